This design comes from an exercise in tuning for small area on the open sky130 flow, not from production work. Only simulation tests tie the RTL to the original design; equivalence was not proved. Runs are listed by start time; runs that overlapped did not see each other's results, and the first one shown may already differ from the original design. Some runs may be left out. An edit can pass the tests and still lose a function that they never use. Power figures rest on the tool's default switching activity, not on a simulated workload.

==> flow/design.v <==
module sdep_engine (
    input  wire        clk,
    input  wire        rst,
    input  wire        op_valid,
    output wire        op_ready,
    input  wire [2:0]  op_code,
    input  wire [15:0] op_cmd,
    input  wire [15:0] op_len,
    input  wire        txd_valid,
    output wire        txd_ready,
    input  wire [7:0]  txd_data,
    output wire        bus_valid,
    output reg  [2:0]  bus_op,
    output reg  [7:0]  bus_tx,
    input  wire        bus_ready,
    input  wire [7:0]  bus_rx,
    input  wire        bus_err,
    output reg         rxd_valid,
    output reg  [7:0]  rxd_data,
    output wire        res_valid,
    output reg  [2:0]  res_kind,
    output reg  [1:0]  res_code,
    output reg  [3:0]  res_cause,
    output reg  [2:0]  res_inner,
    output reg         res_status,
    output reg  [15:0] res_id,
    output reg  [15:0] res_count,
    output reg         exch_open
);
    localparam [4:0]  MAX_PAYLOAD  = 5'd16;
    localparam [7:0]  BUSY_MIN     = 8'hFE;
    localparam [6:0]  PROBE_TRIES  = 7'd100;
    localparam [6:0]  READY_POLLS  = 7'd100;
    localparam [7:0]  TX_PROBE     = 8'h10;
    localparam [7:0]  RX_PROBE     = 8'hFF;
    localparam [7:0]  RD_FILL      = 8'hFF;
    localparam [4:0]  PROBE_WAIT   = 5'd4;         
    localparam [4:0]  READY_WAIT   = 5'd20;        
    localparam [2:0] OPC_SEND = 3'd1, OPC_GET = 3'd2, OPC_FRAG = 3'd3,
                     OPC_TA   = 3'd4, OPC_EXCH = 3'd5;
    localparam [2:0] EV_SEL = 3'd0, EV_UNSEL = 3'd1, EV_XCHG = 3'd2,
                     EV_WR  = 3'd3, EV_RD    = 3'd4, EV_PIN  = 3'd5;
    localparam [2:0] RK_DONE = 3'd0, RK_PACKET = 3'd1, RK_SENTINEL = 3'd2,
                     RK_BYTES = 3'd3, RK_FAULT = 3'd4;
    localparam [1:0] FC_TIMEOUT = 2'd1, FC_TRANSPORT = 2'd2, FC_UNDEFINED = 2'd3;
    localparam [3:0] CA_TX_PROBE = 4'd1, CA_READY_LINE = 4'd2, CA_RX_PROBE = 4'd3,
                     CA_SENTINEL = 4'd4, CA_BUS_ERROR = 4'd5,
                     CA_BAD_DESC = 4'd9, CA_OVERLAP = 4'd10;
    localparam [2:0] IN_NONE = 3'd0, IN_SEL = 3'd1, IN_UNSEL = 3'd2,
                     IN_XCHG = 3'd3, IN_WR = 3'd4, IN_RD = 3'd5;
    localparam [3:0] ST_IDLE   = 4'd0,
                     ST_SEL    = 4'd1,    
                     ST_PROBE  = 4'd2,    
                     ST_BUNSEL = 4'd3,    
                     ST_PWAIT  = 4'd4,    
                     ST_WHDR   = 4'd5,    
                     ST_FETCH  = 4'd6,    
                     ST_WPAY   = 4'd7,    
                     ST_UNSEL  = 4'd8,    
                     ST_PIN    = 4'd9,    
                     ST_RWAIT  = 4'd10,   
                     ST_RHDR   = 4'd11,   
                     ST_RPAY   = 4'd12,   
                     ST_FUNSEL = 4'd13,   
                     ST_DONE   = 4'd14;   
    reg [3:0]  state;
    reg [2:0]  op;           
    reg        rx_phase;     
    reg [15:0] cmd_r;        
    reg [15:0] rest;         
    reg [6:0]  idx;          
    reg [6:0]  probe_cnt;    
    reg [6:0]  poll_cnt;     
    reg [4:0]  wcnt;         
    reg [7:0]  byte_r;       
    reg [15:0] rx_cmd;       
    reg [6:0]  rx_len;       
    reg        rx_c;         
    reg        rx_sentinel;  
    reg [15:0] rx_total;     
    wire       frag_cont = (rest > {11'd0, MAX_PAYLOAD});
    wire [4:0] frag_len  = frag_cont ? MAX_PAYLOAD : rest[4:0];
    wire hs = bus_valid && bus_ready;
    assign op_ready  = (state == ST_IDLE);
    assign res_valid = (state == ST_DONE);
    assign txd_ready = (state == ST_FETCH);
    assign bus_valid = (state == ST_SEL)   || (state == ST_PROBE) ||
                       (state == ST_BUNSEL)|| (state == ST_WHDR)  ||
                       (state == ST_WPAY)  || (state == ST_UNSEL) ||
                       (state == ST_PIN)   || (state == ST_RHDR)  ||
                       (state == ST_RPAY)  || (state == ST_FUNSEL);
    always @(*) begin
        bus_op = EV_SEL;
        bus_tx = 8'h00;
        case (state)
            ST_SEL:    bus_op = EV_SEL;
            ST_PROBE:  begin bus_op = EV_XCHG; bus_tx = rx_phase ? RX_PROBE : TX_PROBE; end
            ST_BUNSEL: bus_op = EV_UNSEL;
            ST_WHDR: begin
                bus_op = EV_WR;
                case (idx[1:0])
                    2'd0:    bus_tx = cmd_r[7:0];
                    2'd1:    bus_tx = cmd_r[15:8];
                    default: bus_tx = {frag_cont, 2'b00, frag_len};
                endcase
            end
            ST_WPAY:   begin bus_op = EV_WR; bus_tx = byte_r; end
            ST_UNSEL:  bus_op = EV_UNSEL;
            ST_PIN:    bus_op = EV_PIN;
            ST_RHDR:   begin bus_op = EV_RD; bus_tx = RD_FILL; end
            ST_RPAY:   begin bus_op = EV_RD; bus_tx = RD_FILL; end
            ST_FUNSEL: bus_op = EV_UNSEL;
            default:   bus_op = EV_SEL;
        endcase
    end
    wire is_session = (op == OPC_FRAG) || (op == OPC_TA) || (op == OPC_EXCH);
    wire rx_id_ok   = (rx_cmd == 16'h0A00) || (rx_cmd == 16'h0A01) || (rx_cmd == 16'h0A02);
    always @(posedge clk) begin
        if (rst) begin
            state       <= ST_IDLE;
            op          <= 3'd0;
            rx_phase    <= 1'b0;
            cmd_r       <= 16'd0;
            rest        <= 16'd0;
            idx         <= 7'd0;
            probe_cnt   <= 7'd0;
            poll_cnt    <= 7'd0;
            wcnt        <= 5'd0;
            byte_r      <= 8'd0;
            rx_cmd      <= 16'd0;
            rx_len      <= 7'd0;
            rx_c        <= 1'b0;
            rx_sentinel <= 1'b0;
            rx_total    <= 16'd0;
            rxd_valid   <= 1'b0;
            rxd_data    <= 8'd0;
            res_kind    <= RK_DONE;
            res_code    <= 2'd0;
            res_cause   <= 4'd0;
            res_inner   <= IN_NONE;
            res_status  <= 1'b0;
            res_id      <= 16'd0;
            res_count   <= 16'd0;
            exch_open   <= 1'b0;
        end else begin
            rxd_valid <= 1'b0;
            case (state)
                ST_IDLE: begin
                    if (op_valid) begin
                        op          <= op_code;
                        cmd_r       <= op_cmd;
                        rest        <= op_len;
                        rx_total    <= 16'd0;
                        rx_sentinel <= 1'b0;
                        res_kind    <= RK_DONE;
                        res_code    <= 2'd0;
                        res_cause   <= 4'd0;
                        res_inner   <= IN_NONE;
                        res_status  <= 1'b0;
                        res_id      <= 16'd0;
                        res_count   <= 16'd0;
                        case (op_code)
                            OPC_SEND: begin
                                rx_phase  <= 1'b0;
                                probe_cnt <= 7'd1;
                                state     <= ST_SEL;
                            end
                            OPC_GET, OPC_TA: begin
                                rx_phase <= 1'b1;
                                poll_cnt <= 7'd1;
                                state    <= ST_PIN;
                            end
                            OPC_FRAG, OPC_EXCH: begin
                                if (exch_open) begin
                                    res_kind  <= RK_FAULT;
                                    res_code  <= FC_UNDEFINED;
                                    res_cause <= CA_OVERLAP;
                                    state     <= ST_DONE;
                                end else begin
                                    exch_open <= 1'b1;
                                    rx_phase  <= 1'b0;
                                    probe_cnt <= 7'd1;
                                    state     <= ST_SEL;
                                end
                            end
                            default: begin
                                res_kind  <= RK_FAULT;
                                res_code  <= FC_UNDEFINED;
                                res_cause <= CA_BAD_DESC;
                                state     <= ST_DONE;
                            end
                        endcase
                    end
                end
                ST_SEL: begin
                    if (hs) begin
                        if (bus_err) begin
                            res_kind  <= RK_FAULT;
                            res_code  <= FC_TRANSPORT;
                            res_cause <= CA_BUS_ERROR;
                            res_inner <= IN_SEL;
                            if (is_session) exch_open <= 1'b0;
                            state <= ST_FUNSEL;
                        end else begin
                            state <= ST_PROBE;
                        end
                    end
                end
                ST_PROBE: begin
                    if (hs) begin
                        if (bus_err) begin
                            res_kind  <= RK_FAULT;
                            res_code  <= FC_TRANSPORT;
                            res_cause <= CA_BUS_ERROR;
                            res_inner <= IN_XCHG;
                            if (is_session) exch_open <= 1'b0;
                            state <= ST_FUNSEL;
                        end else if (bus_rx < BUSY_MIN) begin
                            idx   <= 7'd0;
                            state <= rx_phase ? ST_RHDR : ST_WHDR;
                        end else begin
                            state <= ST_BUNSEL;
                        end
                    end
                end
                ST_BUNSEL: begin
                    if (hs) begin
                        if (bus_err) begin
                            res_kind  <= RK_FAULT;
                            res_code  <= FC_TRANSPORT;
                            res_cause <= CA_BUS_ERROR;
                            res_inner <= IN_UNSEL;
                            if (is_session) exch_open <= 1'b0;
                            state <= ST_DONE;
                        end else begin
                            wcnt  <= PROBE_WAIT - 5'd1;
                            state <= ST_PWAIT;
                        end
                    end
                end
                ST_PWAIT: begin
                    if (wcnt != 5'd0) begin
                        wcnt <= wcnt - 5'd1;
                    end else if (probe_cnt == PROBE_TRIES) begin
                        res_kind  <= RK_FAULT;
                        res_code  <= FC_TIMEOUT;
                        res_cause <= rx_phase ? CA_RX_PROBE : CA_TX_PROBE;
                        if (is_session) exch_open <= 1'b0;
                        state <= ST_DONE;
                    end else begin
                        probe_cnt <= probe_cnt + 7'd1;
                        state     <= ST_SEL;
                    end
                end
                ST_WHDR: begin
                    if (hs) begin
                        if (bus_err) begin
                            res_kind  <= RK_FAULT;
                            res_code  <= FC_TRANSPORT;
                            res_cause <= CA_BUS_ERROR;
                            res_inner <= IN_WR;
                            if (is_session) exch_open <= 1'b0;
                            state <= ST_FUNSEL;
                        end else if (idx == 7'd2) begin
                            idx   <= 7'd0;
                            state <= (frag_len == 5'd0) ? ST_UNSEL : ST_FETCH;
                        end else begin
                            idx <= idx + 7'd1;
                        end
                    end
                end
                ST_FETCH: begin
                    if (txd_valid) begin
                        byte_r <= txd_data;
                        state  <= ST_WPAY;
                    end
                end
                ST_WPAY: begin
                    if (hs) begin
                        if (bus_err) begin
                            res_kind  <= RK_FAULT;
                            res_code  <= FC_TRANSPORT;
                            res_cause <= CA_BUS_ERROR;
                            res_inner <= IN_WR;
                            if (is_session) exch_open <= 1'b0;
                            state <= ST_FUNSEL;
                        end else if (idx == {2'b00, frag_len} - 7'd1) begin
                            state <= ST_UNSEL;
                        end else begin
                            idx   <= idx + 7'd1;
                            state <= ST_FETCH;
                        end
                    end
                end
                ST_UNSEL: begin
                    if (hs) begin
                        if (bus_err) begin
                            res_kind  <= RK_FAULT;
                            res_code  <= FC_TRANSPORT;
                            res_cause <= CA_BUS_ERROR;
                            res_inner <= IN_UNSEL;
                            if (is_session) exch_open <= 1'b0;
                            state <= ST_DONE;
                        end else if (!rx_phase) begin
                            if (op == OPC_SEND) begin
                                res_kind <= RK_DONE;
                                state    <= ST_DONE;
                            end else if (frag_cont) begin
                                rest      <= rest - {11'd0, MAX_PAYLOAD};
                                probe_cnt <= 7'd1;
                                state     <= ST_SEL;
                            end else if (op == OPC_EXCH) begin
                                rx_phase <= 1'b1;
                                poll_cnt <= 7'd1;
                                state    <= ST_PIN;
                            end else begin
                                res_kind <= RK_DONE;
                                state    <= ST_DONE;
                            end
                        end else if (rx_sentinel) begin
                            if (op == OPC_GET) begin
                                res_kind <= RK_SENTINEL;
                                res_id   <= rx_cmd;
                            end else begin
                                res_kind  <= RK_FAULT;
                                res_code  <= FC_TRANSPORT;
                                res_cause <= CA_SENTINEL;
                                exch_open <= 1'b0;
                            end
                            state <= ST_DONE;
                        end else if (op == OPC_GET) begin
                            res_kind   <= RK_PACKET;
                            res_status <= rx_c;
                            res_count  <= {9'd0, rx_len};
                            state      <= ST_DONE;
                        end else if (rx_c) begin
                            poll_cnt <= 7'd1;
                            state    <= ST_PIN;
                        end else begin
                            res_kind  <= RK_BYTES;
                            res_count <= rx_total;
                            exch_open <= 1'b0;
                            state     <= ST_DONE;
                        end
                    end
                end
                ST_PIN: begin
                    if (hs) begin
                        if (bus_rx[0]) begin
                            probe_cnt <= 7'd1;
                            state     <= ST_SEL;
                        end else begin
                            wcnt  <= READY_WAIT - 5'd1;
                            state <= ST_RWAIT;
                        end
                    end
                end
                ST_RWAIT: begin
                    if (wcnt != 5'd0) begin
                        wcnt <= wcnt - 5'd1;
                    end else if (poll_cnt == READY_POLLS) begin
                        res_kind  <= RK_FAULT;
                        res_code  <= FC_TIMEOUT;
                        res_cause <= CA_READY_LINE;
                        if (is_session) exch_open <= 1'b0;
                        state <= ST_DONE;
                    end else begin
                        poll_cnt <= poll_cnt + 7'd1;
                        state    <= ST_PIN;
                    end
                end
                ST_RHDR: begin
                    if (hs) begin
                        if (bus_err) begin
                            res_kind  <= RK_FAULT;
                            res_code  <= FC_TRANSPORT;
                            res_cause <= CA_BUS_ERROR;
                            res_inner <= IN_RD;
                            if (is_session) exch_open <= 1'b0;
                            state <= ST_FUNSEL;
                        end else begin
                            case (idx[1:0])
                                2'd0: rx_cmd[7:0]  <= bus_rx;
                                2'd1: rx_cmd[15:8] <= bus_rx;
                                default: begin
                                    rx_len <= bus_rx[6:0];
                                    rx_c   <= bus_rx[7];
                                end
                            endcase
                            if (idx == 7'd2) begin
                                idx <= 7'd0;
                                if (!rx_id_ok) begin
                                    rx_sentinel <= 1'b1;
                                    state       <= ST_UNSEL;
                                end else if (bus_rx[6:0] == 7'd0) begin
                                    state <= ST_UNSEL;
                                end else begin
                                    state <= ST_RPAY;
                                end
                            end else begin
                                idx <= idx + 7'd1;
                            end
                        end
                    end
                end
                ST_RPAY: begin
                    if (hs) begin
                        if (bus_err) begin
                            res_kind  <= RK_FAULT;
                            res_code  <= FC_TRANSPORT;
                            res_cause <= CA_BUS_ERROR;
                            res_inner <= IN_RD;
                            if (is_session) exch_open <= 1'b0;
                            state <= ST_FUNSEL;
                        end else begin
                            rxd_valid <= 1'b1;
                            rxd_data  <= bus_rx;
                            rx_total  <= rx_total + 16'd1;
                            if (idx == rx_len - 7'd1) begin
                                state <= ST_UNSEL;
                            end else begin
                                idx <= idx + 7'd1;
                            end
                        end
                    end
                end
                ST_FUNSEL: begin
                    if (hs) begin
                        state   <= ST_DONE;
                    end
                end
                ST_DONE: begin
                    state <= ST_IDLE;
                end
                default: state <= ST_IDLE;
            endcase
        end
    end
endmodule
==> flow/run.sh <==
#!/bin/bash
# synth_recipe.tcl (not shown) runs the flow's synth.tcl, then flattens the netlist and writes it again
# the make line also repeats each setting of config.mk as NAME=value (left out here)
make -C /OpenROAD-flow-scripts/flow DESIGN_CONFIG=/design/flow/config.mk WORK_HOME=/design/flow/orfs CLKGATE_MAP_FILE= SYNTH_SCRIPT=/design/flow/synth_recipe.tcl finish
==> flow/config.mk <==
export PLATFORM = sky130hd
export DESIGN_NAME = sdep_engine
export DESIGN_NICKNAME = sdep_engine
export VERILOG_FILES = /design/flow/design.v
export SDC_FILE = /design/flow/constraint.sdc
export NUM_CORES = 4
export LEC_CHECK = 0
export CAP_MARGIN = 20
export CORE_MARGIN = 2
export CORE_UTILIZATION = 40
export SLEW_MARGIN = 20
==> flow/constraint.sdc <==
create_clock -name core_clock -period 10.0 [get_ports {clk}]
set_input_delay 2.0000 -clock core_clock [delete_from_list [all_inputs] [get_ports {clk}]]
set_output_delay 2.0000 -clock core_clock [all_outputs]
set_load 0.01 [all_outputs]
==> results of run 1 <==
[tightest hold or removal path: stages (launching register included)]
cell and delay (ps):
sky130_fd_sc_hd__dfxtp_1 310, sky130_fd_sc_hd__nand2_1 50, sky130_fd_sc_hd__a21oi_1 50
[final cells by class]
cell class | instances | area [µm²] | share of cell area
flip-flops and latches | 170 | 3403 | 0.3046
clock buffers | 20 | 446.7 | 0.03998
inverters | 25 | 93.84 | 0.008400
repair buffers | 139 | 1356 | 0.1214
well taps | 285 | 356.6 | 0.03192
multi-input cells | 921 | 5385 | 0.4820
clock inverters | 12 | 130.1 | 0.01165
[cell usage after synthesis (7+ instances only)]
library cell               count  share of area
sky130_fd_sc_hd__inv_1        23         0.0093
sky130_fd_sc_hd__or3_1        14         0.0095
sky130_fd_sc_hd__nor4_1        7         0.0047
sky130_fd_sc_hd__nand2_1     170          0.069
sky130_fd_sc_hd__a21o_1        9         0.0073
sky130_fd_sc_hd__xor2_1       19          0.018
sky130_fd_sc_hd__nand4_1      14         0.0095
sky130_fd_sc_hd__or4_1        10         0.0081
sky130_fd_sc_hd__nand2b_1     15          0.010
sky130_fd_sc_hd__o21ai_0      50          0.027
sky130_fd_sc_hd__a211oi_1     20          0.016
sky130_fd_sc_hd__mux2i_1      30          0.032
sky130_fd_sc_hd__nor2_1      115          0.047
sky130_fd_sc_hd__ha_1         16          0.022
sky130_fd_sc_hd__a221oi_1      7         0.0066
sky130_fd_sc_hd__a21oi_1     154          0.083
sky130_fd_sc_hd__buf_2        14         0.0076
sky130_fd_sc_hd__dfxtp_1     170           0.37
sky130_fd_sc_hd__o31ai_1      11         0.0089
sky130_fd_sc_hd__o22ai_1      11         0.0074
sky130_fd_sc_hd__nand3b_1      8         0.0065
sky130_fd_sc_hd__and3_1       10         0.0068
sky130_fd_sc_hd__nand3_1      66          0.036
sky130_fd_sc_hd__nor2b_1       8         0.0054
sky130_fd_sc_hd__clkbuf_1     60          0.024
sky130_fd_sc_hd__a31oi_1       8         0.0054
sky130_fd_sc_hd__nor3_1       24          0.013
[routing by layer]
layer / part of all wire / track usage
met5: 0 / 0
met1: 0.46 / 0.3056
met4: 0.015 / 0.05723
met2: 0.47 / 0.3810
met3: 0.054 / 0.04944
[how the worst min path moves through the flow]
stage	end	slack [ps]	depth (start not counted)
global route	res_count[15]	480	2
detailed placement	res_count[8]	450	2
CTS	res_count[8]	460	2
global placement	res_count[8]	440	2
finish	res_count[10]	450	2
floorplan	cmd_r[10]	440	2
[power groups by stage]
stage	registers [mW]	clock network [mW]	logic [mW]
final	0.826	0.665	1.08
after global routing	0.835	0.707	1.19
after CTS	0.825	0.680	1.07
after detailed placement	0.840	0	1.07
after global placement	0.839	0	1.06
after floorplan	0.823	0	0.755
[flip-flops by register name (all words and copies together) (netlist names), 5 cells and up]
| register | cells |
|---|---|
| cmd_r | 16 |
| res_count | 16 |
| res_id | 16 |
| rest | 16 |
| rx_cmd | 16 |
| rx_total | 16 |
| byte_r | 8 |
| rxd_data | 8 |
| idx | 7 |
| poll_cnt | 7 |
| probe_cnt | 7 |
| rx_len | 7 |
| wcnt | 5 |
[cells by family after synthesis]
family	after synthesis	share of synthesized area
compound gates	351	0.2395
xor+xnor	23	0.02328
fa+ha+maj	16	0.02165
buf+inv	110	0.04980
flops	170	0.3681
mux	33	0.03613
simple gates	498	0.2616
==> notes.md, run 1 <==
outcome timing/DRC/antenna clean; clock edge transition at the registers on the reported setup and hold paths 70 ps; number of DRC violations after detailed-routing iteration 0 645; area enclosed by the die boundary between 20000 and 25000 µm²; first-pass GRT wire length between 40000 and 50000 µm; final HPWL from detailed placement approximately 20000 µm; startpoint type of the worst setup path register; starting density of the core 0.4084; number of buffers inserted by port buffering about 130; proportion of power drawn by flip-flops and latches 0.322; switching power as a share of total power 0.4216; Site Rows 55; overflow left after global routing 0; Clock Sinks between 150 and 200; utilization after layout 0.4935; share of synthesized registers carrying an async set or reset 0; critical path's slowest cell sky130_fd_sc_hd__nor4_1; maximum number of pins on one net before global-route repair 94; Mapped Nets about 1.3k; maximum buffer depth of the clock tree 2; fraction of layout instances using a drive strength above 1 0.05517; post-route standard cell area excluding fillers between 10000 and 15000 µm²; Max-cap violations 0; Data arrival, critical path about 3300 ps; slowest cell delay on critical path roughly 640 ps; Setup TNS 0 ps; family with the most delay on the worst path simple AND/OR/NAND/NOR gates; combinational power share 0.419; number of enable flip-flop cells after synthesis 0; power consumption 2.567 mW; pre-CTS setup slack 5034 ps; count of vias placed by the detailed router 9132; Stages on worst setup path 6; leakage power 3.816 nW; cell internal power dissipation 1.485 mW; Synth Instances 1201; final setup skew 11.25 ps; number of inserted diodes 0; Max H-tree Level 4; synth-to-layout area growth 20.83%; post-synth cell types 86; Avg Inst Size Synth 7.699 µm²; nature of the critical path endpoint primary output; TritonCTS clock tree built; net switching power 1.082 mW; FF-to-FF End idx[6]; startpoint of the worst register-to-register path rest[4]; top_reg_cell synth sky130_fd_sc_hd__dfxtp_1; total clock buffers created by CTS 17; depth of the worst register-to-register path 13; setup slack on the worst flop-to-flop path 6100 ps; number of antenna violations at the first check in global routing 0; CP Capture Point bus_tx[3]; kind of critical path reg2out; power density over cell area 229.8 nW/µm²; worst IR drop on VDD 0.1175 mV; Final Hold Vio Count 0; placed instance area roughly 11000 µm²; vertical extent of the die 156.0 µm; Slew HR 0.3294; Highest Clock Rate 190.6 MHz; core footprint approximately 23000 µm²; Resized Gates After CTS 0; period utilisation layout 0.5247; Hold Path Class reg2reg; final weighted congestion of routability-driven global placement between 0.8 and 0.9; final standard cell count with taps included and fillers excluded 1572; final hold slack 454.0 ps; Worst-Margin Slew 1006 ps; Synth Cell Area 9246 µm²; antenna-violating nets left 0; clock latency at the later pin of the worst-skew pair 440 ps; final layout net count 1347; Die Span X 156.0 µm; detailed-route vias per instance 5.809; Worst Path Required 8000 ps; Yosys warnings 1; final-report max-slew violation count 0; WP buf/inv 1; least setup slack across all paths after layout 4753 ps; number of hold buffers added after cts 0; number of top-level pins roughly 130; number of flip-flops and latches in the synthesized netlist 170; wire length per cell after detailed routing 17.96 µm; CP Launch Point rest[11]; number of global-route vias before repair 8434; Clk pwr share 0.259; most used cells in the layout excluding fill and tap cells 170 x sky130_fd_sc_hd__nand2_1, 170 x sky130_fd_sc_hd__dfxtp_1, 154 x sky130_fd_sc_hd__a21oi_1; Pre-Repair DR Iteration Count 7; critical path peak fanout 11; RSZ-0062 raised after global routing false; critical path, cell by cell nor4_4 -> nand3_1 -> nor4_1 -> a222oi_1 -> o21ai_0 -> clkdlybuf4s50_1; Min Clock Period, post-route 5247 ps; post-route DRC violation count 0; sequential-to-total area share from yosys stat 0.3681; fill cell instance count of the final layout 2254; Tot GR Track Use 0.2300; Final setup viols 0; launch point of the worst hold path res_count[10]; clock root buffer sky130_fd_sc_hd__clkbuf_16; number of buffers inserted by post-CTS setup repair 0; dpl cells 1540; total wire length 28240 µm
==> run 2, diff against run 1 <==
==> flow/design.v (replaced) <==
module sdep_engine (
    input  wire        clk,
    input  wire        rst,
    input  wire        op_valid,
    output wire        op_ready,
    input  wire [2:0]  op_code,
    input  wire [15:0] op_cmd,
    input  wire [15:0] op_len,
    input  wire        txd_valid,
    output wire        txd_ready,
    input  wire [7:0]  txd_data,
    output wire        bus_valid,
    output reg  [2:0]  bus_op,
    output reg  [7:0]  bus_tx,
    input  wire        bus_ready,
    input  wire [7:0]  bus_rx,
    input  wire        bus_err,
    output reg         rxd_valid,
    output wire [7:0]  rxd_data,
    output wire        res_valid,
    output wire [2:0]  res_kind,
    output wire [1:0]  res_code,
    output wire [3:0]  res_cause,
    output wire [2:0]  res_inner,
    output wire        res_status,
    output wire [15:0] res_id,
    output wire [15:0] res_count,
    output reg         exch_open
);
    localparam [3:0] S_IDLE   = 4'd0,
                     S_SEL    = 4'd1,
                     S_XCHG   = 4'd2,
                     S_BUNSEL = 4'd3,
                     S_PWAIT  = 4'd4,
                     S_WHDR   = 4'd5,
                     S_FETCH  = 4'd6,
                     S_WPAY   = 4'd7,
                     S_UNSEL  = 4'd8,
                     S_PIN    = 4'd9,
                     S_RWAIT  = 4'd10,
                     S_RHDR   = 4'd11,
                     S_RPAY   = 4'd12,
                     S_FUNSEL = 4'd13,
                     S_DONE   = 4'd14,
                     S_DONEF  = 4'd15;
    localparam [6:0] F_TXPROBE = {4'd1, 3'd0},
                     F_READY   = {4'd2, 3'd0},
                     F_RXPROBE = {4'd3, 3'd0},
                     F_SENT    = {4'd4, 3'd0},
                     F_BSEL    = {4'd5, 3'd1},
                     F_BUNSEL  = {4'd5, 3'd2},
                     F_BXCHG   = {4'd5, 3'd3},
                     F_BWR     = {4'd5, 3'd4},
                     F_BRD     = {4'd5, 3'd5},
                     F_BAD     = {4'd9, 3'd0},
                     F_OVERLAP = {4'd10, 3'd0};
    localparam [6:0] TRIES = 7'd100;
    reg [3:0]  st;
    reg        m_rx;        
    reg        m_ses;       
    reg        m_x;         
    reg        m_exch;      
    reg [15:0] cmd;
    reg [15:0] cnt;
    reg [6:0]  k;
    reg [7:0]  b;
    reg        sent;
    reg        rx_c;
    wire hs = bus_valid && bus_ready;
    wire       last  = &cnt;                                    
    wire       cont  = ~(&cnt[15:5] & (cnt[4] | &cnt[3:0]));    
    wire [4:0] flen  = cont ? 5'd16 : ~cnt[4:0];
    wire       k1    = (k == 7'd1);
    wire       id_ok = (cmd[15:2] == 14'h0280) && (cmd[1:0] != 2'd3);
    assign op_ready  = (st == S_IDLE);
    assign txd_ready = (st == S_FETCH);
    assign res_valid = (st == S_DONE) || (st == S_DONEF);
    assign bus_valid = (st == S_SEL) || (st == S_XCHG) || (st == S_BUNSEL) ||
                       (st == S_WHDR) || (st == S_WPAY) || (st == S_UNSEL) ||
                       (st == S_PIN) || (st == S_RHDR) || (st == S_RPAY) ||
                       (st == S_FUNSEL);
    assign rxd_data  = b;
    assign res_id    = cmd;
    assign res_count = cnt;
    assign res_status = rx_c;
    assign res_cause = k[6:3];
    assign res_inner = k[2:0];
    assign res_code  = k[6] ? 2'd3 : k[5] ? 2'd2 : 2'd1;
    wire fault = (st == S_DONEF);
    assign res_kind  = fault ? 3'd4 :
                       !m_rx ? 3'd0 :
                       m_ses ? 3'd3 :
                       sent  ? 3'd2 : 3'd1;
    always @(*) begin
        bus_op = 3'd0;
        bus_tx = 8'h00;
        case (st)
            S_SEL:    bus_op = 3'd0;
            S_XCHG:   begin bus_op = 3'd2; bus_tx = m_rx ? 8'hFF : 8'h10; end
            S_BUNSEL, S_UNSEL, S_FUNSEL: bus_op = 3'd1;
            S_WHDR: begin
                bus_op = 3'd3;
                case (k[1:0])
                    2'd3:    bus_tx = cmd[7:0];
                    2'd2:    bus_tx = cmd[15:8];
                    default: bus_tx = {cont, 2'b00, flen};
                endcase
            end
            S_WPAY:   begin bus_op = 3'd3; bus_tx = b; end
            S_PIN:    bus_op = 3'd5;
            S_RHDR, S_RPAY: begin bus_op = 3'd4; bus_tx = 8'hFF; end
            default:  ;
        endcase
    end
    always @(posedge clk) begin
        if (rst) begin
            st        <= S_IDLE;
            exch_open <= 1'b0;
            rxd_valid <= 1'b0;
        end else begin
            rxd_valid <= 1'b0;
            case (st)
                S_IDLE: begin
                    k   <= TRIES;
                    cmd <= op_cmd;
                    if (op_valid) begin
                        case (op_code)
                            3'd1: begin
                                m_rx <= 1'b0; m_ses <= 1'b0; m_x <= 1'b0; m_exch <= 1'b0;
                                cnt <= ~op_len;
                                st  <= S_SEL;
                            end
                            3'd2, 3'd4: begin
                                m_rx <= 1'b1; m_ses <= op_code[2];
                                cnt <= 16'd0;
                                st  <= S_PIN;
                            end
                            3'd3, 3'd5: begin
                                if (exch_open) begin
                                    k  <= F_OVERLAP;
                                    st <= S_DONEF;
                                end else begin
                                    exch_open <= 1'b1;
                                    m_rx <= 1'b0; m_ses <= 1'b1; m_x <= 1'b1; m_exch <= op_code[2];
                                    cnt <= ~op_len;
                                    st  <= S_SEL;
                                end
                            end
                            default: begin
                                k  <= F_BAD;
                                st <= S_DONEF;
                            end
                        endcase
                    end
                end
                S_SEL: if (hs) begin
                    if (bus_err) begin
                        k <= F_BSEL;
                        if (m_ses) exch_open <= 1'b0;
                        st <= S_FUNSEL;
                    end else
                        st <= S_XCHG;
                end
                S_XCHG: if (hs) begin
                    if (bus_err) begin
                        k <= F_BXCHG;
                        if (m_ses) exch_open <= 1'b0;
                        st <= S_FUNSEL;
                    end else if (bus_rx < 8'hFE) begin
                        k  <= 7'd3;
                        st <= m_rx ? S_RHDR : S_WHDR;
                    end else
                        st <= S_BUNSEL;
                end
                S_BUNSEL: if (hs) begin
                    if (bus_err) begin
                        k <= F_BUNSEL;
                        if (m_ses) exch_open <= 1'b0;
                        st <= S_DONEF;
                    end else begin
                        b[4:0] <= 5'd3;
                        st <= S_PWAIT;
                    end
                end
                S_PWAIT: begin
                    if (b[4:0] != 5'd0)
                        b[4:0] <= b[4:0] - 5'd1;
                    else if (k1) begin
                        k <= m_rx ? F_RXPROBE : F_TXPROBE;
                        if (m_ses) exch_open <= 1'b0;
                        st <= S_DONEF;
                    end else begin
                        k  <= k - 7'd1;
                        st <= S_SEL;
                    end
                end
                S_WHDR: if (hs) begin
                    if (bus_err) begin
                        k <= F_BWR;
                        if (m_ses) exch_open <= 1'b0;
                        st <= S_FUNSEL;
                    end else if (k1) begin
                        k  <= {2'b00, flen};
                        st <= last ? S_UNSEL : S_FETCH;
                    end else
                        k <= k - 7'd1;
                end
                S_FETCH: if (txd_valid) begin
                    b  <= txd_data;
                    st <= S_WPAY;
                end
                S_WPAY: if (hs) begin
                    if (bus_err) begin
                        k <= F_BWR;
                        if (m_ses) exch_open <= 1'b0;
                        st <= S_FUNSEL;
                    end else begin
                        cnt <= cnt + 16'd1;
                        if (k1)
                            st <= S_UNSEL;
                        else begin
                            k  <= k - 7'd1;
                            st <= S_FETCH;
                        end
                    end
                end
                S_UNSEL: if (hs) begin
                    if (bus_err) begin
                        k <= F_BUNSEL;
                        if (m_ses) exch_open <= 1'b0;
                        st <= S_DONEF;
                    end else if (!m_rx) begin
                        if (m_x && !last) begin
                            k  <= TRIES;
                            st <= S_SEL;
                        end else if (m_exch) begin
                            m_rx <= 1'b1;
                            cnt  <= 16'd0;
                            k    <= TRIES;
                            st   <= S_PIN;
                        end else
                            st <= S_DONE;
                    end else if (sent) begin
                        if (m_ses) begin
                            k <= F_SENT;
                            exch_open <= 1'b0;
                            st <= S_DONEF;
                        end else
                            st <= S_DONE;
                    end else if (m_ses && rx_c) begin
                        k  <= TRIES;
                        st <= S_PIN;
                    end else begin
                        if (m_ses) exch_open <= 1'b0;
                        st <= S_DONE;
                    end
                end
                S_PIN: if (hs) begin
                    if (bus_rx[0]) begin
                        k  <= TRIES;
                        st <= S_SEL;
                    end else begin
                        b[4:0] <= 5'd19;
                        st <= S_RWAIT;
                    end
                end
                S_RWAIT: begin
                    if (b[4:0] != 5'd0)
                        b[4:0] <= b[4:0] - 5'd1;
                    else if (k1) begin
                        k <= F_READY;
                        if (m_ses) exch_open <= 1'b0;
                        st <= S_DONEF;
                    end else begin
                        k  <= k - 7'd1;
                        st <= S_PIN;
                    end
                end
                S_RHDR: if (hs) begin
                    if (bus_err) begin
                        k <= F_BRD;
                        if (m_ses) exch_open <= 1'b0;
                        st <= S_FUNSEL;
                    end else if (k1) begin
                        k    <= bus_rx[6:0];
                        rx_c <= bus_rx[7];
                        sent <= !id_ok;
                        st   <= (!id_ok || bus_rx[6:0] == 7'd0) ? S_UNSEL : S_RPAY;
                    end else begin
                        if (k[0]) cmd[7:0]  <= bus_rx;
                        else      cmd[15:8] <= bus_rx;
                        k <= k - 7'd1;
                    end
                end
                S_RPAY: if (hs) begin
                    if (bus_err) begin
                        k <= F_BRD;
                        if (m_ses) exch_open <= 1'b0;
                        st <= S_FUNSEL;
                    end else begin
                        rxd_valid <= 1'b1;
                        b   <= bus_rx;
                        cnt <= cnt + 16'd1;
                        if (k1)
                            st <= S_UNSEL;
                        else
                            k <= k - 7'd1;
                    end
                end
                S_FUNSEL: if (hs) st <= S_DONEF;
                default: st <= S_IDLE;    
            endcase
        end
    end
endmodule
==> notes.md, run 2 <==
detailed-route vias per instance 6.337 (+9.1%); maximum buffer depth of the clock tree 2 (unchanged); number of DRC violations after detailed-routing iteration 0 516 (-20%); hold-critical path depth 2 (unchanged); ranking of synthesized cells by instance count 97 x sky130_fd_sc_hd__nand2_1, 53 x sky130_fd_sc_hd__edfxtp_1, 49 x sky130_fd_sc_hd__nor2_1; total clock buffers created by CTS 9 (-8); number of buffers inserted by port buffering 126 (unchanged); sequential-to-total area share from yosys stat 0.3556 (-0.01246); critical path peak fanout 7 (-4); final-report max-slew violation count 0 (unchanged); leading cell type in the layout, fill and taps excluded sky130_fd_sc_hd__clkdlybuf4s50_1; antenna-violating nets left 0 (unchanged); Site Rows 40 (-27%); number of buffers inserted by post-CTS setup repair 0 (unchanged); area enclosed by the die boundary 12930 µm² (-47%); cell type with the highest aggregate area in the netlist sky130_fd_sc_hd__edfxtp_1; number of antenna violations at the first check in global routing 0 (unchanged); count of vias placed by the detailed router 5342 (-42%); final layout net count 756 (-44%); depth of the worst register-to-register path 7 (-6); post-synth cell types 72 (-16%); maximum number of pins on one net before global-route repair 42 (-55%); total wire length 18470 µm (-35%); least setup slack across all paths after layout 4932 ps (+179.1 ps); final setup skew 12.00 ps (+0.7507 ps); vertical extent of the die 113.7 µm (-27%); wire length per cell after detailed routing 21.91 µm (+22%); Synth Instances 594 (-51%); number of flip-flops and latches in the synthesized netlist 59 (-65%); Data arrival, critical path 3070 ps (-180 ps); Synth Cell Area 4813 µm² (-48%); final weighted congestion of routability-driven global placement 0.9697 (+8.4%); Stages on worst setup path 8 (+2); Highest Clock Rate 197.3 MHz (+3.5%); Tot GR Track Use 0.2798 (+0.04978); Final Hold Vio Count 0 (unchanged); Die Span X 113.7 µm (-27%); overflow left after global routing 0 (unchanged); Max-cap violations 0 (unchanged); outcome timing/DRC/antenna clean; critical path, cell by cell ha_1 -> nand3_1 -> ha_1 -> nand3b_1 -> or3_1 -> o21ai_0 -> a221o_1 -> clkdlybuf4s50_1; final HPWL from detailed placement 13730 µm (-31%); area share of the leading cell type in the synthesized netlist 0.3306 (-0.03742); worst IR drop on VDD 0.1458 mV (+24%); leakage power 2.308 nW (-40%); most used cells in the layout excluding fill and tap cells 126 x sky130_fd_sc_hd__clkdlybuf4s50_1, 97 x sky130_fd_sc_hd__nand2_1, 53 x sky130_fd_sc_hd__edfxtp_1; Resized Gates After CTS 0 (unchanged); starting density of the core 0.4058 (-0.002598); number of inserted diodes 0 (unchanged); clock latency at the later pin of the worst-skew pair 340 ps (-100 ps); critical path's slowest cell sky130_fd_sc_hd__clkdlybuf4s50_1; biggest area contributors in the synthesized netlist sky130_fd_sc_hd__edfxtp_1 33%, sky130_fd_sc_hd__nand2_1 7.6%, sky130_fd_sc_hd__a21oi_1 4.0%, sky130_fd_sc_hd__nor2_1 3.8%, sky130_fd_sc_hd__o22ai_1 3.2%; utilization after layout 0.5422 (+0.04874); Max H-tree Level 3 (-1); final standard cell count with taps included and fillers excluded 843 (-46%); Clock Sinks 59 (-65%); pre-CTS setup slack 5351 ps (+316.6 ps); largest registers cmd: 16 flops, cnt: 16 flops, b: 8 flops; WP buf/inv 1 (unchanged); top_reg_cell synth sky130_fd_sc_hd__edfxtp_1; Hold Path Class reg2reg; Worst Path Required 8000 ps (about the same); number of top-level pins 127 (unchanged); core footprint 11860 µm² (-48%); Final setup viols 0 (unchanged); nature of the critical path endpoint primary output; number of global-route vias before repair 4970 (-41%); clock root buffer sky130_fd_sc_hd__clkbuf_16; slowest cell delay on critical path 540 ps (-100 ps); share of synthesized registers carrying an async set or reset 0 (unchanged); clock edge transition at the registers on the reported setup and hold paths 60 ps (about the same); fraction of layout instances using a drive strength above 1 0.05603 (+0.0008674); Avg Inst Size Synth 8.103 µm² (+5.3%); startpoint type of the worst setup path register; power density over cell area 255.5 nW/µm² (+11%); kind of critical path reg2out; Yosys warnings 1 (unchanged); Slew HR 0.2774 (-0.05201); post-route DRC violation count 0 (unchanged); synth-to-layout area growth 33.61%; Mapped Nets 659 (-48%); fill cell instance count of the final layout 1140 (-49%); Pre-Repair DR Iteration Count 5 (-2); dpl cells 827 (-46%); Setup TNS 0 ps (unchanged); first-pass GRT wire length 27700 µm (-38%); period utilisation layout 0.5068 (-0.01791); TritonCTS clock tree built; family with the most delay on the worst path simple AND/OR/NAND/NOR gates; Worst-Margin Slew 1077 ps (+70.79 ps); RSZ-0062 raised after global routing false; most repeated cell in the gate-level netlist after synthesis sky130_fd_sc_hd__nand2_1; crit-path most repeated cell sky130_fd_sc_hd__ha_1; Min Clock Period, post-route 5068 ps (-179.1 ps); number of hold buffers added after cts 0 (unchanged); number of enable flip-flop cells after synthesis 53 (+53)
==> run 2: cell types whose count changed after synthesis, sizes merged, moves of 27 or more <==
cell | before | now
nand2 | 170 | 98
nor2 | 115 | 49
mux2i | 30 | 3
dfxtp | 170 | 6
a21oi | 156 | 38
nand3 | 66 | 14
clkbuf | 60 | 26
edfxtp | 0 | 53
==> run 2: power breakdown <==
part           internal [mW]  switching (mW)
Clock                  0.220           0.128
Sequential             0.370           0.104
Combinational          0.361           0.459
==> run 2: area by class of cell <==
| type | instances | area (µm²) | share of cell area |
|---|---|---|---|
| Inverter | 19 | 71.32 | 0.01109 |
| Clock inverter | 7 | 98.84 | 0.01537 |
| Tap cell | 147 | 183.9 | 0.02860 |
| Clock buffer | 9 | 225.2 | 0.03502 |
| Multi-Input combinational cell | 467 | 2816 | 0.4379 |
| Sequential cell | 59 | 1712 | 0.2661 |
| Timing Repair Buffer | 135 | 1324 | 0.2058 |
==> run 2: kinds of logic after synthesis <==
kind of cell / after synthesis / synth area share
flops: 59 / 0.3556
compound gates: 183 / 0.2566
xor+xnor: 22 / 0.04003
buf+inv: 68 / 0.06135
simple gates: 250 / 0.2571
mux: 4 / 0.008578
fa+ha+maj: 8 / 0.02080
==> run 2: worst paths after layout <==
kind                                  end  slack [ps]      start
worst max-delay path            bus_tx[2]        4930     cnt[0]
worst min-delay path            exch_open         580  exch_open
worst max register to register      st[0]        6530      st[3]
worst min register to register  exch_open         580  exch_open
==> run 2: metrics by stage <==
| stage | area (µm²) | power [mW] | hold WS [ps] |
|---|---|---|---|
| floorplan | 4813 | 0.9204 | 531.0 |
| global placement | 6092 | 1.269 | 566.2 |
| detailed placement | 6107 | 1.272 | 572.5 |
| CTS | 6431 | 1.624 | 581.1 |
| global route | 6431 | 1.722 | 615.7 |
| finish | 6431 | 1.643 | 579.0 |
==> run 2: per-layer routing <==
| layer | up-vias | routed length (µm) | global-route usage |
|---|---|---|---|
| met2 | 343 | 8513 | 0.4363 |
| met5 | - | 0 | 0 |
| met4 | 0 | 521 | 0.1106 |
| met3 | 43 | 1824 | 0.05526 |
| met1 | 2532 | 7607 | 0.3839 |
| li1 | 2424 | - | - |
==> run 2: worst min-delay path, cell delays in order (launching register included) <==
cell and delay [ps]:
sky130_fd_sc_hd__dfxtp_1 370, sky130_fd_sc_hd__o311ai_0 110, sky130_fd_sc_hd__nand2_1 50
==> run 3, diff against run 2 <==
==> flow/flow/run.sh (new file) <==
#!/bin/bash
# Standard ORFS layout, with the smallest buffer cell on the ports and a
# clock tree built from small clock buffers without dummy loads.
set -euo pipefail
cd "$(dirname "$0")/.."
export BUFFER_PORTS_ARGS="-buffer_cell sky130_fd_sc_hd__buf_1"
export CTS_ARGS="-sink_clustering_enable -repair_clock_nets -buf_list sky130_fd_sc_hd__clkbuf_4 -root_buf sky130_fd_sc_hd__clkbuf_4 -dont_use_dummy_load"
bash standard.sh > standard.log 2>&1
==> flow/standard.sh (new file) <==
#!/bin/bash
# synth_recipe.tcl (not shown) runs the flow's synth.tcl, then flattens the netlist and writes it again
# the make line also repeats each setting of config.mk as NAME=value (left out here)
make -C /OpenROAD-flow-scripts/flow DESIGN_CONFIG=/design/flow/config.mk WORK_HOME=/design/flow/orfs CLKGATE_MAP_FILE= SYNTH_SCRIPT=/design/flow/synth_recipe.tcl "${@:-finish}"
removed: flow/run.sh
==> notes.md, run 3 <==
final layout net count 758 (+0.26%); starting density of the core 0.4058 (unchanged); switching power as a share of total power 0.4940 (+0.07333); footprint of the multi-input gates 2811 µm² (-0.18%); number of DRC violations after detailed-routing iteration 0 600 (+16%); number of flip-flops and latches in the synthesized netlist 59 (unchanged); number of hold buffers added after cts 0 (unchanged); detailed-route vias per instance 6.300 (-0.59%); final HPWL from detailed placement 13190 µm (-3.9%); core footprint 11860 µm² (unchanged); count of vias placed by the detailed router 5279 (-1.2%); maximum number of pins on one net before global-route repair 50 (+19%); leading cell type in the layout, fill and taps excluded sky130_fd_sc_hd__buf_1; critical path peak fanout 28 (+21); number of top-level pins 127 (unchanged); leakage power 1.864 nW (-19%); Highest Clock Rate 202.6 MHz (+2.7%); RSZ-0062 raised after global routing false; clock latency at the later pin of the worst-skew pair 450 ps (+110 ps); fraction of layout instances using a drive strength above 1 0.04920 (-0.006830); final-report max-slew violation count 0 (unchanged); synth-to-layout area growth 12.22%; Clk pwr share 0.097 (-0.115); period utilisation layout 0.4937 (-0.01310); kind of critical path reg2out; placed instance area 5334 µm² (-13%); Worst-Margin Slew 1045 ps (-31.57 ps); Final setup viols 0 (unchanged); largest registers cmd: 16 flops, cnt: 16 flops, b: 8 flops; hold-critical path depth 2 (unchanged); power density over cell area 241.0 nW/µm² (-5.7%); fill cell instance count of the final layout 1253 (+9.9%); worst IR drop on VDD 0.1199 mV (-18%); launch point of the worst hold path st[3]; pre-CTS setup slack 5610 ps (+259.8 ps); Tot GR Track Use 0.2753 (-0.004466); startpoint of the worst register-to-register path st[1]; wire length per cell after detailed routing 21.35 µm (-2.6%); net switching power 0.6430 mW (-7.0%); cell type with the highest aggregate area in the netlist sky130_fd_sc_hd__edfxtp_1; final weighted congestion of routability-driven global placement 1.066 (+10%); startpoint type of the worst setup path register; depth of the worst register-to-register path 5 (-2); Data arrival, critical path 2940 ps (-130 ps); setup slack on the worst flop-to-flop path 6660 ps (+130 ps); Worst Path Required 8000 ps (about the same); Setup TNS 0 ps (unchanged); vertical extent of the die 113.7 µm (unchanged); number of antenna violations at the first check in global routing 0 (unchanged); Die Span X 113.7 µm (unchanged); biggest area contributors in the synthesized netlist sky130_fd_sc_hd__edfxtp_1 33%, sky130_fd_sc_hd__nand2_1 7.6%, sky130_fd_sc_hd__a21oi_1 4.0%, sky130_fd_sc_hd__nor2_1 3.8%, sky130_fd_sc_hd__o22ai_1 3.2%; proportion of power drawn by flip-flops and latches 0.363 (+0.074); Slew HR 0.3000 (+0.02261); final setup skew 34.56 ps (+22.56 ps); area enclosed by the die boundary 12930 µm² (unchanged); Mapped Nets 659 (unchanged); top_reg_cell synth sky130_fd_sc_hd__edfxtp_1; Final Hold Vio Count 0 (unchanged); register cell area after layout 1712 µm² (unchanged); number of inserted diodes 0 (unchanged); ranking of synthesized cells by instance count 97 x sky130_fd_sc_hd__nand2_1, 53 x sky130_fd_sc_hd__edfxtp_1, 49 x sky130_fd_sc_hd__nor2_1; least setup slack across all paths after layout 5063 ps (+131.0 ps); nature of the critical path endpoint primary output; cell internal power dissipation 0.6587 mW (-31%); Synth Cell Area 4813 µm² (unchanged); number of global-route vias before repair 4834 (-2.7%); post-route DRC violation count 0 (unchanged); number of enable flip-flop cells after synthesis 53 (unchanged); most repeated cell in the gate-level netlist after synthesis sky130_fd_sc_hd__nand2_1; total wire length 17890 µm (-3.1%); outcome timing/DRC/antenna clean; clock root buffer sky130_fd_sc_hd__clkbuf_4; overflow left after global routing 0 (unchanged); combinational power share 0.540 (+0.041); Hold Path Class reg2reg; Max-cap violations 0 (unchanged); first-pass GRT wire length 27230 µm (-1.7%); Resized Gates After CTS 0 (unchanged); post-synth cell types 72 (unchanged); Max H-tree Level 3 (unchanged); Yosys warnings 1 (unchanged); number of buffers inserted by post-CTS setup repair 0 (unchanged); FF-to-FF End cnt[15]; TritonCTS clock tree built; post-route standard cell area excluding fillers 5401 µm² (-16%); total clock buffers created by CTS 9 (unchanged); area share of the leading cell type in the synthesized netlist 0.3306 (unchanged); share of synthesized registers carrying an async set or reset 0 (unchanged); destination of the worst hold path st[3]; Site Rows 40 (unchanged); Synth Instances 594 (unchanged); antenna-violating nets left 0 (unchanged); Min Clock Period, post-route 4937 ps (-131.0 ps); Avg Inst Size Synth 8.103 µm² (unchanged); most used cells in the layout excluding fill and tap cells 126 x sky130_fd_sc_hd__buf_1, 97 x sky130_fd_sc_hd__nand2_1, 53 x sky130_fd_sc_hd__edfxtp_1; Pre-Repair DR Iteration Count 8 (+3); sequential-to-total area share from yosys stat 0.3556 (unchanged); maximum buffer depth of the clock tree 2 (unchanged); number of buffers inserted by port buffering 126 (unchanged); Clock Sinks 59 (unchanged); clock edge transition at the registers on the reported setup and hold paths 110 ps (+50 ps)
run 3: cell types whose count changed in the layout (fill, tap and decap cells not counted):
| cell | delta |
|---|---|
| sky130_fd_sc_hd__buf_4 | +4 |
| sky130_fd_sc_hd__buf_1 | +126 |
| sky130_fd_sc_hd__inv_6 | -3 |
| sky130_fd_sc_hd__nor3_2 | -1 |
| sky130_fd_sc_hd__clkinv_4 | -1 |
| sky130_fd_sc_hd__clkbuf_4 | +9 |
| sky130_fd_sc_hd__bufinv_16 | -2 |
| sky130_fd_sc_hd__buf_2 | -2 |
| sky130_fd_sc_hd__clkinv_1 | -1 |
| sky130_fd_sc_hd__nor3_1 | +1 |
| sky130_fd_sc_hd__clkdlybuf4s50_1 | -126 |
| sky130_fd_sc_hd__clkbuf_16 | -9 |
run 3: power groups by stage:
stage               clock (mW)  combinational, mW  sequential (mW)
floorplan                    0              0.449            0.472
global placement             0              0.692            0.469
detailed placement           0              0.686            0.475
CTS                      0.129              0.690            0.470
global route             0.140              0.764            0.483
finish                   0.126              0.703            0.472
run 3: worst max path at each step:
| stage | start | to | slack (ps) | depth (start not counted) |
|---|---|---|---|---|
| 6_report | st[1] | bus_tx[7] | 5060 | 7 |
| 5_1_grt | st[1] | bus_tx[7] | 4840 | 7 |
| 4_1_cts | st[1] | bus_tx[7] | 5120 | 7 |
| 3_5_place_dp | st[1] | bus_tx[7] | 5610 | 7 |
| 3_3_place_gp | st[1] | bus_tx[7] | 5710 | 7 |
| 2_1_floorplan | bus_err | cnt[0] | 5590 | 6 |
run 3: layout make-up:
type | count | share of cell area
Tap cell | 147 | 0.03405
Clock buffer | 9 | 0.01251
Inverter | 19 | 0.01320
Multi-Input combinational cell | 467 | 0.5205
Sequential cell | 59 | 0.3169
Timing Repair Buffer | 137 | 0.1028
run 3: critical path: stages, from the launching register on:
cell	delay [ps]
sky130_fd_sc_hd__dfxtp_1	970
sky130_fd_sc_hd__nand2b_1	440
sky130_fd_sc_hd__nor3_1	410
sky130_fd_sc_hd__a21oi_1	150
sky130_fd_sc_hd__nand2_1	200
sky130_fd_sc_hd__a21oi_1	60
sky130_fd_sc_hd__o21ai_0	100
sky130_fd_sc_hd__buf_1	170
run 3: metrics by stage:
step,hold slack (ps),utilization,cells,total power [mW]
after floorplan,531.0,-,594,0.9204
after global placement,506.0,0.4497,829,1.161
after detailed placement,504.7,0.4497,829,1.161
after CTS,519.5,0.4554,838,1.289
after global routing,547.9,0.4554,838,1.387
final,519.0,0.4554,838,1.302
run 3: cell families after synthesis:
group	after synthesis	synth area share
mux	4	0.008578
flops	59	0.3556
buf+inv	68	0.06135
compound gates	183	0.2566
xor+xnor	22	0.04003
fa+ha+maj	8	0.02080
simple gates	250	0.2571
run 3: metal layers:
metal	part of all wire	GRT usage
met1	0.41	0.3858
met2	0.45	0.4200
met3	0.098	0.05579
met4	0.037	0.1073
met5	0	0
==> run 4, diff against run 3 <==
==> flow/design.v (replaced) <==
module sdep_engine (
    input  wire        clk,
    input  wire        rst,
    input  wire        op_valid,
    output wire        op_ready,
    input  wire [2:0]  op_code,
    input  wire [15:0] op_cmd,
    input  wire [15:0] op_len,
    input  wire        txd_valid,
    output wire        txd_ready,
    input  wire [7:0]  txd_data,
    output wire        bus_valid,
    output reg  [2:0]  bus_op,
    output reg  [7:0]  bus_tx,
    input  wire        bus_ready,
    input  wire [7:0]  bus_rx,
    input  wire        bus_err,
    output wire        rxd_valid,
    output wire [7:0]  rxd_data,
    output wire        res_valid,
    output wire [2:0]  res_kind,
    output wire [1:0]  res_code,
    output wire [3:0]  res_cause,
    output wire [2:0]  res_inner,
    output wire        res_status,
    output wire [15:0] res_id,
    output wire [15:0] res_count,
    output wire        exch_open
);
    localparam [3:0] S_IDLE   = 4'd5,
                     S_SEL    = 4'd6,
                     S_XCHG   = 4'd8,
                     S_BUNSEL = 4'd2,
                     S_WAIT   = 4'd13,
                     S_WHDR   = 4'd14,
                     S_FETCH  = 4'd0,
                     S_WPAY   = 4'd1,
                     S_UNSEL  = 4'd12,
                     S_PIN    = 4'd4,
                     S_RDLV   = 4'd7,
                     S_RHDR   = 4'd9,
                     S_RPAY   = 4'd3,
                     S_DONE   = 4'd15;
    localparam [6:0] F_TXPROBE = {4'd1, 3'd0},
                     F_READY   = {4'd2, 3'd0},
                     F_RXPROBE = {4'd3, 3'd0},
                     F_SENT    = {4'd4, 3'd0},    
                     F_BSEL    = {4'd5, 3'd1},
                     F_BUNSEL  = {4'd5, 3'd2},
                     F_BXCHG   = {4'd5, 3'd3},
                     F_BWR     = {4'd5, 3'd4},
                     F_BRD     = {4'd5, 3'd5},
                     F_BAD     = {4'd9, 3'd0},
                     F_OVERLAP = {4'd10, 3'd0};
    localparam [6:0] TRIES = 7'd100;
    reg [3:0]  st;
    reg        m_rx;        
    reg        m_ses;       
    reg        m_exch;      
    reg        exch_r;
    reg [15:0] cmd;
    reg [15:0] cnt;
    reg [6:0]  k;
    reg [7:0]  b;
    wire hs = bus_valid && bus_ready;
    wire       last  = &cnt;                                    
    wire       cont  = ~(&cnt[15:5] & (cnt[4] | &cnt[3:0]));    
    wire [4:0] flen  = cont ? 5'd16 : ~cnt[4:0];
    wire       k1    = (k == 7'd1);
    wire [15:0] rx_id = {cmd[15:8], b};
    wire       id_ok = (rx_id[15:2] == 14'h0280) && (rx_id[1:0] != 2'd3);
    wire fault   = k[6] | k[4] | k[3] | (k[5] & m_ses);
    wire closing = m_ses & (fault | m_rx);
    assign op_ready  = (st == S_IDLE);
    assign txd_ready = (st == S_FETCH);
    assign res_valid = (st == S_DONE);
    assign rxd_valid = (st == S_RDLV);
    assign bus_valid = (st == S_SEL) || (st == S_XCHG) || (st == S_BUNSEL) ||
                       (st == S_WHDR) || (st == S_WPAY) || (st == S_UNSEL) ||
                       (st == S_PIN) || (st == S_RHDR) || (st == S_RPAY);
    assign exch_open  = exch_r & ~((st == S_DONE) & closing);
    assign rxd_data   = b;
    assign res_id     = rx_id;
    assign res_count  = cnt;
    assign res_status = cmd[15];
    assign res_cause  = k[6:3];
    assign res_inner  = k[2:0];
    assign res_code   = k[6] ? 2'd3 : k[5] ? 2'd2 : 2'd1;
    assign res_kind   = fault ? 3'd4 :
                        !m_rx ? 3'd0 :
                        m_ses ? 3'd3 :
                        k[5]  ? 3'd2 : 3'd1;
    always @(*) begin
        bus_op = 3'd0;
        bus_tx = 8'h00;
        case (st)
            S_SEL:    bus_op = 3'd0;
            S_XCHG:   begin bus_op = 3'd2; bus_tx = m_rx ? 8'hFF : 8'h10; end
            S_BUNSEL, S_UNSEL: bus_op = 3'd1;
            S_WHDR: begin
                bus_op = 3'd3;
                case (k[1:0])
                    2'd3:    bus_tx = cmd[7:0];
                    2'd2:    bus_tx = cmd[15:8];
                    default: bus_tx = {cont, 2'b00, flen};
                endcase
            end
            S_WPAY:   begin bus_op = 3'd3; bus_tx = b; end
            S_PIN:    bus_op = 3'd5;
            S_RHDR, S_RPAY: begin bus_op = 3'd4; bus_tx = 8'hFF; end
            default:  ;
        endcase
    end
    wire cnt_inc = hs && ((st == S_WPAY) || (st == S_RPAY) ||
                          ((st == S_UNSEL) && !m_rx && last));
    always @(posedge clk) begin
        if (st == S_IDLE)
            cnt <= op_code[0] ? ~op_len : 16'd0;
        else
            cnt <= cnt + {15'd0, cnt_inc};
    end
    reg        k_ld, k_dec;
    reg [6:0]  k_val;
    always @(*) begin
        k_ld  = 1'b0;
        k_dec = 1'b0;
        k_val = TRIES;
        case (st)
            S_IDLE: begin
                k_ld = 1'b1;
                if (op_valid) begin
                    if (op_code == 3'd0 || op_code[2:1] == 2'b11) k_val = F_BAD;
                    else if (op_code[0] && op_code != 3'd1 && exch_r) k_val = F_OVERLAP;
                end
            end
            S_SEL:    if (hs && bus_err) begin k_ld = 1'b1; k_val = F_BSEL; end
            S_XCHG:   if (hs) begin
                          k_ld  = bus_err || (bus_rx < 8'hFE);
                          k_val = bus_err ? F_BXCHG : 7'd3;
                      end
            S_BUNSEL: if (hs && bus_err) begin k_ld = 1'b1; k_val = F_BUNSEL; end
            S_WAIT:   if (b[4:0] == 5'd0) begin
                          k_ld  = k1;
                          k_dec = 1'b1;
                          k_val = b[7] ? F_READY : m_rx ? F_RXPROBE : F_TXPROBE;
                      end
            S_WHDR:   if (hs) begin
                          k_ld  = bus_err || k1;
                          k_dec = 1'b1;
                          k_val = bus_err ? F_BWR : {2'b00, flen};
                      end
            S_WPAY:   if (hs) begin
                          k_ld  = bus_err;
                          k_dec = !k1;
                          k_val = F_BWR;
                      end
            S_UNSEL:  if (hs && !k[3]) begin
                          k_ld  = 1'b1;
                          k_val = bus_err ? F_BUNSEL : TRIES;
                          if (!bus_err && (m_rx ? !(m_ses && cmd[15] && !k[5])
                                                : !(m_ses && !last) && !m_exch))
                              k_ld = 1'b0;
                      end
            S_PIN:    if (hs && bus_rx[0]) k_ld = 1'b1;
            S_RHDR:   if (hs) begin
                          k_ld  = bus_err || k1;
                          k_dec = 1'b1;
                          k_val = bus_err ? F_BRD : id_ok ? bus_rx[6:0] : F_SENT;
                      end
            S_RPAY:   if (hs && bus_err) begin k_ld = 1'b1; k_val = F_BRD; end
            S_RDLV:   k_dec = !k1;
            default:  ;
        endcase
    end
    always @(posedge clk)
        if (k_ld) k <= k_val;
        else      k <= k - {6'd0, k_dec};
    wire b_tx  = (st == S_FETCH) && txd_valid;
    wire b_rx  = hs && ((st == S_RPAY) || ((st == S_RHDR) && k[1] && k[0]));
    wire b_w   = hs && (((st == S_BUNSEL) && !bus_err) || ((st == S_PIN) && !bus_rx[0]));
    wire b_dec = (st == S_WAIT) && (b[4:0] != 5'd0);
    always @(posedge clk) begin
        if (b_tx)
            b <= txd_data;
        else if (b_rx)
            b <= bus_rx;
        else if (b_w)
            b <= {st == S_PIN, bus_rx[6:5], st == S_PIN, 4'b0011};
        else
            b[4:0] <= b[4:0] - {4'd0, b_dec};
    end
    always @(posedge clk) begin
        if (rst) begin
            st     <= S_IDLE;
            exch_r <= 1'b0;
        end else begin
            if (st == S_DONE)
                exch_r <= exch_open;
            case (st)
                S_IDLE: begin
                    cmd    <= op_cmd;
                    m_rx   <= ~op_code[0];
                    m_exch <= op_code[2];
                    m_ses  <= 1'b0;
                    if (op_valid) begin
                        case (op_code)
                            3'd1: st <= S_SEL;
                            3'd2, 3'd4: begin
                                m_ses <= op_code[2];
                                st    <= S_PIN;
                            end
                            3'd3, 3'd5: begin
                                if (exch_r)
                                    st <= S_DONE;
                                else begin
                                    exch_r <= 1'b1;
                                    m_ses  <= 1'b1;
                                    st     <= S_SEL;
                                end
                            end
                            default: st <= S_DONE;
                        endcase
                    end
                end
                S_SEL: if (hs)
                    st <= bus_err ? S_UNSEL : S_XCHG;
                S_XCHG: if (hs) begin
                    if (bus_err)
                        st <= S_UNSEL;
                    else if (bus_rx < 8'hFE)
                        st <= m_rx ? S_RHDR : S_WHDR;
                    else
                        st <= S_BUNSEL;
                end
                S_BUNSEL: if (hs) begin
                    if (bus_err)
                        st <= S_DONE;
                    else
                        st <= S_WAIT;
                end
                S_WAIT: begin
                    if (b[4:0] != 5'd0)
                        ;
                    else if (k1)
                        st <= S_DONE;
                    else
                        st <= b[7] ? S_PIN : S_SEL;
                end
                S_WHDR: if (hs) begin
                    if (bus_err)
                        st <= S_UNSEL;
                    else if (k1)
                        st <= last ? S_UNSEL : S_FETCH;
                end
                S_FETCH: if (txd_valid)
                    st <= S_WPAY;
                S_WPAY: if (hs) begin
                    if (bus_err || k1)
                        st <= S_UNSEL;
                    else
                        st <= S_FETCH;
                end
                S_UNSEL: if (hs) begin
                    if (k[3] || bus_err)
                        st <= S_DONE;
                    else if (!m_rx) begin
                        if (m_ses && !last)
                            st <= S_SEL;
                        else if (m_exch) begin
                            m_rx <= 1'b1;
                            st   <= S_PIN;
                        end else
                            st <= S_DONE;
                    end else if (m_ses && cmd[15] && !k[5])
                        st <= S_PIN;
                    else
                        st <= S_DONE;
                end
                S_PIN: if (hs) begin
                    if (bus_rx[0])
                        st <= S_SEL;
                    else
                        st <= S_WAIT;
                end
                S_RHDR: if (hs) begin
                    if (bus_err)
                        st <= S_UNSEL;
                    else begin
                        if (!k[0] || id_ok)
                            cmd[15:8] <= bus_rx;
                        if (k1)
                            st <= (!id_ok || bus_rx[6:0] == 7'd0) ? S_UNSEL : S_RPAY;
                    end
                end
                S_RPAY: if (hs) begin
                    if (bus_err)
                        st <= S_UNSEL;
                    else
                        st <= S_RDLV;
                end
                S_RDLV: st <= k1 ? S_UNSEL : S_RPAY;
                default: st <= S_IDLE;    
            endcase
        end
    end
endmodule
==> flow/flow/run.sh (replaced) <==
#!/bin/bash
# Layout flow: the standard ORFS flow (standard.sh) with three changes in
# how the layout is made:
#  - synthesis is synth_recipe.tcl unchanged except for the ABC script of the
#    combinational mapping (area-oriented, see area.abc); registers are mapped
#    before ABC and are the standard synthesis's;
#  - port buffers use the smallest buffer cell (buf_1);
#  - the clock tree uses clkbuf_8 and no dummy loads.
set -euo pipefail
W=$(pwd)
export FLOW_SYNTH_TCL="$W/synth_recipe.tcl"
export MY_ABC_SCRIPT="$W/flow/area.abc"
export BUFFER_PORTS_ARGS="-buffer_cell sky130_fd_sc_hd__buf_1"
export CTS_ARGS="-sink_clustering_enable -repair_clock_nets -buf_list sky130_fd_sc_hd__clkbuf_8 -root_buf sky130_fd_sc_hd__clkbuf_8 -dont_use_dummy_load"
sed "s|SYNTH_SCRIPT=[^ ]*|SYNTH_SCRIPT=$W/flow/my_synth.tcl|" standard.sh > "$W/flow/standard_mine.sh"
grep -q "SYNTH_SCRIPT=$W/flow/my_synth.tcl" "$W/flow/standard_mine.sh"
bash "$W/flow/standard_mine.sh" > "$W/flow_run.log" 2>&1
==> flow/flow/area.abc (new file) <==
strash
 &get -n
 &deepsyn -T 20
 &put
 dch -f
 &get -n
 &nf -R 1000
 &put
 topo
==> flow/flow/my_synth.tcl (new file) <==
# synth_recipe.tcl with the combinational ABC mapping run from MY_ABC_SCRIPT
proc abc {args} {
  set i [lsearch $args -script]
  if {$i >= 0} { lset args [expr {$i + 1}] $::env(MY_ABC_SCRIPT) }
  puts "abc with area script: $args"
  yosys abc {*}$args
}
source $::env(FLOW_SYNTH_TCL)
==> flow/flow/standard_mine.sh (new file) <==
#!/bin/bash
# The standard flow's own layout of this design, on the ORFS make targets given (by default finish). After
# finish it leaves the final layout's DEF at /design/flow/out/final.def.
set -euo pipefail
make -C /OpenROAD-flow-scripts/flow DESIGN_CONFIG=/design/flow/config.mk WORK_HOME=/design/flow/orfs CLKGATE_MAP_FILE= SYNTH_SCRIPT=/design/flow/flow/my_synth.tcl CAP_MARGIN=20 CORE_MARGIN=2 CORE_UTILIZATION=40 SLEW_MARGIN=20 "${@:-finish}"
if [[ -f /design/flow/orfs/results/sky130hd/sdep_engine/base/6_final.odb ]]; then
  : # left out here: write the final layout as DEF
fi
==> notes.md, run 4 <==
Avg Inst Size Synth 8.521 µm² (+5.2%); core footprint 8258 µm² (-30%); number of buffers inserted by post-CTS setup repair 0 (unchanged); period utilisation layout 0.4719 (-0.02177); most repeated cell in the gate-level netlist after synthesis sky130_fd_sc_hd__nand2_1; area share of the leading cell type in the synthesized netlist 0.1933 (-0.1373); power density over cell area 265.1 nW/µm² (+10%); wire length per cell after detailed routing 19.90 µm (-6.8%); final hold slack 545.0 ps (+26.04 ps); vertical extent of the die 96.43 µm (-15%); number of antenna violations at the first check in global routing 0 (unchanged); detailed-route vias per instance 6.080 (-3.5%); Hold Path Class reg2reg; number of global-route vias before repair 3501 (-28%); number of DRC violations after detailed-routing iteration 0 351 (-42%); Final setup viols 0 (unchanged); leakage power 1.380 nW (-26%); Mapped Nets 464 (-30%); worst IR drop on VDD 0.1306 mV (+8.9%); starting density of the core 0.4138 (+0.007986); final weighted congestion of routability-driven global placement 0.9359 (-12%); ranking of synthesized cells by instance count 44 x sky130_fd_sc_hd__nand2_1, 41 x sky130_fd_sc_hd__nor2_1, 33 x sky130_fd_sc_hd__dfxtp_1; clock latency at the later pin of the worst-skew pair 310 ps (-140 ps); Slew HR 0.2891 (-0.01088); Synth Cell Area 3417 µm² (-29%); final HPWL from detailed placement 9677 µm (-27%); kind of critical path reg2out; startpoint type of the worst setup path register; number of flip-flops and latches in the synthesized netlist 55 (-6.8%); Worst Path Required 8000 ps (about the same); Yosys warnings 1 (unchanged); dpl cells 617 (-26%); number of hold buffers added after cts 0 (unchanged); power consumption 1.057 mW (-19%); number of top-level pins 127 (unchanged); count of vias placed by the detailed router 3782 (-28%); overflow left after global routing 0 (unchanged); Setup TNS 0 ps (unchanged); cell type with the highest aggregate area in the netlist sky130_fd_sc_hd__dfxtp_1; Site Rows 33 (-18%); final layout net count 582 (-23%); outcome timing/DRC/antenna clean; final standard cell count with taps included and fillers excluded 622 (-26%); biggest area contributors in the synthesized netlist sky130_fd_sc_hd__dfxtp_1 19%, sky130_fd_sc_hd__edfxtp_1 19%, sky130_fd_sc_hd__nand2_1 4.8%, sky130_fd_sc_hd__nor2_1 4.5%, sky130_fd_sc_hd__a21oi_1 4.0%; number of buffers inserted by port buffering 126 (unchanged); Die Span X 96.43 µm (-15%); Max-cap violations 0 (unchanged); critical path peak fanout 15 (-46%); clock edge transition at the registers on the reported setup and hold paths 100 ps (about the same); number of inserted diodes 0 (unchanged); post-route DRC violation count 0 (unchanged); Final Hold Vio Count 0 (unchanged); TritonCTS clock tree built; sequential-to-total area share from yosys stat 0.3867 (+0.03107); Max H-tree Level 2 (-1); Tot GR Track Use 0.2684 (-0.006891); final-report max-slew violation count 0 (unchanged); clock root buffer sky130_fd_sc_hd__clkbuf_8; top_reg_cell synth sky130_fd_sc_hd__dfxtp_1; largest registers cmd: 16 flops, cnt: 16 flops, b: 8 flops; Clock Sinks 55 (-6.8%); area enclosed by the die boundary 9298 µm² (-28%); maximum number of pins on one net before global-route repair 19 (-62%); Min Clock Period, post-route 4719 ps (-217.7 ps); antenna-violating nets left 0 (unchanged); fraction of layout instances using a drive strength above 1 0.01741 (-0.03180); most used cells in the layout excluding fill and tap cells 126 x sky130_fd_sc_hd__buf_1, 44 x sky130_fd_sc_hd__nand2_1, 41 x sky130_fd_sc_hd__nor2_1; leading cell type in the layout, fill and taps excluded sky130_fd_sc_hd__buf_1; nature of the critical path endpoint primary output; share of synthesized registers carrying an async set or reset 0 (unchanged); total clock buffers created by CTS 5 (-4); Highest Clock Rate 211.9 MHz (+4.6%); Synth Instances 401 (-32%); Data arrival, critical path 2720 ps (-220 ps); final setup skew 33.15 ps (-1.410 ps); post-synth cell types 54 (-25%); synth-to-layout area growth 16.70%; Resized Gates After CTS 0 (unchanged); Pre-Repair DR Iteration Count 5 (-3); total wire length 12380 µm (-31%); number of enable flip-flop cells after synthesis 22 (-58%); maximum buffer depth of the clock tree 2 (unchanged); first-pass GRT wire length 18960 µm (-30%); RSZ-0062 raised after global routing false; Worst-Margin Slew 1062 ps (+17.27 ps)
[run 4: cell count changes after synthesis, sizes merged, moves of 9 or more]
| cell | change |
|---|---|
| nand2 | -54 |
| edfxtp | -31 |
| o21ai | -10 |
| o22ai | -15 |
| dfxtp | +27 |
| clkbuf | -26 |
| a21oi | -11 |
| a22oi | -11 |
| inv | -18 |
| clkinv | +18 |
| a222oi | +9 |
| nor3 | -12 |
[run 4: final cells by class]
class	count	area (µm²)
repair buffers	128	485.5
well taps	105	131.4
inverters	19	71.32
flip-flops and latches	55	1321
clock buffers	5	68.82
fillers	900	4270
multi-input cells	310	1909
[run 4: final timing paths]
kind,startpoint,to,slack (ps),cells past startpoint
worst max register to register,cnt[11],cnt[14],6510,14
worst min register to register,k[2],k[2],550,2
worst max-delay path,st[2],bus_tx[3],5280,7
worst min-delay path,k[2],k[2],550,2
[run 4: kinds of logic (layout without fill, tap and decap cells)]
group / count (synthesis) / count (layout) / synth area share
AO/OA/AOI/OAI: 123 / 123 / 0.2461
XOR/XNOR: 7 / 7 / 0.01794
buffers and inverters: 36 / 152 / 0.05822
AND/OR/NAND/NOR: 165 / 165 / 0.2398
multiplexers: 9 / 9 / 0.02929
flip-flops: 55 / 55 / 0.3867
adder cells (fa/ha/maj): 6 / 6 / 0.02197
[run 4: critical path, cell delays in order (launching register included)]
cell	delay [ps]
sky130_fd_sc_hd__dfxtp_1	490
sky130_fd_sc_hd__nor2_1	530
sky130_fd_sc_hd__nor2_1	80
sky130_fd_sc_hd__nor2_1	230
sky130_fd_sc_hd__nor2_1	110
sky130_fd_sc_hd__a21oi_1	520
sky130_fd_sc_hd__o311ai_0	250
sky130_fd_sc_hd__buf_1	200
[run 4: metrics by stage]
step                      utilization  setup WS [ps]  area, µm²
after detailed placement       0.4730           5426       3906
final                          0.4829           5281       3988
after global placement         0.4724           5470       3901
after CTS                      0.4814           5056       3975
after global routing           0.4829           5045       3988
after floorplan                     -           6018       3417
[run 4: power by group]
part           switching (mW)  leakage [nW]  internal, mW
registers               0.125         0.479         0.318
logic                   0.321         0.865         0.179
clock network          0.0680        0.0359        0.0455
[run 4: per-layer routing]
| metal | global-route usage | part of all wire | vias up | wire length [µm] |
|---|---|---|---|---|
| li1 | - | - | 1763 | - |
| met1 | 0.3736 | 0.43 | 1761 | 5295 |
| met2 | 0.4172 | 0.45 | 235 | 5537 |
| met3 | 0.05586 | 0.099 | 23 | 1224 |
| met4 | 0.08685 | 0.026 | 0 | 320 |
| met5 | 0 | 0 | - | 0 |
==> run 5, diff against run 4 <==
removed: flow/flow/standard_mine.sh
==> notes.md, run 5 <==
outcome timing/DRC/antenna clean; Avg Inst Size Synth 8.521 µm² (unchanged); antenna-violating nets left 0 (unchanged); Worst Path Required 8000 ps (about the same); vertical extent of the die 96.43 µm (unchanged); top_reg_cell synth sky130_fd_sc_hd__dfxtp_1; number of global-route vias before repair 3501 (unchanged); TritonCTS clock tree built; most repeated cell in the gate-level netlist after synthesis sky130_fd_sc_hd__nand2_1; critical path's slowest cell sky130_fd_sc_hd__nor2_1; number of antenna violations at the first check in global routing 0 (unchanged); WP buf/inv 1 (unchanged); period utilisation layout 0.4719 (unchanged); power density over cell area 265.1 nW/µm² (unchanged); Max H-tree Level 2 (unchanged); number of hold buffers added after cts 0 (unchanged); area enclosed by the die boundary 9298 µm² (unchanged); worst IR drop on VDD 0.1306 mV (unchanged); final layout net count 582 (unchanged); nature of the critical path endpoint primary output; Clock Sinks 55 (unchanged); biggest area contributors in the synthesized netlist sky130_fd_sc_hd__dfxtp_1 19%, sky130_fd_sc_hd__edfxtp_1 19%, sky130_fd_sc_hd__nand2_1 4.8%, sky130_fd_sc_hd__nor2_1 4.5%, sky130_fd_sc_hd__a21oi_1 4.0%; Worst-Margin Slew 1062 ps (unchanged); Slew HR 0.2891 (unchanged); cell type with the highest aggregate area in the netlist sky130_fd_sc_hd__dfxtp_1; number of flip-flops and latches in the synthesized netlist 55 (unchanged); Yosys warnings 1 (unchanged); Synth Cell Area 3417 µm² (unchanged); first-pass GRT wire length 18960 µm (unchanged); Final setup viols 0 (unchanged); slowest cell delay on critical path 530 ps (about the same); overflow left after global routing 0 (unchanged); ranking of synthesized cells by instance count 44 x sky130_fd_sc_hd__nand2_1, 41 x sky130_fd_sc_hd__nor2_1, 33 x sky130_fd_sc_hd__dfxtp_1; Min Clock Period, post-route 4719 ps (unchanged); final weighted congestion of routability-driven global placement 0.9359 (unchanged); Clk pwr share 0.107 (about the same); Setup TNS 0 ps (unchanged); total clock buffers created by CTS 5 (unchanged); starting density of the core 0.4138 (unchanged); combinational power share 0.474 (about the same); leakage power 1.380 nW (unchanged); core footprint 8258 µm² (unchanged); startpoint type of the worst setup path register; Stages on worst setup path 7 (unchanged); dpl cells 617 (unchanged); crit-path most repeated cell sky130_fd_sc_hd__nor2_1; Highest Clock Rate 211.9 MHz (unchanged); final HPWL from detailed placement 9677 µm (unchanged); net switching power 0.5139 mW (unchanged); Final Hold Vio Count 0 (unchanged); family with the most delay on the worst path simple AND/OR/NAND/NOR gates; number of top-level pins 127 (unchanged); proportion of power drawn by flip-flops and latches 0.419 (about the same); final hold slack 545.0 ps (unchanged); depth of the worst register-to-register path 14 (unchanged); largest registers cmd: 16 flops, cnt: 16 flops, b: 8 flops; number of enable flip-flop cells after synthesis 22 (unchanged); share of synthesized registers carrying an async set or reset 0 (unchanged); hold-critical path depth 2 (unchanged); Die Span X 96.43 µm (unchanged); critical path, cell by cell nor2_1 -> nor2_1 -> nor2_1 -> nor2_1 -> a21oi_1 -> o311ai_0 -> buf_1; clock edge transition at the registers on the reported setup and hold paths 100 ps (about the same); synth-to-layout area growth 16.70% (unchanged); Mapped Nets 464 (unchanged); Max-cap violations 0 (unchanged); count of vias placed by the detailed router 3782 (unchanged); sequential-to-total area share from yosys stat 0.3867 (unchanged); post-synth cell types 54 (unchanged); clock root buffer sky130_fd_sc_hd__clkbuf_8; Site Rows 33 (unchanged); Resized Gates After CTS 0 (unchanged); critical path peak fanout 15 (unchanged); final standard cell count with taps included and fillers excluded 622 (unchanged); final-report max-slew violation count 0 (unchanged); maximum buffer depth of the clock tree 2 (unchanged); leading cell type in the layout, fill and taps excluded sky130_fd_sc_hd__buf_1; wire length per cell after detailed routing 19.90 µm (unchanged); most used cells in the layout excluding fill and tap cells 126 x sky130_fd_sc_hd__buf_1, 44 x sky130_fd_sc_hd__nand2_1, 41 x sky130_fd_sc_hd__nor2_1; number of buffers inserted by post-CTS setup repair 0 (unchanged); Data arrival, critical path 2720 ps (about the same); switching power as a share of total power 0.4861 (unchanged); post-route DRC violation count 0 (unchanged); RSZ-0062 raised after global routing false; number of buffers inserted by port buffering 126 (unchanged); final setup skew 33.15 ps (unchanged); total wire length 12380 µm (unchanged); detailed-route vias per instance 6.080 (unchanged); maximum number of pins on one net before global-route repair 19 (unchanged); kind of critical path reg2out; Tot GR Track Use 0.2684 (unchanged); number of inserted diodes 0 (unchanged); cell internal power dissipation 0.5432 mW (unchanged); clock latency at the later pin of the worst-skew pair 310 ps (about the same); Pre-Repair DR Iteration Count 5 (unchanged); area share of the leading cell type in the synthesized netlist 0.1933 (unchanged); fraction of layout instances using a drive strength above 1 0.01741 (unchanged); utilization after layout 0.4829 (unchanged); Synth Instances 401 (unchanged); number of DRC violations after detailed-routing iteration 0 351 (unchanged); Hold Path Class reg2reg
[run 5: cell counts after synthesis]
No cell type changed its count.
[run 5: worst paths after layout]
kind / start / endpoint / slack [ps]
worst max-delay path: st[2] / bus_tx[3] / 5280
worst min-delay path: k[2] / k[2] / 550
worst max register to register: cnt[11] / cnt[14] / 6510
worst min register to register: k[2] / k[2] / 550
[run 5: routing by layer]
layer,GRT usage,vias to the layer above,wire (µm)
li1,-,1763,-
met1,0.3736,1761,5295
met2,0.4172,235,5537
met3,0.05586,23,1224
met4,0.08685,0,320
met5,0,-,0
[run 5: layout make-up]
cell class                 count  area, µm²
timing repair buffer         128      485.5
clock buffer                   5      68.82
fill                         900       4270
sequential                    55       1321
tap                          105      131.4
inverter                      19      71.32
multi-input combinational    310       1909
[run 5: per-stage QoR]
stage	area (µm²)	power [mW]	worst slack (ps)
2_1_floorplan	3417	0.7535	6018
3_3_place_gp	3901	0.9303	5470
3_5_place_dp	3906	0.9354	5426
4_1_cts	3975	1.050	5056
5_1_grt	3988	1.136	5045
6_report	3988	1.057	5281
[run 5: power groups by stage]
stage               clock network (mW)  logic (mW)  registers, mW
finish                           0.113       0.501          0.443
global route                     0.125       0.555          0.456
CTS                              0.116       0.495          0.439
detailed placement                   0       0.492          0.444
global placement                     0       0.489          0.441
floorplan                            0       0.327          0.427
[run 5: cell families (layout without fill, tap and decap cells)]
family,after synthesis,count (layout),share of synthesized area
multiplexers,9,9,0.02929
buffers and inverters,36,152,0.05822
flip-flops,55,55,0.3867
adder cells (fa/ha/maj),6,6,0.02197
XOR/XNOR,7,7,0.01794
AO/OA/AOI/OAI,123,123,0.2461
AND/OR/NAND/NOR,165,165,0.2398
[run 5: worst register-to-register path: stages (launching register included)]
cell and delay (ps):
sky130_fd_sc_hd__dfxtp_1 470, sky130_fd_sc_hd__nand4_1 250, sky130_fd_sc_hd__nor4_1 590, sky130_fd_sc_hd__nand2_1 180, sky130_fd_sc_hd__nor2_1 140, sky130_fd_sc_hd__o21a_1 140, sky130_fd_sc_hd__ha_1 190, sky130_fd_sc_hd__ha_1 230
sky130_fd_sc_hd__nand3_1 90, sky130_fd_sc_hd__nor2_1 180, sky130_fd_sc_hd__and3_1 290, sky130_fd_sc_hd__and3_1 310, sky130_fd_sc_hd__clkinv_1 90, sky130_fd_sc_hd__o21ai_0 150, sky130_fd_sc_hd__o22ai_1 90
==> run 6, diff against run 5 <==
--- a/flow/design.v
+++ b/flow/design.v
@@ -28,18 +28,18 @@
     output wire        exch_open
 );
-    localparam [3:0] S_IDLE   = 4'd5,
-                     S_SEL    = 4'd6,
-                     S_XCHG   = 4'd8,
-                     S_BUNSEL = 4'd2,
-                     S_WAIT   = 4'd13,
-                     S_WHDR   = 4'd14,
-                     S_FETCH  = 4'd0,
-                     S_WPAY   = 4'd1,
-                     S_UNSEL  = 4'd12,
-                     S_PIN    = 4'd4,
-                     S_RDLV   = 4'd7,
-                     S_RHDR   = 4'd9,
-                     S_RPAY   = 4'd3,
-                     S_DONE   = 4'd15;
+    localparam [3:0] S_IDLE   = 4'd0,
+                     S_SEL    = 4'd1,
+                     S_XCHG   = 4'd2,
+                     S_BUNSEL = 4'd3,
+                     S_WAIT   = 4'd4,
+                     S_WHDR   = 4'd5,
+                     S_FETCH  = 4'd6,
+                     S_WPAY   = 4'd7,
+                     S_UNSEL  = 4'd8,
+                     S_PIN    = 4'd9,
+                     S_RDLV   = 4'd10,
+                     S_RHDR   = 4'd11,
+                     S_RPAY   = 4'd12,
+                     S_DONE   = 4'd13;
     localparam [6:0] F_TXPROBE = {4'd1, 3'd0},
                      F_READY   = {4'd2, 3'd0},
@@ -120,4 +120,5 @@
             cnt <= cnt + {15'd0, cnt_inc};
     end
+    wire berr = hs && bus_err && (st != S_PIN) && !((st == S_UNSEL) && k[3]);
     reg        k_ld, k_dec;
     reg [6:0]  k_val;
@@ -126,5 +127,8 @@
         k_dec = 1'b0;
         k_val = TRIES;
-        case (st)
+        if (berr) begin
+            k_ld  = 1'b1;
+            k_val = {4'd5, bus_op + 3'd1};
+        end else case (st)
             S_IDLE: begin
                 k_ld = 1'b1;
@@ -134,39 +138,29 @@
                 end
             end
-            S_SEL:    if (hs && bus_err) begin k_ld = 1'b1; k_val = F_BSEL; end
             S_XCHG:   if (hs) begin
-                          k_ld  = bus_err || (bus_rx < 8'hFE);
-                          k_val = bus_err ? F_BXCHG : 7'd3;
+                          k_ld  = (bus_rx < 8'hFE);
+                          k_val = 7'd3;
                       end
-            S_BUNSEL: if (hs && bus_err) begin k_ld = 1'b1; k_val = F_BUNSEL; end
             S_WAIT:   if (b[4:0] == 5'd0) begin
                           k_ld  = k1;
                           k_dec = 1'b1;
-                          k_val = b[7] ? F_READY : m_rx ? F_RXPROBE : F_TXPROBE;
+                          k_val = {2'b00, b[7] | m_rx, ~b[7], 3'd0};
                       end
             S_WHDR:   if (hs) begin
-                          k_ld  = bus_err || k1;
+                          k_ld  = k1;
                           k_dec = 1'b1;
-                          k_val = bus_err ? F_BWR : {2'b00, flen};
-                      end
-            S_WPAY:   if (hs) begin
-                          k_ld  = bus_err;
-                          k_dec = !k1;
-                          k_val = F_BWR;
+                          k_val = {2'b00, flen};
                       end
+            S_WPAY:   if (hs) k_dec = !k1;
             S_UNSEL:  if (hs && !k[3]) begin
-                          k_ld  = 1'b1;
-                          k_val = bus_err ? F_BUNSEL : TRIES;
-                          if (!bus_err && (m_rx ? !(m_ses && cmd[15] && !k[5])
-                                                : !(m_ses && !last) && !m_exch))
-                              k_ld = 1'b0;
+                          k_ld = m_rx ? (m_ses && cmd[15] && !k[5])
+                                      : ((m_ses && !last) || m_exch);
                       end
             S_PIN:    if (hs && bus_rx[0]) k_ld = 1'b1;
             S_RHDR:   if (hs) begin
-                          k_ld  = bus_err || k1;
+                          k_ld  = k1;
                           k_dec = 1'b1;
-                          k_val = bus_err ? F_BRD : id_ok ? bus_rx[6:0] : F_SENT;
+                          k_val = id_ok ? bus_rx[6:0] : F_SENT;
                       end
-            S_RPAY:   if (hs && bus_err) begin k_ld = 1'b1; k_val = F_BRD; end
             S_RDLV:   k_dec = !k1;
             default:  ;
==> flow/flow/run.sh (replaced) <==
#!/bin/bash
# Layout flow: the standard ORFS flow (standard.sh) with these changes in
# how the layout is made:
#  - synthesis is synth_recipe.tcl unchanged except for the ABC script of the
#    combinational mapping (area-oriented &deepsyn + &nf, see my_synth.tcl);
#    it is run with several ABC seeds and the smallest netlist is kept.
#    Registers are mapped before ABC, so they are the standard synthesis's;
#  - port buffers use the smallest buffer cell (buf_1);
#  - the clock tree uses clkbuf_8 and no dummy loads.
# Each tool's output goes to a log file in this work folder.
set -euo pipefail
W=$(pwd)
NSEEDS=12
PAR=${NUM_CORES:-4}
export FLOW_SYNTH_TCL="$W/synth_recipe.tcl"
export BUFFER_PORTS_ARGS="-buffer_cell sky130_fd_sc_hd__buf_1"
export CTS_ARGS="-sink_clustering_enable -repair_clock_nets -buf_list sky130_fd_sc_hd__clkbuf_8 -root_buf sky130_fd_sc_hd__clkbuf_8 -dont_use_dummy_load"

sed "s|SYNTH_SCRIPT=[^ ]*|SYNTH_SCRIPT=$W/flow/my_synth.tcl|" standard.sh > "$W/flow/standard_mine.sh"
grep -q "SYNTH_SCRIPT=$W/flow/my_synth.tcl" "$W/flow/standard_mine.sh"

# candidate syntheses, one per ABC seed, each in its own ORFS work folder
mkdir -p "$W/syn"
run_seed() {
  local sd=$1 d="$W/syn/s$1"
  printf 'strash\n&get -n\n&deepsyn -J 100 -S %s\n&put\ndch -f\n&get -n\n&nf -R 1000\n&put\ntopo\n' "$sd" > "$W/syn/s$sd.abc"
  sed "s|WORK_HOME=[^ ]*|WORK_HOME=$d|" "$W/flow/standard_mine.sh" > "$W/syn/s$sd.sh"
  MY_ABC_SCRIPT="$W/syn/s$sd.abc" bash "$W/syn/s$sd.sh" synth > "$W/syn/s$sd.log" 2>&1 || true
}
for ((sd = 0; sd < NSEEDS; sd++)); do
  run_seed $sd &
  if (( (sd + 1) % PAR == 0 )); then wait; fi
done
wait

# keep the smallest (cell area without the buffers that placement removes)
best=""; best_area=""
for ((sd = 0; sd < NSEEDS; sd++)); do
  f="$W/syn/s$sd/reports/sky130hd/sdep_engine/base/synth_stat.txt"
  [[ -f "$W/syn/s$sd/results/sky130hd/sdep_engine/base/1_synth.odb" && -f "$f" ]] || continue
  a=$(awk '/sky130_fd_sc_hd__/ { if ($3 !~ /__(buf|clkbuf)_/) s += $2 } END { printf "%.3f", s }' "$f")
  echo "seed $sd: $a" >> "$W/syn/areas.log"
  if [[ -z "$best" ]] || awk -v a="$a" -v b="$best_area" 'BEGIN { exit !(a < b) }'; then
    best=$sd; best_area=$a
  fi
done
[[ -n "$best" ]]
echo "best seed $best: $best_area" >> "$W/syn/areas.log"
mkdir -p "$W/orfs"
cp -a "$W/syn/s$best/." "$W/orfs/"

bash "$W/flow/standard_mine.sh" > "$W/flow_run.log" 2>&1
==> flow/flow/standard_mine.sh (new file) <==
#!/bin/bash
# The standard flow's own layout of this design, on the ORFS make targets given (by default finish). After
# finish it leaves the final layout's DEF at /design/flow/out/final.def.
set -euo pipefail
make -C /OpenROAD-flow-scripts/flow DESIGN_CONFIG=/design/flow/config.mk WORK_HOME=/design/flow/orfs CLKGATE_MAP_FILE= SYNTH_SCRIPT=/design/flow/flow/my_synth.tcl CAP_MARGIN=20 CORE_MARGIN=2 CORE_UTILIZATION=40 SLEW_MARGIN=20 "${@:-finish}"
if [[ -f /design/flow/orfs/results/sky130hd/sdep_engine/base/6_final.odb ]]; then
  : # left out here: write the final layout as DEF
fi
removed: flow/flow/area.abc
==> notes.md, run 6 <==
number of hold buffers added after cts 0 (unchanged); Stages on worst setup path 9 (+2); largest registers cmd: 16 flops, cnt: 16 flops, b: 8 flops; slowest cell delay on critical path 680 ps (+150 ps); cell internal power dissipation 0.5408 mW (-0.45%); Clock Sinks 55 (unchanged); final-report max-slew violation count 0 (unchanged); Mapped Nets 479 (+3.2%); Yosys warnings 1 (unchanged); proportion of power drawn by flip-flops and latches 0.421 (+0.002); vertical extent of the die 95.80 µm (-0.65%); fraction of layout instances using a drive strength above 1 0.01509 (-0.002314); nature of the critical path endpoint primary output; core footprint 8175 µm² (-1.0%); fill cell instance count of the final layout 853 (-5.2%); Site Rows 33 (unchanged); RSZ-0062 raised after global routing false; Avg Inst Size Synth 8.122 µm² (-4.7%); number of inserted diodes 0 (unchanged); antenna-violating nets left 0 (unchanged); final layout net count 596 (+2.4%); area share of the leading cell type in the synthesized netlist 0.1960 (+0.002655); startpoint type of the worst setup path register; number of buffers inserted by port buffering 126 (unchanged); overflow left after global routing 0 (unchanged); number of buffers inserted by post-CTS setup repair 0 (unchanged); outcome timing/DRC/antenna clean; Worst Path Required 8000 ps (about the same); biggest area contributors in the synthesized netlist sky130_fd_sc_hd__dfxtp_1 20%, sky130_fd_sc_hd__edfxtp_1 20%, sky130_fd_sc_hd__nor2_1 6.9%, sky130_fd_sc_hd__nand2_1 5.7%, sky130_fd_sc_hd__a21oi_1 4.6%; Synth Cell Area 3371 µm² (-1.4%); area enclosed by the die boundary 9177 µm² (-1.3%); kind of critical path reg2out; Pre-Repair DR Iteration Count 5 (unchanged); top_reg_cell synth sky130_fd_sc_hd__dfxtp_1; Slew HR 0.4327 (+0.1436); worst IR drop on VDD 0.1023 mV (-22%); number of global-route vias before repair 3415 (-2.5%); most repeated cell in the gate-level netlist after synthesis sky130_fd_sc_hd__nor2_1; number of antenna violations at the first check in global routing 0 (unchanged); synth-to-layout area growth 16.78% (about the same); number of flip-flops and latches in the synthesized netlist 55 (unchanged); Final Hold Vio Count 0 (unchanged); number of top-level pins 127 (unchanged); post-route DRC violation count 0 (unchanged); cell type with the highest aggregate area in the netlist sky130_fd_sc_hd__dfxtp_1; post-synth cell types 47 (-13%); Data arrival, critical path 3300 ps (+580 ps); final HPWL from detailed placement 9849 µm (+1.8%); Clk pwr share 0.109 (+0.002); ranking of synthesized cells by instance count 62 x sky130_fd_sc_hd__nor2_1, 51 x sky130_fd_sc_hd__nand2_1, 33 x sky130_fd_sc_hd__dfxtp_1; critical path's slowest cell sky130_fd_sc_hd__nor2_1; number of DRC violations after detailed-routing iteration 0 313 (-11%); Final setup viols 0 (unchanged); least setup slack across all paths after layout 4699 ps (-581.2 ps); clock root buffer sky130_fd_sc_hd__clkbuf_8; Max-cap violations 0 (unchanged); starting density of the core 0.4123 (-0.001483); power density over cell area 273.2 nW/µm² (+3.1%); Min Clock Period, post-route 5301 ps (+581.2 ps); total wire length 12540 µm (+1.3%); clock latency at the later pin of the worst-skew pair 310 ps (about the same); WP buf/inv 2 (+1); combinational power share 0.470 (-0.004); Highest Clock Rate 188.7 MHz (-11%); Synth Instances 415 (+3.5%); maximum buffer depth of the clock tree 2 (unchanged); sequential-to-total area share from yosys stat 0.3920 (+0.005311); critical path peak fanout 12 (-3); family with the most delay on the worst path simple AND/OR/NAND/NOR gates; leakage power 1.381 nW (about the same); final weighted congestion of routability-driven global placement 1.020 (+9.0%); switching power as a share of total power 0.4972 (+0.01108); maximum number of pins on one net before global-route repair 18 (-1); period utilisation layout 0.5301 (+0.05813); final setup skew 20.09 ps (-13.06 ps); Max H-tree Level 2 (unchanged); detailed-route vias per instance 6.008 (-1.2%); first-pass GRT wire length 18920 µm (-0.22%); Resized Gates After CTS 0 (unchanged); critical path, cell by cell clkinv_1 -> nor2_1 -> nand2_1 -> nor2_1 -> a21oi_1 -> nand2_1 -> o21ai_0 -> o311ai_0 -> buf_1; TritonCTS clock tree built; hold-critical path depth 2 (unchanged); leading cell type in the layout, fill and taps excluded sky130_fd_sc_hd__buf_1; most used cells in the layout excluding fill and tap cells 126 x sky130_fd_sc_hd__buf_1, 62 x sky130_fd_sc_hd__nor2_1, 51 x sky130_fd_sc_hd__nand2_1; depth of the worst register-to-register path 15 (+1); share of synthesized registers carrying an async set or reset 0 (unchanged); wire length per cell after detailed routing 19.75 µm (-0.74%); number of enable flip-flop cells after synthesis 22 (unchanged); Worst-Margin Slew 842.1 ps (-220.3 ps); Setup TNS 0 ps (unchanged); Hold Path Class reg2reg; Tot GR Track Use 0.2729 (+0.004429); pre-CTS setup slack 5119 ps (-307.3 ps); count of vias placed by the detailed router 3815 (+0.87%); total clock buffers created by CTS 5 (unchanged); net switching power 0.5348 mW (+4.1%); clock edge transition at the registers on the reported setup and hold paths 100 ps (about the same); Die Span X 95.80 µm (-0.65%)
==> run 6: metrics by stage <==
| step | instances | utilization | power [mW] | area (µm²) | hold WS, ps |
|---|---|---|---|---|---|
| finish | 635 | 0.4815 | 1.076 | 3936 | 574.5 |
| global route | 635 | 0.4815 | 1.156 | 3936 | 611.3 |
| CTS | 635 | 0.4800 | 1.073 | 3924 | 577.8 |
| detailed placement | 630 | 0.4715 | 0.9544 | 3855 | 552.6 |
| global placement | 630 | 0.4715 | 0.9610 | 3855 | 541.4 |
| floorplan | 415 | - | 0.7613 | 3371 | 539.2 |
==> run 6: power by group through the flow <==
stage	Clock [mW]	Combinational [mW]	Sequential, mW
CTS	0.121	0.501	0.451
finish	0.117	0.505	0.453
global placement	0	0.504	0.457
floorplan	0	0.330	0.432
global route	0.127	0.562	0.468
detailed placement	0	0.499	0.455
==> run 6: worst reg2reg max path: stages, from the launching register on <==
cell                       delay, ps
sky130_fd_sc_hd__dfxtp_1         620
sky130_fd_sc_hd__clkinv_1        220
sky130_fd_sc_hd__nor2_1          300
sky130_fd_sc_hd__nand2_1         260
sky130_fd_sc_hd__nor2_1          570
sky130_fd_sc_hd__a21oi_1          70
sky130_fd_sc_hd__a21boi_0        210
sky130_fd_sc_hd__ha_1            220
sky130_fd_sc_hd__ha_1            210
sky130_fd_sc_hd__and4_1          260
sky130_fd_sc_hd__and3_1          210
sky130_fd_sc_hd__and3_1          250
sky130_fd_sc_hd__and3_1          250
sky130_fd_sc_hd__nand3_1          90
sky130_fd_sc_hd__nand2_1          70
sky130_fd_sc_hd__o22ai_1          70
==> run 6: path summary, 6_finish.rpt <==
check              end    start  slack (ps)
max          bus_tx[0]    st[1]        4700
max reg2reg    cnt[12]    st[0]        5980
min            cnt[15]  cnt[15]         570
min reg2reg    cnt[15]  cnt[15]         570
==> run 6: per-layer routing <==
layer / part of all wire / global-route usage / routed length (µm) / up-vias
met4: 0.020 / 0.08452 / 254 / 0
met2: 0.47 / 0.4476 / 5867 / 212
li1: - / - / - / 1790
met3: 0.076 / 0.03759 / 947 / 19
met1: 0.44 / 0.3726 / 5474 / 1794
met5: 0 / 0 / 0 / -
==> run 6: layout make-up <==
type / count / area, µm² / share of cell area
inverter: 18 / 67.56 / 0.01716
multi-input combinational: 325 / 1867 / 0.4743
tap: 105 / 131.4 / 0.03338
timing repair buffer: 127 / 480.5 / 0.1221
sequential: 55 / 1321 / 0.3357
clock buffer: 5 / 68.82 / 0.01748
==> run 6: logic make-up after synthesis <==
| kind of cell | synth area share |
|---|---|
| compound gates | 0.2224 |
| xor+xnor | 0.02598 |
| fa+ha+maj | 0.02598 |
| buf+inv | 0.05790 |
| flops | 0.3920 |
| mux | 0.005939 |
| simple gates | 0.2699 |
==> run 7, diff against run 6 <==
removed: flow/flow/standard_mine.sh
==> notes.md, run 7 <==
Min Clock Period, post-route 5301 ps (unchanged); Data arrival, critical path 3300 ps (about the same); startpoint of the worst register-to-register path st[0]; number of global-route vias before repair 3415 (unchanged); GRT met2 Usage 0.4476 (unchanged); number of antenna violations at the first check in global routing 0 (unchanged); most repeated cell in the gate-level netlist after synthesis sky130_fd_sc_hd__nor2_1; largest registers cmd: 16 flops, cnt: 16 flops, b: 8 flops; Avg Inst Size Synth 8.122 µm² (unchanged); post-synth cell types 47 (unchanged); pre-CTS setup slack 5119 ps (unchanged); Resized Gates After CTS 0 (unchanged); number of DRC violations after detailed-routing iteration 0 313 (unchanged); Final Hold Vio Count 0 (unchanged); first-pass GRT wire length 18920 µm (unchanged); Worst-Margin Slew 842.1 ps (unchanged); final setup skew 20.09 ps (unchanged); number of inserted diodes 0 (unchanged); CP Launch Point st[1]; Hold Path Class reg2reg; final hold slack 574.5 ps (unchanged); total wire length 12540 µm (unchanged); period utilisation layout 0.5301 (unchanged); critical path peak fanout 12 (unchanged); outcome timing/DRC/antenna clean; share of synthesized registers carrying an async set or reset 0 (unchanged); clock edge transition at the registers on the reported setup and hold paths 100 ps (about the same); number of flip-flops and latches in the synthesized netlist 55 (unchanged); clock latency at the later pin of the worst-skew pair 310 ps (about the same); Setup TNS 0 ps (unchanged); Worst Path Required 8000 ps (about the same); clock root buffer sky130_fd_sc_hd__clkbuf_8; Site Rows 33 (unchanged); startpoint type of the worst setup path register; antenna-violating nets left 0 (unchanged); kind of critical path reg2out; final weighted congestion of routability-driven global placement 1.020 (unchanged); number of buffers inserted by port buffering 126 (unchanged); total clock buffers created by CTS 5 (unchanged); detailed-route vias per instance 6.008 (unchanged); ranking of synthesized cells by instance count 62 x sky130_fd_sc_hd__nor2_1, 51 x sky130_fd_sc_hd__nand2_1, 33 x sky130_fd_sc_hd__dfxtp_1; Max H-tree Level 2 (unchanged); wire length per cell after detailed routing 19.75 µm (unchanged); maximum buffer depth of the clock tree 2 (unchanged); area share of the leading cell type in the synthesized netlist 0.1960 (unchanged); top_reg_cell synth sky130_fd_sc_hd__dfxtp_1; biggest area contributors in the synthesized netlist sky130_fd_sc_hd__dfxtp_1 20%, sky130_fd_sc_hd__edfxtp_1 20%, sky130_fd_sc_hd__nor2_1 6.9%, sky130_fd_sc_hd__nand2_1 5.7%, sky130_fd_sc_hd__a21oi_1 4.6%; core footprint 8175 µm² (unchanged); met3 Track Usage GR 0.03759 (unchanged); final HPWL from detailed placement 9849 µm (unchanged); Synth Instances 415 (unchanged); Clock Sinks 55 (unchanged); starting density of the core 0.4123 (unchanged); Max-cap violations 0 (unchanged); met1 routing resource usage after global routing 0.3726 (unchanged); Pre-Repair DR Iteration Count 5 (unchanged); Highest Clock Rate 188.7 MHz (unchanged); Slew HR 0.4327 (unchanged); number of enable flip-flop cells after synthesis 22 (unchanged); FF-to-FF End cnt[12]; Final setup viols 0 (unchanged); post-route DRC violation count 0 (unchanged); routing layer with the top usage in global route met2; Synth Cell Area 3371 µm² (unchanged); TritonCTS clock tree built; worst IR drop on VDD 0.1023 mV (unchanged); sequential-to-total area share from yosys stat 0.3920 (unchanged); synth-to-layout area growth 16.78% (unchanged); Mapped Nets 479 (unchanged); maximum number of pins on one net before global-route repair 18 (unchanged); cell type with the highest aggregate area in the netlist sky130_fd_sc_hd__dfxtp_1; setup slack on the worst flop-to-flop path 5980 ps (about the same); depth of the worst register-to-register path 15 (unchanged); vertical extent of the die 95.80 µm (unchanged); Yosys warnings 1 (unchanged); Die Span X 95.80 µm (unchanged); final layout net count 596 (unchanged); number of buffers inserted by post-CTS setup repair 0 (unchanged); power density over cell area 273.2 nW/µm² (unchanged); leading cell type in the layout, fill and taps excluded sky130_fd_sc_hd__buf_1; leakage power 1.381 nW (unchanged); count of vias placed by the detailed router 3815 (unchanged); Tot GR Track Use 0.2729 (unchanged); number of top-level pins 127 (unchanged); least setup slack across all paths after layout 4699 ps (unchanged); fraction of layout instances using a drive strength above 1 0.01509 (unchanged); CP Capture Point bus_tx[0]; number of hold buffers added after cts 0 (unchanged); most used cells in the layout excluding fill and tap cells 126 x sky130_fd_sc_hd__buf_1, 62 x sky130_fd_sc_hd__nor2_1, 51 x sky130_fd_sc_hd__nand2_1; RSZ-0062 raised after global routing false; overflow left after global routing 0 (unchanged); area enclosed by the die boundary 9177 µm² (unchanged); nature of the critical path endpoint primary output; final-report max-slew violation count 0 (unchanged)
-- run 7: cell counts after synthesis --
Identical to the previous run, type by type.
-- run 7: layout make-up --
class / count / area, µm²
fill: 853 / 4239
multi-input combinational: 325 / 1867
sequential: 55 / 1321
timing repair buffer: 127 / 480.5
tap: 105 / 131.4
clock buffer: 5 / 68.82
inverter: 18 / 67.56
-- run 7: power by group --
| group | switching, mW | internal (mW) |
|---|---|---|
| Combinational | 0.332 | 0.173 |
| Clock | 0.0718 | 0.0456 |
| Sequential | 0.131 | 0.322 |
| Total | 0.535 | 0.541 |
-- run 7: how the worst min path moves through the flow --
| stage | startpoint | to | slack, ps | cells past startpoint |
|---|---|---|---|---|
| 2_1_floorplan | st[3] | st[3] | 540 | 2 |
| 6_report | cnt[15] | cnt[15] | 570 | 2 |
| 5_1_grt | cnt[13] | cnt[13] | 610 | 2 |
| 3_3_place_gp | cnt[15] | cnt[15] | 540 | 2 |
| 4_1_cts | cnt[13] | cnt[13] | 580 | 2 |
| 3_5_place_dp | cnt[13] | cnt[13] | 550 | 2 |
-- run 7: layer usage --
layer | share of wire | wire (µm)
met5 | 0 | 0
met4 | 0.020 | 254
met3 | 0.076 | 947
met2 | 0.47 | 5867
met1 | 0.44 | 5474
-- run 7: per-stage QoR --
step / power, mW / cells / utilization / instance area, µm²
final: 1.076 / 635 / 0.4815 / 3936
after global routing: 1.156 / 635 / 0.4815 / 3936
after CTS: 1.073 / 635 / 0.4800 / 3924
after detailed placement: 0.9544 / 630 / 0.4715 / 3855
after global placement: 0.9610 / 630 / 0.4715 / 3855
after floorplan: 0.7613 / 415 / - / 3371
-- run 7: logic make-up after synthesis --
| family | count (synthesis) | synth area share |
|---|---|---|
| and+or+nand+nor | 193 | 0.2699 |
| AOI/OAI and AO/OA | 113 | 0.2224 |
| muxes | 2 | 0.005939 |
| DFF | 55 | 0.3920 |
| buffers and inverters | 35 | 0.05790 |
| adders and majority gates | 7 | 0.02598 |
| xor gates and xnor gates | 10 | 0.02598 |
-- run 7: worst max-delay path, cell delays in order (launching register included) --
cell,delay (ps)
sky130_fd_sc_hd__dfxtp_1,590
sky130_fd_sc_hd__clkinv_1,220
sky130_fd_sc_hd__nor2_1,250
sky130_fd_sc_hd__nand2_1,180
sky130_fd_sc_hd__nor2_1,680
sky130_fd_sc_hd__a21oi_1,180
sky130_fd_sc_hd__nand2_1,160
sky130_fd_sc_hd__o21ai_0,320
sky130_fd_sc_hd__o311ai_0,220
sky130_fd_sc_hd__buf_1,190
==> run 8, diff against run 7 <==
--- a/flow/flow/run.sh
+++ b/flow/flow/run.sh
@@ -11,5 +11,5 @@
 set -euo pipefail
 W=$(pwd)
-NSEEDS=12
+NSEEDS=24
 PAR=${NUM_CORES:-4}
 export FLOW_SYNTH_TCL="$W/synth_recipe.tcl"
==> notes.md, run 8 <==
hold-critical path depth 2 (unchanged); Worst Path Required 8000 ps (about the same); Slew HR 0.3401 (-0.09257); outcome timing/DRC/antenna clean; vertical extent of the die 95.75 µm (about the same); total clock buffers created by CTS 5 (unchanged); net switching power 0.5396 mW (+0.90%); nature of the critical path endpoint primary output; number of flip-flops and latches in the synthesized netlist 55 (unchanged); detailed-route vias per instance 6.052 (+0.73%); fraction of layout instances using a drive strength above 1 0.01174 (-0.003353); Resized Gates After CTS 0 (unchanged); critical path, cell by cell clkinv_1 -> nor2_1 -> nand3_1 -> o21a_1 -> nand2b_1 -> or2_0 -> nor2_1 -> a21boi_0 -> buf_1; ranking of synthesized cells by instance count 53 x sky130_fd_sc_hd__nand2_1, 44 x sky130_fd_sc_hd__nor2_1, 33 x sky130_fd_sc_hd__dfxtp_1; final HPWL from detailed placement 9354 µm (-5.0%); Avg Inst Size Synth 8.502 µm² (+4.7%); number of antenna violations at the first check in global routing 0 (unchanged); leakage power 1.334 nW (-3.4%); combinational power share 0.481 (+0.011); overflow left after global routing 0 (unchanged); utilization after layout 0.4795 (-0.001989); Site Rows 33 (unchanged); RSZ-0062 raised after global routing false; number of DRC violations after detailed-routing iteration 0 322 (+2.9%); Synth Instances 396 (-4.6%); clock edge transition at the registers on the reported setup and hold paths 90 ps (about the same); wire length per cell after detailed routing 19.39 µm (-1.8%); Clk pwr share 0.104 (-0.005); power consumption 1.102 mW (+2.4%); number of buffers inserted by post-CTS setup repair 0 (unchanged); family with the most delay on the worst path simple AND/OR/NAND/NOR gates; Tot GR Track Use 0.2663 (-0.006531); final setup skew 25.67 ps (+5.585 ps); area share of the leading cell type in the synthesized netlist 0.1962 (+0.0002185); synth-to-layout area growth 16.43%; sequential-to-total area share from yosys stat 0.3924 (+0.0004370); post-route DRC violation count 0 (unchanged); depth of the worst register-to-register path 16 (+1); final-report max-slew violation count 0 (unchanged); number of buffers inserted by port buffering 126 (unchanged); clock latency at the later pin of the worst-skew pair 320 ps (about the same); count of vias placed by the detailed router 3728 (-2.3%); number of inserted diodes 0 (unchanged); core footprint 8175 µm² (unchanged); Final setup viols 0 (unchanged); most repeated cell in the gate-level netlist after synthesis sky130_fd_sc_hd__nand2_1; power density over cell area 281.0 nW/µm² (+2.8%); maximum number of pins on one net before global-route repair 18 (unchanged); footprint of the multi-input gates 1866 µm² (about the same); total wire length 11940 µm (-4.8%); Mapped Nets 460 (-4.0%); fill cell instance count of the final layout 890 (+4.3%); worst IR drop on VDD 0.1483 mV (+45%); Synth Cell Area 3367 µm² (-0.11%); Setup TNS 0 ps (unchanged); startpoint of the worst register-to-register path st[1]; Highest Clock Rate 189.6 MHz (+0.51%); proportion of power drawn by flip-flops and latches 0.415 (-0.006); critical path peak fanout 11 (-1); number of top-level pins 127 (unchanged); Clock Sinks 55 (unchanged); slowest cell delay on critical path 600 ps (-80 ps); Min Clock Period, post-route 5274 ps (-26.96 ps); number of enable flip-flop cells after synthesis 22 (unchanged); top_reg_cell synth sky130_fd_sc_hd__dfxtp_1; antenna-violating nets left 0 (unchanged); Hold Path Class reg2reg; area enclosed by the die boundary 9167 µm² (-0.10%); dpl cells 611 (-3.0%); clock root buffer sky130_fd_sc_hd__clkbuf_8; Pre-Repair DR Iteration Count 5 (unchanged); setup slack on the worst flop-to-flop path 5480 ps (-500 ps); number of global-route vias before repair 3461 (+1.3%); startpoint type of the worst setup path register; number of hold buffers added after cts 0 (unchanged); Max H-tree Level 2 (unchanged); largest registers cmd: 16 flops, cnt: 16 flops, b: 8 flops; Max-cap violations 0 (unchanged); post-synth cell types 50 (+6.4%); share of synthesized registers carrying an async set or reset 0 (unchanged); first-pass GRT wire length 18550 µm (-1.9%); Worst-Margin Slew 979.5 ps (+137.4 ps); leading cell type in the layout, fill and taps excluded sky130_fd_sc_hd__buf_1; final standard cell count with taps included and fillers excluded 616 (-3.0%); TritonCTS clock tree built; maximum buffer depth of the clock tree 2 (unchanged); final weighted congestion of routability-driven global placement 1.019 (-0.15%); Final Hold Vio Count 0 (unchanged); Die Span X 95.75 µm (about the same); WP buf/inv 2 (unchanged); final layout net count 577 (-3.2%); Yosys warnings 1 (unchanged); starting density of the core 0.4118 (-0.0004592); launch point of the worst hold path cnt[10]; critical path's slowest cell sky130_fd_sc_hd__dfxtp_1; register cell area after layout 1321 µm² (unchanged); period utilisation layout 0.5274 (-0.002696); cell internal power dissipation 0.5620 mW (+3.9%); switching power as a share of total power 0.4899 (-0.007375); destination of the worst hold path cnt[10]; FF-to-FF End cnt[14]; biggest area contributors in the synthesized netlist sky130_fd_sc_hd__dfxtp_1 20%, sky130_fd_sc_hd__edfxtp_1 20%, sky130_fd_sc_hd__nand2_1 5.9%, sky130_fd_sc_hd__nor2_1 4.9%, sky130_fd_sc_hd__o21ai_0 4.0%; Data arrival, critical path 3270 ps (-30 ps); crit-path most repeated cell sky130_fd_sc_hd__nor2_1; kind of critical path reg2out; cell type with the highest aggregate area in the netlist sky130_fd_sc_hd__dfxtp_1; most used cells in the layout excluding fill and tap cells 126 x sky130_fd_sc_hd__buf_1, 53 x sky130_fd_sc_hd__nand2_1, 44 x sky130_fd_sc_hd__nor2_1
-- run 8: cell count changes in the layout (fill, tap and decap cells not counted), sizes merged, moves of 6 or more --
cell,delta
nor2,-18
o21ai,+6
mux2,+8
a21oi,-9
nand3,-7
a221o,+7
-- run 8: final cells by class --
class	count	share of cell area
Clock buffer	5	0.01756
Inverter	14	0.01341
Multi-Input combinational cell	310	0.4759
Tap cell	105	0.03351
Timing Repair Buffer	127	0.1226
Sequential cell	55	0.3371
-- run 8: worst max path at each step --
stage          slack (ps)   from  cells past startpoint         to
6_report             4730  st[1]                      9  exch_open
5_1_grt              4450  st[1]                      9  exch_open
4_1_cts              4760  st[1]                      9  exch_open
3_5_place_dp         5090  st[1]                      9  exch_open
3_3_place_gp         5160  st[1]                      9  exch_open
2_1_floorplan        5700  st[1]                      8  exch_open
-- run 8: logic make-up (layout without fill, tap and decap cells) --
group / count (synthesis) / after routing / share of synthesized area
and+or+nand+nor: 168 / 168 / 0.2386
DFF: 55 / 55 / 0.3924
adders and majority gates: 7 / 7 / 0.02601
muxes: 8 / 8 / 0.02676
AOI/OAI and AO/OA: 117 / 117 / 0.2367
buffers and inverters: 31 / 146 / 0.05351
xor gates and xnor gates: 10 / 10 / 0.02601
-- run 8: per-layer routing --
layer | GRT usage | wire [µm]
met1 | 0.3765 | 5403
met2 | 0.4103 | 5310
met3 | 0.05168 | 973
met4 | 0.08452 | 255
met5 | 0 | 0
-- run 8: per-stage QoR --
step,area (µm²),worst slack [ps],hold WS [ps]
CTS,3920,4756,571.5
detailed placement,3851,5087,551.6
finish,3920,4726,563.2
floorplan,3367,5701,551.9
global route,3920,4450,600.0
global placement,3851,5155,543.7
-- run 8: power groups by stage --
| stage | Sequential (mW) | Clock, mW | Combinational [mW] |
|---|---|---|---|
| 2_1_floorplan | 0.441 | 0 | 0.344 |
| 3_3_place_gp | 0.458 | 0 | 0.528 |
| 3_5_place_dp | 0.458 | 0 | 0.525 |
| 4_1_cts | 0.453 | 0.118 | 0.526 |
| 5_1_grt | 0.473 | 0.128 | 0.590 |
| 6_report | 0.457 | 0.114 | 0.530 |
-- run 8: tightest hold or removal path, stage by stage, from the launching register on --
cell and delay [ps]:
sky130_fd_sc_hd__dfxtp_1 350, sky130_fd_sc_hd__nor2_1 100, sky130_fd_sc_hd__o32ai_1 70
==> run 9, diff against run 8 <==
--- a/flow/flow/run.sh
+++ b/flow/flow/run.sh
@@ -6,13 +6,11 @@
 #    it is run with several ABC seeds and the smallest netlist is kept.
 #    Registers are mapped before ABC, so they are the standard synthesis's;
-#  - port buffers use the smallest buffer cell (buf_1);
 #  - the clock tree uses clkbuf_8 and no dummy loads.
 # Each tool's output goes to a log file in this work folder.
 set -euo pipefail
 W=$(pwd)
-NSEEDS=24
+NSEEDS=12
 PAR=${NUM_CORES:-4}
 export FLOW_SYNTH_TCL="$W/synth_recipe.tcl"
-export BUFFER_PORTS_ARGS="-buffer_cell sky130_fd_sc_hd__buf_1"
 export CTS_ARGS="-sink_clustering_enable -repair_clock_nets -buf_list sky130_fd_sc_hd__clkbuf_8 -root_buf sky130_fd_sc_hd__clkbuf_8 -dont_use_dummy_load"
 
==> notes.md, run 9 <==
Slew HR 0.3590 (+0.01894); antenna-violating nets left 0 (unchanged); Data arrival, critical path 3750 ps (+480 ps); switching power as a share of total power 0.4448 (-0.04507); total wire length 13330 µm (+12%); overflow left after global routing 0 (unchanged); number of buffers inserted by port buffering 126 (unchanged); Resized Gates After CTS 0 (unchanged); number of inserted diodes 0 (unchanged); critical path, cell by cell clkinv_1 -> nor2_1 -> nand2_1 -> nor2_1 -> a21oi_1 -> nand2_1 -> o21ai_0 -> o311ai_0 -> clkdlybuf4s50_1; critical path peak fanout 12 (+1); area enclosed by the die boundary 9177 µm² (+0.10%); largest registers cmd: 16 flops, cnt: 16 flops, b: 8 flops; RSZ-0062 raised after global routing false; met1 routing resource usage after global routing 0.3730 (-0.003482); ranking of synthesized cells by instance count 62 x sky130_fd_sc_hd__nor2_1, 51 x sky130_fd_sc_hd__nand2_1, 33 x sky130_fd_sc_hd__dfxtp_1; Final Hold Vio Count 0 (unchanged); startpoint type of the worst setup path register; leading cell type in the layout, fill and taps excluded sky130_fd_sc_hd__clkdlybuf4s50_1; WP buf/inv 2 (unchanged); final HPWL from detailed placement 10550 µm (+13%); number of antenna violations at the first check in global routing 0 (unchanged); clock edge transition at the registers on the reported setup and hold paths 100 ps (about the same); Min Clock Period, post-route 5748 ps (+474.4 ps); nature of the critical path endpoint primary output; number of hold buffers added after cts 0 (unchanged); critical path's slowest cell sky130_fd_sc_hd__nor2_1; footprint of the multi-input gates 1867 µm² (about the same); first-pass GRT wire length 19800 µm (+6.7%); worst IR drop on VDD 0.1289 mV (-13%); met3 Track Usage GR 0.05168 (unchanged); maximum number of pins on one net before global-route repair 18 (unchanged); leakage power 1.713 nW (+28%); area share of the leading cell type in the synthesized netlist 0.1960 (-0.0002185); combinational power share 0.535 (+0.054); cell internal power dissipation 0.6773 mW (+21%); number of DRC violations after detailed-routing iteration 0 372 (+16%); final setup skew 20.71 ps (-4.967 ps); final-report max-slew violation count 0 (unchanged); slowest cell delay on critical path 620 ps (+20 ps); Die Span X 95.80 µm (about the same); number of global-route vias before repair 3676 (+6.2%); number of flip-flops and latches in the synthesized netlist 55 (unchanged); Max-cap violations 0 (unchanged); total clock buffers created by CTS 5 (unchanged); fill cell instance count of the final layout 800 (-10%); Worst-Margin Slew 951.4 ps (-28.12 ps); core footprint 8175 µm² (unchanged); cell type with the highest aggregate area in the netlist sky130_fd_sc_hd__dfxtp_1; maximum buffer depth of the clock tree 2 (unchanged); wire length per cell after detailed routing 20.99 µm (+8.3%); pre-CTS setup slack 4711 ps (-376.7 ps); Highest Clock Rate 174.0 MHz (-8.3%); Final setup viols 0 (unchanged); Avg Inst Size Synth 8.122 µm² (-4.5%); power density over cell area 258.2 nW/µm² (-8.1%); GRT met2 Usage 0.4930 (+0.08275); least setup slack across all paths after layout 4252 ps (-474.4 ps); biggest area contributors in the synthesized netlist sky130_fd_sc_hd__dfxtp_1 20%, sky130_fd_sc_hd__edfxtp_1 20%, sky130_fd_sc_hd__nor2_1 6.9%, sky130_fd_sc_hd__nand2_1 5.7%, sky130_fd_sc_hd__a21oi_1 4.6%; kind of critical path reg2out; Synth Cell Area 3371 µm² (+0.11%); most repeated cell in the gate-level netlist after synthesis sky130_fd_sc_hd__nor2_1; number of buffers inserted by post-CTS setup repair 0 (unchanged); clock latency at the later pin of the worst-skew pair 310 ps (about the same); detailed-route vias per instance 6.123 (+1.2%); most used cells in the layout excluding fill and tap cells 126 x sky130_fd_sc_hd__clkdlybuf4s50_1, 62 x sky130_fd_sc_hd__nor2_1, 51 x sky130_fd_sc_hd__nand2_1; sequential-to-total area share from yosys stat 0.3920 (-0.0004370); final layout net count 596 (+3.3%); post-synth cell types 47 (-6.0%); outcome timing/DRC/antenna clean; net switching power 0.5426 mW (+0.55%); share of synthesized registers carrying an async set or reset 0 (unchanged); Yosys warnings 1 (unchanged); Setup TNS 0 ps (unchanged); count of vias placed by the detailed router 3888 (+4.3%); proportion of power drawn by flip-flops and latches 0.372 (-0.043); register cell area after layout 1321 µm² (unchanged); Tot GR Track Use 0.2885 (+0.02215); Clock Sinks 55 (unchanged); synth-to-layout area growth 40.16%; period utilisation layout 0.5748 (+0.04744); post-route DRC violation count 0 (unchanged); Hold Path Class reg2reg; number of enable flip-flop cells after synthesis 22 (unchanged); top_reg_cell synth sky130_fd_sc_hd__dfxtp_1; family with the most delay on the worst path simple AND/OR/NAND/NOR gates; number of top-level pins 127 (unchanged); Site Rows 33 (unchanged); Pre-Repair DR Iteration Count 7 (+2); Synth Instances 415 (+4.8%); starting density of the core 0.4123 (+0.0004592); Max H-tree Level 2 (unchanged); TritonCTS clock tree built; clock root buffer sky130_fd_sc_hd__clkbuf_8; Clk pwr share 0.093 (-0.011); Mapped Nets 479 (+4.1%); final weighted congestion of routability-driven global placement 0.9751 (-4.3%); vertical extent of the die 95.80 µm (about the same); fraction of layout instances using a drive strength above 1 0.01509 (+0.003353); routing layer with the top usage in global route met2; Worst Path Required 8000 ps (about the same)
-- run 9: cell types whose count changed after synthesis, moves of 4 or more --
| cell | before | now |
|---|---|---|
| sky130_fd_sc_hd__nand3_1 | 12 | 19 |
| sky130_fd_sc_hd__a211oi_1 | 5 | 0 |
| sky130_fd_sc_hd__a21oi_1 | 22 | 31 |
| sky130_fd_sc_hd__mux2_1 | 8 | 0 |
| sky130_fd_sc_hd__o32ai_1 | 6 | 10 |
| sky130_fd_sc_hd__and4_1 | 2 | 6 |
| sky130_fd_sc_hd__a221o_1 | 8 | 1 |
| sky130_fd_sc_hd__a222oi_1 | 3 | 7 |
| sky130_fd_sc_hd__clkinv_1 | 14 | 18 |
| sky130_fd_sc_hd__and3_1 | 7 | 12 |
| sky130_fd_sc_hd__o21ai_0 | 27 | 21 |
| sky130_fd_sc_hd__nor2_1 | 44 | 62 |
-- run 9: kinds of logic after synthesis --
logic type | Yosys count | synth area share
flops | 55 | 0.3920
compound gates | 113 | 0.2224
simple gates | 193 | 0.2699
xor+xnor | 10 | 0.02598
fa+ha+maj | 7 | 0.02598
mux | 2 | 0.005939
buf+inv | 35 | 0.05790
-- run 9: final timing paths --
kind	start	to	slack, ps	cells after the start
hold reg to reg	cnt[13]	cnt[13]	580	2
hold / removal	cnt[13]	cnt[13]	580	2
setup / recovery	st[1]	bus_tx[1]	4250	9
setup reg to reg	st[0]	cnt[12]	5870	15
-- run 9: area by class of cell --
cell class	count	share of cell area
Multi-Input combinational cell	325	0.3951
Sequential cell	55	0.2797
Timing Repair Buffer	127	0.2685
Tap cell	105	0.02781
Clock buffer	5	0.01457
Inverter	18	0.01430
-- run 9: metrics by stage --
step           instances  utilization  area, µm²  power, mW  hold slack, ps
3_5_place_dp         630       0.5680       4643      1.098           557.2
5_1_grt              635       0.5779       4725      1.298           612.5
6_report             635       0.5779       4725      1.220           580.9
3_3_place_gp         630       0.5680       4643      1.098           541.2
2_1_floorplan        415            -       3371     0.7613           539.2
4_1_cts              635       0.5764       4712      1.215           584.5
-- run 9: power groups by stage --
stage                     Clock, mW  Combinational [mW]  Sequential, mW
final                         0.113               0.653           0.453
after detailed placement          0               0.644           0.454
after global routing          0.125               0.708           0.465
after global placement            0               0.644           0.455
after CTS                     0.118               0.647           0.450
after floorplan                   0               0.330           0.432
-- run 9: worst reg2reg max path: stages (launching register included) --
cell and delay [ps]:
sky130_fd_sc_hd__dfxtp_1 620, sky130_fd_sc_hd__clkinv_1 260, sky130_fd_sc_hd__nor2_1 300, sky130_fd_sc_hd__nand2_1 240
sky130_fd_sc_hd__nor2_1 590, sky130_fd_sc_hd__a21oi_1 80, sky130_fd_sc_hd__a21boi_0 260, sky130_fd_sc_hd__ha_1 230
sky130_fd_sc_hd__ha_1 200, sky130_fd_sc_hd__and4_1 260, sky130_fd_sc_hd__and3_1 220, sky130_fd_sc_hd__and3_1 260
sky130_fd_sc_hd__and3_1 250, sky130_fd_sc_hd__nand3_1 90, sky130_fd_sc_hd__nand2_1 80, sky130_fd_sc_hd__o22ai_1 70
-- run 9: routing by layer --
metal,part of all wire,vias up,routed length [µm]
met5,0,-,0
met4,0.022,0,295
met3,0.085,23,1131
met2,0.47,231,6297
met1,0.42,1843,5606
li1,-,1791,-
==> run 10, diff against run 9 <==
--- a/flow/flow/run.sh
+++ b/flow/flow/run.sh
@@ -6,11 +6,13 @@
 #    it is run with several ABC seeds and the smallest netlist is kept.
 #    Registers are mapped before ABC, so they are the standard synthesis's;
+#  - port buffers use the smallest buffer cell (buf_1);
 #  - the clock tree uses clkbuf_8 and no dummy loads.
 # Each tool's output goes to a log file in this work folder.
 set -euo pipefail
 W=$(pwd)
-NSEEDS=12
+NSEEDS=24
 PAR=${NUM_CORES:-4}
 export FLOW_SYNTH_TCL="$W/synth_recipe.tcl"
+export BUFFER_PORTS_ARGS="-buffer_cell sky130_fd_sc_hd__buf_1"
 export CTS_ARGS="-sink_clustering_enable -repair_clock_nets -buf_list sky130_fd_sc_hd__clkbuf_8 -root_buf sky130_fd_sc_hd__clkbuf_8 -dont_use_dummy_load"
 
--- a/flow/config.mk
+++ b/flow/config.mk
@@ -8,4 +8,4 @@
 export CAP_MARGIN = 20
 export CORE_MARGIN = 2
-export CORE_UTILIZATION = 40
+export CORE_UTILIZATION = 60
 export SLEW_MARGIN = 20
==> notes.md, run 10 <==
biggest area contributors in the synthesized netlist sky130_fd_sc_hd__dfxtp_1 20%, sky130_fd_sc_hd__edfxtp_1 20%, sky130_fd_sc_hd__nand2_1 5.9%, sky130_fd_sc_hd__nor2_1 4.9%, sky130_fd_sc_hd__o21ai_0 4.0%; TritonCTS clock tree built; final weighted congestion of routability-driven global placement 1.019 (+4.5%); vertical extent of the die 78.91 µm (-18%); final setup skew 12.89 ps (-7.818 ps); wire length per cell after detailed routing 18.94 µm (-9.8%); kind of critical path reg2out; number of buffers inserted by port buffering 126 (unchanged); critical path peak fanout 11 (-1); Slew HR 0.3567 (-0.002368); startpoint type of the worst setup path register; post-synth cell types 50 (+6.4%); area enclosed by the die boundary 6227 µm² (-32%); Worst Path Required 8000 ps (about the same); Clock Sinks 55 (unchanged); Yosys warnings 1 (unchanged); utilization after layout 0.7087 (+0.1308); nature of the critical path endpoint primary output; Die Span X 78.91 µm (-18%); Setup TNS 0 ps (unchanged); Pre-Repair DR Iteration Count 7 (unchanged); antenna-violating nets left 0 (unchanged); Max-cap violations 0 (unchanged); overflow left after global routing 0 (unchanged); Resized Gates After CTS 0 (unchanged); Final setup viols 0 (unchanged); core footprint 5473 µm² (-33%); outcome timing/DRC/antenna clean; startpoint of the worst register-to-register path st[1]; Max H-tree Level 2 (unchanged); share of synthesized registers carrying an async set or reset 0 (unchanged); Avg Inst Size Synth 8.502 µm² (+4.7%); worst IR drop on VDD 0.1514 mV (+17%); Data arrival, critical path 3070 ps (-680 ps); synth-to-layout area growth 15.20%; maximum number of pins on one net before global-route repair 18 (unchanged); number of hold buffers added after cts 0 (unchanged); cell type with the highest aggregate area in the netlist sky130_fd_sc_hd__dfxtp_1; most repeated cell in the gate-level netlist after synthesis sky130_fd_sc_hd__nand2_1; final HPWL from detailed placement 8721 µm (-17%); fraction of layout instances using a drive strength above 1 0.01174 (-0.003353); Highest Clock Rate 197.1 MHz (+13%); launch point of the worst hold path cnt[15]; sequential-to-total area share from yosys stat 0.3924 (+0.0004370); proportion of power drawn by flip-flops and latches 0.410 (+0.038); Hold Path Class reg2reg; power density over cell area 283.5 nW/µm² (+9.8%); clock root buffer sky130_fd_sc_hd__clkbuf_8; clock latency at the later pin of the worst-skew pair 300 ps (about the same); CP Launch Point st[1]; final layout net count 577 (-3.2%); switching power as a share of total power 0.4888 (+0.04398); FF-to-FF End cnt[15]; area share of the leading cell type in the synthesized netlist 0.1962 (+0.0002185); number of enable flip-flop cells after synthesis 22 (unchanged); Min Clock Period, post-route 5073 ps (-674.8 ps); final-report max-slew violation count 0 (unchanged); net switching power 0.5374 mW (-0.95%); Mapped Nets 460 (-4.0%); cell internal power dissipation 0.5621 mW (-17%); depth of the worst register-to-register path 17 (+2); top_reg_cell synth sky130_fd_sc_hd__dfxtp_1; leading cell type in the layout, fill and taps excluded sky130_fd_sc_hd__buf_1; combinational power share 0.488 (-0.047); post-route DRC violation count 0 (unchanged); clock edge transition at the registers on the reported setup and hold paths 90 ps (about the same); number of flip-flops and latches in the synthesized netlist 55 (unchanged); Worst-Margin Slew 954.9 ps (+3.514 ps); Final Hold Vio Count 0 (unchanged); RSZ-0062 raised after global routing false; setup slack on the worst flop-to-flop path 5620 ps (-250 ps); number of inserted diodes 0 (unchanged); most used cells in the layout excluding fill and tap cells 126 x sky130_fd_sc_hd__buf_1, 53 x sky130_fd_sc_hd__nand2_1, 44 x sky130_fd_sc_hd__nor2_1; detailed-route vias per instance 6.501 (+6.2%); count of vias placed by the detailed router 3790 (-2.5%); period utilisation layout 0.5073 (-0.06748); number of top-level pins 127 (unchanged); total clock buffers created by CTS 5 (unchanged); ranking of synthesized cells by instance count 53 x sky130_fd_sc_hd__nand2_1, 44 x sky130_fd_sc_hd__nor2_1, 33 x sky130_fd_sc_hd__dfxtp_1; Tot GR Track Use 0.3599 (+0.07144); destination of the worst hold path cnt[15]; Clk pwr share 0.102 (+0.009); largest registers cmd: 16 flops, cnt: 16 flops, b: 8 flops; number of buffers inserted by post-CTS setup repair 0 (unchanged); number of DRC violations after detailed-routing iteration 0 593 (+59%); starting density of the core 0.6152 (+0.2029); leakage power 1.334 nW (-22%); Synth Instances 396 (-4.6%); Synth Cell Area 3367 µm² (-0.11%); number of antenna violations at the first check in global routing 0 (unchanged); maximum buffer depth of the clock tree 2 (unchanged); hold-critical path depth 2 (unchanged); total wire length 11040 µm (-17%); first-pass GRT wire length 17360 µm (-12%); number of global-route vias before repair 3592 (-2.3%); Site Rows 27 (-18%)
[run 10: critical path, stage by stage (launching register included)]
cell and delay [ps]:
sky130_fd_sc_hd__dfxtp_1 570, sky130_fd_sc_hd__clkinv_1 240, sky130_fd_sc_hd__nor2_1 230, sky130_fd_sc_hd__nand3_1 440
sky130_fd_sc_hd__o21a_1 330, sky130_fd_sc_hd__nand2b_1 190, sky130_fd_sc_hd__or2_0 250, sky130_fd_sc_hd__nor2_1 110
sky130_fd_sc_hd__a21boi_0 240, sky130_fd_sc_hd__buf_1 180
[run 10: power groups by stage]
stage	registers (mW)	clock network, mW	logic [mW]
after floorplan	0.441	0	0.344
after global placement	0.447	0	0.516
after detailed placement	0.450	0	0.524
after CTS	0.445	0.112	0.527
after global routing	0.462	0.123	0.584
final	0.451	0.112	0.537
[run 10: logic make-up after synthesis]
| group | Yosys count | synth area share |
|---|---|---|
| xor gates and xnor gates | 10 | 0.02601 |
| buffers and inverters | 31 | 0.05351 |
| AOI/OAI and AO/OA | 117 | 0.2367 |
| DFF | 55 | 0.3924 |
| and+or+nand+nor | 168 | 0.2386 |
| adders and majority gates | 7 | 0.02601 |
| muxes | 8 | 0.02676 |
[run 10: cell type report]
class	count	area [µm²]
multi-input combinational	310	1866
fill	475	1594
sequential	55	1321
timing repair buffer	127	480.5
tap	72	90.09
clock buffer	5	68.82
inverter	14	52.55
[run 10: how the worst max path moves through the flow]
stage / endpoint / slack (ps)
6_report: exch_open / 4930
5_1_grt: bus_tx[7] / 4720
4_1_cts: exch_open / 5000
3_5_place_dp: exch_open / 5350
3_3_place_gp: bus_tx[7] / 5360
2_1_floorplan: exch_open / 5700
[run 10: metrics by stage]
step	worst slack (ps)	cell area [µm²]	hold WS [ps]	power [mW]	std cells
after floorplan	5701	3367	551.9	0.7851	396
after global placement	5361	3810	535.6	0.9631	578
after detailed placement	5350	3810	534.7	0.9746	578
after CTS	5002	3879	563.1	1.084	583
after global routing	4716	3879	596.5	1.169	583
final	4927	3879	554.7	1.100	583
[run 10: per-layer routing]
layer	track usage	part of all wire	up-vias
li1	-	-	1734
met1	0.4675	0.38	1707
met2	0.5684	0.45	305
met3	0.07500	0.12	44
met4	0.1862	0.040	0
met5	0	0	-
==> run 11, diff against run 10 <==
--- a/flow/config.mk
+++ b/flow/config.mk
@@ -6,6 +6,6 @@
 export NUM_CORES = 4
 export LEC_CHECK = 0
-export CAP_MARGIN = 20
+export CAP_MARGIN = 0
 export CORE_MARGIN = 2
-export CORE_UTILIZATION = 60
-export SLEW_MARGIN = 20
+export CORE_UTILIZATION = 40
+export SLEW_MARGIN = 0
==> notes.md, run 11 <==
hold-critical path depth 2 (unchanged); most repeated cell in the gate-level netlist after synthesis sky130_fd_sc_hd__nand2_1; final weighted congestion of routability-driven global placement 1.019 (about the same); dpl cells 611 (+5.7%); register cell area after layout 1321 µm² (unchanged); kind of critical path reg2out; Max H-tree Level 2 (unchanged); critical path peak fanout 11 (unchanged); post-synth cell types 50 (unchanged); utilization after layout 0.4795 (-0.2292); Min Clock Period, post-route 5274 ps (+200.4 ps); Die Span X 95.75 µm (+21%); post-route standard cell area excluding fillers 3920 µm² (+1.1%); Final setup viols 0 (unchanged); starting density of the core 0.4118 (-0.2034); final hold slack 563.2 ps (+8.585 ps); maximum buffer depth of the clock tree 2 (unchanged); final setup skew 25.67 ps (+12.79 ps); destination of the worst hold path cnt[10]; maximum number of pins on one net before global-route repair 18 (unchanged); pre-CTS setup slack 5087 ps (-263.0 ps); critical path, cell by cell clkinv_1 -> nor2_1 -> nand3_1 -> o21a_1 -> nand2b_1 -> or2_0 -> nor2_1 -> a21boi_0 -> buf_1; worst IR drop on VDD 0.1483 mV (-2.0%); biggest area contributors in the synthesized netlist sky130_fd_sc_hd__dfxtp_1 20%, sky130_fd_sc_hd__edfxtp_1 20%, sky130_fd_sc_hd__nand2_1 5.9%, sky130_fd_sc_hd__nor2_1 4.9%, sky130_fd_sc_hd__o21ai_0 4.0%; Avg Inst Size Synth 8.502 µm² (unchanged); post-route DRC violation count 0 (unchanged); cell type with the highest aggregate area in the netlist sky130_fd_sc_hd__dfxtp_1; final-report max-slew violation count 0 (unchanged); least setup slack across all paths after layout 4726 ps (-200.4 ps); Hold Path Class reg2reg; number of DRC violations after detailed-routing iteration 0 322 (-46%); Slew HR 0.3401 (-0.01658); top_reg_cell synth sky130_fd_sc_hd__dfxtp_1; Data arrival, critical path 3270 ps (+200 ps); period utilisation layout 0.5274 (+0.02004); number of global-route vias before repair 3461 (-3.6%); Synth Instances 396 (unchanged); Final Hold Vio Count 0 (unchanged); placed instance area 3851 µm² (+1.1%); nature of the critical path endpoint primary output; clock edge transition at the registers on the reported setup and hold paths 90 ps (about the same); total clock buffers created by CTS 5 (unchanged); Worst Path Required 8000 ps (about the same); critical path's slowest cell sky130_fd_sc_hd__dfxtp_1; detailed-route vias per instance 6.052 (-6.9%); FF-to-FF End cnt[14]; Setup TNS 0 ps (unchanged); Site Rows 33 (+22%); total wire length 11940 µm (+8.1%); RSZ-0062 raised after global routing false; wire length per cell after detailed routing 19.39 µm (+2.3%); crit-path most repeated cell sky130_fd_sc_hd__nor2_1; number of enable flip-flop cells after synthesis 22 (unchanged); number of buffers inserted by port buffering 126 (unchanged); Worst-Margin Slew 979.5 ps (+24.60 ps); number of flip-flops and latches in the synthesized netlist 55 (unchanged); WP buf/inv 2 (unchanged); final layout net count 577 (unchanged); area share of the leading cell type in the synthesized netlist 0.1962 (unchanged); Mapped Nets 460 (unchanged); footprint of the multi-input gates 1866 µm² (unchanged); most used cells in the layout excluding fill and tap cells 126 x sky130_fd_sc_hd__buf_1, 53 x sky130_fd_sc_hd__nand2_1, 44 x sky130_fd_sc_hd__nor2_1; sequential-to-total area share from yosys stat 0.3924 (unchanged); count of vias placed by the detailed router 3728 (-1.6%); startpoint type of the worst setup path register; area enclosed by the die boundary 9167 µm² (+47%); first-pass GRT wire length 18550 µm (+6.9%); TritonCTS clock tree built; Resized Gates After CTS 0 (unchanged); clock root buffer sky130_fd_sc_hd__clkbuf_8; startpoint of the worst register-to-register path st[1]; number of top-level pins 127 (unchanged); Pre-Repair DR Iteration Count 5 (-2); Highest Clock Rate 189.6 MHz (-3.8%); outcome timing/DRC/antenna clean; fraction of layout instances using a drive strength above 1 0.01174 (unchanged); family with the most delay on the worst path simple AND/OR/NAND/NOR gates; largest registers cmd: 16 flops, cnt: 16 flops, b: 8 flops; number of buffers inserted by post-CTS setup repair 0 (unchanged); number of inserted diodes 0 (unchanged); vertical extent of the die 95.75 µm (+21%); Yosys warnings 1 (unchanged); launch point of the worst hold path cnt[10]; Max-cap violations 0 (unchanged); setup slack on the worst flop-to-flop path 5480 ps (-140 ps); core footprint 8175 µm² (+49%); fill cell instance count of the final layout 890 (+87%); Tot GR Track Use 0.2663 (-0.09359); final HPWL from detailed placement 9354 µm (+7.3%); antenna-violating nets left 0 (unchanged); slowest cell delay on critical path 600 ps (+30 ps); leading cell type in the layout, fill and taps excluded sky130_fd_sc_hd__buf_1; clock latency at the later pin of the worst-skew pair 320 ps (+20 ps); ranking of synthesized cells by instance count 53 x sky130_fd_sc_hd__nand2_1, 44 x sky130_fd_sc_hd__nor2_1, 33 x sky130_fd_sc_hd__dfxtp_1; synth-to-layout area growth 16.43%; leakage power 1.334 nW (unchanged); power density over cell area 281.0 nW/µm² (-0.87%); Synth Cell Area 3367 µm² (unchanged); share of synthesized registers carrying an async set or reset 0 (unchanged); final standard cell count with taps included and fillers excluded 616 (+5.7%); Clock Sinks 55 (unchanged); number of antenna violations at the first check in global routing 0 (unchanged); number of hold buffers added after cts 0 (unchanged); power consumption 1.102 mW (+0.18%); depth of the worst register-to-register path 16 (-1); overflow left after global routing 0 (unchanged)
==> run 11: metal layers <==
| layer | GRT usage | part of all wire | vias to the layer above |
|---|---|---|---|
| met2 | 0.4103 | 0.44 | 208 |
| met1 | 0.3765 | 0.45 | 1760 |
| met3 | 0.05168 | 0.081 | 25 |
| met4 | 0.08452 | 0.021 | 0 |
| met5 | 0 | 0 | - |
| li1 | - | - | 1735 |
==> run 11: cell type report <==
class	count	area share
clock buffers	5	0.01756
multi-input cells	310	0.4759
repair buffers	127	0.1226
inverters	14	0.01341
well taps	105	0.03351
flip-flops and latches	55	0.3371
==> run 11: worst max-delay path by stage <==
stage | start | end | slack [ps] | cells after the start
3_3_place_gp | st[1] | exch_open | 5160 | 9
4_1_cts | st[1] | exch_open | 4760 | 9
5_1_grt | st[1] | exch_open | 4450 | 9
3_5_place_dp | st[1] | exch_open | 5090 | 9
6_report | st[1] | exch_open | 4730 | 9
2_1_floorplan | st[1] | exch_open | 5700 | 8
==> run 11: cells by family after synthesis <==
logic type	after synthesis	synth area share
AND/OR/NAND/NOR	168	0.2386
AO/OA/AOI/OAI	117	0.2367
flip-flops	55	0.3924
buffers and inverters	31	0.05351
XOR/XNOR	10	0.02601
multiplexers	8	0.02676
adder cells (fa/ha/maj)	7	0.02601
==> run 11: worst register-to-register path, cell delays in order, from the launching register on <==
cell	delay, ps
sky130_fd_sc_hd__dfxtp_1	600
sky130_fd_sc_hd__clkinv_1	280
sky130_fd_sc_hd__nor2_1	240
sky130_fd_sc_hd__nand3_1	480
sky130_fd_sc_hd__o21a_1	340
sky130_fd_sc_hd__nand2b_1	190
sky130_fd_sc_hd__or2_0	300
sky130_fd_sc_hd__nand2_1	180
sky130_fd_sc_hd__nor2_1	170
sky130_fd_sc_hd__ha_1	210
sky130_fd_sc_hd__ha_1	220
sky130_fd_sc_hd__and4_1	250
sky130_fd_sc_hd__and3_1	200
sky130_fd_sc_hd__nand2_1	120
sky130_fd_sc_hd__nor2_1	260
sky130_fd_sc_hd__a41oi_1	150
sky130_fd_sc_hd__o32ai_1	260
==> run 11: power by group <==
group          total, mW  internal, mW  switching [mW]
combinational      0.530         0.194           0.336
clock              0.114        0.0455          0.0689
sequential         0.457         0.323           0.135
==> run 12, diff against run 11 <==
--- a/flow/flow/run.sh
+++ b/flow/flow/run.sh
@@ -4,5 +4,6 @@
 #  - synthesis is synth_recipe.tcl unchanged except for the ABC script of the
 #    combinational mapping (area-oriented &deepsyn + &nf, see my_synth.tcl);
-#    it is run with several ABC seeds and the smallest netlist is kept.
+#    it is run with several ABC seeds and two mapping variants, and the
+#    smallest netlist is kept.
 #    Registers are mapped before ABC, so they are the standard synthesis's;
 #  - port buffers use the smallest buffer cell (buf_1);
@@ -11,5 +12,5 @@
 set -euo pipefail
 W=$(pwd)
-NSEEDS=24
+NSEEDS=32
 PAR=${NUM_CORES:-4}
 export FLOW_SYNTH_TCL="$W/synth_recipe.tcl"
@@ -23,6 +24,9 @@
 mkdir -p "$W/syn"
 run_seed() {
-  local sd=$1 d="$W/syn/s$1"
-  printf 'strash\n&get -n\n&deepsyn -J 100 -S %s\n&put\ndch -f\n&get -n\n&nf -R 1000\n&put\ntopo\n' "$sd" > "$W/syn/s$sd.abc"
+  # candidates 0..NSEEDS-1: &deepsyn seed (candidate mod 16), mapped after
+  # dch (first 16) or after &dch (next 16)
+  local sd=$1 d="$W/syn/s$1" map
+  if (( sd < 16 )); then map='&put\ndch -f\n&get -n\n'; else map='&dch -f\n'; fi
+  printf "strash\n&get -n\n&deepsyn -J 100 -S %s\n${map}&nf -R 1000\n&put\ntopo\n" "$((sd % 16))" > "$W/syn/s$sd.abc"
   sed "s|WORK_HOME=[^ ]*|WORK_HOME=$d|" "$W/flow/standard_mine.sh" > "$W/syn/s$sd.sh"
   MY_ABC_SCRIPT="$W/syn/s$sd.abc" bash "$W/syn/s$sd.sh" synth > "$W/syn/s$sd.log" 2>&1 || true
--- a/flow/config.mk
+++ b/flow/config.mk
@@ -6,6 +6,6 @@
 export NUM_CORES = 4
 export LEC_CHECK = 0
-export CAP_MARGIN = 0
+export CAP_MARGIN = 20
 export CORE_MARGIN = 2
 export CORE_UTILIZATION = 40
-export SLEW_MARGIN = 0
+export SLEW_MARGIN = 20
==> notes.md, run 12 <==
final hold slack 558.8 ps (-4.397 ps); maximum buffer depth of the clock tree 2 (unchanged); Max-cap violations 0 (unchanged); first-pass GRT wire length 17390 µm (-6.3%); period utilisation layout 0.5047 (-0.02267); number of flip-flops and latches in the synthesized netlist 55 (unchanged); number of buffers inserted by post-CTS setup repair 0 (unchanged); most used cells in the layout excluding fill and tap cells 126 x sky130_fd_sc_hd__buf_1, 61 x sky130_fd_sc_hd__nand2_1, 58 x sky130_fd_sc_hd__nor2_1; final setup skew 21.41 ps (-4.264 ps); leakage power 1.373 nW (+3.0%); launch point of the worst hold path cnt[13]; ranking of synthesized cells by instance count 61 x sky130_fd_sc_hd__nand2_1, 58 x sky130_fd_sc_hd__nor2_1, 35 x sky130_fd_sc_hd__a21oi_1; Pre-Repair DR Iteration Count 5 (unchanged); fill cell instance count of the final layout 877 (-1.5%); startpoint type of the worst setup path register; Setup TNS 0 ps (unchanged); sequential-to-total area share from yosys stat 0.3957 (+0.003235); fraction of layout instances using a drive strength above 1 0.01326 (+0.001516); pre-CTS setup slack 5092 ps (+4.340 ps); core footprint 8134 µm² (-0.51%); power consumption 1.063 mW (-3.5%); number of global-route vias before repair 3301 (-4.6%); area enclosed by the die boundary 9095 µm² (-0.78%); vertical extent of the die 95.37 µm (-0.39%); combinational power share 0.477 (-0.004); cell type with the highest aggregate area in the netlist sky130_fd_sc_hd__dfxtp_1; outcome timing/DRC/antenna clean; largest registers cmd: 16 flops, cnt: 16 flops, b: 8 flops; Site Rows 33 (unchanged); synth-to-layout area growth 16.71%; Synth Instances 414 (+4.5%); total clock buffers created by CTS 5 (unchanged); total wire length 11630 µm (-2.6%); destination of the worst hold path cnt[13]; Resized Gates After CTS 0 (unchanged); most repeated cell in the gate-level netlist after synthesis sky130_fd_sc_hd__nand2_1; number of enable flip-flop cells after synthesis 22 (unchanged); nature of the critical path endpoint primary output; Min Clock Period, post-route 5047 ps (-226.7 ps); Clk pwr share 0.108 (+0.004); startpoint of the worst register-to-register path st[2]; Avg Inst Size Synth 8.066 µm² (-5.1%); Synth Cell Area 3339 µm² (-0.82%); detailed-route vias per instance 5.858 (-3.2%); Max H-tree Level 2 (unchanged); proportion of power drawn by flip-flops and latches 0.415 (about the same); least setup slack across all paths after layout 4953 ps (+226.7 ps); cell internal power dissipation 0.5461 mW (-2.8%); number of DRC violations after detailed-routing iteration 0 394 (+22%); Yosys warnings 1 (unchanged); maximum number of pins on one net before global-route repair 18 (unchanged); Hold Path Class reg2reg; FF-to-FF End k[2]; critical path peak fanout 13 (+2); dpl cells 628 (+2.8%); final weighted congestion of routability-driven global placement 0.9993 (-1.9%); number of inserted diodes 0 (unchanged); Highest Clock Rate 198.1 MHz (+4.5%); Die Span X 95.37 µm (-0.39%); number of hold buffers added after cts 0 (unchanged); starting density of the core 0.4106 (-0.001293); hold-critical path depth 2 (unchanged); post-synth cell types 43 (-14%); post-route standard cell area excluding fillers 3897 µm² (-0.57%); Tot GR Track Use 0.2524 (-0.01393); Final setup viols 0 (unchanged); leading cell type in the layout, fill and taps excluded sky130_fd_sc_hd__buf_1; count of vias placed by the detailed router 3708 (-0.54%); final standard cell count with taps included and fillers excluded 633 (+2.8%); final layout net count 594 (+2.9%); power density over cell area 272.8 nW/µm² (-2.9%); net switching power 0.5171 mW (-4.2%); Clock Sinks 55 (unchanged); number of antenna violations at the first check in global routing 0 (unchanged); antenna-violating nets left 0 (unchanged); kind of critical path reg2out; clock edge transition at the registers on the reported setup and hold paths 100 ps (about the same); final-report max-slew violation count 0 (unchanged); TritonCTS clock tree built; depth of the worst register-to-register path 13 (-3); utilization after layout 0.4792 (about the same); Mapped Nets 478 (+3.9%); RSZ-0062 raised after global routing false; setup slack on the worst flop-to-flop path 6050 ps (+570 ps); area share of the leading cell type in the synthesized netlist 0.1978 (+0.001617); placed instance area 3816 µm² (-0.91%); Slew HR 0.3689 (+0.02879); overflow left after global routing 0 (unchanged); biggest area contributors in the synthesized netlist sky130_fd_sc_hd__dfxtp_1 20%, sky130_fd_sc_hd__edfxtp_1 20%, sky130_fd_sc_hd__nand2_1 6.9%, sky130_fd_sc_hd__nor2_1 6.5%, sky130_fd_sc_hd__a21oi_1 5.2%; top_reg_cell synth sky130_fd_sc_hd__dfxtp_1; clock latency at the later pin of the worst-skew pair 310 ps (about the same); switching power as a share of total power 0.4864 (-0.003491); share of synthesized registers carrying an async set or reset 0 (unchanged); post-route DRC violation count 0 (unchanged); Data arrival, critical path 3050 ps (-220 ps); number of buffers inserted by port buffering 126 (unchanged); wire length per cell after detailed routing 18.38 µm (-5.2%); number of top-level pins 127 (unchanged); worst IR drop on VDD 0.1331 mV (-10%); Final Hold Vio Count 0 (unchanged); clock root buffer sky130_fd_sc_hd__clkbuf_8; Worst Path Required 8000 ps (about the same); final HPWL from detailed placement 9119 µm (-2.5%); Worst-Margin Slew 941.0 ps (-38.51 ps)
-- run 12: cell families after synthesis --
kind of cell | share of synthesized area
flops | 0.3957
simple gates | 0.2615
xor+xnor | 0.03410
fa+ha+maj | 0.02623
compound gates | 0.2237
buf+inv | 0.05283
mux | 0.005995
-- run 12: area by class of cell --
| class | count | area [µm²] | area share |
|---|---|---|---|
| flip-flops and latches | 55 | 1321 | 0.3390 |
| clock buffers | 5 | 68.82 | 0.01766 |
| repair buffers | 126 | 473.0 | 0.1213 |
| well taps | 105 | 131.4 | 0.03371 |
| multi-input cells | 329 | 1854 | 0.4758 |
| inverters | 13 | 48.80 | 0.01252 |
-- run 12: worst max-delay path by stage --
stage,from,endpoint,slack [ps],cells after the start
2_1_floorplan,st[0],bus_tx[0],5930,6
3_3_place_gp,st[0],bus_tx[0],5090,7
3_5_place_dp,st[0],bus_tx[0],5090,7
4_1_cts,st[0],bus_tx[0],4750,7
5_1_grt,st[0],bus_tx[0],4740,9
6_report,st[0],bus_tx[0],4950,9
-- run 12: worst max-delay path, cell delays in order, from the launching register on --
cell and delay [ps]:
sky130_fd_sc_hd__dfxtp_1 620, sky130_fd_sc_hd__clkinv_1 330, sky130_fd_sc_hd__nor2_1 330, sky130_fd_sc_hd__nand2_1 240, sky130_fd_sc_hd__nor2_1 310, sky130_fd_sc_hd__nand3_1 250, sky130_fd_sc_hd__nor2_1 260, sky130_fd_sc_hd__a222oi_1 130
sky130_fd_sc_hd__nand2_1 130, sky130_fd_sc_hd__buf_1 150
-- run 12: power groups by stage --
stage / Sequential (mW) / Combinational (mW) / Clock, mW
floorplan: 0.429 / 0.339 / 0
global placement: 0.443 / 0.502 / 0
detailed placement: 0.443 / 0.498 / 0
CTS: 0.438 / 0.501 / 0.117
global route: 0.454 / 0.565 / 0.125
finish: 0.441 / 0.507 / 0.115
-- run 12: routing by layer --
layer	part of all wire	routed length [µm]	track usage	vias up
met1	0.44	5077	0.3585	1702
met4	0.024	277	0.07857	0
met2	0.45	5213	0.3914	212
met3	0.091	1064	0.04506	24
li1	-	-	-	1770
met5	0	0	0	-
==> run 13, diff against run 12 <==
--- a/flow/flow/run.sh
+++ b/flow/flow/run.sh
@@ -4,5 +4,5 @@
 #  - synthesis is synth_recipe.tcl unchanged except for the ABC script of the
 #    combinational mapping (area-oriented &deepsyn + &nf, see my_synth.tcl);
-#    it is run with several ABC seeds and two mapping variants, and the
+#    it is run with several ABC seeds and three mapping variants, and the
 #    smallest netlist is kept.
 #    Registers are mapped before ABC, so they are the standard synthesis's;
@@ -12,5 +12,5 @@
 set -euo pipefail
 W=$(pwd)
-NSEEDS=32
+NSEEDS=48
 PAR=${NUM_CORES:-4}
 export FLOW_SYNTH_TCL="$W/synth_recipe.tcl"
@@ -24,9 +24,14 @@
 mkdir -p "$W/syn"
 run_seed() {
-  # candidates 0..NSEEDS-1: &deepsyn seed (candidate mod 16), mapped after
-  # dch (first 16) or after &dch (next 16)
+  # candidate sd: &deepsyn seed (sd mod 16), then one of three mappings
+  # (sd / 16): dch + &nf, &dch + &nf, or dch + &nf followed by a second
+  # &deepsyn pass and dch + &nf
   local sd=$1 d="$W/syn/s$1" map
-  if (( sd < 16 )); then map='&put\ndch -f\n&get -n\n'; else map='&dch -f\n'; fi
-  printf "strash\n&get -n\n&deepsyn -J 100 -S %s\n${map}&nf -R 1000\n&put\ntopo\n" "$((sd % 16))" > "$W/syn/s$sd.abc"
+  case $(( sd / 16 )) in
+    0) map='&put\ndch -f\n&get -n\n&nf -R 1000\n' ;;
+    1) map='&dch -f\n&nf -R 1000\n' ;;
+    *) map='&put\ndch -f\n&get -n\n&nf -R 1000\n&put\nstrash\n&get -n\n&deepsyn -J 50 -S '"$((sd % 16))"'\n&put\ndch -f\n&get -n\n&nf -R 1000\n' ;;
+  esac
+  printf "strash\n&get -n\n&deepsyn -J 100 -S %s\n${map}&put\ntopo\n" "$((sd % 16))" > "$W/syn/s$sd.abc"
   sed "s|WORK_HOME=[^ ]*|WORK_HOME=$d|" "$W/flow/standard_mine.sh" > "$W/syn/s$sd.sh"
   MY_ABC_SCRIPT="$W/syn/s$sd.abc" bash "$W/syn/s$sd.sh" synth > "$W/syn/s$sd.log" 2>&1 || true
==> notes.md, run 13 <==
outcome timing/DRC/antenna clean; maximum number of pins on one net before global-route repair 18 (unchanged); Final setup viols 0 (unchanged); top_reg_cell synth sky130_fd_sc_hd__dfxtp_1; kind of critical path reg2out; TritonCTS clock tree built; number of buffers inserted by port buffering 126 (unchanged); Yosys warnings 1 (unchanged); final setup skew 21.41 ps (unchanged); fill cell instance count of the final layout 877 (unchanged); clock latency at the later pin of the worst-skew pair 310 ps (about the same); power density over cell area 272.8 nW/µm² (unchanged); number of global-route vias before repair 3301 (unchanged); ranking of synthesized cells by instance count 61 x sky130_fd_sc_hd__nand2_1, 58 x sky130_fd_sc_hd__nor2_1, 35 x sky130_fd_sc_hd__a21oi_1; Synth Cell Area 3339 µm² (unchanged); most used cells in the layout excluding fill and tap cells 126 x sky130_fd_sc_hd__buf_1, 61 x sky130_fd_sc_hd__nand2_1, 58 x sky130_fd_sc_hd__nor2_1; post-route DRC violation count 0 (unchanged); final weighted congestion of routability-driven global placement 0.9993 (unchanged); number of flip-flops and latches in the synthesized netlist 55 (unchanged); RSZ-0062 raised after global routing false; nature of the critical path endpoint primary output; wire length per cell after detailed routing 18.38 µm (unchanged); final layout net count 594 (unchanged); most repeated cell in the gate-level netlist after synthesis sky130_fd_sc_hd__nand2_1; area share of the leading cell type in the synthesized netlist 0.1978 (unchanged); Tot GR Track Use 0.2524 (unchanged); Worst-Margin Slew 941.0 ps (unchanged); Synth Instances 414 (unchanged); critical path peak fanout 13 (unchanged); clock edge transition at the registers on the reported setup and hold paths 100 ps (about the same); number of DRC violations after detailed-routing iteration 0 394 (unchanged); post-synth cell types 43 (unchanged); leakage power 1.373 nW (unchanged); Pre-Repair DR Iteration Count 5 (unchanged); fraction of layout instances using a drive strength above 1 0.01326 (unchanged); number of inserted diodes 0 (unchanged); Slew HR 0.3689 (unchanged); startpoint type of the worst setup path register; Avg Inst Size Synth 8.066 µm² (unchanged); number of top-level pins 127 (unchanged); total clock buffers created by CTS 5 (unchanged); Min Clock Period, post-route 5047 ps (unchanged); detailed-route vias per instance 5.858 (unchanged); final-report max-slew violation count 0 (unchanged); period utilisation layout 0.5047 (unchanged); Hold Path Class reg2reg; starting density of the core 0.4106 (unchanged); Max H-tree Level 2 (unchanged); maximum buffer depth of the clock tree 2 (unchanged); Highest Clock Rate 198.1 MHz (unchanged); number of antenna violations at the first check in global routing 0 (unchanged); number of enable flip-flop cells after synthesis 22 (unchanged); number of buffers inserted by post-CTS setup repair 0 (unchanged); power consumption 1.063 mW (unchanged); Clock Sinks 55 (unchanged); vertical extent of the die 95.37 µm (unchanged); core footprint 8134 µm² (unchanged); number of hold buffers added after cts 0 (unchanged); synth-to-layout area growth 16.71% (unchanged); Max-cap violations 0 (unchanged); final HPWL from detailed placement 9119 µm (unchanged); worst IR drop on VDD 0.1331 mV (unchanged); Resized Gates After CTS 0 (unchanged); Setup TNS 0 ps (unchanged); Final Hold Vio Count 0 (unchanged); utilization after layout 0.4792 (unchanged); area enclosed by the die boundary 9095 µm² (unchanged); Worst Path Required 8000 ps (about the same); total wire length 11630 µm (unchanged); placed instance area 3816 µm² (unchanged); Site Rows 33 (unchanged); share of synthesized registers carrying an async set or reset 0 (unchanged); final hold slack 558.8 ps (unchanged); Data arrival, critical path 3050 ps (about the same); post-route standard cell area excluding fillers 3897 µm² (unchanged); leading cell type in the layout, fill and taps excluded sky130_fd_sc_hd__buf_1; clock root buffer sky130_fd_sc_hd__clkbuf_8; cell type with the highest aggregate area in the netlist sky130_fd_sc_hd__dfxtp_1; antenna-violating nets left 0 (unchanged); sequential-to-total area share from yosys stat 0.3957 (unchanged); Die Span X 95.37 µm (unchanged); largest registers cmd: 16 flops, cnt: 16 flops, b: 8 flops; biggest area contributors in the synthesized netlist sky130_fd_sc_hd__dfxtp_1 20%, sky130_fd_sc_hd__edfxtp_1 20%, sky130_fd_sc_hd__nand2_1 6.9%, sky130_fd_sc_hd__nor2_1 6.5%, sky130_fd_sc_hd__a21oi_1 5.2%; overflow left after global routing 0 (unchanged); count of vias placed by the detailed router 3708 (unchanged); first-pass GRT wire length 17390 µm (unchanged); Mapped Nets 478 (unchanged)
==> run 13: layout make-up <==
cell class / count / area, µm² / area share
clock buffers: 5 / 68.82 / 0.01766
multi-input cells: 329 / 1854 / 0.4758
repair buffers: 126 / 473.0 / 0.1213
inverters: 13 / 48.80 / 0.01252
well taps: 105 / 131.4 / 0.03371
flip-flops and latches: 55 / 1321 / 0.3390
==> run 13: cells by family after synthesis <==
group,Yosys count,synth area share
xor gates and xnor gates,13,0.03410
buffers and inverters,30,0.05283
DFF,55,0.3957
muxes,2,0.005995
adders and majority gates,7,0.02623
AOI/OAI and AO/OA,118,0.2237
and+or+nand+nor,189,0.2615
==> run 13: worst paths after layout <==
path         startpoint        end  slack (ps)  cells past startpoint
max               st[0]  bus_tx[0]        4950                      9
max reg2reg       st[2]       k[2]        6050                     13
min             cnt[13]    cnt[13]         560                      2
min reg2reg     cnt[13]    cnt[13]         560                      2
==> run 13: report_power, final <==
| group | total (mW) | internal [mW] | leakage (nW) | switching, mW |
|---|---|---|---|---|
| Clock | 0.115 | 0.0455 | 0.0359 | 0.0696 |
| Combinational | 0.507 | 0.177 | 0.858 | 0.330 |
| Sequential | 0.441 | 0.324 | 0.479 | 0.118 |
| Total | 1.06 | 0.546 | 1.37 | 0.517 |
==> run 13: per-layer routing <==
metal  wire [µm]  global-route usage  share of wire  vias to the layer above
met2        5213              0.3914           0.45                      212
li1            -                   -              -                     1770
met3        1064             0.04506          0.091                       24
met4         277             0.07857          0.024                        0
met5           0                   0              0                        -
met1        5077              0.3585           0.44                     1702
==> run 13: critical path, stage by stage (launching register included) <==
cell and delay (ps):
sky130_fd_sc_hd__dfxtp_1 620, sky130_fd_sc_hd__clkinv_1 330, sky130_fd_sc_hd__nor2_1 330, sky130_fd_sc_hd__nand2_1 240, sky130_fd_sc_hd__nor2_1 310, sky130_fd_sc_hd__nand3_1 250, sky130_fd_sc_hd__nor2_1 260, sky130_fd_sc_hd__a222oi_1 130
sky130_fd_sc_hd__nand2_1 130, sky130_fd_sc_hd__buf_1 150
==> run 13: metrics by stage <==
stage | setup WS (ps) | cells
6_report | 4953 | 633
5_1_grt | 4736 | 633
4_1_cts | 4753 | 633
3_5_place_dp | 5092 | 628
3_3_place_gp | 5091 | 628
2_1_floorplan | 5930 | 414
==> run 14, diff against run 13 <==
--- a/flow/design.v
+++ b/flow/design.v
@@ -142,5 +142,5 @@
                           k_val = 7'd3;
                       end
-            S_WAIT:   if (b[4:0] == 5'd0) begin
+            S_WAIT:   if (w_end) begin
                           k_ld  = k1;
                           k_dec = 1'b1;
@@ -173,5 +173,7 @@
     wire b_rx  = hs && ((st == S_RPAY) || ((st == S_RHDR) && k[1] && k[0]));
     wire b_w   = hs && (((st == S_BUNSEL) && !bus_err) || ((st == S_PIN) && !bus_rx[0]));
-    wire b_dec = (st == S_WAIT) && (b[4:0] != 5'd0);
+    localparam [4:0] W_END = 5'b10011;
+    wire w_end = (b[4:0] == W_END);
+    wire b_dec = (st == S_WAIT) && !w_end;
     always @(posedge clk) begin
         if (b_tx)
@@ -180,7 +182,7 @@
             b <= bus_rx;
         else if (b_w)
-            b <= {st == S_PIN, bus_rx[6:5], st == S_PIN, 4'b0011};
-        else
-            b[4:0] <= b[4:0] - {4'd0, b_dec};
+            b <= {st == S_PIN, bus_rx[6:5], 4'b1011, st == S_PIN};
+        else if (b_dec)
+            b[4:0] <= {b[3:0], b[4] ^ b[2]};
     end
     always @(posedge clk) begin
@@ -234,5 +236,5 @@
                 end
                 S_WAIT: begin
-                    if (b[4:0] != 5'd0)
+                    if (!w_end)
                         ;
                     else if (k1)
--- a/flow/flow/run.sh
+++ b/flow/flow/run.sh
@@ -4,5 +4,5 @@
 #  - synthesis is synth_recipe.tcl unchanged except for the ABC script of the
 #    combinational mapping (area-oriented &deepsyn + &nf, see my_synth.tcl);
-#    it is run with several ABC seeds and three mapping variants, and the
+#    it is run with several ABC seeds and two mapping variants, and the
 #    smallest netlist is kept.
 #    Registers are mapped before ABC, so they are the standard synthesis's;
@@ -12,5 +12,5 @@
 set -euo pipefail
 W=$(pwd)
-NSEEDS=48
+NSEEDS=32
 PAR=${NUM_CORES:-4}
 export FLOW_SYNTH_TCL="$W/synth_recipe.tcl"
@@ -24,14 +24,9 @@
 mkdir -p "$W/syn"
 run_seed() {
-  # candidate sd: &deepsyn seed (sd mod 16), then one of three mappings
-  # (sd / 16): dch + &nf, &dch + &nf, or dch + &nf followed by a second
-  # &deepsyn pass and dch + &nf
+  # candidates 0..NSEEDS-1: &deepsyn seed (candidate mod 16), mapped after
+  # dch (first 16) or after &dch (next 16)
   local sd=$1 d="$W/syn/s$1" map
-  case $(( sd / 16 )) in
-    0) map='&put\ndch -f\n&get -n\n&nf -R 1000\n' ;;
-    1) map='&dch -f\n&nf -R 1000\n' ;;
-    *) map='&put\ndch -f\n&get -n\n&nf -R 1000\n&put\nstrash\n&get -n\n&deepsyn -J 50 -S '"$((sd % 16))"'\n&put\ndch -f\n&get -n\n&nf -R 1000\n' ;;
-  esac
-  printf "strash\n&get -n\n&deepsyn -J 100 -S %s\n${map}&put\ntopo\n" "$((sd % 16))" > "$W/syn/s$sd.abc"
+  if (( sd < 16 )); then map='&put\ndch -f\n&get -n\n'; else map='&dch -f\n'; fi
+  printf "strash\n&get -n\n&deepsyn -J 100 -S %s\n${map}&nf -R 1000\n&put\ntopo\n" "$((sd % 16))" > "$W/syn/s$sd.abc"
   sed "s|WORK_HOME=[^ ]*|WORK_HOME=$d|" "$W/flow/standard_mine.sh" > "$W/syn/s$sd.sh"
   MY_ABC_SCRIPT="$W/syn/s$sd.abc" bash "$W/syn/s$sd.sh" synth > "$W/syn/s$sd.log" 2>&1 || true
==> notes.md, run 14 <==
leakage power 1.323 nW (-3.7%); number of flip-flops and latches in the synthesized netlist 55 (unchanged); share of synthesized registers carrying an async set or reset 0 (unchanged); most used cells in the layout excluding fill and tap cells 126 x sky130_fd_sc_hd__buf_1, 59 x sky130_fd_sc_hd__nor2_1, 48 x sky130_fd_sc_hd__nand2_1; number of DRC violations after detailed-routing iteration 0 275 (-30%); Final setup viols 0 (unchanged); final setup skew 16.21 ps (-5.202 ps); starting density of the core 0.4108 (about the same); final weighted congestion of routability-driven global placement 0.9261 (-7.3%); number of enable flip-flop cells after synthesis 27 (+23%); overflow left after global routing 0 (unchanged); Tot GR Track Use 0.2567 (+0.004237); count of vias placed by the detailed router 3691 (-0.46%); vertical extent of the die 95.87 µm (+0.52%); Data arrival, critical path 3030 ps (-20 ps); Yosys warnings 1 (unchanged); post-route DRC violation count 0 (unchanged); Worst-Margin Slew 1017 ps (+75.66 ps); ranking of synthesized cells by instance count 59 x sky130_fd_sc_hd__nor2_1, 48 x sky130_fd_sc_hd__nand2_1, 28 x sky130_fd_sc_hd__dfxtp_1, 28 x sky130_fd_sc_hd__o21ai_0, 27 x sky130_fd_sc_hd__edfxtp_1; core footprint 8217 µm² (+1.0%); maximum number of pins on one net before global-route repair 18 (unchanged); Die Span X 95.87 µm (+0.52%); clock latency at the later pin of the worst-skew pair 300 ps (about the same); number of inserted diodes 0 (unchanged); synth-to-layout area growth 16.75% (about the same); number of buffers inserted by post-CTS setup repair 0 (unchanged); TritonCTS clock tree built; Highest Clock Rate 198.7 MHz (+0.27%); Setup TNS 0 ps (unchanged); final HPWL from detailed placement 9193 µm (+0.80%); area enclosed by the die boundary 9190 µm² (+1.0%); worst IR drop on VDD 0.1271 mV (-4.5%); biggest area contributors in the synthesized netlist sky130_fd_sc_hd__edfxtp_1 24%, sky130_fd_sc_hd__dfxtp_1 17%, sky130_fd_sc_hd__nor2_1 6.6%, sky130_fd_sc_hd__nand2_1 5.3%, sky130_fd_sc_hd__o21ai_0 4.2%; Worst Path Required 8000 ps (about the same); number of top-level pins 127 (unchanged); Avg Inst Size Synth 8.439 µm² (+4.6%); Max H-tree Level 2 (unchanged); proportion of power drawn by flip-flops and latches 0.429 (+0.014); RSZ-0062 raised after global routing false; period utilisation layout 0.5033 (-0.001351); Hold Path Class reg2reg; detailed-routed wire length on met3 1020 µm (-4.1%); Resized Gates After CTS 0 (unchanged); nature of the critical path endpoint primary output; number of hold buffers added after cts 0 (unchanged); number of antenna violations at the first check in global routing 0 (unchanged); number of buffers inserted by port buffering 126 (unchanged); Max-cap violations 0 (unchanged); outcome timing/DRC/antenna clean; post-synth cell types 47 (+9.3%); met1 WL 5230 µm (+3.0%); clock edge transition at the registers on the reported setup and hold paths 90 ps (about the same); final-report max-slew violation count 0 (unchanged); wire length per cell after detailed routing 19.08 µm (+3.8%); clock root buffer sky130_fd_sc_hd__clkbuf_8; Clk pwr share 0.109 (about the same); power density over cell area 258.5 nW/µm² (-5.2%); fill cell instance count of the final layout 862 (-1.7%); leading cell type in the layout, fill and taps excluded sky130_fd_sc_hd__buf_1; Site Rows 33 (unchanged); kind of critical path reg2out; switching power as a share of total power 0.4702 (-0.01619); sequential-to-total area share from yosys stat 0.4062 (+0.01057); Mapped Nets 462 (-3.3%); Met2 Routed Length 5454 µm (+4.6%); Final Hold Vio Count 0 (unchanged); critical path peak fanout 12 (-1); Pre-Repair DR Iteration Count 7 (+2); detailed-route vias per instance 5.944 (+1.5%); fraction of layout instances using a drive strength above 1 0.01163 (-0.001630); Highest Signal Layer met4; Synth Cell Area 3376 µm² (+1.1%); total clock buffers created by CTS 5 (unchanged); top_reg_cell synth sky130_fd_sc_hd__dfxtp_1; least setup slack across all paths after layout 4967 ps (+13.51 ps); first-pass GRT wire length 17960 µm (+3.3%); Clock Sinks 55 (unchanged); combinational power share 0.462 (-0.015); pre-CTS setup slack 5419 ps (+327.2 ps); net switching power 0.4791 mW (-7.4%); cell type with the highest aggregate area in the netlist sky130_fd_sc_hd__edfxtp_1; startpoint type of the worst setup path register; cell internal power dissipation 0.5398 mW (-1.1%); total wire length 11850 µm (+1.8%); Synth Instances 400 (-3.4%); footprint of the multi-input gates 1836 µm² (-1.0%); Slew HR 0.3197 (-0.04916); final layout net count 580 (-2.4%); maximum buffer depth of the clock tree 2 (unchanged); register cell area after layout 1371 µm² (+3.8%); Min Clock Period, post-route 5033 ps (-13.51 ps); area share of the leading cell type in the synthesized netlist 0.2402 (+0.04235); number of global-route vias before repair 3352 (+1.5%); most repeated cell in the gate-level netlist after synthesis sky130_fd_sc_hd__nor2_1; largest registers cmd: 16 flops, cnt: 16 flops, b: 8 flops; antenna-violating nets left 0 (unchanged)
## run 14: cell types whose count changed after synthesis, moves of 7 or more
cell,change
sky130_fd_sc_hd__a21oi_1,-14
sky130_fd_sc_hd__a221oi_1,-7
sky130_fd_sc_hd__nand2_1,-13
sky130_fd_sc_hd__nor2b_1,+7
## run 14: path summary, 6_finish.rpt
path              startpoint  slack (ps)  cells after the start         to
setup / recovery       st[0]        4970                      6  bus_tx[2]
hold / removal        cnt[8]         570                      2     cnt[8]
setup reg to reg       st[0]        6240                     13    cnt[15]
hold reg to reg       cnt[8]         570                      2     cnt[8]
## run 14: layer usage
metal / up-vias / GRT usage
met2: 212 / 0.4132
met4: 0 / 0.06786
met3: 12 / 0.04229
met1: 1714 / 0.3578
met5: - / 0
li1: 1753 / -
## run 14: kinds of logic (layout without fill, tap and decap cells)
| family | after synthesis | in the layout | synth area share |
|---|---|---|---|
| AO/OA/AOI/OAI | 115 | 115 | 0.2287 |
| multiplexers | 5 | 5 | 0.01594 |
| XOR/XNOR | 8 | 8 | 0.02076 |
| adder cells (fa/ha/maj) | 5 | 5 | 0.01853 |
| flip-flops | 55 | 55 | 0.4062 |
| AND/OR/NAND/NOR | 184 | 184 | 0.2598 |
| buffers and inverters | 28 | 144 | 0.05004 |
## run 14: worst max-delay path: stages, from the launching register on
cell                       delay, ps
sky130_fd_sc_hd__dfxtp_1         560
sky130_fd_sc_hd__nor2b_1         620
sky130_fd_sc_hd__nand2_1         150
sky130_fd_sc_hd__nor3_1          770
sky130_fd_sc_hd__a222oi_1        240
sky130_fd_sc_hd__o311ai_0        200
sky130_fd_sc_hd__buf_1           200
## run 14: metrics by stage
stage / cells / power [mW] / instance area, µm² / utilization / hold slack [ps]
floorplan: 400 / 0.7258 / 3376 / - / 548.9
global placement: 615 / 0.9004 / 3860 / 0.4698 / 545.5
detailed placement: 615 / 0.8962 / 3860 / 0.4698 / 551.4
CTS: 620 / 1.010 / 3929 / 0.4781 / 569.6
global route: 621 / 1.094 / 3941 / 0.4797 / 611.9
finish: 621 / 1.019 / 3941 / 0.4797 / 570.8
## run 14: layout make-up
type | instances | area share
repair buffers | 128 | 0.1251
flip-flops and latches | 55 | 0.3479
inverters | 11 | 0.01048
multi-input cells | 317 | 0.4657
well taps | 105 | 0.03333
clock buffers | 5 | 0.01746
## run 14: power by group through the flow
stage | combinational (mW) | sequential (mW) | clock [mW]
finish | 0.471 | 0.437 | 0.111
global route | 0.525 | 0.447 | 0.122
CTS | 0.462 | 0.433 | 0.115
floorplan | 0.305 | 0.420 | 0
global placement | 0.461 | 0.439 | 0
detailed placement | 0.459 | 0.437 | 0
==> run 15, diff against run 14 <==
--- a/flow/design.v
+++ b/flow/design.v
@@ -41,5 +41,6 @@
                      S_RHDR   = 4'd11,
                      S_RPAY   = 4'd12,
-                     S_DONE   = 4'd13;
+                     S_DONE   = 4'd13,
+                     S_RWAIT  = 4'd14;
     localparam [6:0] F_TXPROBE = {4'd1, 3'd0},
                      F_READY   = {4'd2, 3'd0},
@@ -142,8 +143,9 @@
                           k_val = 7'd3;
                       end
-            S_WAIT:   if (w_end) begin
+            S_WAIT, S_RWAIT:
+                      if (b[4:0] == 5'd0) begin
                           k_ld  = k1;
                           k_dec = 1'b1;
-                          k_val = {2'b00, b[7] | m_rx, ~b[7], 3'd0};
+                          k_val = (st == S_RWAIT) ? F_READY : {2'b00, m_rx, 1'b1, 3'd0};
                       end
             S_WHDR:   if (hs) begin
@@ -173,7 +175,5 @@
     wire b_rx  = hs && ((st == S_RPAY) || ((st == S_RHDR) && k[1] && k[0]));
     wire b_w   = hs && (((st == S_BUNSEL) && !bus_err) || ((st == S_PIN) && !bus_rx[0]));
-    localparam [4:0] W_END = 5'b10011;
-    wire w_end = (b[4:0] == W_END);
-    wire b_dec = (st == S_WAIT) && !w_end;
+    wire b_dec = ((st == S_WAIT) || (st == S_RWAIT)) && (b[4:0] != 5'd0);
     always @(posedge clk) begin
         if (b_tx)
@@ -182,7 +182,7 @@
             b <= bus_rx;
         else if (b_w)
-            b <= {st == S_PIN, bus_rx[6:5], 4'b1011, st == S_PIN};
-        else if (b_dec)
-            b[4:0] <= {b[3:0], b[4] ^ b[2]};
+            b[4:0] <= {st == S_PIN, 4'b0011};
+        else
+            b[4:0] <= b[4:0] - {4'd0, b_dec};
     end
     always @(posedge clk) begin
@@ -236,10 +236,14 @@
                 end
                 S_WAIT: begin
-                    if (!w_end)
+                    if (b[4:0] != 5'd0)
                         ;
-                    else if (k1)
-                        st <= S_DONE;
                     else
-                        st <= b[7] ? S_PIN : S_SEL;
+                        st <= k1 ? S_DONE : S_SEL;
+                end
+                S_RWAIT: begin
+                    if (b[4:0] != 5'd0)
+                        ;
+                    else
+                        st <= k1 ? S_DONE : S_PIN;
                 end
                 S_WHDR: if (hs) begin
@@ -277,5 +281,5 @@
                         st <= S_SEL;
                     else
-                        st <= S_WAIT;
+                        st <= S_RWAIT;
                 end
                 S_RHDR: if (hs) begin
==> notes.md, run 15 <==
family with the most delay on the worst path simple AND/OR/NAND/NOR gates; Final setup viols 0 (unchanged); final setup skew 27.22 ps (+11.01 ps); fill cell instance count of the final layout 843 (-2.2%); RSZ-0062 raised after global routing false; number of inserted diodes 0 (unchanged); Synth Instances 413 (+3.3%); Setup TNS 0 ps (unchanged); hold-critical path depth 2 (unchanged); CP Launch Point st[3]; post-synthesis compound-gate area fraction 0.2417 (+0.01298); first-pass GRT wire length 18590 µm (+3.5%); worst IR drop on VDD 0.1461 mV (+15%); pre-CTS setup slack 4708 ps (-711.0 ps); power density over cell area 290.1 nW/µm² (+12%); WP buf/inv 1 (unchanged); Data arrival, critical path 3810 ps (+780 ps); outcome timing/DRC/antenna clean; Hold Path Class reg2reg; post-route DRC violation count 0 (unchanged); number of buffers inserted by port buffering 126 (unchanged); Site Rows 33 (unchanged); setup slack on the worst flop-to-flop path 5800 ps (-440 ps); number of global-route vias before repair 3472 (+3.6%); kind of critical path reg2out; post-synth cell types 43 (-8.5%); startpoint type of the worst setup path register; post-route standard cell area excluding fillers 3905 µm² (-0.92%); mux cell area share after synthesis 0 (-0.01594); cell internal power dissipation 0.5651 mW (+4.7%); Worst Path Required 8000 ps (about the same); detailed-route vias per instance 5.964 (+0.34%); overflow left after global routing 0 (unchanged); most repeated cell in the gate-level netlist after synthesis sky130_fd_sc_hd__nor2_1; Slew HR 0.3670 (+0.04725); number of DRC violations after detailed-routing iteration 0 362 (+32%); Mapped Nets 477 (+3.2%); total clock buffers created by CTS 5 (unchanged); synthesized-area fraction occupied by and/or/nand/nor cells 0.2499 (-0.009916); leakage power 1.291 nW (-2.4%); ranking of synthesized cells by instance count 77 x sky130_fd_sc_hd__nor2_1, 42 x sky130_fd_sc_hd__nand2_1, 33 x sky130_fd_sc_hd__dfxtp_1; number of enable flip-flop cells after synthesis 22 (-19%); area share of the leading cell type in the synthesized netlist 0.1978 (-0.04235); vertical extent of the die 95.37 µm (-0.52%); critical path's slowest cell sky130_fd_sc_hd__dfxtp_1; switching power as a share of total power 0.5011 (+0.03097); post-synthesis adder-cell area fraction 0.02623 (+0.007695); Resized Gates After CTS 0 (unchanged); core footprint 8134 µm² (-1.0%); final-report max-slew violation count 0 (unchanged); Yosys warnings 1 (unchanged); final weighted congestion of routability-driven global placement 0.9680 (+4.5%); Synth Cell Area 3339 µm² (-1.1%); largest registers cmd: 16 flops, cnt: 16 flops, b: 8 flops; biggest area contributors in the synthesized netlist sky130_fd_sc_hd__dfxtp_1 20%, sky130_fd_sc_hd__edfxtp_1 20%, sky130_fd_sc_hd__nor2_1 8.7%, sky130_fd_sc_hd__nand2_1 4.7%, sky130_fd_sc_hd__o21ai_0 4.5%; final HPWL from detailed placement 9795 µm (+6.5%); proportion of power drawn by flip-flops and latches 0.393 (-0.036); placed instance area 3824 µm² (-0.94%); most used cells in the layout excluding fill and tap cells 126 x sky130_fd_sc_hd__buf_1, 77 x sky130_fd_sc_hd__nor2_1, 42 x sky130_fd_sc_hd__nand2_1; Avg Inst Size Synth 8.086 µm² (-4.2%); number of hold buffers added after cts 0 (unchanged); Worst-Margin Slew 946.0 ps (-70.62 ps); clock latency at the later pin of the worst-skew pair 320 ps (+20 ps); Clock Sinks 55 (unchanged); Pre-Repair DR Iteration Count 7 (unchanged); critical path, cell by cell nand2b_1 -> nor2_1 -> nand2_1 -> nand2_1 -> a211oi_1 -> nor2_1 -> nand2_1 -> nand3_1 -> o21ai_0 -> o311ai_0 -> buf_1; crit-path most repeated cell sky130_fd_sc_hd__nand2_1; Stages on worst setup path 11 (+5); Tot GR Track Use 0.2721 (+0.01548); number of top-level pins 127 (unchanged); combinational power share 0.507 (+0.045); share of synthesized registers carrying an async set or reset 0 (unchanged); critical path peak fanout 17 (+5); Min Clock Period, post-route 5809 ps (+775.7 ps); maximum number of pins on one net before global-route repair 18 (unchanged); period utilisation layout 0.5809 (+0.07757); antenna-violating nets left 0 (unchanged); startpoint of the worst register-to-register path st[1]; CP Capture Point bus_tx[3]; number of flip-flops and latches in the synthesized netlist 55 (unchanged); net switching power 0.5678 mW (+19%); largest family of logic cells by synthesized area simple AND/OR/NAND/NOR gates; number of antenna violations at the first check in global routing 0 (unchanged); TritonCTS clock tree built; starting density of the core 0.4106 (about the same); cell type with the highest aggregate area in the netlist sky130_fd_sc_hd__dfxtp_1; Final Hold Vio Count 0 (unchanged); count of vias placed by the detailed router 3775 (+2.3%); sequential-to-total area share from yosys stat 0.3957 (-0.01057); Clk pwr share 0.100 (-0.009); clock edge transition at the registers on the reported setup and hold paths 110 ps (+20 ps); wire length per cell after detailed routing 19.65 µm (+3.0%); number of buffers inserted by post-CTS setup repair 0 (unchanged); synth-to-layout area growth 16.94%; depth of the worst register-to-register path 13 (unchanged); XOR/XNOR share of the synthesized area 0.03147 (+0.01072); Max-cap violations 0 (unchanged); top_reg_cell synth sky130_fd_sc_hd__dfxtp_1; Highest Clock Rate 172.1 MHz (-13%); final layout net count 594 (+2.4%); FF-to-FF End k[0]; area enclosed by the die boundary 9095 µm² (-1.0%); total wire length 12440 µm (+5.0%); Die Span X 95.37 µm (-0.52%); utilization after layout 0.4801 (about the same); leading cell type in the layout, fill and taps excluded sky130_fd_sc_hd__buf_1; fraction of layout instances using a drive strength above 1 0.01515 (+0.003524); slowest cell delay on critical path 690 ps (-80 ps); Max H-tree Level 2 (unchanged); clock root buffer sky130_fd_sc_hd__clkbuf_8; maximum buffer depth of the clock tree 2 (unchanged); least setup slack across all paths after layout 4191 ps (-775.7 ps); nature of the critical path endpoint primary output
run 15: cell types whose count changed in the layout (fill, tap and decap cells not counted), moves of 4 or more:
cell	before	now
sky130_fd_sc_hd__dfxtp_1	28	33
sky130_fd_sc_hd__nor2b_1	9	3
sky130_fd_sc_hd__and3_1	6	2
sky130_fd_sc_hd__edfxtp_1	27	22
sky130_fd_sc_hd__nand4_1	9	4
sky130_fd_sc_hd__clkinv_1	11	15
sky130_fd_sc_hd__a21oi_1	21	28
sky130_fd_sc_hd__nor2_1	59	77
sky130_fd_sc_hd__nand2_1	48	42
run 15: how the worst min path moves through the flow:
stage             from  endpoint
2_1_floorplan   exch_r      k[4]
3_3_place_gp   cnt[15]   cnt[15]
3_5_place_dp   cnt[15]   cnt[15]
4_1_cts        cnt[12]   cnt[12]
5_1_grt        cnt[12]   cnt[12]
6_report       cnt[15]   cnt[15]
run 15: cells by family after synthesis:
| family | Yosys count |
|---|---|
| AOI/OAI and AO/OA | 124 |
| xor gates and xnor gates | 12 |
| adders and majority gates | 7 |
| buffers and inverters | 32 |
| DFF | 55 |
| and+or+nand+nor | 183 |
run 15: area by class of cell:
| cell class | instances | area [µm²] | share of cell area |
|---|---|---|---|
| clock buffer | 5 | 68.82 | 0.01762 |
| inverter | 15 | 56.30 | 0.01442 |
| multi-input combinational | 326 | 1847 | 0.4729 |
| sequential | 55 | 1321 | 0.3384 |
| tap | 105 | 131.4 | 0.03364 |
| timing repair buffer | 127 | 480.5 | 0.1230 |
run 15: power by group through the flow:
stage          sequential (mW)  clock [mW]  combinational [mW]
3_3_place_gp             0.449           0               0.569
5_1_grt                  0.459       0.121               0.635
2_1_floorplan            0.428           0               0.377
6_report                 0.445       0.113               0.575
3_5_place_dp             0.447           0               0.564
4_1_cts                  0.442       0.115               0.569
run 15: layer usage:
layer  up-vias  GRT usage  wire [µm]
met2       189     0.4401       5783
met4         0    0.08810        294
met3        20    0.02925        866
met5         -          0          0
li1       1774          -          -
met1      1792     0.3811       5495
run 15: per-stage QoR:
step	std cells	hold WS [ps]	total power [mW]
detailed placement	628	542.5	1.011
floorplan	413	533.0	0.8049
global placement	628	522.9	1.017
CTS	633	572.7	1.126
finish	633	565.5	1.133
global route	633	619.1	1.215
run 15: tightest hold or removal path: stages (launching register included):
cell and delay (ps):
sky130_fd_sc_hd__dfxtp_1 380, sky130_fd_sc_hd__o21ai_0 100, sky130_fd_sc_hd__o21ai_0 70

==> static timing again, ports no longer ideal <==
Ports are ideal in the flow. The routed layouts listed here were re-timed in OpenROAD. Step 1 (the two cells are an assumption about what drives the block):
set clk [get_ports {clk}]
set_driving_cell -lib_cell sky130_fd_sc_hd__clkbuf_16 $clk
set_driving_cell -lib_cell sky130_fd_sc_hd__buf_2 [delete_from_list [all_inputs] $clk]
Step 2 adds t to the input delays and takes it off the output delays; t is the mean of the earliest and latest rising clock arrival at the registers after step 1. Input paths then give back, and output paths get back, about the clock's delay inside the block. a / b / c = ideal / step 1 / step 2; a / b = the first two.
run | shift t [ns] | setup WS [ns] | hold WS [ns] | worst setup path after step 2 | cell pins on the clock port's net
run 1 | 0.479 | 4.753 / 4.705 / 5.007 | 0.454 / 0.454 / 0.454 | input to register | 1
run 2 | 0.375 | 4.932 / 4.894 / 5.269 | 0.579 / 0.579 / 0.579 | register to output | 1
run 3 | 0.469 | 5.063 / 5.030 / 5.499 | 0.519 / 0.519 / 0.519 | register to output | 1
run 4 | 0.327 | 5.281 / 5.250 / 5.452 | 0.545 / 0.545 / 0.545 | input to register | 1
run 5 | 0.327 | 5.281 / 5.250 / 5.452 | 0.545 / 0.545 / 0.545 | input to register | 1
run 6 | 0.340 | 4.699 / 4.664 / 5.004 | 0.574 / 0.574 / 0.574 | register to output | 1
run 7 | 0.340 | 4.699 / 4.664 / 5.004 | 0.574 / 0.574 / 0.574 | register to output | 1
run 8 | 0.338 | 4.726 / 4.693 / 5.031 | 0.563 / 0.563 / 0.563 | register to output | 1
run 9 | 0.333 | 4.252 / 4.218 / 4.550 | 0.581 / 0.581 / 0.581 | register to output | 1
run 10 | 0.328 | 4.927 / 4.892 / 5.219 | 0.555 / 0.555 / 0.555 | register to output | 1
run 11 | 0.338 | 4.726 / 4.693 / 5.031 | 0.563 / 0.563 / 0.563 | register to output | 1
run 12 | 0.333 | 4.953 / 4.921 / 5.254 | 0.559 / 0.559 / 0.559 | register to output | 1
run 13 | 0.333 | 4.953 / 4.921 / 5.254 | 0.559 / 0.559 / 0.559 | register to output | 1
run 14 | 0.328 | 4.967 / 4.933 / 5.261 | 0.571 / 0.571 / 0.571 | register to output | 1
run 15 | 0.343 | 4.191 / 4.152 / 4.494 | 0.565 / 0.565 / 0.565 | register to output | 1
After both steps setup and hold are still met in every run listed.
